This design comes from an exercise in tuning for small area, a short achievable clock period and few clock cycles per item on the open sky130 flow, not from production work.
Only simulation tests tie the RTL to the original design; equivalence was not proved.
The runs stand in the order in which they began. Some may have run side by side, so a run need not build on the results above it, and the first need not be the original design.
Not every run is shown, and edits may drop behaviour that the tests do not exercise.
Power and IR drop assume default switching activity.

$ cat flow/run.sh
#!/bin/bash
# synth_recipe.tcl (not shown) runs the flow's synth.tcl, then flattens the netlist and writes it again
# the make line also repeats each setting of config.mk as NAME=value (left out here)
make -C /OpenROAD-flow-scripts/flow DESIGN_CONFIG=/design/flow/config.mk WORK_HOME=/design/flow/orfs CLKGATE_MAP_FILE= SYNTH_SCRIPT=/design/flow/synth_recipe.tcl finish
$ cat flow/config.mk
export PLATFORM = sky130hd
export DESIGN_NAME = decconv_enc
export DESIGN_NICKNAME = decconv_enc
export VERILOG_FILES = /design/flow/design.v
export SDC_FILE = /design/flow/constraint.sdc
export NUM_CORES = 4
export LEC_CHECK = 0
export CAP_MARGIN = 20
export CORE_MARGIN = 2
export CORE_UTILIZATION = 40
export SLEW_MARGIN = 20
export SYNTH_MEMORY_MAX_BITS = 16384
$ cat flow/constraint.sdc
create_clock -name core_clock -period 10.0 [get_ports {clk}]
set_input_delay 2.0000 -clock core_clock [delete_from_list [all_inputs] [get_ports {clk}]]
set_output_delay 2.0000 -clock core_clock [all_outputs]
set_load 0.01 [all_outputs]
$ cat flow/design.v
module decconv_pow10_rom (
  input  wire [5:0]   idx,
  output reg  [127:0] pow
);
  always @(*) begin
    case (idx)
      6'd0: pow = 128'h00000000000000000000000000000001;
      6'd1: pow = 128'h0000000000000000000000000000000a;
      6'd2: pow = 128'h00000000000000000000000000000064;
      6'd3: pow = 128'h000000000000000000000000000003e8;
      6'd4: pow = 128'h00000000000000000000000000002710;
      6'd5: pow = 128'h000000000000000000000000000186a0;
      6'd6: pow = 128'h000000000000000000000000000f4240;
      6'd7: pow = 128'h00000000000000000000000000989680;
      6'd8: pow = 128'h00000000000000000000000005f5e100;
      6'd9: pow = 128'h0000000000000000000000003b9aca00;
      6'd10: pow = 128'h000000000000000000000002540be400;
      6'd11: pow = 128'h0000000000000000000000174876e800;
      6'd12: pow = 128'h0000000000000000000000e8d4a51000;
      6'd13: pow = 128'h0000000000000000000009184e72a000;
      6'd14: pow = 128'h000000000000000000005af3107a4000;
      6'd15: pow = 128'h000000000000000000038d7ea4c68000;
      6'd16: pow = 128'h0000000000000000002386f26fc10000;
      6'd17: pow = 128'h0000000000000000016345785d8a0000;
      6'd18: pow = 128'h00000000000000000de0b6b3a7640000;
      6'd19: pow = 128'h00000000000000008ac7230489e80000;
      6'd20: pow = 128'h00000000000000056bc75e2d63100000;
      6'd21: pow = 128'h000000000000003635c9adc5dea00000;
      6'd22: pow = 128'h000000000000021e19e0c9bab2400000;
      6'd23: pow = 128'h000000000000152d02c7e14af6800000;
      6'd24: pow = 128'h000000000000d3c21bcecceda1000000;
      6'd25: pow = 128'h0000000000084595161401484a000000;
      6'd26: pow = 128'h000000000052b7d2dcc80cd2e4000000;
      6'd27: pow = 128'h00000000033b2e3c9fd0803ce8000000;
      6'd28: pow = 128'h00000000204fce5e3e25026110000000;
      6'd29: pow = 128'h00000001431e0fae6d7217caa0000000;
      6'd30: pow = 128'h0000000c9f2c9cd04674edea40000000;
      6'd31: pow = 128'h0000007e37be2022c0914b2680000000;
      6'd32: pow = 128'h000004ee2d6d415b85acef8100000000;
      6'd33: pow = 128'h0000314dc6448d9338c15b0a00000000;
      6'd34: pow = 128'h0001ed09bead87c0378d8e6400000000;
      6'd35: pow = 128'h0013426172c74d822b878fe800000000;
      6'd36: pow = 128'h00c097ce7bc90715b34b9f1000000000;
      6'd37: pow = 128'h0785ee10d5da46d900f436a000000000;
      6'd38: pow = 128'h4b3b4ca85a86c47a098a224000000000;
      default: pow = 128'd0;
    endcase
  end
endmodule
module decconv_enc (
  input  wire         clk,
  input  wire         rst_n,
  input  wire         start,
  input  wire         w128,
  input  wire [5:0]   scale,
  input  wire [127:0] a,
  output wire         busy,
  output reg          done,
  output reg          fault,
  output reg  [5:0]   len,
  output reg  [327:0] text
);
  localparam [2:0] ST_IDLE = 3'd0,
                   ST_DIV  = 3'd1,
                   ST_BCD  = 3'd2,
                   ST_SIGN = 3'd3,
                   ST_INT  = 3'd4,
                   ST_DOT  = 3'd5,
                   ST_FRAC = 3'd6,
                   ST_TRIM = 3'd7;
  reg [2:0]   state;
  reg [7:0]   cnt;
  reg         neg;
  reg [5:0]   s_r;
  reg [127:0] divisor;
  reg [127:0] quo;       
  reg [127:0] rem;
  reg [155:0] q_bcd;     
  reg [151:0] r_bcd;     
  reg         started;   
  assign busy = (state != ST_IDLE);
  wire [127:0] value   = w128 ? a : {{96{a[31]}}, a[31:0]};
  wire         v_neg   = value[127];
  wire [127:0] mag     = v_neg ? (~value + 128'd1) : value;
  wire [5:0]   kmax    = w128 ? 6'd38 : 6'd9;
  wire         bad_s   = (scale > kmax);
  wire [127:0] pow_s;
  decconv_pow10_rom u_rom (.idx(scale), .pow(pow_s));
  wire [127:0] trial   = {rem[126:0], quo[127]};
  wire         ge      = (trial >= divisor);
  wire [127:0] rem_nxt = ge ? (trial - divisor) : trial;
  function [155:0] dabble_q(input [155:0] d);
    integer k;
    begin
      for (k = 0; k < 39; k = k + 1)
        dabble_q[4*k +: 4] = (d[4*k +: 4] >= 4'd5) ? d[4*k +: 4] + 4'd3 : d[4*k +: 4];
    end
  endfunction
  function [151:0] dabble_r(input [151:0] d);
    integer k;
    begin
      for (k = 0; k < 38; k = k + 1)
        dabble_r[4*k +: 4] = (d[4*k +: 4] >= 4'd5) ? d[4*k +: 4] + 4'd3 : d[4*k +: 4];
    end
  endfunction
  wire [155:0] q_adj = dabble_q(q_bcd);
  wire [151:0] r_adj = dabble_r(r_bcd);
  wire [3:0] q_dig    = q_bcd[4*cnt[5:0] +: 4];
  wire [3:0] r_dig    = r_bcd[4*cnt[5:0] +: 4];
  wire [7:0] last_chr = text[8*(len - 6'd1) +: 8];
  always @(posedge clk) begin
    if (!rst_n) begin
      state <= ST_IDLE;
      done  <= 1'b0;
    end else begin
      done <= 1'b0;
      case (state)
        ST_IDLE: begin
          if (start) begin
            text <= 328'd0;
            len  <= 6'd0;
            if (bad_s) begin
              fault <= 1'b1;
              done  <= 1'b1;
            end else begin
              fault   <= 1'b0;
              neg     <= v_neg;
              s_r     <= scale;
              divisor <= pow_s;
              quo     <= mag;
              rem     <= 128'd0;
              cnt     <= 8'd0;
              state   <= ST_DIV;
            end
          end
        end
        ST_DIV: begin
          rem <= rem_nxt;
          quo <= {quo[126:0], ge};
          cnt <= cnt + 8'd1;
          if (cnt == 8'd127) begin
            cnt   <= 8'd0;
            q_bcd <= 156'd0;
            r_bcd <= 152'd0;
            state <= ST_BCD;
          end
        end
        ST_BCD: begin
          q_bcd <= {q_adj[154:0], quo[127]};
          r_bcd <= {r_adj[150:0], rem[127]};
          quo   <= {quo[126:0], 1'b0};
          rem   <= {rem[126:0], 1'b0};
          cnt   <= cnt + 8'd1;
          if (cnt == 8'd127)
            state <= ST_SIGN;
        end
        ST_SIGN: begin
          if (neg) begin
            text[8*len +: 8] <= 8'h2D;
            len <= len + 6'd1;
          end
          started <= 1'b0;
          cnt     <= 8'd38;
          state   <= ST_INT;
        end
        ST_INT: begin
          if (q_dig != 4'd0 || started || cnt == 8'd0) begin
            text[8*len +: 8] <= {4'h3, q_dig};
            len     <= len + 6'd1;
            started <= 1'b1;
          end
          cnt <= cnt - 8'd1;
          if (cnt == 8'd0) begin
            if (s_r != 6'd0 && r_bcd != 152'd0) begin
              state <= ST_DOT;
            end else begin
              done  <= 1'b1;
              state <= ST_IDLE;
            end
          end
        end
        ST_DOT: begin
          text[8*len +: 8] <= 8'h2E;
          len   <= len + 6'd1;
          cnt   <= {2'b00, s_r - 6'd1};
          state <= ST_FRAC;
        end
        ST_FRAC: begin
          text[8*len +: 8] <= {4'h3, r_dig};
          len <= len + 6'd1;
          cnt <= cnt - 8'd1;
          if (cnt == 8'd0)
            state <= ST_TRIM;
        end
        ST_TRIM: begin
          if (last_chr == 8'h30) begin
            text[8*(len - 6'd1) +: 8] <= 8'h00;
            len <= len - 6'd1;
          end else begin
            done  <= 1'b1;
            state <= ST_IDLE;
          end
        end
        default: state <= ST_IDLE;
      endcase
    end
  end
endmodule
==> impl_results.md, run 1 <==
* Max rail drop VDD at 0.167 mV
* Number of flops mapped to enable cells by yosys at 1033
* Cell count after synthesis at 6770
* Via-per-instance ratio at 5.95
* Fill cell total of the finished layout at 15447
* Unrepaired setup endpoints after global routing: false
* Async set-or-reset flop fraction in the synthesized netlist at 0
* Crit path setup slack, layout at 3.52 ns
* Worst Hold Class: reg2reg
* Total of max-cap violations at 0
* Min Clock Period, post-route at 6.48 ns
* Grt ovf at 0
* Initial antenna violation count at 6
* Critical path start-end classification: reg2reg
* Most frequently used flop master after synthesis: edfxtp_1
* Router iterations before antenna repair at 6
* Seq/Total Area, Yosys at 0.467
* Max Fclk at 154 MHz
* Count of different cell masters after synthesis at 95
* Crit start category: flip-flop
* Count of nets left with antenna violations after detail routing at 0
* Horizontal die dimension at 412 um
* Row count at 149
* Hold-fix buffers, CTS at 0
* Effective utilization at floorplan at 0.404
* Maximum number of pins on one net before global-route repair at 197
* Port Buffers at 474
* Die area at 170000 um^2
* Critical path data required time at 10.41 ns
* Synth cell count leaders: 1033 x edfxtp_1, 700 x nor2_1, 672 x a21oi_1
* Leading area contributor after synthesis: edfxtp_1
* Cell Count Post-Placement at 9142
* 1st-iter DRT viols at 6133
* Transition time at the pin with the least slew margin at 1.18 ns
* Power density over the cells at 233 nW/um^2
* Post-route fraction of the period consumed by the critical path at 0.648
* Number of gates given a new drive strength after cts at 0
* Most frequent cell after synthesis: edfxtp_1
* Area growth from synthesis to final layout at 16.5%
* Top cells by area, synth: edfxtp_1 47%, ha_1 6.9%, a21oi_1 5.0%, a22o_1 4.3%, nor2_1 3.9%
* Count of final setup violators at 0
* Non-filler instance count after layout at 9364
* DRC violation count after routing at 0
* # clock sinks at 1037
* Worst hold-check slack at 0.520 ns
* Cts bufs inserted at 119
* R2R Setup Slk at 3.52 ns
* Worst setup slack after placement at 3.59 ns
* Number of warning messages in the yosys log at 2
* Final worst clock skew at 0.100 ns
* Remaining max-slew budget at the tightest pin at 0.209
* Global routing usage summed across all routing layers at 0.246
* Detailed-route wire length at 218000 um
* Average cell area after synthesis at 9.85 um^2
* Worst Setup End Kind: flip-flop
* Number of vias after detailed routing at 55709
* RePlAce Congestion at 0.961
* Sum of negative setup slack at 0 ns
* Proportion of netlist area held by the largest area contributor at 0.465
* Startpoint of the worst hold path: quo[100]
* Final Hold Viols at 0
* Leakage component of the power at 28.0 nW
* Post-synthesis instance area at 66700 um^2
* Clock insertion delay at the later pin of the skew report at 0.83 ns
* I/O pin count at 475
* Post-CTS repair timing setup buffer count at 0
* Post-DP HPWL at 159000 um
* Result of the run: no timing/DRC/antenna violations
* TritonCTS clock tree: done
* Number of synthesized register bits at 1037
* Routed len/inst at 23.3 um
* Clock Pin Slew Worst Setup and Hold Paths at 0.06 ns
* Master cell of the clock root buffer: clkbuf_16
* Crit path arrival time at 6.89 ns
* Maximum root-to-sink buffer count at 3
* Share of layout cells above drive strength 1 at 0.0553
* Count of final max-slew check failures at 0
* Worst Path Max Fanout at 147
* Startpoint of the worst setup timing path: len[0]
* Number of levels in the clock H-tree at 3
* Core area at 165000 um^2
* Total number of nets in the final design at 7585
* Vias in the first global route at 52634
* FF-to-FF Start: len[0]
* Wire length of the first global-routing pass at 327000 um
* Die outline height at 412 um
report_power, final:
group | total, mW | switching (mW) | internal [mW]
clock network | 4.59 | 1.94 | 2.65
logic | 6.73 | 4.29 | 2.44
registers | 6.77 | 0.623 | 6.14
per-stage QoR:
stage | util | total power [mW] | instance area, um^2
finish | 0.470 | 18.1 | 77700
global route | 0.470 | 19.0 | 77700
CTS | 0.470 | 18.1 | 77600
detailed placement | 0.445 | 13.5 | 73500
global placement | 0.445 | 13.4 | 73500
floorplan | - | 11.2 | 66800
cells in the final DEF, fill, tap and decap left out, drive strengths merged, types with 107 or more instances in the layout:
| cell | count |
|---|---|
| nor2 | 701 |
| edfxtp | 1033 |
| o21ai | 535 |
| xor2 | 196 |
| nand4 | 107 |
| nand2 | 613 |
| clkdlybuf4s50 | 471 |
| nor3 | 172 |
| xnor2 | 215 |
| a22o | 324 |
| a21oi | 672 |
| nand2b | 115 |
| ha | 370 |
| inv | 355 |
| clkbuf | 141 |
worst paths after layout:
path,end,depth (start not counted)
setup reg to reg,text[37],16
setup / recovery,text[37],16
hold reg to reg,quo[101],2
hold / removal,quo[101],2
metal layers:
| layer | up-vias | share of wire | global-route usage |
|---|---|---|---|
| met1 | 27279 | 0.43 | 0.343 |
| met3 | 416 | 0.081 | 0.0416 |
| met4 | 6 | 0.033 | 0.0797 |
| met2 | 2390 | 0.45 | 0.390 |
| met5 | - | 0.00017 | 0 |
| li1 | 25618 | - | - |
cells by family after synthesis:
| logic type | Yosys count | share of synthesized area |
|---|---|---|
| mux | 106 | 0.0312 |
| simple gates | 2144 | 0.151 |
| buf+inv | 708 | 0.0404 |
| compound gates | 1992 | 0.187 |
| flops | 1037 | 0.467 |
| fa+ha+maj | 372 | 0.0701 |
| xor+xnor | 411 | 0.0540 |
registers in the layout, summed over array words and instances, names as in the netlist:
signal and flops:
s_r 6, cnt 8, done 1, started 1
q_bcd 156, state 3, rem 128, divisor 118
quo 128, neg 1, fault 1, len 6
r_bcd 152, text 328
layout make-up:
type | instances | area (um^2) | area share
diodes | 1 | 2.50 | 0.0000322
clock inverters | 79 | 998 | 0.0129
repair buffers | 536 | 5280 | 0.0680
multi-input cells | 5025 | 33100 | 0.426
well taps | 2189 | 2740 | 0.0353
inverters | 356 | 1360 | 0.0175
clock buffers | 141 | 3080 | 0.0397
flip-flops and latches | 1037 | 31100 | 0.400
worst max-delay path, cell delays in order, from the launching register on:
cell	delay, ns
edfxtp_1	0.47
clkinv_8	0.15
ha_4	0.84
nand2_1	0.59
nor3_1	0.31
o221ai_1	0.14
o22ai_1	0.15
o2111ai_1	0.13
o31ai_1	0.13
nor2_1	0.09
a211oi_2	0.59
mux2i_1	0.16
a21o_1	0.24
nor3_4	0.20
buf_12	0.29
buf_16	0.53
buf_4	0.73
Testbench counts, summed over its fixed seeds: cycles 301,945, items 960.
==> inputs of run 2 (changes only) <==
==> flow/design.v (replaced) <==
module decconv_nd_rom (
  input  wire [7:0] l,
  output reg  [5:0] nd
);
  always @(*) begin
    case (l)
      8'd0: nd = 6'd1;
      8'd1: nd = 6'd1;
      8'd2: nd = 6'd1;
      8'd3: nd = 6'd1;
      8'd4: nd = 6'd2;
      8'd5: nd = 6'd2;
      8'd6: nd = 6'd2;
      8'd7: nd = 6'd3;
      8'd8: nd = 6'd3;
      8'd9: nd = 6'd3;
      8'd10: nd = 6'd4;
      8'd11: nd = 6'd4;
      8'd12: nd = 6'd4;
      8'd13: nd = 6'd4;
      8'd14: nd = 6'd5;
      8'd15: nd = 6'd5;
      8'd16: nd = 6'd5;
      8'd17: nd = 6'd6;
      8'd18: nd = 6'd6;
      8'd19: nd = 6'd6;
      8'd20: nd = 6'd7;
      8'd21: nd = 6'd7;
      8'd22: nd = 6'd7;
      8'd23: nd = 6'd7;
      8'd24: nd = 6'd8;
      8'd25: nd = 6'd8;
      8'd26: nd = 6'd8;
      8'd27: nd = 6'd9;
      8'd28: nd = 6'd9;
      8'd29: nd = 6'd9;
      8'd30: nd = 6'd10;
      8'd31: nd = 6'd10;
      8'd32: nd = 6'd10;
      8'd33: nd = 6'd10;
      8'd34: nd = 6'd11;
      8'd35: nd = 6'd11;
      8'd36: nd = 6'd11;
      8'd37: nd = 6'd12;
      8'd38: nd = 6'd12;
      8'd39: nd = 6'd12;
      8'd40: nd = 6'd13;
      8'd41: nd = 6'd13;
      8'd42: nd = 6'd13;
      8'd43: nd = 6'd13;
      8'd44: nd = 6'd14;
      8'd45: nd = 6'd14;
      8'd46: nd = 6'd14;
      8'd47: nd = 6'd15;
      8'd48: nd = 6'd15;
      8'd49: nd = 6'd15;
      8'd50: nd = 6'd16;
      8'd51: nd = 6'd16;
      8'd52: nd = 6'd16;
      8'd53: nd = 6'd16;
      8'd54: nd = 6'd17;
      8'd55: nd = 6'd17;
      8'd56: nd = 6'd17;
      8'd57: nd = 6'd18;
      8'd58: nd = 6'd18;
      8'd59: nd = 6'd18;
      8'd60: nd = 6'd19;
      8'd61: nd = 6'd19;
      8'd62: nd = 6'd19;
      8'd63: nd = 6'd19;
      8'd64: nd = 6'd20;
      8'd65: nd = 6'd20;
      8'd66: nd = 6'd20;
      8'd67: nd = 6'd21;
      8'd68: nd = 6'd21;
      8'd69: nd = 6'd21;
      8'd70: nd = 6'd22;
      8'd71: nd = 6'd22;
      8'd72: nd = 6'd22;
      8'd73: nd = 6'd22;
      8'd74: nd = 6'd23;
      8'd75: nd = 6'd23;
      8'd76: nd = 6'd23;
      8'd77: nd = 6'd24;
      8'd78: nd = 6'd24;
      8'd79: nd = 6'd24;
      8'd80: nd = 6'd25;
      8'd81: nd = 6'd25;
      8'd82: nd = 6'd25;
      8'd83: nd = 6'd25;
      8'd84: nd = 6'd26;
      8'd85: nd = 6'd26;
      8'd86: nd = 6'd26;
      8'd87: nd = 6'd27;
      8'd88: nd = 6'd27;
      8'd89: nd = 6'd27;
      8'd90: nd = 6'd28;
      8'd91: nd = 6'd28;
      8'd92: nd = 6'd28;
      8'd93: nd = 6'd28;
      8'd94: nd = 6'd29;
      8'd95: nd = 6'd29;
      8'd96: nd = 6'd29;
      8'd97: nd = 6'd30;
      8'd98: nd = 6'd30;
      8'd99: nd = 6'd30;
      8'd100: nd = 6'd31;
      8'd101: nd = 6'd31;
      8'd102: nd = 6'd31;
      8'd103: nd = 6'd32;
      8'd104: nd = 6'd32;
      8'd105: nd = 6'd32;
      8'd106: nd = 6'd32;
      8'd107: nd = 6'd33;
      8'd108: nd = 6'd33;
      8'd109: nd = 6'd33;
      8'd110: nd = 6'd34;
      8'd111: nd = 6'd34;
      8'd112: nd = 6'd34;
      8'd113: nd = 6'd35;
      8'd114: nd = 6'd35;
      8'd115: nd = 6'd35;
      8'd116: nd = 6'd35;
      8'd117: nd = 6'd36;
      8'd118: nd = 6'd36;
      8'd119: nd = 6'd36;
      8'd120: nd = 6'd37;
      8'd121: nd = 6'd37;
      8'd122: nd = 6'd37;
      8'd123: nd = 6'd38;
      8'd124: nd = 6'd38;
      8'd125: nd = 6'd38;
      8'd126: nd = 6'd38;
      8'd127: nd = 6'd39;
      8'd128: nd = 6'd39;
      8'd129: nd = 6'd39;
      default: nd = 6'd39;
    endcase
  end
endmodule
module decconv_enc (
  input  wire         clk,
  input  wire         rst_n,
  input  wire         start,
  input  wire         w128,
  input  wire [5:0]   scale,
  input  wire [127:0] a,
  output wire         busy,
  output reg          done,
  output reg          fault,
  output reg  [5:0]   len,
  output wire [327:0] text
);
  localparam [1:0] ST_IDLE  = 2'd0,
                   ST_FETCH = 2'd1,
                   ST_DAB   = 2'd2,
                   ST_FIN   = 2'd3;
  reg [1:0]   state;
  reg [127:0] b;         
  reg         neg;
  reg [5:0]   s_r;
  reg [3:0]   p;         
  reg         lastw;     
  reg [7:0]   w;         
  reg [5:0]   c;         
  reg         uflag;     
  reg [5:0]   ds;        
  reg [163:0] r;         
  assign busy = (state != ST_IDLE);
  wire neg_in = w128 ? a[127] : a[31];
  reg [15:0] need;
  reg [3:0]  p0;
  integer q;
  always @(*) begin
    for (q = 0; q < 16; q = q + 1) begin
      if (q == 0)
        need[q] = neg_in ? ~&a[7:0] : |a[7:0];
      else
        need[q] = neg_in ? ~&a[8*q+7 -: 9] : |a[8*q +: 8];
      if (q >= 4)
        need[q] = need[q] & w128;
    end
    p0 = 4'd0;
    for (q = 1; q < 16; q = q + 1)
      if (need[q]) p0 = q[3:0];
  end
  wire bad_s = (scale > (w128 ? 6'd38 : 6'd9));
  reg [15:0] wnz;
  reg        lo;
  reg [7:0]  rw;
  reg        bb;
  reg [7:0]  mw;
  reg        run;
  integer j;
  always @(*) begin
    for (q = 0; q < 16; q = q + 1)
      wnz[q] = |b[8*q +: 8];
    lo = 1'b0;
    for (q = 0; q < 16; q = q + 1)
      if (q < p) lo = lo | wnz[q];
    rw = b[8*p +: 8];
    bb = (p == 4'd0) ? 1'b1 : b[8*p - 1];
    run = lo;
    for (j = 0; j < 8; j = j + 1) begin
      mw[j] = rw[j] ^ (neg & run);
      run   = run | rw[j];
    end
  end
  reg [8:0] hx;
  reg [3:0] hp;
  reg       hany;
  reg [7:0] lbits;
  always @(*) begin
    hx = neg ? ~{rw, bb} : {rw, 1'b0};
    hp = 4'd0;
    hany = |hx;
    for (j = 0; j < 9; j = j + 1)
      if (hx[j]) hp = j[3:0];
    if (hany)
      lbits = {1'b0, p, 3'b000} + {4'd0, hp} + {7'd0, neg};
    else
      lbits = {7'd0, neg};
  end
  wire [5:0] nd;
  decconv_nd_rom u_nd (.l(lbits), .nd(nd));
  wire [6:0] s1     = {1'b0, s_r} + 7'd1;
  wire       nd_gt  = ({1'b0, nd} > s1);
  wire [5:0] n_hi   = nd_gt ? nd : s1[5:0];
  wire [5:0] c_new  = 6'd40 - {5'd0, neg} - n_hi;
  function [3:0] dab(input [3:0] d);
    begin
      dab[3] = d[3] | (d[2] & (d[1] | d[0]));
      dab[2] = (d[2] & ~d[1] & ~d[0]) | (d[3] & d[0]);
      dab[1] = (d[1] & ~d[2] & ~d[3]) | (d[2] & d[1] & d[0]) | (d[3] & ~d[0]);
      dab[0] = (d[0] & ~d[2] & ~d[3]) | (d[2] & d[1] & ~d[0]) | (d[3] & ~d[0]);
    end
  endfunction
  reg [39:0]  inj;
  reg [159:0] x;
  reg [159:0] xn;
  reg [3:0]   ad;
  reg         cy;
  integer t, k;
  always @(*) begin
    for (k = 0; k < 40; k = k + 1)
      inj[k] = (c == k);
    x = r[159:0];
    for (t = 0; t < 8; t = t + 1) begin
      cy = 1'b0;
      for (k = 0; k < 40; k = k + 1) begin
        ad = dab(x[4*k +: 4]);
        xn[4*k +: 4] = {ad[2:0], cy | (inj[k] & w[7-t])};
        cy = ad[3];
      end
      x = xn;
    end
  end
  wire u = uflag & (neg ? (r[155:152] == 4'd0) : (r[159:156] == 4'd0));
  reg [40:0]  gt;       
  reg [40:0]  f;
  reg [5:0]   e;
  reg [163:0] rf;
  reg [3:0]   src0, src1, src2;
  integer s;
  always @(*) begin
    for (s = 0; s < 41; s = s + 1)
      gt[s] = (s > ds);
    for (s = 0; s < 41; s = s + 1)
      f[s] = ((r[4*s +: 4] != 4'd0) & ~gt[s] & (s != ds)) | (s == ds + 1);
    e = 6'd40;
    for (s = 40; s >= 0; s = s - 1)
      if (f[s]) e = s[5:0];
    for (s = 0; s < 41; s = s + 1) begin
      src0 = r[4*s +: 4];
      src1 = (s >= 1) ? r[4*(s-1) +: 4] : 4'd0;
      src2 = (s >= 2) ? r[4*(s-2) +: 4] : 4'd0;
      if (s == 40 && neg)
        rf[4*s +: 4] = 4'hD;
      else if (!u) begin
        if (gt[s])          rf[4*s +: 4] = src1;
        else if (s == ds)   rf[4*s +: 4] = 4'hE;
        else                rf[4*s +: 4] = src0;
      end else begin
        if ((s >= 1) && gt[s-1])  rf[4*s +: 4] = src2;
        else if (gt[s])           rf[4*s +: 4] = 4'hE;
        else                      rf[4*s +: 4] = src1;
      end
    end
  end
  wire [5:0] len_fin = 6'd41 - {5'd0, u} - e;
  always @(posedge clk) begin
    if (!rst_n) begin
      state <= ST_IDLE;
      done  <= 1'b0;
    end else begin
      done <= 1'b0;
      case (state)
        ST_IDLE: begin
          if (start) begin
            if (bad_s) begin
              fault <= 1'b1;
              len   <= 6'd0;
              done  <= 1'b1;
            end else begin
              fault <= 1'b0;
              state <= ST_FETCH;
            end
          end
        end
        ST_FETCH: state <= ST_DAB;
        ST_DAB:   if (lastw) state <= ST_FIN;
        default: begin
          len   <= len_fin;
          done  <= 1'b1;
          state <= ST_IDLE;
        end
      endcase
    end
  end
  always @(posedge clk) begin
    case (state)
      ST_IDLE: begin
        b   <= a;
        neg <= neg_in;
        s_r <= scale;
        p   <= p0;
      end
      ST_FETCH: begin
        w     <= mw;
        lastw <= (p == 4'd0);
        p     <= p - 4'd1;
        c     <= c_new;
        uflag <= nd_gt;
        r     <= 164'd0;
      end
      ST_DAB: begin
        w     <= mw;
        lastw <= (p == 4'd0);
        p     <= p - 4'd1;
        ds    <= c + s_r;
        r[159:0] <= x;
      end
      default: begin
        r <= rf;
      end
    endcase
  end
  genvar gi;
  generate
    for (gi = 0; gi < 41; gi = gi + 1) begin : g_txt
      wire [3:0] nib = r[4*(40-gi) +: 4];
      wire       v   = (len > gi);
      assign text[8*gi +: 8] = v ? {2'b00, 1'b1, ~(nib[3] & (nib[2] | nib[1])), nib} : 8'h00;
    end
  endgenerate
endmodule
==> run 2 against run 1 <==
  * Clock skew down 0.048 ns
  * Utilization fell by 3.5 points
  * Synthesized area up 3.1%
  * Register-to-register slack got worse by 1.8 ns
  * Die area grew 3.1%
  * First-iteration DRC count is 87% higher
  * Final area fell by 4.0%
  * Non-clock buffer count rose by 25
  * Fmax fell by 22%
  * Critical endpoint is now c[5]
  * Highest routed layer unchanged
==> impl_results.md, run 2 <==
* Result of the run: no timing/DRC/antenna violations
* Number of flops mapped to enable cells by yosys at 332
* Total area of multi-input combinational cells at 54100 um^2
* Post-CTS repair timing setup buffer count at 0
* Cell depth of the worst min-delay path at 2
* Die area at 175000 um^2
* Transition time at the pin with the least slew margin at 1.31 ns
* Total number of nets in the final design at 9817
* Router iterations before antenna repair at 7
* Wire length of the first global-routing pass at 458000 um
* Critical path data required time at 10.48 ns
* Count of final max-slew check failures at 0
* Largest register FFs at 164
* Share of layout cells above drive strength 1 at 0.0784
* Number of warning messages in the yosys log at 3
* Register with the most flip-flops: r
* Non-filler instance count after layout at 11907
* Largest registers: r (164), b (128), w (8)
* Number of vias after detailed routing at 83866
* Count of different cell masters after synthesis at 161
* Max Fclk at 121 MHz
* Min Clock Period, post-route at 8.29 ns
* Worst Hold Class: reg2reg
* Number of cells on the worst reg-to-reg path at 37
* Initial antenna violation count at 7
* Number of gates given a new drive strength after cts at 0
* Post-route fraction of the period consumed by the critical path at 0.829
* Final worst clock skew at 0.0521 ns
* Global routing usage summed across all routing layers at 0.328
* Combined buffer and inverter count along the critical path at 3
* Number of synthesized register bits at 335
* Final Hold Viols at 0
* Detailed-route wire length at 307000 um
* FF-to-FF Start: p[1]
* Core area at 171000 um^2
* Total of max-cap violations at 0
* Worst Path Max Fanout at 27
* Clock insertion delay at the later pin of the skew report at 0.68 ns
* FF/Latch Area at 10000 um^2
* Number of levels in the clock H-tree at 2
* Most used cell, CP: o21ai_0
* Seq/Total Area, Yosys at 0.146
* GRT met2 Usage at 0.503
* Slowest stage cell, crit path: edfxtp_1
* Area growth from synthesis to final layout at 8.47%
* # clock sinks at 335
* Synth cell count leaders: 1004 x nand2_1, 965 x nor2_1, 689 x a21oi_1
* Crit start category: flip-flop
* Kind of cell with the highest combined delay on the critical path: compound AO/OA/AOI/OAI gates
* Post-synthesis instance area at 68700 um^2
* Hold worst-path end: state[0]
* Worst Setup End Kind: flip-flop
* Worst path max stage delay at 0.84 ns
* Port Buffers at 392
* Maximum root-to-sink buffer count at 3
* Top cells by area, synth: edfxtp_1 15%, nand2_1 5.5%, nor2_1 5.3%, a21oi_1 5.0%, o21ai_0 3.9%
* Crit path arrival time at 8.77 ns
* Proportion of netlist area held by the largest area contributor at 0.145
* Most frequently used flop master after synthesis: edfxtp_1
* Die outline height at 418 um
* Async set-or-reset flop fraction in the synthesized netlist at 0
* 1st-iter DRT viols at 11470
* Most frequent cells in the layout: 1002 x nand2_1, 961 x nor2_1, 688 x a21oi_1
* Sum of negative setup slack at 0 ns
* Unrepaired setup endpoints after global routing: false
* RePlAce Congestion at 1.00
* Cts bufs inserted at 43
* Effective utilization at floorplan at 0.401
* Startpoint of the worst hold path: state[0]
* Hold-fix buffers, CTS at 0
* Clock Pin Slew Worst Setup and Hold Paths at 0.08 ns
* Met1 usage at 0.429
* Leading area contributor after synthesis: edfxtp_1
* Most common library cell in the layout ignoring fill and taps: nand2_1
* Master cell of the clock root buffer: clkbuf_16
* Row count at 152
* Cell Count Post-Placement at 11820
* Critical path start-end classification: reg2reg
* Summed area of non-filler cells in the final layout at 74500 um^2
* Placed Area at 73000 um^2
* Average cell area after synthesis at 6.97 um^2
* Vias in the first global route at 73890
* Maximum number of pins on one net before global-route repair at 90
* Count of final setup violators at 0
* DRC violation count after routing at 0
* Count of nets left with antenna violations after detail routing at 0
* TritonCTS clock tree: done
* Grt ovf at 0
* R2R Setup Slk at 1.71 ns
* Most frequent cell after synthesis: nand2_1
* Via-per-instance ratio at 7.04
* Busiest layer in global routing: met2
* Terminus of the critical flop-to-flop path: c[5]
* Remaining max-slew budget at the tightest pin at 0.127
* Fill cell total of the finished layout at 17532
* Routed len/inst at 25.8 um
* Post-DP HPWL at 224000 um
* Met3 GRT Util at 0.0578
* Horizontal die dimension at 418 um
* I/O pin count at 475
* Cell count after synthesis at 9860
run 2: cell types whose count changed after synthesis, moves of 133 or more:
cell      before   now
a211oi_1      21   163
a22o_1       324    28
clkbuf_1     294   611
edfxtp_1    1033   332
ha_1         370    43
inv_1        353   220
mux2i_1       19   157
nand2_1      613  1004
nand3_1       76   432
nor2_1       700   965
nor3_1       170   420
o211ai_1      30   191
o22ai_1       23   231
xor2_1       196    10
run 2: area by class of cell:
cell class | count | share of cell area
timing repair buffer | 561 | 0.0705
clock inverter | 26 | 0.00433
tap | 2233 | 0.0375
multi-input combinational | 8453 | 0.726
sequential | 335 | 0.135
clock buffer | 52 | 0.0149
inverter | 241 | 0.0122
antenna | 6 | 0.000201
run 2: worst max path at each step:
stage,startpoint,endpoint,depth (start not counted)
finish,p[1],c[5],37
global route,p[1],c[5],38
CTS,p[1],c[5],37
detailed placement,p[1],c[5],37
global placement,p[1],c[5],36
floorplan,p[0],c[5],38
run 2: cell families (layout without fill, tap and decap cells):
group           Yosys count  in the layout  share of synthesized area
buf+inv                1153            880                     0.0735
flops                   335            335                      0.146
xor+xnor                119            119                     0.0152
fa+ha+maj                74             74                     0.0125
mux                     260            260                     0.0475
compound gates         3766           3766                      0.404
simple gates           4151           4151                      0.301
other cells               2             89                   0.000109
run 2: routing by layer:
| layer | share of wire | wire [um] |
|---|---|---|
| met3 | 0.098 | 30100 |
| met1 | 0.40 | 122000 |
| met2 | 0.43 | 132000 |
| met5 | 0.00017 | 52 |
| met4 | 0.071 | 21900 |
run 2: per-stage QoR:
stage	util	hold WS (ns)	worst slack [ns]
global placement	0.427	0.617	1.71
finish	0.435	0.644	1.71
detailed placement	0.427	0.622	1.78
CTS	0.435	0.633	1.75
floorplan	-	0.540	2.11
global route	0.435	0.660	1.04
run 2: worst min-delay path, stage by stage (launching register included):
cell and delay (ns):
dfxtp_1 0.39, mux2i_1 0.16, nor2b_1 0.06
Testbench counts for the RTL of run 2, summed over its fixed seeds: cycles 9,750, items 960.
Power of run 2 is not shown: default switching activity piles up to over one toggle a cycle in this logic, so the estimate is an artifact.
==> inputs of run 3 (changes only) <==
--- a/flow/design.v
+++ b/flow/design.v
@@ -151,106 +151,185 @@
   output reg  [5:0]   len,
   output wire [327:0] text
 );
+  localparam integer K   = 8;                  
+  localparam integer NW  = (128 + K - 1) / K;  
+  localparam integer NB  = NW * K;             
+  localparam integer W32 = (32 + K - 1) / K;   
+  localparam integer PW  = (NW > 16) ? 5 : 4;  
   localparam [1:0] ST_IDLE  = 2'd0,
                    ST_FETCH = 2'd1,
                    ST_DAB   = 2'd2,
                    ST_FIN   = 2'd3;
-  reg [1:0]   state;
-  reg [127:0] b;         
-  reg         neg;
-  reg [5:0]   s_r;
-  reg [3:0]   p;         
-  reg         lastw;     
-  reg [7:0]   w;         
-  reg [5:0]   c;         
-  reg         uflag;     
-  reg [5:0]   ds;        
-  reg [163:0] r;         
+  reg [1:0]    state;
+  reg [127:0]  b;         
+  reg          w_r;
+  reg          neg;
+  reg [5:0]    s_r;
+  reg [PW-1:0] p;         
+  reg          lastw;     
+  reg [K-1:0]  w;         
+  reg [5:0]    c;         
+  reg          uflag;     
+  reg [5:0]    ds;        
+  reg [163:0]  r;         
   assign busy = (state != ST_IDLE);
   wire neg_in = w128 ? a[127] : a[31];
-  reg [15:0] need;
-  reg [3:0]  p0;
-  integer q;
+  reg [NB-1:0] ax;
+  reg [NW-1:0] need;
+  reg [PW-1:0] p0;
+  integer q, i;
   always @(*) begin
-    for (q = 0; q < 16; q = q + 1) begin
+    for (i = 0; i < NB; i = i + 1) begin
+      if (i >= 128)
+        ax[i] = neg_in;
+      else if (i >= 32 && i < W32 * K)
+        ax[i] = w128 ? a[i] : a[31];
+      else
+        ax[i] = a[i];
+    end
+    for (q = 0; q < NW; q = q + 1) begin
       if (q == 0)
-        need[q] = neg_in ? ~&a[7:0] : |a[7:0];
+        need[q] = neg_in ? ~&ax[K-1:0] : |ax[K-1:0];
       else
-        need[q] = neg_in ? ~&a[8*q+7 -: 9] : |a[8*q +: 8];
-      if (q >= 4)
+        need[q] = neg_in ? ~&ax[K*q+K-1 -: K+1] : |ax[K*q +: K];
+      if (q >= W32)
         need[q] = need[q] & w128;
     end
-    p0 = 4'd0;
-    for (q = 1; q < 16; q = q + 1)
-      if (need[q]) p0 = q[3:0];
+    p0 = {PW{1'b0}};
+    for (q = 1; q < NW; q = q + 1)
+      if (need[q]) p0 = q[PW-1:0];
   end
   wire bad_s = (scale > (w128 ? 6'd38 : 6'd9));
-  reg [15:0] wnz;
-  reg        lo;
-  reg [7:0]  rw;
-  reg        bb;
-  reg [7:0]  mw;
-  reg        run;
+  reg [NB-1:0] bx;
+  reg [NW-1:0] wnz;
+  reg          lo;
+  reg [K-1:0]  rw;
+  reg          bb;
+  reg [K-1:0]  mw;
+  reg          run;
   integer j;
   always @(*) begin
-    for (q = 0; q < 16; q = q + 1)
-      wnz[q] = |b[8*q +: 8];
+    for (i = 0; i < NB; i = i + 1) begin
+      if (i >= 128)
+        bx[i] = neg;
+      else if (i >= 32 && i < W32 * K)
+        bx[i] = w_r ? b[i] : b[31];
+      else
+        bx[i] = b[i];
+    end
+    for (q = 0; q < NW; q = q + 1)
+      wnz[q] = |bx[K*q +: K];
     lo = 1'b0;
-    for (q = 0; q < 16; q = q + 1)
+    for (q = 0; q < NW; q = q + 1)
       if (q < p) lo = lo | wnz[q];
-    rw = b[8*p +: 8];
-    bb = (p == 4'd0) ? 1'b1 : b[8*p - 1];
+    rw = bx[K*p +: K];
+    bb = (p == {PW{1'b0}}) ? 1'b1 : bx[K*p - 1];
     run = lo;
-    for (j = 0; j < 8; j = j + 1) begin
+    for (j = 0; j < K; j = j + 1) begin
       mw[j] = rw[j] ^ (neg & run);
       run   = run | rw[j];
     end
   end
-  reg [8:0] hx;
-  reg [3:0] hp;
-  reg       hany;
-  reg [7:0] lbits;
+  localparam integer NT = ((K + 1) * 30103) / 100000 + 1;   
+  function integer nd_f(input integer l);
+    begin
+      nd_f = (l * 30103) / 100000 + 1;
+    end
+  endfunction
+  reg [K:0]  hx;
+  reg [4:0]  hp;
+  reg [4:0]  xb;
   always @(*) begin
     hx = neg ? ~{rw, bb} : {rw, 1'b0};
-    hp = 4'd0;
-    hany = |hx;
-    for (j = 0; j < 9; j = j + 1)
-      if (hx[j]) hp = j[3:0];
-    if (hany)
-      lbits = {1'b0, p, 3'b000} + {4'd0, hp} + {7'd0, neg};
-    else
-      lbits = {7'd0, neg};
-  end
-  wire [5:0] nd;
-  decconv_nd_rom u_nd (.l(lbits), .nd(nd));
-  wire [6:0] s1     = {1'b0, s_r} + 7'd1;
-  wire       nd_gt  = ({1'b0, nd} > s1);
-  wire [5:0] n_hi   = nd_gt ? nd : s1[5:0];
-  wire [5:0] c_new  = 6'd40 - {5'd0, neg} - n_hi;
-  function [3:0] dab(input [3:0] d);
+    hp = 5'd0;
+    for (j = 0; j <= K; j = j + 1)
+      if (hx[j]) hp = j[4:0];
+    xb = hp + {4'd0, neg};
+  end
+  function integer th_f(input integer pw, input integer idx);
+    integer n, m, xv;
+    begin
+      n = 0;
+      for (xv = 1; xv <= K + 1; xv = xv + 1)
+        if (nd_f(pw * K + xv) != nd_f(pw * K + xv - 1)) n = n + 1;
+      th_f = 0;
+      m = NT - n;
+      for (xv = 1; xv <= K + 1; xv = xv + 1)
+        if (nd_f(pw * K + xv) != nd_f(pw * K + xv - 1)) begin
+          if (m == idx) th_f = xv;
+          m = m + 1;
+        end
+    end
+  endfunction
+  reg [5:0]  base;             
+  reg [4:0]  th [0:NT-1];      
+  integer    pp;
+  always @(*) begin
+    base = 6'd0;
+    for (i = 0; i < NT; i = i + 1) th[i] = 5'd0;
+    for (pp = 0; pp < NW; pp = pp + 1)
+      if (p == pp) begin
+        base = nd_f(pp * K + K + 1);
+        for (i = 0; i < NT; i = i + 1) th[i] = th_f(pp, i);
+      end
+  end
+  wire [6:0] cb  = 7'd40 - {6'd0, neg} - {1'b0, base};
+  wire [6:0] ys  = 7'd39 - {6'd0, neg} - {1'b0, s_r};
+  reg  [5:0] c_new;
+  reg        nd_gt;
+  reg  [6:0] ck;
+  reg        ltk;
+  integer    kk;
+  always @(*) begin
+    c_new = 6'd0;
+    nd_gt = 1'b0;
+    for (kk = 0; kk <= NT; kk = kk + 1) begin
+      ck  = cb + kk;
+      ltk = (ck < ys);
+      if ((kk == NT || xb >= th[NT-1-kk]) && (kk == 0 || xb < th[NT-kk])) begin
+        c_new = ltk ? ck[5:0] : ys[5:0];
+        nd_gt = ltk;
+      end
+    end
+  end
+  function [3:0] stp(input [3:0] s, input cin);
+    reg h, p, y1, y0, n1;
+    begin
+      {h, p, y1, y0} = s;
+      n1     = (~h & ~p & y0) | (h & p & ~y1 & ~y0);
+      stp[3] = (~h & ((p & y0) | y1)) | (h & y0) | (n1 & cin);
+      stp[2] = cin;
+      stp[1] = n1;
+      stp[0] = (~h & ((p & ~y0) | y1)) | (h & ~(p ^ y0));
+    end
+  endfunction
+  localparam [3:0] C_MINUS = 4'b0111,
+                   C_DOT   = 4'b0011;
+  function [4:0] chr(input [3:0] s);
+    reg h, p, y1, y0;
     begin
-      dab[3] = d[3] | (d[2] & (d[1] | d[0]));
-      dab[2] = (d[2] & ~d[1] & ~d[0]) | (d[3] & d[0]);
-      dab[1] = (d[1] & ~d[2] & ~d[3]) | (d[2] & d[1] & d[0]) | (d[3] & ~d[0]);
-      dab[0] = (d[0] & ~d[2] & ~d[3]) | (d[2] & d[1] & ~d[0]) | (d[3] & ~d[0]);
+      {h, p, y1, y0} = s;
+      chr[4] = ~(y1 & y0);
+      chr[3] = y0 & (h | y1);
+      chr[2] = (~h & y1) | (h & ~y0);
+      chr[1] = (~h & y0 & ~(y1 & p)) | (h & ~y1 & ~y0);
+      chr[0] = p;
     end
   endfunction
   reg [39:0]  inj;
   reg [159:0] x;
   reg [159:0] xn;
-  reg [3:0]   ad;
   reg         cy;
   integer t, k;
   always @(*) begin
     for (k = 0; k < 40; k = k + 1)
       inj[k] = (c == k);
     x = r[159:0];
-    for (t = 0; t < 8; t = t + 1) begin
+    for (t = 0; t < K; t = t + 1) begin
       cy = 1'b0;
       for (k = 0; k < 40; k = k + 1) begin
-        ad = dab(x[4*k +: 4]);
-        xn[4*k +: 4] = {ad[2:0], cy | (inj[k] & w[7-t])};
-        cy = ad[3];
+        xn[4*k +: 4] = stp(x[4*k +: 4], cy | (inj[k] & w[K-1-t]));
+        cy = x[4*k+3];
       end
       x = xn;
     end
@@ -266,23 +345,23 @@
     for (s = 0; s < 41; s = s + 1)
       gt[s] = (s > ds);
     for (s = 0; s < 41; s = s + 1)
-      f[s] = ((r[4*s +: 4] != 4'd0) & ~gt[s] & (s != ds)) | (s == ds + 1);
+      f[s] = ((s < 40) && (r[4*s +: 4] != 4'd0) && !gt[s] && (s != ds)) || (s == ds + 1);
     e = 6'd40;
     for (s = 40; s >= 0; s = s - 1)
       if (f[s]) e = s[5:0];
     for (s = 0; s < 41; s = s + 1) begin
-      src0 = r[4*s +: 4];
+      src0 = (s < 40) ? r[4*s +: 4] : 4'd0;
       src1 = (s >= 1) ? r[4*(s-1) +: 4] : 4'd0;
       src2 = (s >= 2) ? r[4*(s-2) +: 4] : 4'd0;
       if (s == 40 && neg)
-        rf[4*s +: 4] = 4'hD;
+        rf[4*s +: 4] = C_MINUS;
       else if (!u) begin
         if (gt[s])          rf[4*s +: 4] = src1;
-        else if (s == ds)   rf[4*s +: 4] = 4'hE;
+        else if (s == ds)   rf[4*s +: 4] = C_DOT;
         else                rf[4*s +: 4] = src0;
       end else begin
         if ((s >= 1) && gt[s-1])  rf[4*s +: 4] = src2;
-        else if (gt[s])           rf[4*s +: 4] = 4'hE;
+        else if (gt[s])           rf[4*s +: 4] = C_DOT;
         else                      rf[4*s +: 4] = src1;
       end
     end
@@ -321,22 +400,23 @@
     case (state)
       ST_IDLE: begin
         b   <= a;
+        w_r <= w128;
         neg <= neg_in;
         s_r <= scale;
         p   <= p0;
       end
       ST_FETCH: begin
         w     <= mw;
-        lastw <= (p == 4'd0);
-        p     <= p - 4'd1;
+        lastw <= (p == {PW{1'b0}});
+        p     <= p - 1'b1;
         c     <= c_new;
         uflag <= nd_gt;
         r     <= 164'd0;
       end
       ST_DAB: begin
         w     <= mw;
-        lastw <= (p == 4'd0);
-        p     <= p - 4'd1;
+        lastw <= (p == {PW{1'b0}});
+        p     <= p - 1'b1;
         ds    <= c + s_r;
         r[159:0] <= x;
       end
@@ -348,9 +428,9 @@
   genvar gi;
   generate
     for (gi = 0; gi < 41; gi = gi + 1) begin : g_txt
-      wire [3:0] nib = r[4*(40-gi) +: 4];
-      wire       v   = (len > gi);
-      assign text[8*gi +: 8] = v ? {2'b00, 1'b1, ~(nib[3] & (nib[2] | nib[1])), nib} : 8'h00;
+      wire [4:0] ch = chr(r[4*(40-gi) +: 4]);
+      wire       v  = (len > gi);
+      assign text[8*gi +: 8] = v ? {2'b00, 1'b1, ch} : 8'h00;
     end
   endgenerate
 endmodule
--- a/flow/config.mk
+++ b/flow/config.mk
@@ -5,6 +5,7 @@
 export SDC_FILE = /design/flow/constraint.sdc
 export NUM_CORES = 4
 export LEC_CHECK = 0
+export ABC_AREA = 1
 export CAP_MARGIN = 20
 export CORE_MARGIN = 2
 export CORE_UTILIZATION = 40
==> run 3 against run 2 <==
  * Sequential share of layout area is 2.1 points higher
  * Worst setup slack improved by 1.3 ns
  * Cell count fell by 6.3%
  * Die area down 17%
  * Highest routed layer unchanged
==> impl_results.md, run 3 <==
* Router iterations before antenna repair at 7
* Post-DP HPWL at 179000 um
* Final worst clock skew at 0.0383 ns
* DRC violation count after routing at 0
* Hold-fix buffers, CTS at 0
* Largest registers: r (164), b (128), w (8)
* Maximum root-to-sink buffer count at 3
* Async set-or-reset flop fraction in the synthesized netlist at 0
* Result of the run: no timing/DRC/antenna violations
* Sum of negative setup slack at 0 ns
* Number of synthesized register bits at 335
* TritonCTS clock tree: done
* Global routing usage summed across all routing layers at 0.293
* Share of layout cells above drive strength 1 at 0.0989
* Most common library cell in the layout ignoring fill and taps: nand2_1
* Number of vias after detailed routing at 61886
* Unrepaired setup endpoints after global routing: false
* Terminus of the critical flop-to-flop path: r[72]
* R2R Setup Slk at 3.13 ns
* Startpoint of the worst hold path: state[0]
* Maximum number of pins on one net before global-route repair at 93
* # clock sinks at 335
* Effective utilization at floorplan at 0.403
* Largest register FFs at 164
* Post-synthesis instance area at 57200 um^2
* Wire length of the first global-routing pass at 333000 um
* Number of levels in the clock H-tree at 2
* Most frequent cells in the layout: 2013 x nand2_1, 1301 x inv_1, 777 x nor2_1
* Core area at 142000 um^2
* Most frequently used flop master after synthesis: edfxtp_1
* FF-to-FF Start: w[7]
* Routed len/inst at 20.2 um
* Cell count after synthesis at 8892
* Initial antenna violation count at 12
* Proportion of netlist area held by the largest area contributor at 0.174
* Worst setup slack after placement at 3.25 ns
* Count of final max-slew check failures at 0
* Total of max-cap violations at 0
* Grt ovf at 0
* 1st-iter DRT viols at 5488
* Final core area utilization at 0.454
* Hold worst-path end: state[0]
* Horizontal die dimension at 382 um
* Post-route fraction of the period consumed by the critical path at 0.703
* Min Clock Period, post-route at 7.03 ns
* Clock Pin Slew Worst Setup and Hold Paths at 0.06 ns
* Worst Path Max Fanout at 15
* Top cells by area, synth: edfxtp_1 17%, ha_1 16%, nand2_1 13%, inv_1 8.6%, nor2_1 5.1%
* Antenna Diode Count at 0
* Critical path data required time at 8.00 ns
* Clock insertion delay at the later pin of the skew report at 0.64 ns
* Port Buffers at 392
* Transition time at the pin with the least slew margin at 1.24 ns
* Final Hold Viols at 0
* Die outline height at 382 um
* Number of flops mapped to enable cells by yosys at 332
* Cell depth of the worst min-delay path at 2
* Worst Hold Class: reg2reg
* Cts bufs inserted at 45
* Die area at 146000 um^2
* Critical path start-end classification: reg2out
* Crit start category: flip-flop
* Fill cell total of the finished layout at 14778
* I/O pin count at 475
* Worst Setup End Kind: primary output
* Max Fclk at 142 MHz
* Count of final setup violators at 0
* Crit path arrival time at 5.03 ns
* Count of nets left with antenna violations after detail routing at 0
* Number of cells on the worst reg-to-reg path at 29
* RePlAce Congestion at 0.985
* Crit path setup slack, layout at 2.97 ns
* Detailed-route wire length at 225000 um
* Master cell of the clock root buffer: clkbuf_16
* Via-per-instance ratio at 5.55
* Synth cell count leaders: 2014 x nand2_1, 1307 x inv_1, 778 x nor2_1
* Vias in the first global route at 57153
* Remaining max-slew budget at the tightest pin at 0.170
* Seq/Total Area, Yosys at 0.175
* Area growth from synthesis to final layout at 12.7%
* Number of gates given a new drive strength after cts at 0
* Total number of nets in the final design at 10081
* Row count at 138
* Most frequent cell after synthesis: nand2_1
* Average cell area after synthesis at 6.43 um^2
* Post-CTS repair timing setup buffer count at 0
* Number of warning messages in the yosys log at 3
* Count of different cell masters after synthesis at 89
* Leading area contributor after synthesis: edfxtp_1
* Register with the most flip-flops: r
-- run 3: logic make-up after synthesis --
kind of cell,after synthesis,share of synthesized area
compound gates,2183,0.244
xor+xnor,31,0.00475
fa+ha+maj,717,0.157
buf+inv,1789,0.125
flops,335,0.175
other cells,2,0.000131
simple gates,3835,0.293
-- run 3: worst max-delay path by stage --
stage | from | to
after floorplan | state[1] | busy
after global placement | w[7] | r[72]
after detailed placement | w[7] | r[72]
after CTS | len[5] | text[2]
after global routing | w[7] | r[72]
final | len[5] | text[2]
-- run 3: worst max-delay path, cell delays in order (launching register included) --
cell and delay (ns):
edfxtp_1 0.36, buf_4 0.25, nor2_1 0.75, inv_1 0.31, nor2_1 0.31, inv_1 0.27
nor2_1 0.70, nand2_1 0.56, nand2_1 0.17, inv_1 0.07, o21ai_0 0.07, inv_1 0.08
clkdlybuf4s50_1 0.48
-- run 3: metal layers --
layer | global-route usage | vias up | wire length [um]
met5 | 0 | - | 56
met4 | 0.136 | 8 | 11800
met3 | 0.0514 | 467 | 19400
met2 | 0.493 | 2432 | 103000
met1 | 0.364 | 28677 | 91200
li1 | - | 30302 | -
-- run 3: final cells by class --
type | count | area [um^2] | area share
tap | 1890 | 2360 | 0.0367
clock inverter | 33 | 337 | 0.00523
timing repair buffer | 446 | 4330 | 0.0672
inverter | 1548 | 5820 | 0.0904
multi-input combinational | 6850 | 40300 | 0.627
clock buffer | 49 | 1160 | 0.0181
sequential | 335 | 10000 | 0.156
-- run 3: per-stage QoR --
stage,hold slack (ns),cell area [um^2],std cells
2_1_floorplan,0.515,57500,8974
3_3_place_gp,0.615,62900,11069
3_5_place_dp,0.631,62900,11069
4_1_cts,0.639,64400,11151
5_1_grt,0.693,64400,11151
6_report,0.641,64400,11151
Testbench counts for the RTL of run 3, summed over its fixed seeds: cycles 9,750, items 960.
Power of run 3 is left out for the same reason.
==> inputs of run 4 (changes only) <==
--- a/flow/config.mk
+++ b/flow/config.mk
@@ -9,5 +9,6 @@
 export CAP_MARGIN = 20
 export CORE_MARGIN = 2
 export CORE_UTILIZATION = 40
+export SETUP_SLACK_MARGIN = 5
 export SLEW_MARGIN = 20
 export SYNTH_MEMORY_MAX_BITS = 16384
==> run 4 against run 3 <==
  * Still clean
  * Clock skew fell by 0.015 ns
  * Clock-buffer cell count did not move
  * Cell count rose by 11%
==> impl_results.md, run 4 <==
* Result of the run: no timing/DRC/antenna violations
* RePlAce Congestion at 1.00
* Most frequently used flop master after synthesis: edfxtp_1
* Worst path max stage delay at 0.50 ns
* Transition time at the pin with the least slew margin at 1.31 ns
* FF-to-FF Start: c[4]
* Count of final max-slew check failures at 0
* Clock insertion delay at the later pin of the skew report at 0.67 ns
* Most common library cell in the layout ignoring fill and taps: nand2_1
* Total of max-cap violations at 0
* Cell depth of the worst min-delay path at 2
* Busiest layer in global routing: met2
* Final worst clock skew at 0.0232 ns
* Synth cell count leaders: 2014 x nand2_1, 1307 x inv_1, 778 x nor2_1
* Seq/Total Area, Yosys at 0.175
* Global routing usage summed across all routing layers at 0.322
* Number of cells on the worst reg-to-reg path at 37
* TritonCTS clock tree: done
* Terminus of the critical flop-to-flop path: r[143]
* Effective utilization at floorplan at 0.403
* Final Hold Viols at 0
* Number of vias after detailed routing at 72043
* Unrepaired setup endpoints after global routing: true
* Row count at 138
* Count of different cell masters after synthesis at 89
* Area growth from synthesis to final layout at 58.1%
* Top cells by area, synth: edfxtp_1 17%, ha_1 16%, nand2_1 13%, inv_1 8.6%, nor2_1 5.1%
* Maximum number of pins on one net before global-route repair at 85
* Count of final setup violators at 0
* Max Fclk at 177 MHz
* Min Clock Period, post-route at 5.64 ns
* DRC violation count after routing at 0
* Async set-or-reset flop fraction in the synthesized netlist at 0
* 1st-iter DRT viols at 6861
* Average cell area after synthesis at 6.43 um^2
* Wire length of the first global-routing pass at 370000 um
* Cell count after synthesis at 8892
* Levels on crit path at 37
* Horizontal die dimension at 382 um
* Remaining max-slew budget at the tightest pin at 0.125
* Worst setup path endpoint: r[143]
* Clock Pin Slew Worst Setup and Hold Paths at 0.06 ns
* Post-DP HPWL at 177000 um
* GRT met2 Usage at 0.543
* Worst Path Max Fanout at 5
* Met3 GRT Util at 0.0624
* Crit path arrival time at 6.07 ns
* Via-per-instance ratio at 5.81
* Routed len/inst at 22.0 um
* Port Buffers at 392
* Met1 usage at 0.371
* Leading area contributor after synthesis: edfxtp_1
* Most used cell, CP: nand2_1
* Die outline height at 382 um
* Die area at 146000 um^2
* Total number of nets in the final design at 11328
* I/O pin count at 475
* Maximum root-to-sink buffer count at 3
* Core area at 142000 um^2
* Cts bufs inserted at 46
* Worst Setup End Kind: flip-flop
* Combined buffer and inverter count along the critical path at 12
* Detailed-route wire length at 273000 um
* Number of flops mapped to enable cells by yosys at 332
* Largest register FFs at 164
* Vias in the first global route at 65271
* Initial antenna violation count at 6
* Proportion of netlist area held by the largest area contributor at 0.174
* Sum of negative setup slack at 0 ns
* Kind of cell with the highest combined delay on the critical path: simple AND/OR/NAND/NOR gates
* Hold-fix buffers, CTS at 0
* Critical path start-end classification: reg2reg
* Register with the most flip-flops: r
* Share of layout cells above drive strength 1 at 0.422
* Router iterations before antenna repair at 7
* # clock sinks at 335
* R2R Setup Slk at 4.36 ns
* Critical path data required time at 10.42 ns
* Worst Hold Class: reg2reg
* Post-route fraction of the period consumed by the critical path at 0.564
* Number of warning messages in the yosys log at 3
* Post-synthesis instance area at 57200 um^2
* Largest registers: r (164), b (128), w (8)
* Most frequent cell after synthesis: nand2_1
* Most frequent cells in the layout: 1497 x nand2_1, 995 x buf_4, 884 x inv_1
* Startpoint of the worst setup timing path: c[4]
* Grt ovf at 0
* Master cell of the clock root buffer: clkbuf_16
* Number of synthesized register bits at 335
* Slowest stage cell, crit path: edfxtp_1
* Crit start category: flip-flop
* Count of nets left with antenna violations after detail routing at 0
* Number of levels in the clock H-tree at 2
run 4: cell counts after synthesis:
Identical to the previous run, type by type.
run 4: worst register-to-register path: cells and delay by family (launching register included):
| kind | cells | cell delay, ns |
|---|---|---|
| DFF | 1 | 0.50 |
| buffers and inverters | 12 | 1.31 |
| and+or+nand+nor | 14 | 1.81 |
| adders and majority gates | 2 | 0.32 |
| AOI/OAI and AO/OA | 9 | 1.49 |
run 4: how the worst min path moves through the flow:
stage	startpoint	to	slack [ns]
final	state[0]	state[0]	0.69
after detailed placement	state[0]	state[0]	0.66
after CTS	state[0]	state[0]	0.67
after global placement	state[0]	state[0]	0.66
after floorplan	state[0]	state[0]	0.52
after global routing	state[0]	state[0]	0.69
run 4: through the flow:
stage / area [um^2] / worst slack, ns / std cells / hold WS (ns) / util
global route: 90400 / 4.16 / 12398 / 0.685 / 0.638
detailed placement: 63600 / 3.18 / 11070 / 0.662 / 0.448
global placement: 63600 / 3.35 / 11070 / 0.663 / 0.448
floorplan: 58100 / 4.92 / 8974 / 0.519 / -
finish: 90400 / 4.36 / 12402 / 0.690 / 0.638
CTS: 78000 / 4.75 / 11882 / 0.670 / 0.550
run 4: routing by layer:
metal	part of all wire	wire length [um]	vias to the layer above
met5	0.000033	9	-
met4	0.088	23900	2
met3	0.095	26000	1300
met2	0.46	125000	3932
met1	0.36	98200	33954
li1	-	-	32855
run 4: layout make-up:
type,count,area [um^2]
inverters,1548,6160
clock buffers,49,1160
well taps,1890,2360
repair buffers,1690,15600
fillers,11354,51400
repair inverters,2,46.3
multi-input cells,6850,54600
flip-flops and latches,335,10000
clock inverters,34,427
diodes,4,10.0
run 4: logic make-up (layout without fill, tap and decap cells):
group	Yosys count	count (layout)	synth area share
compound gates	2183	2183	0.244
xor+xnor	31	31	0.00475
fa+ha+maj	717	717	0.157
buf+inv	1789	3323	0.125
flops	335	335	0.175
other cells	2	88	0.000131
simple gates	3835	3835	0.293
run 4: what timing repair did:
| action | CTS | global route |
|---|---|---|
| pin swaps | 876 | 991 |
| gates resized for setup | 1660 | 1987 |
| endpoints found under the setup margin | 396 | 269 |
| setup buffers | 723 | 514 |
| endpoints found under the hold margin | 0 | 0 |
| gates cloned | 6 | 2 |
Power of run 4 is left out for the same reason.
==> inputs of run 5 (changes only) <==
--- a/flow/design.v
+++ b/flow/design.v
@@ -177,27 +177,27 @@
   reg [NB-1:0] ax;
   reg [NW-1:0] need;
   reg [PW-1:0] p0;
-  integer q, i;
+  integer q1, i1;
   always @(*) begin
-    for (i = 0; i < NB; i = i + 1) begin
-      if (i >= 128)
-        ax[i] = neg_in;
-      else if (i >= 32 && i < W32 * K)
-        ax[i] = w128 ? a[i] : a[31];
+    for (i1 = 0; i1 < NB; i1 = i1 + 1) begin
+      if (i1 >= 128)
+        ax[i1] = neg_in;
+      else if (i1 >= 32 && i1 < W32 * K)
+        ax[i1] = w128 ? a[i1] : a[31];
       else
-        ax[i] = a[i];
+        ax[i1] = a[i1];
     end
-    for (q = 0; q < NW; q = q + 1) begin
-      if (q == 0)
-        need[q] = neg_in ? ~&ax[K-1:0] : |ax[K-1:0];
+    for (q1 = 0; q1 < NW; q1 = q1 + 1) begin
+      if (q1 == 0)
+        need[q1] = neg_in ? ~&ax[K-1:0] : |ax[K-1:0];
       else
-        need[q] = neg_in ? ~&ax[K*q+K-1 -: K+1] : |ax[K*q +: K];
-      if (q >= W32)
-        need[q] = need[q] & w128;
+        need[q1] = neg_in ? ~&ax[K*q1+K-1 -: K+1] : |ax[K*q1 +: K];
+      if (q1 >= W32)
+        need[q1] = need[q1] & w128;
     end
     p0 = {PW{1'b0}};
-    for (q = 1; q < NW; q = q + 1)
-      if (need[q]) p0 = q[PW-1:0];
+    for (q1 = 1; q1 < NW; q1 = q1 + 1)
+      if (need[q1]) p0 = q1[PW-1:0];
   end
   wire bad_s = (scale > (w128 ? 6'd38 : 6'd9));
   reg [NB-1:0] bx;
@@ -207,27 +207,27 @@
   reg          bb;
   reg [K-1:0]  mw;
   reg          run;
-  integer j;
+  integer j2, i2, q2, j3, i4;
   always @(*) begin
-    for (i = 0; i < NB; i = i + 1) begin
-      if (i >= 128)
-        bx[i] = neg;
-      else if (i >= 32 && i < W32 * K)
-        bx[i] = w_r ? b[i] : b[31];
+    for (i2 = 0; i2 < NB; i2 = i2 + 1) begin
+      if (i2 >= 128)
+        bx[i2] = neg;
+      else if (i2 >= 32 && i2 < W32 * K)
+        bx[i2] = w_r ? b[i2] : b[31];
       else
-        bx[i] = b[i];
+        bx[i2] = b[i2];
     end
-    for (q = 0; q < NW; q = q + 1)
-      wnz[q] = |bx[K*q +: K];
+    for (q2 = 0; q2 < NW; q2 = q2 + 1)
+      wnz[q2] = |bx[K*q2 +: K];
     lo = 1'b0;
-    for (q = 0; q < NW; q = q + 1)
-      if (q < p) lo = lo | wnz[q];
+    for (q2 = 0; q2 < NW; q2 = q2 + 1)
+      if (q2 < p) lo = lo | wnz[q2];
     rw = bx[K*p +: K];
     bb = (p == {PW{1'b0}}) ? 1'b1 : bx[K*p - 1];
     run = lo;
-    for (j = 0; j < K; j = j + 1) begin
-      mw[j] = rw[j] ^ (neg & run);
-      run   = run | rw[j];
+    for (j2 = 0; j2 < K; j2 = j2 + 1) begin
+      mw[j2] = rw[j2] ^ (neg & run);
+      run   = run | rw[j2];
     end
   end
   localparam integer NT = ((K + 1) * 30103) / 100000 + 1;   
@@ -238,13 +238,11 @@
   endfunction
   reg [K:0]  hx;
   reg [4:0]  hp;
-  reg [4:0]  xb;
   always @(*) begin
     hx = neg ? ~{rw, bb} : {rw, 1'b0};
     hp = 5'd0;
-    for (j = 0; j <= K; j = j + 1)
-      if (hx[j]) hp = j[4:0];
-    xb = hp + {4'd0, neg};
+    for (j3 = 0; j3 <= K; j3 = j3 + 1)
+      if (hx[j3]) hp = j3[4:0];
   end
   function integer th_f(input integer pw, input integer idx);
     integer n, m, xv;
@@ -261,69 +259,71 @@
         end
     end
   endfunction
-  reg [5:0]  base;             
-  reg [4:0]  th [0:NT-1];      
-  integer    pp;
+  reg [4:0]  th  [0:NT-1];
+  reg [5:0]  ckc [0:NT];
+  integer    pp, ng;
   always @(*) begin
-    base = 6'd0;
-    for (i = 0; i < NT; i = i + 1) th[i] = 5'd0;
+    for (i4 = 0; i4 < NT; i4 = i4 + 1) th[i4] = 5'd0;
+    for (i4 = 0; i4 <= NT; i4 = i4 + 1) ckc[i4] = 6'd0;
     for (pp = 0; pp < NW; pp = pp + 1)
-      if (p == pp) begin
-        base = nd_f(pp * K + K + 1);
-        for (i = 0; i < NT; i = i + 1) th[i] = th_f(pp, i);
-      end
+      for (ng = 0; ng < 2; ng = ng + 1)
+        if (p == pp && neg == ng) begin
+          for (i4 = 0; i4 < NT; i4 = i4 + 1)
+            th[i4] = (th_f(pp, i4) == 0) ? 0 : th_f(pp, i4) - ng;
+          for (i4 = 0; i4 <= NT; i4 = i4 + 1)
+            ckc[i4] = 40 - nd_f(pp * K + K + 1) + i4;
+        end
   end
-  wire [6:0] cb  = 7'd40 - {6'd0, neg} - {1'b0, base};
-  wire [6:0] ys  = 7'd39 - {6'd0, neg} - {1'b0, s_r};
+  wire [5:0] ys1 = 6'd39 - s_r;
+  reg  [5:0] cand [0:NT];
+  reg  [NT:0] ltk;
+  reg  [NT:0] sel;
   reg  [5:0] c_new;
   reg        nd_gt;
-  reg  [6:0] ck;
-  reg        ltk;
   integer    kk;
   always @(*) begin
+    for (kk = 0; kk <= NT; kk = kk + 1) begin
+      ltk[kk]  = (ckc[kk] < ys1);
+      cand[kk] = (ltk[kk] ? ckc[kk] : ys1) - {5'd0, neg};
+      sel[kk]  = (kk == NT || hp >= th[NT-1-kk]) && (kk == 0 || hp < th[NT-kk]);
+    end
     c_new = 6'd0;
     nd_gt = 1'b0;
-    for (kk = 0; kk <= NT; kk = kk + 1) begin
-      ck  = cb + kk;
-      ltk = (ck < ys);
-      if ((kk == NT || xb >= th[NT-1-kk]) && (kk == 0 || xb < th[NT-kk])) begin
-        c_new = ltk ? ck[5:0] : ys[5:0];
-        nd_gt = ltk;
+    for (kk = 0; kk <= NT; kk = kk + 1)
+      if (sel[kk]) begin
+        c_new = c_new | cand[kk];
+        nd_gt = nd_gt | ltk[kk];
       end
-    end
   end
   function [3:0] stp(input [3:0] s, input cin);
-    reg h, p, y1, y0, n1;
+    reg h, q, y1, y0;
     begin
-      {h, p, y1, y0} = s;
-      n1     = (~h & ~p & y0) | (h & p & ~y1 & ~y0);
-      stp[3] = (~h & ((p & y0) | y1)) | (h & y0) | (n1 & cin);
+      {h, q, y1, y0} = s;
+      stp[3] = (q & y1 & cin) | (~h & q & y1) | (~h & y1 & cin) | (h & ~y1 & ~y0) | (~h & y0);
       stp[2] = cin;
-      stp[1] = n1;
-      stp[0] = (~h & ((p & ~y0) | y1)) | (h & ~(p ^ y0));
+      stp[1] = h ^ q;
+      stp[0] = y1 & ~(h ^ q);
     end
   endfunction
   localparam [3:0] C_MINUS = 4'b0111,
                    C_DOT   = 4'b0011;
   function [4:0] chr(input [3:0] s);
-    reg h, p, y1, y0;
+    reg h, q, y1, y0;
     begin
-      {h, p, y1, y0} = s;
+      {h, q, y1, y0} = s;
       chr[4] = ~(y1 & y0);
-      chr[3] = y0 & (h | y1);
-      chr[2] = (~h & y1) | (h & ~y0);
-      chr[1] = (~h & y0 & ~(y1 & p)) | (h & ~y1 & ~y0);
-      chr[0] = p;
+      chr[3] = (y1 & y0) | (h & ~y1 & ~y0);
+      chr[2] = (h & y1) | y0;
+      chr[1] = (~q & y1) | (y1 & ~y0);
+      chr[0] = q;
     end
   endfunction
-  reg [39:0]  inj;
+  reg [39:0]  inj;       
   reg [159:0] x;
   reg [159:0] xn;
   reg         cy;
   integer t, k;
   always @(*) begin
-    for (k = 0; k < 40; k = k + 1)
-      inj[k] = (c == k);
     x = r[159:0];
     for (t = 0; t < K; t = t + 1) begin
       cy = 1'b0;
@@ -367,6 +367,7 @@
     end
   end
   wire [5:0] len_fin = 6'd41 - {5'd0, u} - e;
+  integer kr;
   always @(posedge clk) begin
     if (!rst_n) begin
       state <= ST_IDLE;
@@ -410,6 +411,8 @@
         lastw <= (p == {PW{1'b0}});
         p     <= p - 1'b1;
         c     <= c_new;
+        for (kr = 0; kr < 40; kr = kr + 1)
+          inj[kr] <= (c_new == kr);
         uflag <= nd_gt;
         r     <= 164'd0;
       end
@@ -425,11 +428,22 @@
       end
     endcase
   end
+  reg [5:0] gth, eqh;
+  reg [7:0] gtl;
+  integer hh;
+  always @(*) begin
+    for (hh = 0; hh < 6; hh = hh + 1) begin
+      gth[hh] = (len[5:3] > hh);
+      eqh[hh] = (len[5:3] == hh);
+    end
+    for (hh = 0; hh < 8; hh = hh + 1)
+      gtl[hh] = (len[2:0] > hh);
+  end
   genvar gi;
   generate
     for (gi = 0; gi < 41; gi = gi + 1) begin : g_txt
       wire [4:0] ch = chr(r[4*(40-gi) +: 4]);
-      wire       v  = (len > gi);
+      wire       v  = gth[gi / 8] | (eqh[gi / 8] & gtl[gi % 8]);
       assign text[8*gi +: 8] = v ? {2'b00, 1'b1, ch} : 8'h00;
     end
   endgenerate
--- a/flow/config.mk
+++ b/flow/config.mk
@@ -9,6 +9,5 @@
 export CAP_MARGIN = 20
 export CORE_MARGIN = 2
 export CORE_UTILIZATION = 40
-export SETUP_SLACK_MARGIN = 5
 export SLEW_MARGIN = 20
 export SYNTH_MEMORY_MAX_BITS = 16384
==> run 5 against run 4 <==
  * Hold slack worse by 0.11 ns
  * Fmax is 16% lower
  * Via count is 30% lower
  * Worst setup slack worse by 1.1 ns
  * Non-clock buffer count is 1256 lower
  * Die area is 14% lower
  * Global-route usage is 3.8 points lower
  * Clock-buffer cell count is 4 higher
  * Synthesized cell count is 20% lower
  * Wire length is 32% lower
  * Largest cell class unchanged
  * Still clean
  * Cell count is 27% lower
==> impl_results.md, run 5 <==
* Critical path data required time at 8.00 ns
* Maximum number of pins on one net before global-route repair at 77
* DRC violation count after routing at 0
* Synth cell count leaders: 1505 x nand2_1, 914 x inv_1, 581 x nor2_1
* Register with the most flip-flops: r
* Cts bufs inserted at 48
* Post-CTS repair timing setup buffer count at 0
* R2R Setup Slk at 3.73 ns
* Number of gates given a new drive strength after cts at 0
* Hold worst-path end: ds[0]
* Area growth from synthesis to final layout at 12.8%
* Post-synthesis instance area at 49000 um^2
* Count of nets left with antenna violations after detail routing at 0
* Final Hold Viols at 0
* Most common library cell in the layout ignoring fill and taps: nand2_1
* TritonCTS clock tree: done
* Xor and xnor area share after synthesis at 0.00733
* Cell count after synthesis at 7082
* Most frequent cell after synthesis: nand2_1
* Complex-gate fraction of the synthesized area at 0.250
* Final worst clock skew at 0.0608 ns
* Via-per-instance ratio at 5.58
* Slowest stage cell, crit path: nor2_1
* Row count at 128
* Count of final setup violators at 0
* GRT met2 Usage at 0.468
* Grt ovf at 0
* Remaining max-slew budget at the tightest pin at 0.182
* Count of different cell masters after synthesis at 84
* Result of the run: no timing/DRC/antenna violations
* Async set-or-reset flop fraction in the synthesized netlist at 0
* Maximum root-to-sink buffer count at 3
* Met3 GRT Util at 0.0513
* Kind of cell with the highest combined delay on the critical path: buffers and inverters
* Detailed-route wire length at 186000 um
* Effective utilization at floorplan at 0.403
* Ordered list of cells on the worst path: nor2_1, buf_4, inv_1, nor2_1, clkinv_1, nor2_1, inv_1, nand2_1, inv_1, a22oi_1, inv_1, clkdlybuf4s50_1
* Die outline height at 354 um
* Leading area contributor after synthesis: edfxtp_1
* Port Buffers at 392
* Largest registers: r (164), b (128), inj (40)
* Fraction of the mapped netlist area in simple logic gates at 0.290
* Hold-fix buffers, CTS at 0
* Core area at 122000 um^2
* Router iterations before antenna repair at 6
* Number of synthesized register bits at 375
* I/O pin count at 475
* Vias in the first global route at 46967
* Proportion of netlist area held by the largest area contributor at 0.228
* Startpoint of the worst hold path: c[0]
* Total number of nets in the final design at 7900
* Routed len/inst at 20.6 um
* Multiplexer fraction of the synthesized cell area at 0
* Crit start category: flip-flop
* Count of final max-slew check failures at 0
* # clock sinks at 375
* Most frequently used flop master after synthesis: edfxtp_1
* Combinational family with the most area after synthesis: simple AND/OR/NAND/NOR gates
* Total of max-cap violations at 0
* Terminus of the critical flop-to-flop path: inj[14]
* Post-route fraction of the period consumed by the critical path at 0.674
* Horizontal die dimension at 354 um
* Most frequent cells in the layout: 1504 x nand2_1, 908 x inv_1, 580 x nor2_1
* FF-to-FF Start: p[0]
* Most used cell, CP: inv_1
* Worst Hold Class: reg2reg
* Seq/Total Area, Yosys at 0.229
* Global routing usage summed across all routing layers at 0.285
* Wire length of the first global-routing pass at 280000 um
* Number of warning messages in the yosys log at 5
* Post-DP HPWL at 147000 um
* Clock Pin Slew Worst Setup and Hold Paths at 0.07 ns
* Busiest layer in global routing: met2
* Share of layout cells above drive strength 1 at 0.141
* Sum of negative setup slack at 0 ns
* Met1 usage at 0.371
* Number of cells on the worst reg-to-reg path at 31
* Critical path start-end classification: reg2out
* Die area at 125000 um^2
* Number of levels in the clock H-tree at 2
* Clock insertion delay at the later pin of the skew report at 0.68 ns
* Unrepaired setup endpoints after global routing: false
* Crit path arrival time at 4.74 ns
* Average cell area after synthesis at 6.92 um^2
* Master cell of the clock root buffer: clkbuf_16
* Top cells by area, synth: edfxtp_1 23%, nand2_1 12%, ha_1 11%, inv_1 7.0%, o21ai_0 5.6%
* Worst path max stage delay at 0.74 ns
* Number of vias after detailed routing at 50297
* Cell depth of the worst min-delay path at 1
* 1st-iter DRT viols at 4341
* Max Fclk at 148 MHz
* Largest register FFs at 164
* Min Clock Period, post-route at 6.74 ns
* Transition time at the pin with the least slew margin at 1.21 ns
* Worst Setup End Kind: primary output
* Number of flops mapped to enable cells by yosys at 372
* Initial antenna violation count at 4
* Combined buffer and inverter count along the critical path at 7
* RePlAce Congestion at 0.975
* Worst Path Max Fanout at 13
* Post-synthesis adder-cell area fraction at 0.108
-- run 5: per-stage QoR --
stage | setup WS (ns) | hold WS (ns) | utilization | cells | area [um^2]
6_report | 3.26 | 0.580 | 0.454 | 9006 | 55300
5_1_grt | 2.99 | 0.614 | 0.454 | 9005 | 55300
3_3_place_gp | 3.95 | 0.594 | 0.440 | 8915 | 53600
4_1_cts | 3.32 | 0.581 | 0.454 | 9005 | 55300
2_1_floorplan | 3.13 | 0.515 | - | 7163 | 49300
3_5_place_dp | 3.86 | 0.577 | 0.440 | 8915 | 53600
-- run 5: cell families (layout without fill, tap and decap cells) --
family / count (synthesis) / count (layout)
buf+inv: 1273 / 1490
xor+xnor: 41 / 41
fa+ha+maj: 422 / 422
flops: 375 / 375
compound gates: 1862 / 1862
other cells: 2 / 84
simple gates: 3107 / 3107
-- run 5: layout make-up --
type | instances | area (um^2)
fill | 12430 | 66400
multi-input combinational | 5515 | 32500
tap | 1625 | 2030
timing repair buffer | 434 | 4240
clock inverter | 37 | 459
antenna | 1 | 2.50
inverter | 966 | 3630
sequential | 375 | 11200
clock buffer | 53 | 1220
-- run 5: routing by layer --
layer	up-vias	wire length, um
met5	-	46
met4	6	7970
met3	351	16000
met2	2142	83500
met1	23391	78200
li1	24407	-
-- run 5: worst max-delay path by stage --
stage | from | endpoint | cells past startpoint
floorplan | state[1] | busy | 5
global placement | ds[5] | len[5] | 51
detailed placement | p[0] | inj[12] | 31
CTS | len[5] | text[10] | 12
global route | len[5] | text[10] | 12
finish | len[5] | text[10] | 12
Testbench counts for the RTL of run 5, summed over its fixed seeds: cycles 9,750, items 960.
Power of run 5 is left out for the same reason.
==> inputs of run 6 (changes only) <==
--- a/flow/design.v
+++ b/flow/design.v
@@ -276,23 +276,29 @@
   end
   wire [5:0] ys1 = 6'd39 - s_r;
   reg  [5:0] cand [0:NT];
+  reg  [39:0] ohc [0:NT];
   reg  [NT:0] ltk;
   reg  [NT:0] sel;
+  reg  [39:0] inj_new;
   reg  [5:0] c_new;
   reg        nd_gt;
-  integer    kk;
+  integer    kk, ks;
   always @(*) begin
     for (kk = 0; kk <= NT; kk = kk + 1) begin
       ltk[kk]  = (ckc[kk] < ys1);
       cand[kk] = (ltk[kk] ? ckc[kk] : ys1) - {5'd0, neg};
+      for (ks = 0; ks < 40; ks = ks + 1)
+        ohc[kk][ks] = (cand[kk] == ks);
       sel[kk]  = (kk == NT || hp >= th[NT-1-kk]) && (kk == 0 || hp < th[NT-kk]);
     end
-    c_new = 6'd0;
-    nd_gt = 1'b0;
+    inj_new = 40'd0;
+    c_new   = 6'd0;
+    nd_gt   = 1'b0;
     for (kk = 0; kk <= NT; kk = kk + 1)
       if (sel[kk]) begin
-        c_new = c_new | cand[kk];
-        nd_gt = nd_gt | ltk[kk];
+        inj_new = inj_new | ohc[kk];
+        c_new   = c_new | cand[kk];
+        nd_gt   = nd_gt | ltk[kk];
       end
   end
   function [3:0] stp(input [3:0] s, input cin);
@@ -337,10 +343,12 @@
   wire u = uflag & (neg ? (r[155:152] == 4'd0) : (r[159:156] == 4'd0));
   reg [40:0]  gt;       
   reg [40:0]  f;
+  reg [40:0]  pf;
+  reg [40:0]  vfin;
   reg [5:0]   e;
   reg [163:0] rf;
   reg [3:0]   src0, src1, src2;
-  integer s;
+  integer s, d;
   always @(*) begin
     for (s = 0; s < 41; s = s + 1)
       gt[s] = (s > ds);
@@ -349,6 +357,10 @@
     e = 6'd40;
     for (s = 40; s >= 0; s = s - 1)
       if (f[s]) e = s[5:0];
+    pf = f;
+    for (d = 1; d < 41; d = d * 2)
+      pf = pf | (pf << d);
+    vfin = u ? (pf << 1) : pf;
     for (s = 0; s < 41; s = s + 1) begin
       src0 = (s < 40) ? r[4*s +: 4] : 4'd0;
       src1 = (s >= 1) ? r[4*(s-1) +: 4] : 4'd0;
@@ -367,7 +379,7 @@
     end
   end
   wire [5:0] len_fin = 6'd41 - {5'd0, u} - e;
-  integer kr;
+  reg  [40:0] vm;       
   always @(posedge clk) begin
     if (!rst_n) begin
       state <= ST_IDLE;
@@ -380,6 +392,7 @@
             if (bad_s) begin
               fault <= 1'b1;
               len   <= 6'd0;
+              vm    <= 41'd0;
               done  <= 1'b1;
             end else begin
               fault <= 1'b0;
@@ -391,6 +404,7 @@
         ST_DAB:   if (lastw) state <= ST_FIN;
         default: begin
           len   <= len_fin;
+          vm    <= vfin;
           done  <= 1'b1;
           state <= ST_IDLE;
         end
@@ -410,9 +424,8 @@
         w     <= mw;
         lastw <= (p == {PW{1'b0}});
         p     <= p - 1'b1;
+        inj   <= inj_new;
         c     <= c_new;
-        for (kr = 0; kr < 40; kr = kr + 1)
-          inj[kr] <= (c_new == kr);
         uflag <= nd_gt;
         r     <= 164'd0;
       end
@@ -428,23 +441,11 @@
       end
     endcase
   end
-  reg [5:0] gth, eqh;
-  reg [7:0] gtl;
-  integer hh;
-  always @(*) begin
-    for (hh = 0; hh < 6; hh = hh + 1) begin
-      gth[hh] = (len[5:3] > hh);
-      eqh[hh] = (len[5:3] == hh);
-    end
-    for (hh = 0; hh < 8; hh = hh + 1)
-      gtl[hh] = (len[2:0] > hh);
-  end
   genvar gi;
   generate
     for (gi = 0; gi < 41; gi = gi + 1) begin : g_txt
       wire [4:0] ch = chr(r[4*(40-gi) +: 4]);
-      wire       v  = gth[gi / 8] | (eqh[gi / 8] & gtl[gi % 8]);
-      assign text[8*gi +: 8] = v ? {2'b00, 1'b1, ch} : 8'h00;
+      assign text[8*gi +: 8] = vm[40-gi] ? {2'b00, 1'b1, ch} : 8'h00;
     end
   endgenerate
 endmodule
==> run 6 against run 5 <==
  * Still clean
  * Hold slack better by 0.025 ns
  * Register-to-register slack lost 0.05 ns
  * Critical path depth is 15 higher
  * Synthesized area increased by 4.6%
  * Global-route usage rose by 1.0 points
  * Utilization about the same
  * Sequential cell count rose by 41
  * Worst setup slack gained 0.42 ns
  * Non-clock buffer count fell by 6
  * Highest routed layer is now met4
==> impl_results.md, run 6 <==
* FF-to-FF Start: p[1]
* Critical path start-end classification: reg2reg
* Total of max-cap violations at 0
* Maximum number of pins on one net before global-route repair at 75
* Most frequent cell after synthesis: nand2_1
* Terminus of the critical flop-to-flop path: inj[4]
* Post-route fraction of the period consumed by the critical path at 0.632
* Clock Pin Slew Worst Setup and Hold Paths at 0.06 ns
* Number of cells on the worst reg-to-reg path at 27
* Sum of negative setup slack at 0 ns
* Worst path max stage delay at 0.70 ns
* WL met3 at 16900 um
* Levels on crit path at 27
* Highest routing layer actually used: met4
* Clock insertion delay at the later pin of the skew report at 0.64 ns
* Share of layout cells above drive strength 1 at 0.110
* Count of final max-slew check failures at 0
* Combined buffer and inverter count along the critical path at 6
* DRC violation count after routing at 0
* Master cell of the clock root buffer: clkbuf_16
* Most common library cell in the layout ignoring fill and taps: nand2_1
* Startpoint of the worst setup timing path: p[1]
* RePlAce Congestion at 0.992
* Top cells by area, synth: edfxtp_1 24%, nand2_1 13%, ha_1 10%, inv_1 8.0%, o21ai_0 5.7%
* Wire length of the first global-routing pass at 301000 um
* Leading area contributor after synthesis: edfxtp_1
* Cts bufs inserted at 53
* Crit start category: flip-flop
* Via-per-instance ratio at 5.67
* Post-DP HPWL at 159000 um
* Most used cell, CP: nand2_1
* Crit path arrival time at 6.69 ns
* Routed len/inst at 21.0 um
* Proportion of netlist area held by the largest area contributor at 0.242
* 1st-iter DRT viols at 5477
* Final worst clock skew at 0.0244 ns
* Most frequent cells in the layout: 1770 x nand2_1, 1089 x inv_1, 601 x nor2_1
* Core area at 127000 um^2
* Synth cell count leaders: 1771 x nand2_1, 1096 x inv_1, 604 x nor2_1
* Unrepaired setup endpoints after global routing: false
* Antenna Diode Count at 0
* Row count at 131
* Critical path data required time at 10.37 ns
* Min Clock Period, post-route at 6.32 ns
* Most frequently used flop master after synthesis: edfxtp_1
* Global routing usage summed across all routing layers at 0.295
* Maximum root-to-sink buffer count at 3
* Seq/Total Area, Yosys at 0.243
* Count of different cell masters after synthesis at 86
* Total number of nets in the final design at 8400
* Worst setup path endpoint: inj[4]
* Number of flops mapped to enable cells by yosys at 413
* Effective utilization at floorplan at 0.402
* Worst Path Max Fanout at 19
* Die area at 131000 um^2
* Final Hold Viols at 0
* Number of warning messages in the yosys log at 6
* Worst Hold Class: reg2reg
* I/O pin count at 475
* Fill cell total of the finished layout at 13003
* Initial antenna violation count at 1
* Number of levels in the clock H-tree at 2
* Area growth from synthesis to final layout at 12.9%
* Largest registers: r (164), b (128), vm (41)
* Async set-or-reset flop fraction in the synthesized netlist at 0
* Number of synthesized register bits at 416
* Die outline height at 362 um
* Cell count after synthesis at 7542
* Slowest stage cell, crit path: edfxtp_1
* Detailed-route wire length at 201000 um
* Register with the most flip-flops: r
* # clock sinks at 416
* Count of nets left with antenna violations after detail routing at 0
* Result of the run: no timing/DRC/antenna violations
* Worst hold-check slack at 0.606 ns
* Number of gates given a new drive strength after cts at 0
* WL met2 at 88900 um
* R2R Setup Slk at 3.68 ns
* Largest register FFs at 164
* Transition time at the pin with the least slew margin at 1.13 ns
* Worst Setup End Kind: flip-flop
* TritonCTS clock tree: done
* Remaining max-slew budget at the tightest pin at 0.239
* Hold-fix buffers, CTS at 0
* Kind of cell with the highest combined delay on the critical path: simple AND/OR/NAND/NOR gates
* Horizontal die dimension at 362 um
* Total area of multi-input combinational cells at 33100 um^2
* Number of vias after detailed routing at 54086
* Vias in the first global route at 49854
* Post-synthesis instance area at 51200 um^2
* Routed length on met1 at 85600 um
* Count of final setup violators at 0
* Grt ovf at 0
* Max Fclk at 158 MHz
* FF/Latch Area at 12500 um^2
* Port Buffers at 392
* Post-CTS repair timing setup buffer count at 0
* Average cell area after synthesis at 6.80 um^2
* Router iterations before antenna repair at 6
## run 6: cell count changes after synthesis, sizes merged, moves of 19 or more
cell    change
o21ai      -79
a21oi      -83
nand2     +171
a32o       -19
nor2       +42
nand3      +25
o22ai      +76
inv       +178
buf        -54
o221ai     +57
nand3b     +38
edfxtp     +41
## run 6: kinds of logic after synthesis
group,count (synthesis),share of synthesized area
other,1,0.0000732
buffers and inverters,1407,0.118
adder cells (fa/ha/maj),421,0.103
XOR/XNOR,32,0.00547
AND/OR/NAND/NOR,3427,0.302
AO/OA/AOI/OAI,1838,0.229
flip-flops,416,0.243
## run 6: layout make-up
cell class                      count  share of cell area
Multi-Input combinational cell   5800               0.572
Sequential cell                   416               0.215
Inverter                         1142              0.0741
Timing Repair Buffer              428              0.0725
Tap cell                         1662              0.0359
Clock buffer                       60              0.0237
Clock inverter                     38             0.00655
## run 6: metal layers
layer / vias to the layer above / GRT usage
met5: - / 0
met4: 0 / 0.118
met3: 377 / 0.0451
met2: 2326 / 0.477
met1: 25266 / 0.393
li1: 26117 / -
## run 6: worst reg2reg max path, cell delays in order (launching register included)
cell and delay [ns]:
edfxtp_1 0.70, inv_1 0.59, ha_1 0.25, inv_1 0.09, nor2_1 0.48, inv_1 0.30, o21ai_0 0.17, nand2_1 0.11
nand3_1 0.08, nand2_1 0.12, nand2_1 0.10, nand2_1 0.05, a21oi_1 0.20, ha_1 0.27, inv_1 0.05, nor2_1 0.04
o21ai_1 0.12, nand2_1 0.22, o21ai_0 0.40, nand3_1 0.16, nor2_1 0.15, nand2_1 0.08, xor2_1 0.24, inv_1 0.09
nand2_1 0.35, inv_2 0.21, a221oi_1 0.33, o21ai_0 0.13
## run 6: worst min path at each step
stage / startpoint / to / slack (ns) / cells after the start
finish: r[47] / r[51] / 0.61 / 2
global route: r[47] / r[51] / 0.62 / 2
CTS: r[47] / r[51] / 0.59 / 2
detailed placement: r[47] / r[51] / 0.58 / 2
global placement: r[47] / r[51] / 0.57 / 2
floorplan: state[0] / state[0] / 0.52 / 2
## run 6: metrics by stage
step / area (um^2) / setup slack [ns] / util / std cells
6_report: 57900 / 3.68 / 0.454 / 9546
5_1_grt: 57900 / 3.04 / 0.454 / 9546
4_1_cts: 57900 / 3.86 / 0.454 / 9546
3_5_place_dp: 56100 / 3.80 / 0.441 / 9448
3_3_place_gp: 56100 / 3.86 / 0.441 / 9448
2_1_floorplan: 51600 / 3.57 / - / 7623
Testbench counts for the RTL of run 6, summed over its fixed seeds: cycles 9,750, items 960.
Power of run 6 is left out for the same reason.
==> inputs of run 7 (changes only) <==
--- a/flow/config.mk
+++ b/flow/config.mk
@@ -8,6 +8,7 @@
 export ABC_AREA = 1
 export CAP_MARGIN = 20
 export CORE_MARGIN = 2
-export CORE_UTILIZATION = 40
+export CORE_UTILIZATION = 55
+export PLACE_DENSITY = 0.75
 export SLEW_MARGIN = 20
 export SYNTH_MEMORY_MAX_BITS = 16384
==> run 7 against run 6 <==
  * Still clean on timing, DRC and antenna
  * Die area shrank 27%
  * Fmax shrank 2.6%
  * Clock-buffer cell count shrank 8
  * Critical path type unchanged
==> impl_results.md, run 7 <==
* Post-CTS repair timing setup buffer count at 0
* Maximum root-to-sink buffer count at 3
* Clock Pin Slew Worst Setup and Hold Paths at 0.06 ns
* Met1 usage at 0.485
* Cell depth of the worst min-delay path at 2
* Count of final max-slew check failures at 0
* Most frequently used flop master after synthesis: edfxtp_1
* Max Fclk at 154 MHz
* Post-DP HPWL at 145000 um
* Total number of nets in the final design at 8393
* Register with the most flip-flops: r
* Hold-fix buffers, CTS at 0
* Result of the run: no timing/DRC/antenna violations
* Area growth from synthesis to final layout at 11.5%
* Final worst clock skew at 0.0340 ns
* Top cells by area, synth: edfxtp_1 24%, nand2_1 13%, ha_1 10%, inv_1 8.0%, o21ai_0 5.7%
* Post-route fraction of the period consumed by the critical path at 0.649
* Critical path data required time at 10.33 ns
* TritonCTS clock tree: done
* Worst Hold Class: reg2reg
* Post-synthesis instance area at 51200 um^2
* Total area of multi-input combinational cells at 33100 um^2
* Average cell area after synthesis at 6.80 um^2
* Number of vias after detailed routing at 54314
* Die outline height at 309 um
* Routed len/inst at 20.3 um
* Unrepaired setup endpoints after global routing: false
* Detailed-route wire length at 185000 um
* Clock insertion delay at the later pin of the skew report at 0.63 ns
* Critical path start-end classification: reg2reg
* Largest registers: r (164), b (128), vm (41)
* Maximum number of pins on one net before global-route repair at 91
* Wire length of the first global-routing pass at 280000 um
* 1st-iter DRT viols at 5662
* R2R Setup Slk at 3.51 ns
* Fill cell total of the finished layout at 8641
* Port Buffers at 392
* Grt ovf at 0
* Sum of negative setup slack at 0 ns
* Most frequent cells in the layout: 1770 x nand2_1, 1089 x inv_1, 601 x nor2_1
* Worst Path Max Fanout at 39
* Worst setup slack after placement at 3.77 ns
* Largest register FFs at 164
* GRT met2 Usage at 0.603
* Router iterations before antenna repair at 7
* Cts bufs inserted at 47
* Number of flops mapped to enable cells by yosys at 413
* DRC violation count after routing at 0
* Share of layout cells above drive strength 1 at 0.109
* Transition time at the pin with the least slew margin at 1.11 ns
* Leading area contributor after synthesis: edfxtp_1
* Met3 GRT Util at 0.0628
* Die area at 95600 um^2
* Vias in the first global route at 50072
* RePlAce Congestion at 0.999
* Number of warning messages in the yosys log at 6
* Number of cells on the worst reg-to-reg path at 26
* Master cell of the clock root buffer: clkbuf_16
* Crit path setup slack, layout at 3.51 ns
* Most frequent cell after synthesis: nand2_1
* FF-to-FF Start: p[0]
* Horizontal die dimension at 309 um
* Hold worst-path end: r[51]
* Total of max-cap violations at 0
* Cell count after synthesis at 7542
* Core area at 91900 um^2
* Count of different cell masters after synthesis at 86
* Async set-or-reset flop fraction in the synthesized netlist at 0
* # clock sinks at 416
* Busiest layer in global routing: met2
* Crit start category: flip-flop
* Count of final setup violators at 0
* Worst Setup End Kind: flip-flop
* Remaining max-slew budget at the tightest pin at 0.259
* Final Hold Viols at 0
* Row count at 111
* Effective utilization at floorplan at 0.557
* Number of synthesized register bits at 416
* Global routing usage summed across all routing layers at 0.375
* Startpoint of the worst hold path: r[47]
* Synth cell count leaders: 1771 x nand2_1, 1096 x inv_1, 604 x nor2_1
* Terminus of the critical flop-to-flop path: inj[6]
* I/O pin count at 475
* Final core area utilization at 0.622
* Initial antenna violation count at 5
* Crit path arrival time at 6.82 ns
* Number of gates given a new drive strength after cts at 0
* Via-per-instance ratio at 5.96
* Count of nets left with antenna violations after detail routing at 0
* Seq/Total Area, Yosys at 0.243
* Proportion of netlist area held by the largest area contributor at 0.242
* FF/Latch Area at 12500 um^2
* Most common library cell in the layout ignoring fill and taps: nand2_1
* Min Clock Period, post-route at 6.49 ns
* Number of levels in the clock H-tree at 2
[run 7: worst max path at each step]
stage                         to      from  depth (start not counted)  slack [ns]
after floorplan             busy  state[1]                          5        3.57
after global placement    inj[4]      p[0]                         22        3.82
after detailed placement  inj[4]      p[0]                         22        3.77
after CTS                 inj[4]      p[0]                         22        3.72
after global routing      inj[4]      p[0]                         22        2.94
final                     inj[6]      p[0]                         26        3.51
[run 7: cells by family (layout without fill, tap and decap cells)]
group	count (synthesis)	count (layout)	synth area share
and+or+nand+nor	3427	3427	0.302
AOI/OAI and AO/OA	1838	1838	0.229
buffers and inverters	1407	1655	0.118
adders and majority gates	421	421	0.103
DFF	416	416	0.243
xor gates and xnor gates	32	32	0.00547
other	1	84	0.0000732
[run 7: critical path, cell delays in order, from the launching register on]
cell and delay (ns):
edfxtp_1 0.36, clkinv_1 0.59, buf_4 0.53, ha_1 0.26, inv_1 0.15, nor2_1 0.16, inv_1 0.28, a31oi_1 0.12
o21ai_0 0.23, a21oi_1 0.11, o31ai_1 0.35, inv_1 0.11, ha_1 0.28, o21ai_1 0.07, inv_1 0.06, o21ai_1 0.11
nand2_1 0.22, o21ai_0 0.30, ha_1 0.22, nand3_1 0.11, nand3b_1 0.20, xor2_1 0.31, inv_1 0.10, nand2_2 0.24
inv_1 0.23, a221oi_1 0.36, o21ai_0 0.15
[run 7: metal layers]
layer / up-vias / share of wire
li1: 26098 / -
met1: 25154 / 0.41
met2: 2511 / 0.44
met3: 543 / 0.092
met4: 8 / 0.060
met5: - / 0.00028
[run 7: layout make-up]
cell class                      instances  area share
Clock inverter                         34     0.00613
Multi-Input combinational cell       5800       0.579
Inverter                             1142      0.0751
Tap cell                             1243      0.0272
Antenna cell                            2   0.0000876
Clock buffer                           52      0.0213
Timing Repair Buffer                  427      0.0732
Sequential cell                       416       0.218
[run 7: per-stage QoR]
stage | area, um^2 | hold WS [ns] | cells
after global placement | 55600 | 0.585 | 9028
after CTS | 57200 | 0.599 | 9114
after floorplan | 51600 | 0.515 | 7623
after global routing | 57200 | 0.657 | 9115
final | 57200 | 0.615 | 9116
after detailed placement | 55600 | 0.586 | 9028
Power of run 7 is left out for the same reason.
==> inputs of run 8 (changes only) <==
--- a/flow/config.mk
+++ b/flow/config.mk
@@ -8,7 +8,7 @@
 export ABC_AREA = 1
 export CAP_MARGIN = 20
 export CORE_MARGIN = 2
-export CORE_UTILIZATION = 55
-export PLACE_DENSITY = 0.75
-export SLEW_MARGIN = 20
+export CORE_UTILIZATION = 40
+export SETUP_SLACK_MARGIN = 4.5
+export SLEW_MARGIN = 40
 export SYNTH_MEMORY_MAX_BITS = 16384
==> run 8 against run 7 <==
  * Synthesized cell count unchanged
  * Critical endpoint is now busy
  * Still clean
  * Hold slack got worse by 0.0051 ns
  * Largest cell class unchanged
  * Final area increased by 3.8%
  * Global-route usage decreased by 8.5 points
  * Critical path type is now reg2out
==> impl_results.md, run 8 <==
* Worst Setup End Kind: primary output
* Maximum root-to-sink buffer count at 3
* Cell count after synthesis at 7542
* Post-synthesis instance area at 51200 um^2
* Port Buffers at 392
* Number of cells on the worst reg-to-reg path at 10
* Register with the most flip-flops: r
* Vias in the first global route at 49974
* Detailed-route wire length at 198000 um
* Number of warning messages in the yosys log at 6
* Summed area of non-filler cells in the final layout at 59300 um^2
* Unrepaired setup endpoints after global routing: true
* Synth cell count leaders: 1771 x nand2_1, 1096 x inv_1, 604 x nor2_1
* Number of synthesized register bits at 416
* Terminus of the critical flop-to-flop path: vm[15]
* FF/Latch Area at 12500 um^2
* Number of vias after detailed routing at 54404
* Async set-or-reset flop fraction in the synthesized netlist at 0
* Most frequent cell after synthesis: nand2_1
* Total area of multi-input combinational cells at 33500 um^2
* Total of max-cap violations at 0
* Result of the run: no timing/DRC/antenna violations
* Area growth from synthesis to final layout at 15.7%
* Leading area contributor after synthesis: edfxtp_1
* # clock sinks at 416
* 1st-iter DRT viols at 5235
* Hold worst-path end: r[51]
* Critical path start-end classification: reg2out
* Fill cell total of the finished layout at 12913
* Cts bufs inserted at 51
* Critical path data required time at 8.00 ns
* Count of nets left with antenna violations after detail routing at 0
* Post-route fraction of the period consumed by the critical path at 0.539
* Core area at 127000 um^2
* Most frequent cells in the layout: 1761 x nand2_1, 1073 x inv_1, 571 x nor2_1
* Min Clock Period, post-route at 5.39 ns
* Clock insertion delay at the later pin of the skew report at 0.64 ns
* Seq/Total Area, Yosys at 0.243
* Largest registers: r (164), b (128), vm (41)
* Clock Pin Slew Worst Setup and Hold Paths at 0.07 ns
* FF-to-FF Start: neg
* TritonCTS clock tree: done
* Top cells by area, synth: edfxtp_1 24%, nand2_1 13%, ha_1 10%, inv_1 8.0%, o21ai_0 5.7%
* Count of final setup violators at 0
* Startpoint of the worst hold path: r[47]
* Post-DP HPWL at 155000 um
* RePlAce Congestion at 0.967
* Share of layout cells above drive strength 1 at 0.131
* Router iterations before antenna repair at 8
* Proportion of netlist area held by the largest area contributor at 0.242
* Average cell area after synthesis at 6.80 um^2
* Placed Area at 56100 um^2
* DRC violation count after routing at 0
* Initial antenna violation count at 3
* R2R Setup Slk at 4.74 ns
* Number of levels in the clock H-tree at 2
* Grt ovf at 0
* Row count at 131
* Worst Hold Class: reg2reg
* Count of different cell masters after synthesis at 86
* Worst hold-check slack at 0.610 ns
* Final worst clock skew at 0.0387 ns
* Crit start category: flip-flop
* Die outline height at 362 um
* Max Fclk at 186 MHz
* Most common library cell in the layout ignoring fill and taps: nand2_1
* Horizontal die dimension at 362 um
* Final Hold Viols at 0
* Sum of negative setup slack at 0 ns
* Crit path arrival time at 3.39 ns
* Wire length of the first global-routing pass at 297000 um
* Maximum number of pins on one net before global-route repair at 77
* Master cell of the clock root buffer: clkbuf_16
* Via-per-instance ratio at 5.65
* Remaining max-slew budget at the tightest pin at 0.411
* Largest register FFs at 164
* Total number of nets in the final design at 8479
* Routed len/inst at 20.6 um
* Die area at 131000 um^2
* Worst Path Max Fanout at 37
* Most frequently used flop master after synthesis: edfxtp_1
* Transition time at the pin with the least slew margin at 0.873 ns
* Effective utilization at floorplan at 0.402
* Global routing usage summed across all routing layers at 0.290
* I/O pin count at 475
* Count of final max-slew check failures at 0
* Cell depth of the worst min-delay path at 2
* Number of flops mapped to enable cells by yosys at 413
-- run 8: worst max-delay path by stage --
| stage | start | endpoint |
|---|---|---|
| finish | state[1] | busy |
| CTS | p[1] | inj[4] |
| global placement | w128 | vm[6] |
| global route | w[7] | r[31] |
| floorplan | p[0] | inj[10] |
| detailed placement | p[0] | inj[4] |
-- run 8: final cells by class --
type                    instances  share of cell area
well taps                    1662              0.0351
multi-input cells            5802               0.565
flip-flops and latches        416               0.210
clock inverters                40             0.00909
clock buffers                  55              0.0221
inverters                    1142              0.0736
diodes                          1           0.0000422
repair buffers                507              0.0848
-- run 8: kinds of logic after synthesis --
group / share of synthesized area
compound gates: 0.229
buf+inv: 0.118
xor+xnor: 0.00547
flops: 0.243
fa+ha+maj: 0.103
other cells: 0.0000732
simple gates: 0.302
-- run 8: routing by layer --
layer	track usage	up-vias	routed length, um
met3	0.0469	399	17200
met1	0.384	25300	83300
met5	0	-	0
li1	-	26308	-
met2	0.470	2397	88600
met4	0.117	0	9370
-- run 8: metrics by stage --
step           utilization  worst slack [ns]  cells
5_1_grt              0.466              4.43   9624
3_3_place_gp         0.440              3.89   9444
3_5_place_dp         0.441              3.84   9444
6_report             0.466              4.61   9625
2_1_floorplan            -              4.54   7623
4_1_cts              0.457              4.50   9546
-- run 8: worst max-delay path, stage by stage, from the launching register on --
cell and delay, ns:
dfxtp_4 0.76, clkinv_2 0.45, ha_4 0.37, inv_1 0.38, clkdlybuf4s50_1 0.77
-- run 8: what timing repair did --
action | CTS | global route
pin swaps | 0 | 13
hold buffers | 0 | 0
cloned | 2 | 4
setup buffers | 5 | 73
gates resized for setup | 29 | 123
setup endpoints to repair | 139 | 159
Power of run 8 is left out for the same reason.
==> inputs of run 9 (changes only) <==
--- a/flow/design.v
+++ b/flow/design.v
@@ -1,140 +1,49 @@
-module decconv_nd_rom (
-  input  wire [7:0] l,
-  output reg  [5:0] nd
+module decconv_pow10_rom (
+  input  wire [5:0]   idx,
+  output reg  [127:0] pow
 );
   always @(*) begin
-    case (l)
-      8'd0: nd = 6'd1;
-      8'd1: nd = 6'd1;
-      8'd2: nd = 6'd1;
-      8'd3: nd = 6'd1;
-      8'd4: nd = 6'd2;
-      8'd5: nd = 6'd2;
-      8'd6: nd = 6'd2;
-      8'd7: nd = 6'd3;
-      8'd8: nd = 6'd3;
-      8'd9: nd = 6'd3;
-      8'd10: nd = 6'd4;
-      8'd11: nd = 6'd4;
-      8'd12: nd = 6'd4;
-      8'd13: nd = 6'd4;
-      8'd14: nd = 6'd5;
-      8'd15: nd = 6'd5;
-      8'd16: nd = 6'd5;
-      8'd17: nd = 6'd6;
-      8'd18: nd = 6'd6;
-      8'd19: nd = 6'd6;
-      8'd20: nd = 6'd7;
-      8'd21: nd = 6'd7;
-      8'd22: nd = 6'd7;
-      8'd23: nd = 6'd7;
-      8'd24: nd = 6'd8;
-      8'd25: nd = 6'd8;
-      8'd26: nd = 6'd8;
-      8'd27: nd = 6'd9;
-      8'd28: nd = 6'd9;
-      8'd29: nd = 6'd9;
-      8'd30: nd = 6'd10;
-      8'd31: nd = 6'd10;
-      8'd32: nd = 6'd10;
-      8'd33: nd = 6'd10;
-      8'd34: nd = 6'd11;
-      8'd35: nd = 6'd11;
-      8'd36: nd = 6'd11;
-      8'd37: nd = 6'd12;
-      8'd38: nd = 6'd12;
-      8'd39: nd = 6'd12;
-      8'd40: nd = 6'd13;
-      8'd41: nd = 6'd13;
-      8'd42: nd = 6'd13;
-      8'd43: nd = 6'd13;
-      8'd44: nd = 6'd14;
-      8'd45: nd = 6'd14;
-      8'd46: nd = 6'd14;
-      8'd47: nd = 6'd15;
-      8'd48: nd = 6'd15;
-      8'd49: nd = 6'd15;
-      8'd50: nd = 6'd16;
-      8'd51: nd = 6'd16;
-      8'd52: nd = 6'd16;
-      8'd53: nd = 6'd16;
-      8'd54: nd = 6'd17;
-      8'd55: nd = 6'd17;
-      8'd56: nd = 6'd17;
-      8'd57: nd = 6'd18;
-      8'd58: nd = 6'd18;
-      8'd59: nd = 6'd18;
-      8'd60: nd = 6'd19;
-      8'd61: nd = 6'd19;
-      8'd62: nd = 6'd19;
-      8'd63: nd = 6'd19;
-      8'd64: nd = 6'd20;
-      8'd65: nd = 6'd20;
-      8'd66: nd = 6'd20;
-      8'd67: nd = 6'd21;
-      8'd68: nd = 6'd21;
-      8'd69: nd = 6'd21;
-      8'd70: nd = 6'd22;
-      8'd71: nd = 6'd22;
-      8'd72: nd = 6'd22;
-      8'd73: nd = 6'd22;
-      8'd74: nd = 6'd23;
-      8'd75: nd = 6'd23;
-      8'd76: nd = 6'd23;
-      8'd77: nd = 6'd24;
-      8'd78: nd = 6'd24;
-      8'd79: nd = 6'd24;
-      8'd80: nd = 6'd25;
-      8'd81: nd = 6'd25;
-      8'd82: nd = 6'd25;
-      8'd83: nd = 6'd25;
-      8'd84: nd = 6'd26;
-      8'd85: nd = 6'd26;
-      8'd86: nd = 6'd26;
-      8'd87: nd = 6'd27;
-      8'd88: nd = 6'd27;
-      8'd89: nd = 6'd27;
-      8'd90: nd = 6'd28;
-      8'd91: nd = 6'd28;
-      8'd92: nd = 6'd28;
-      8'd93: nd = 6'd28;
-      8'd94: nd = 6'd29;
-      8'd95: nd = 6'd29;
-      8'd96: nd = 6'd29;
-      8'd97: nd = 6'd30;
-      8'd98: nd = 6'd30;
-      8'd99: nd = 6'd30;
-      8'd100: nd = 6'd31;
-      8'd101: nd = 6'd31;
-      8'd102: nd = 6'd31;
-      8'd103: nd = 6'd32;
-      8'd104: nd = 6'd32;
-      8'd105: nd = 6'd32;
-      8'd106: nd = 6'd32;
-      8'd107: nd = 6'd33;
-      8'd108: nd = 6'd33;
-      8'd109: nd = 6'd33;
-      8'd110: nd = 6'd34;
-      8'd111: nd = 6'd34;
-      8'd112: nd = 6'd34;
-      8'd113: nd = 6'd35;
-      8'd114: nd = 6'd35;
-      8'd115: nd = 6'd35;
-      8'd116: nd = 6'd35;
-      8'd117: nd = 6'd36;
-      8'd118: nd = 6'd36;
-      8'd119: nd = 6'd36;
-      8'd120: nd = 6'd37;
-      8'd121: nd = 6'd37;
-      8'd122: nd = 6'd37;
-      8'd123: nd = 6'd38;
-      8'd124: nd = 6'd38;
-      8'd125: nd = 6'd38;
-      8'd126: nd = 6'd38;
-      8'd127: nd = 6'd39;
-      8'd128: nd = 6'd39;
-      8'd129: nd = 6'd39;
-      default: nd = 6'd39;
+    case (idx)
+      6'd0: pow = 128'h00000000000000000000000000000001;
+      6'd1: pow = 128'h0000000000000000000000000000000a;
+      6'd2: pow = 128'h00000000000000000000000000000064;
+      6'd3: pow = 128'h000000000000000000000000000003e8;
+      6'd4: pow = 128'h00000000000000000000000000002710;
+      6'd5: pow = 128'h000000000000000000000000000186a0;
+      6'd6: pow = 128'h000000000000000000000000000f4240;
+      6'd7: pow = 128'h00000000000000000000000000989680;
+      6'd8: pow = 128'h00000000000000000000000005f5e100;
+      6'd9: pow = 128'h0000000000000000000000003b9aca00;
+      6'd10: pow = 128'h000000000000000000000002540be400;
+      6'd11: pow = 128'h0000000000000000000000174876e800;
+      6'd12: pow = 128'h0000000000000000000000e8d4a51000;
+      6'd13: pow = 128'h0000000000000000000009184e72a000;
+      6'd14: pow = 128'h000000000000000000005af3107a4000;
+      6'd15: pow = 128'h000000000000000000038d7ea4c68000;
+      6'd16: pow = 128'h0000000000000000002386f26fc10000;
+      6'd17: pow = 128'h0000000000000000016345785d8a0000;
+      6'd18: pow = 128'h00000000000000000de0b6b3a7640000;
+      6'd19: pow = 128'h00000000000000008ac7230489e80000;
+      6'd20: pow = 128'h00000000000000056bc75e2d63100000;
+      6'd21: pow = 128'h000000000000003635c9adc5dea00000;
+      6'd22: pow = 128'h000000000000021e19e0c9bab2400000;
+      6'd23: pow = 128'h000000000000152d02c7e14af6800000;
+      6'd24: pow = 128'h000000000000d3c21bcecceda1000000;
+      6'd25: pow = 128'h0000000000084595161401484a000000;
+      6'd26: pow = 128'h000000000052b7d2dcc80cd2e4000000;
+      6'd27: pow = 128'h00000000033b2e3c9fd0803ce8000000;
+      6'd28: pow = 128'h00000000204fce5e3e25026110000000;
+      6'd29: pow = 128'h00000001431e0fae6d7217caa0000000;
+      6'd30: pow = 128'h0000000c9f2c9cd04674edea40000000;
+      6'd31: pow = 128'h0000007e37be2022c0914b2680000000;
+      6'd32: pow = 128'h000004ee2d6d415b85acef8100000000;
+      6'd33: pow = 128'h0000314dc6448d9338c15b0a00000000;
+      6'd34: pow = 128'h0001ed09bead87c0378d8e6400000000;
+      6'd35: pow = 128'h0013426172c74d822b878fe800000000;
+      6'd36: pow = 128'h00c097ce7bc90715b34b9f1000000000;
+      6'd37: pow = 128'h0785ee10d5da46d900f436a000000000;
+      6'd38: pow = 128'h4b3b4ca85a86c47a098a224000000000;
+      default: pow = 128'd0;
     endcase
   end
 endmodule
==> run 9 against run 8 <==
  * Clock-buffer cell count unchanged
  * First-iteration DRC count unchanged
  * Register-to-register slack about the same
  * Via count unchanged
  * Cell count unchanged
  * Synthesized cell count unchanged
  * Worst setup slack unchanged
  * Global-route usage unchanged
  * Die area unchanged
==> impl_results.md, run 9 <==
* Number of flops mapped to enable cells by yosys at 413
* Proportion of netlist area held by the largest area contributor at 0.242
* Leading area contributor after synthesis: edfxtp_1
* Clock insertion delay at the later pin of the skew report at 0.64 ns
* Result of the run: no timing/DRC/antenna violations
* Global routing usage summed across all routing layers at 0.290
* Post-synthesis instance area at 51200 um^2
* Ordered list of cells on the worst path: clkinv_2, ha_4, inv_1, clkdlybuf4s50_1
* Count of final setup violators at 0
* Count of nets left with antenna violations after detail routing at 0
* Master cell of the clock root buffer: clkbuf_16
* Wire length of the first global-routing pass at 297000 um
* Row count at 131
* Most frequently used flop master after synthesis: edfxtp_1
* Top cells by area, synth: edfxtp_1 24%, nand2_1 13%, ha_1 10%, inv_1 8.0%, o21ai_0 5.7%
* Horizontal die dimension at 362 um
* Max Fclk at 186 MHz
* Total number of nets in the final design at 8479
* Final worst clock skew at 0.0387 ns
* Total of max-cap violations at 0
* 1st-iter DRT viols at 5235
* Router iterations before antenna repair at 8
* Cell count after synthesis at 7542
* Number of warning messages in the yosys log at 6
* Die outline height at 362 um
* Average cell area after synthesis at 6.80 um^2
* Crit start category: flip-flop
* Vias in the first global route at 49974
* Startpoint of the worst hold path: r[47]
* Cts bufs inserted at 51
* Grt ovf at 0
* Hold-fix buffers, CTS at 0
* Total area of multi-input combinational cells at 33500 um^2
* Sum of negative setup slack at 0 ns
* TritonCTS clock tree: done
* FF-to-FF Start: neg
* Routed len/inst at 20.6 um
* Seq/Total Area, Yosys at 0.243
* Count of different cell masters after synthesis at 86
* Combinational family with the most area after synthesis: simple AND/OR/NAND/NOR gates
* Critical path start-end classification: reg2out
* Largest register FFs at 164
* Min Clock Period, post-route at 5.39 ns
* Initial antenna violation count at 3
* Worst path max stage delay at 0.77 ns
* Area growth from synthesis to final layout at 15.7%
* DRC violation count after routing at 0
* RePlAce Congestion at 0.967
* Xor and xnor area share after synthesis at 0.00547
* Number of vias after detailed routing at 54404
* Worst Path Max Fanout at 37
* Remaining max-slew budget at the tightest pin at 0.411
* Fill cell total of the finished layout at 12913
* Effective utilization at floorplan at 0.402
* Core area at 127000 um^2
* Via-per-instance ratio at 5.65
* Port Buffers at 392
* Maximum number of pins on one net before global-route repair at 77
* Worst Hold Class: reg2reg
* Number of synthesized register bits at 416
* FF/Latch Area at 12500 um^2
* Complex-gate fraction of the synthesized area at 0.229
* Post-route fraction of the period consumed by the critical path at 0.539
* Synth cell count leaders: 1771 x nand2_1, 1096 x inv_1, 604 x nor2_1
* Count of final max-slew check failures at 0
* R2R Setup Slk at 4.74 ns
* Register with the most flip-flops: r
* Die area at 131000 um^2
* Transition time at the pin with the least slew margin at 0.873 ns
* Crit path arrival time at 3.39 ns
* Post-synthesis adder-cell area fraction at 0.103
* Worst Setup End Kind: primary output
* Startpoint of the worst setup timing path: state[1]
* Slowest stage cell, crit path: clkdlybuf4s50_1
* Post-DP HPWL at 155000 um
* Fraction of the mapped netlist area in simple logic gates at 0.302
* Most common library cell in the layout ignoring fill and taps: nand2_1
* Critical path data required time at 8.00 ns
* Largest registers: r (164), b (128), vm (41)
* Final core area utilization at 0.466
* Unrepaired setup endpoints after global routing: true
* Most frequent cell after synthesis: nand2_1
* Share of layout cells above drive strength 1 at 0.131
* Final Hold Viols at 0
* Clock Pin Slew Worst Setup and Hold Paths at 0.07 ns
* Maximum root-to-sink buffer count at 3
* Most frequent cells in the layout: 1761 x nand2_1, 1073 x inv_1, 571 x nor2_1
* I/O pin count at 475
* Multiplexer fraction of the synthesized cell area at 0
* Async set-or-reset flop fraction in the synthesized netlist at 0
* # clock sinks at 416
* Number of levels in the clock H-tree at 2
* Detailed-route wire length at 198000 um
run 9: cell counts in the layout (fill, tap and decap cells not counted):
No cell type changed its count.
run 9: per-stage QoR:
stage                     cells  setup slack (ns)  instance area (um^2)  hold slack (ns)
final                      9625              4.61                 59300            0.610
after floorplan            7623              4.54                 51600            0.519
after detailed placement   9444              3.84                 56100            0.579
after global placement     9444              3.89                 56100            0.578
after global routing       9624              4.43                 59300            0.645
after CTS                  9546              4.50                 58200            0.593
run 9: final cells by class:
class / instances / area share
Inverter: 1142 / 0.0736
Timing Repair Buffer: 507 / 0.0848
Sequential cell: 416 / 0.210
Antenna cell: 1 / 0.0000422
Tap cell: 1662 / 0.0351
Multi-Input combinational cell: 5802 / 0.565
Clock buffer: 55 / 0.0221
Clock inverter: 40 / 0.00909
run 9: path summary, 6_finish.rpt:
kind | end | depth (start not counted)
worst max-delay path | busy | 4
worst min-delay path | r[51] | 2
worst max register to register | vm[15] | 10
worst min register to register | r[51] | 2
run 9: routing by layer:
metal | routed length, um | part of all wire | GRT usage
met5 | 0 | 0 | 0
met3 | 17200 | 0.086 | 0.0469
met1 | 83300 | 0.42 | 0.384
met4 | 9370 | 0.047 | 0.117
met2 | 88600 | 0.45 | 0.470
run 9: timing repair:
action,CTS,global route
setup buffers,5,73
endpoints found under the setup margin,139,159
cloned,2,4
pin swaps,0,13
resized for setup,29,123
run 9: cell families after synthesis:
logic type | count (synthesis)
buffers and inverters | 1407
adders and majority gates | 421
xor gates and xnor gates | 32
AOI/OAI and AO/OA | 1838
DFF | 416
and+or+nand+nor | 3427
other | 1
run 9: worst max-delay path, delay by kind of cell (launching register included):
kind                     cells  cell delay, ns
buffers and inverters        3            1.60
flip-flops                   1            0.76
adder cells (fa/ha/maj)      1            0.37
Testbench counts for the RTL of run 9, summed over its fixed seeds: cycles 9,750, items 960.
Power of run 9 is left out for the same reason.
==> inputs of run 10 (changes only) <==
--- a/flow/config.mk
+++ b/flow/config.mk
@@ -9,6 +9,6 @@
 export CAP_MARGIN = 20
 export CORE_MARGIN = 2
 export CORE_UTILIZATION = 40
-export SETUP_SLACK_MARGIN = 4.5
-export SLEW_MARGIN = 40
+export SETUP_SLACK_MARGIN = 4.7
+export SLEW_MARGIN = 50
 export SYNTH_MEMORY_MAX_BITS = 16384
==> run 10 against run 9 <==
  * Non-clock buffer count rose by 72
  * Die area did not move
  * Critical path depth did not move
  * Synthesized cell count did not move
  * Via count rose by 0.60%
  * Utilization rose by 0.82 points
  * Fmax rose by 4.2%
  * Global-route usage rose by 0.50 points
  * Worst setup slack improved by 0.22 ns
  * Largest cell class unchanged
  * Highest routed layer is now met5
==> impl_results.md, run 10 <==
* Count of final max-slew check failures at 0
* Number of warning messages in the yosys log at 6
* Levels on crit path at 4
* Fill cell total of the finished layout at 12932
* Most frequent cell after synthesis: nand2_1
* Vias in the first global route at 50123
* Row count at 131
* Combined buffer and inverter count along the critical path at 3
* TritonCTS clock tree: done
* Most common library cell in the layout ignoring fill and taps: nand2_1
* Number of flops mapped to enable cells by yosys at 413
* I/O pin count at 475
* Post-route fraction of the period consumed by the critical path at 0.517
* Most frequent cells in the layout: 1747 x nand2_1, 1061 x inv_1, 556 x nor2_1, 556 x o21ai_0, 413 x edfxtp_1
* Detailed-route wire length at 202000 um
* Largest registers: r (164), b (128), vm (41)
* Ordered list of cells on the worst path: clkinv_1, ha_4, inv_1, clkdlybuf4s50_1
* Initial antenna violation count at 5
* Router iterations before antenna repair at 8
* Routed len/inst at 20.9 um
* Total of max-cap violations at 0
* Worst path max stage delay at 0.76 ns
* Hold-fix buffers, CTS at 0
* Number of vias after detailed routing at 54729
* Sum of negative setup slack at 0 ns
* Unrepaired setup endpoints after global routing: true
* Port Buffers at 392
* Average cell area after synthesis at 6.80 um^2
* Kind of cell with the highest combined delay on the critical path: buffers and inverters
* FF-to-FF Start: r[7]
* Count of final setup violators at 0
* Wire length of the first global-routing pass at 301000 um
* Largest register FFs at 164
* Transition time at the pin with the least slew margin at 0.896 ns
* Remaining max-slew budget at the tightest pin at 0.403
* Maximum number of pins on one net before global-route repair at 72
* Worst Hold Class: reg2reg
* # clock sinks at 416
* Startpoint of the worst hold path: r[47]
* Core area at 127000 um^2
* Placed Area at 56200 um^2
* Most frequently used flop master after synthesis: edfxtp_1
* Leading area contributor after synthesis: edfxtp_1
* Post-synthesis instance area at 51200 um^2
* Synth cell count leaders: 1771 x nand2_1, 1096 x inv_1, 604 x nor2_1
* Cell depth of the worst min-delay path at 2
* Cts bufs inserted at 52
* Horizontal die dimension at 362 um
* Number of synthesized register bits at 416
* DRC violation count after routing at 0
* Summed area of non-filler cells in the final layout at 60400 um^2
* Die outline height at 362 um
* Max Fclk at 193 MHz
* Count of nets left with antenna violations after detail routing at 0
* Global routing usage summed across all routing layers at 0.295
* Clock Pin Slew Worst Setup and Hold Paths at 0.06 ns
* Worst Setup End Kind: primary output
* Effective utilization at floorplan at 0.402
* Share of layout cells above drive strength 1 at 0.151
* Worst Path Max Fanout at 14
* RePlAce Congestion at 0.960
* Min Clock Period, post-route at 5.17 ns
* Async set-or-reset flop fraction in the synthesized netlist at 0
* Crit path arrival time at 3.17 ns
* Proportion of netlist area held by the largest area contributor at 0.242
* Critical path start-end classification: reg2out
* Number of levels in the clock H-tree at 2
* Total number of nets in the final design at 8556
* Area growth from synthesis to final layout at 17.8%
* Master cell of the clock root buffer: clkbuf_16
* 1st-iter DRT viols at 5353
* Cell count after synthesis at 7542
* Count of different cell masters after synthesis at 86
* Seq/Total Area, Yosys at 0.243
* Crit start category: flip-flop
* Maximum root-to-sink buffer count at 3
* Slowest stage cell, crit path: clkdlybuf4s50_1
* Terminus of the critical flop-to-flop path: r[12]
* Via-per-instance ratio at 5.64
* Critical path data required time at 8.00 ns
* Final worst clock skew at 0.0224 ns
* Clock insertion delay at the later pin of the skew report at 0.66 ns
* Hold worst-path end: r[51]
* Top cells by area, synth: edfxtp_1 24%, nand2_1 13%, ha_1 10%, inv_1 8.0%, o21ai_0 5.7%
* Result of the run: no timing/DRC/antenna violations
* R2R Setup Slk at 4.83 ns
* Register with the most flip-flops: r
* Number of cells on the worst reg-to-reg path at 34
* Final Hold Viols at 0
* Post-DP HPWL at 157000 um
* Grt ovf at 0
* Die area at 131000 um^2
[run 10: cell count changes in the layout (fill, tap and decap cells not counted), sizes merged]
cell	change
clkinv	+2
nand2	+1
diode	+1
bufinv	-6
clkinvlp	+6
buf	+76
bufbuf	-1
clkbuf	+1
[run 10: per-layer routing]
metal  track usage  part of all wire  up-vias
met4         0.131             0.053        8
met3        0.0491             0.086      441
met2         0.475              0.44     2381
met1         0.388              0.42    25449
met5             0           0.00029        -
li1              -                 -    26450
[run 10: repair_timing]
item / 4_1_cts / 5_1_grt
pin swaps: 1 / 65
setup buffers: 13 / 134
setup endpoints to repair: 119 / 188
gates cloned: 2 / 6
gates resized for setup: 48 / 237
[run 10: worst max-delay path by stage]
stage	end	slack [ns]	from
after global placement	vm[6]	3.75	w128
after detailed placement	inj[5]	3.70	p[1]
after CTS	inj[5]	4.68	p[2]
after global routing	r[12]	4.51	r[7]
final	busy	4.83	state[1]
after floorplan	inj[20]	4.72	p[0]
[run 10: final cells by class]
type / count / area, um^2 / area share
diodes: 2 / 5.00 / 0.0000829
clock buffers: 59 / 1350 / 0.0223
clock inverters: 39 / 387 / 0.00641
inverters: 1142 / 4400 / 0.0728
multi-input cells: 5803 / 34000 / 0.563
flip-flops and latches: 416 / 12500 / 0.206
well taps: 1662 / 2080 / 0.0345
repair buffers: 579 / 5640 / 0.0934
repair inverters: 3 / 30.0 / 0.000498
[run 10: tightest hold or removal path: cells and delay by family (launching register included)]
family          cells  cell delay, ns
flops               1            0.35
compound gates      1            0.10
simple gates        1            0.06
[run 10: cell families (layout without fill, tap and decap cells)]
family                   after synthesis  in the layout  share of synthesized area
buffers and inverters               1407           1822                      0.118
flip-flops                           416            416                      0.243
adder cells (fa/ha/maj)              421            421                      0.103
other                                  1             84                  0.0000732
XOR/XNOR                              32             32                    0.00547
AO/OA/AOI/OAI                       1838           1838                      0.229
AND/OR/NAND/NOR                     3427           3430                      0.302
[run 10: through the flow]
stage                     std cells  worst slack, ns  hold WS, ns   util
after floorplan                7623             4.72        0.519      -
after global placement         9448             3.75        0.573  0.441
after detailed placement       9449             3.70        0.585  0.441
after CTS                      9562             4.68        0.604  0.457
after global routing           9703             4.51        0.665  0.474
final                          9705             4.83        0.618  0.474
Power of run 10 is left out for the same reason.
==> inputs of run 11 (changes only) <==
--- a/flow/design.v
+++ b/flow/design.v
@@ -252,12 +252,10 @@
   wire u = uflag & (neg ? (r[155:152] == 4'd0) : (r[159:156] == 4'd0));
   reg [40:0]  gt;       
   reg [40:0]  f;
-  reg [40:0]  pf;
-  reg [40:0]  vfin;
   reg [5:0]   e;
   reg [163:0] rf;
   reg [3:0]   src0, src1, src2;
-  integer s, d;
+  integer s;
   always @(*) begin
     for (s = 0; s < 41; s = s + 1)
       gt[s] = (s > ds);
@@ -266,10 +264,6 @@
     e = 6'd40;
     for (s = 40; s >= 0; s = s - 1)
       if (f[s]) e = s[5:0];
-    pf = f;
-    for (d = 1; d < 41; d = d * 2)
-      pf = pf | (pf << d);
-    vfin = u ? (pf << 1) : pf;
     for (s = 0; s < 41; s = s + 1) begin
       src0 = (s < 40) ? r[4*s +: 4] : 4'd0;
       src1 = (s >= 1) ? r[4*(s-1) +: 4] : 4'd0;
@@ -288,7 +282,6 @@
     end
   end
   wire [5:0] len_fin = 6'd41 - {5'd0, u} - e;
-  reg  [40:0] vm;       
   always @(posedge clk) begin
     if (!rst_n) begin
       state <= ST_IDLE;
@@ -301,7 +294,6 @@
             if (bad_s) begin
               fault <= 1'b1;
               len   <= 6'd0;
-              vm    <= 41'd0;
               done  <= 1'b1;
             end else begin
               fault <= 1'b0;
@@ -313,7 +305,6 @@
         ST_DAB:   if (lastw) state <= ST_FIN;
         default: begin
           len   <= len_fin;
-          vm    <= vfin;
           done  <= 1'b1;
           state <= ST_IDLE;
         end
@@ -350,11 +341,23 @@
       end
     endcase
   end
+  reg [5:0] gth, eqh;
+  reg [7:0] gtl;
+  integer hh;
+  always @(*) begin
+    for (hh = 0; hh < 6; hh = hh + 1) begin
+      gth[hh] = (len[5:3] > hh);
+      eqh[hh] = (len[5:3] == hh);
+    end
+    for (hh = 0; hh < 8; hh = hh + 1)
+      gtl[hh] = (len[2:0] > hh);
+  end
   genvar gi;
   generate
     for (gi = 0; gi < 41; gi = gi + 1) begin : g_txt
       wire [4:0] ch = chr(r[4*(40-gi) +: 4]);
-      assign text[8*gi +: 8] = vm[40-gi] ? {2'b00, 1'b1, ch} : 8'h00;
+      wire       v  = gth[gi / 8] | (eqh[gi / 8] & gtl[gi % 8]);
+      assign text[8*gi +: 8] = v ? {2'b00, 1'b1, ch} : 8'h00;
     end
   endgenerate
 endmodule
==> run 11 against run 10 <==
  * Clock-buffer cell count fell by 7
  * Sequential share of layout area fell by 1.9 points
  * Hold slack got worse by 0.035 ns
  * Via count fell by 0.37%
  * Synthesized cell count fell by 1.4%
  * Utilization rose by 0.20 points
  * Worst setup slack got worse by 0.21 ns
  * Global-route usage rose by 1.9 points
  * Critical path depth rose by 4
  * Critical path type unchanged
==> impl_results.md, run 11 <==
* Count of final setup violators at 0
* R2R Setup Slk at 4.72 ns
* Placed Area at 55700 um^2
* Crit start category: flip-flop
* Max Fclk at 186 MHz
* Cell count after synthesis at 7436
* Async set-or-reset flop fraction in the synthesized netlist at 0
* TritonCTS clock tree: done
* Total number of nets in the final design at 8421
* Critical path start-end classification: reg2out
* Count of final max-slew check failures at 0
* RePlAce Congestion at 1.02
* Hold worst-path end: ds[0]
* Global routing usage summed across all routing layers at 0.314
* Number of cells on the worst reg-to-reg path at 31
* Unrepaired setup endpoints after global routing: true
* Largest register FFs at 164
* Count of nets left with antenna violations after detail routing at 0
* Min Clock Period, post-route at 5.38 ns
* Horizontal die dimension at 361 um
* Routed len/inst at 22.4 um
* Sum of negative setup slack at 0 ns
* Cts bufs inserted at 49
* Die outline height at 361 um
* Clock insertion delay at the later pin of the skew report at 0.68 ns
* Transition time at the pin with the least slew margin at 0.797 ns
* Remaining max-slew budget at the tightest pin at 0.464
* Number of vias after detailed routing at 54527
* Seq/Total Area, Yosys at 0.221
* Crit path arrival time at 3.38 ns
* Maximum number of pins on one net before global-route repair at 82
* Number of flops mapped to enable cells by yosys at 372
* Top cells by area, synth: edfxtp_1 22%, nand2_1 12%, ha_1 10%, inv_1 7.7%, o21ai_0 5.7%
* I/O pin count at 475
* Proportion of netlist area held by the largest area contributor at 0.220
* Final Hold Viols at 0
* Detailed-route wire length at 214000 um
* Number of warning messages in the yosys log at 6
* Via-per-instance ratio at 5.71
* Most frequent cell after synthesis: nand2_1
* Synth cell count leaders: 1587 x nand2_1, 1045 x inv_1, 614 x nor2_1
* Worst Path Max Fanout at 10
* Crit path setup slack, layout at 4.62 ns
* Hold-fix buffers, CTS at 0
* Most common library cell in the layout ignoring fill and taps: nand2_1
* Post-DP HPWL at 169000 um
* Effective utilization at floorplan at 0.404
* Master cell of the clock root buffer: clkbuf_16
* Area growth from synthesis to final layout at 17.8%
* Cell depth of the worst min-delay path at 1
* Clock Pin Slew Worst Setup and Hold Paths at 0.07 ns
* Count of different cell masters after synthesis at 93
* Router iterations before antenna repair at 6
* Vias in the first global route at 50430
* Die area at 130000 um^2
* Number of synthesized register bits at 375
* Largest registers: r (164), b (128), inj (40)
* Initial antenna violation count at 6
* Leading area contributor after synthesis: edfxtp_1
* Worst setup slack after placement at 3.59 ns
* Most frequently used flop master after synthesis: edfxtp_1
* Average cell area after synthesis at 6.84 um^2
* Post-route fraction of the period consumed by the critical path at 0.538
* Terminus of the critical flop-to-flop path: len[5]
* Critical path data required time at 8.00 ns
* Worst Setup End Kind: primary output
* # clock sinks at 375
* Post-synthesis instance area at 50800 um^2
* Port Buffers at 392
* Grt ovf at 0
* Total of max-cap violations at 0
* Summed area of non-filler cells in the final layout at 59900 um^2
* Number of levels in the clock H-tree at 2
* Startpoint of the worst hold path: c[0]
* Core area at 126000 um^2
* Result of the run: no timing/DRC/antenna violations
* Final core area utilization at 0.476
* Final worst clock skew at 0.0430 ns
* Most frequent cells in the layout: 1563 x nand2_1, 988 x inv_1, 564 x nor2_1
* Register with the most flip-flops: r
* DRC violation count after routing at 0
* Row count at 130
* 1st-iter DRT viols at 5232
* FF-to-FF Start: ds[5]
* Wire length of the first global-routing pass at 314000 um
* Worst Hold Class: reg2reg
* Maximum root-to-sink buffer count at 3
* Share of layout cells above drive strength 1 at 0.185
-- run 11: worst max-delay path, cell delays in order (launching register included) --
cell and delay, ns:
edfxtp_1 0.52, clkinv_4 0.21, nor3_1 0.07, buf_4 0.20, nor2_4 0.28, clkinvlp_4 0.19
buf_4 0.19, a211oi_1 0.38, clkdlybuf4s50_1 0.67
-- run 11: timing repair --
item | in CTS | in global routing
endpoints found under the hold margin | 0 | 0
setup endpoints to repair | 376 | 172
resized for setup | 108 | 225
cloned | 4 | 3
setup buffers | 36 | 102
pin swaps | 5 | 40
-- run 11: metal layers --
| layer | routed length, um | global-route usage | up-vias |
|---|---|---|---|
| li1 | - | - | 25908 |
| met1 | 87900 | 0.413 | 25621 |
| met2 | 94900 | 0.501 | 2525 |
| met3 | 19800 | 0.0556 | 471 |
| met4 | 11800 | 0.143 | 2 |
| met5 | 13 | 0 | - |
-- run 11: logic make-up (layout without fill, tap and decap cells) --
logic type	count (synthesis)	count (layout)	synth area share
adder cells (fa/ha/maj)	423	423	0.104
flip-flops	375	375	0.221
AO/OA/AOI/OAI	1892	1892	0.242
XOR/XNOR	35	35	0.00632
buffers and inverters	1391	1773	0.119
other	2	85	0.000148
AND/OR/NAND/NOR	3318	3319	0.307
-- run 11: how the worst max path moves through the flow --
stage,from,end,slack [ns],cells past startpoint
3_3_place_gp,len[5],text[26],3.56,11
2_1_floorplan,p[0],inj[22],4.72,35
5_1_grt,ds[1],len[5],4.49,45
6_report,len[5],text[313],4.62,8
4_1_cts,len[1],text[242],4.66,8
3_5_place_dp,len[5],text[10],3.59,11
-- run 11: final cells by class --
class / instances / area [um^2]
diodes: 2 / 5.00
clock buffers: 52 / 1240
clock inverters: 39 / 403
fillers: 12757 / 66000
inverters: 1091 / 4240
multi-input cells: 5752 / 35000
flip-flops and latches: 375 / 11200
well taps: 1650 / 2060
repair buffers: 589 / 5730
repair inverters: 2 / 23.8
-- run 11: stage by stage --
stage	cells	hold slack [ns]
floorplan	7517	0.519
global placement	9311	0.564
detailed placement	9314	0.579
CTS	9445	0.585
global route	9550	0.617
finish	9552	0.584
Testbench counts for the RTL of run 11, summed over its fixed seeds: cycles 9,750, items 960.
Power of run 11 is left out for the same reason.
==> inputs of run 12 (changes only) <==
--- a/flow/design.v
+++ b/flow/design.v
@@ -81,7 +81,8 @@
   reg          uflag;     
   reg [5:0]    ds;        
   reg [163:0]  r;         
-  assign busy = (state != ST_IDLE);
+  reg          busy_r;    
+  assign busy = busy_r;
   wire neg_in = w128 ? a[127] : a[31];
   reg [NB-1:0] ax;
   reg [NW-1:0] need;
@@ -252,10 +253,12 @@
   wire u = uflag & (neg ? (r[155:152] == 4'd0) : (r[159:156] == 4'd0));
   reg [40:0]  gt;       
   reg [40:0]  f;
+  reg [40:0]  pf;
+  reg [40:0]  vfin;
   reg [5:0]   e;
   reg [163:0] rf;
   reg [3:0]   src0, src1, src2;
-  integer s;
+  integer s, d;
   always @(*) begin
     for (s = 0; s < 41; s = s + 1)
       gt[s] = (s > ds);
@@ -264,6 +267,10 @@
     e = 6'd40;
     for (s = 40; s >= 0; s = s - 1)
       if (f[s]) e = s[5:0];
+    pf = f;
+    for (d = 1; d < 41; d = d * 2)
+      pf = pf | (pf << d);
+    vfin = u ? (pf << 1) : pf;
     for (s = 0; s < 41; s = s + 1) begin
       src0 = (s < 40) ? r[4*s +: 4] : 4'd0;
       src1 = (s >= 1) ? r[4*(s-1) +: 4] : 4'd0;
@@ -282,10 +289,12 @@
     end
   end
   wire [5:0] len_fin = 6'd41 - {5'd0, u} - e;
+  reg  [40:0] vm;       
   always @(posedge clk) begin
     if (!rst_n) begin
-      state <= ST_IDLE;
-      done  <= 1'b0;
+      state  <= ST_IDLE;
+      busy_r <= 1'b0;
+      done   <= 1'b0;
     end else begin
       done <= 1'b0;
       case (state)
@@ -294,10 +303,12 @@
             if (bad_s) begin
               fault <= 1'b1;
               len   <= 6'd0;
+              vm    <= 41'd0;
               done  <= 1'b1;
             end else begin
-              fault <= 1'b0;
-              state <= ST_FETCH;
+              fault  <= 1'b0;
+              state  <= ST_FETCH;
+              busy_r <= 1'b1;
             end
           end
         end
@@ -305,8 +316,10 @@
         ST_DAB:   if (lastw) state <= ST_FIN;
         default: begin
           len   <= len_fin;
-          done  <= 1'b1;
-          state <= ST_IDLE;
+          vm    <= vfin;
+          done   <= 1'b1;
+          state  <= ST_IDLE;
+          busy_r <= 1'b0;
         end
       endcase
     end
@@ -341,23 +354,11 @@
       end
     endcase
   end
-  reg [5:0] gth, eqh;
-  reg [7:0] gtl;
-  integer hh;
-  always @(*) begin
-    for (hh = 0; hh < 6; hh = hh + 1) begin
-      gth[hh] = (len[5:3] > hh);
-      eqh[hh] = (len[5:3] == hh);
-    end
-    for (hh = 0; hh < 8; hh = hh + 1)
-      gtl[hh] = (len[2:0] > hh);
-  end
   genvar gi;
   generate
     for (gi = 0; gi < 41; gi = gi + 1) begin : g_txt
       wire [4:0] ch = chr(r[4*(40-gi) +: 4]);
-      wire       v  = gth[gi / 8] | (eqh[gi / 8] & gtl[gi % 8]);
-      assign text[8*gi +: 8] = v ? {2'b00, 1'b1, ch} : 8'h00;
+      assign text[8*gi +: 8] = vm[40-gi] ? {2'b00, 1'b1, ch} : 8'h00;
     end
   endgenerate
 endmodule
==> run 12 against run 11 <==
  * Clock-buffer cell count is 8 higher
  * Worst setup slack better by 0.21 ns
  * First-iteration DRC count is 0.92% lower
  * Global-route usage is 3.0 points lower
  * Utilization is 0.60 points higher
  * Synthesized area is 3.2% higher
==> impl_results.md, run 12 <==
* FF/Latch Area at 12500 um^2
* Number of levels in the clock H-tree at 2
* Startpoint of the worst setup timing path: w[7]
* Global routing usage summed across all routing layers at 0.284
* Most frequent cell after synthesis: nand2_1
* # clock sinks at 417
* Final worst clock skew at 0.0357 ns
* Via-per-instance ratio at 5.62
* Maximum root-to-sink buffer count at 3
* Master cell of the clock root buffer: clkbuf_16
* Summed area of non-filler cells in the final layout at 62600 um^2
* Transition time at the pin with the least slew margin at 0.729 ns
* Async set-or-reset flop fraction in the synthesized netlist at 0
* Port Buffers at 392
* Max Fclk at 193 MHz
* Most common library cell in the layout ignoring fill and taps: nand2_1
* Terminus of the critical flop-to-flop path: r[136]
* Maximum number of pins on one net before global-route repair at 105
* Number of synthesized register bits at 417
* Unrepaired setup endpoints after global routing: true
* Fill cell total of the finished layout at 13012
* Crit path arrival time at 5.57 ns
* Largest registers: r (164), b (128), vm (41)
* Wire length of the first global-routing pass at 300000 um
* Number of warning messages in the yosys log at 6
* Total of max-cap violations at 0
* Vias in the first global route at 50336
* Cell count after synthesis at 7581
* Die area at 134000 um^2
* Min Clock Period, post-route at 5.18 ns
* Count of final max-slew check failures at 0
* Critical path start-end classification: reg2reg
* Top cells by area, synth: edfxtp_1 24%, nand2_1 12%, ha_1 10%, inv_1 7.9%, o21ai_0 5.1%
* Worst Hold Class: reg2reg
* Non-filler instance count after layout at 9858
* Crit start category: flip-flop
* Worst Setup End Kind: flip-flop
* Worst hold-check slack at 0.638 ns
* Clock insertion delay at the later pin of the skew report at 0.66 ns
* Row count at 132
* Cell Count Post-Placement at 9571
* FF-to-FF Start: w[7]
* Number of cells on the worst reg-to-reg path at 36
* Slowest stage cell, crit path: edfxtp_1
* Most frequently used flop master after synthesis: edfxtp_1
* Synth cell count leaders: 1687 x nand2_1, 1104 x inv_1, 537 x o21ai_0
* Register with the most flip-flops: r
* Clock Pin Slew Worst Setup and Hold Paths at 0.06 ns
* Router iterations before antenna repair at 6
* TritonCTS clock tree: done
* Count of different cell masters after synthesis at 97
* Worst Path Max Fanout at 8
* Share of layout cells above drive strength 1 at 0.186
* Leading area contributor after synthesis: edfxtp_1
* Count of nets left with antenna violations after detail routing at 0
* Worst path max stage delay at 0.46 ns
* Remaining max-slew budget at the tightest pin at 0.506
* Seq/Total Area, Yosys at 0.238
* Initial antenna violation count at 4
* Total area of multi-input combinational cells at 35800 um^2
* DRC violation count after routing at 0
* Final Hold Viols at 0
* Sum of negative setup slack at 0 ns
* Number of vias after detailed routing at 55420
* Core area at 130000 um^2
* Cell depth of the worst min-delay path at 2
* 1st-iter DRT viols at 5184
* Critical path data required time at 10.39 ns
* Post-DP HPWL at 157000 um
* Total number of nets in the final design at 8634
* Detailed-route wire length at 204000 um
* Worst setup path endpoint: r[136]
* Largest register FFs at 164
* R2R Setup Slk at 4.82 ns
* Die outline height at 366 um
* Effective utilization at floorplan at 0.404
* Placed Area at 57700 um^2
* Count of final setup violators at 0
* Number of flops mapped to enable cells by yosys at 413
* Routed len/inst at 20.7 um
* Grt ovf at 0
* Result of the run: no timing/DRC/antenna violations
* I/O pin count at 475
* Area growth from synthesis to final layout at 19.2%
* Proportion of netlist area held by the largest area contributor at 0.236
* Cts bufs inserted at 52
* RePlAce Congestion at 1.00
* Most frequent cells in the layout: 1636 x nand2_1, 1079 x inv_1, 507 x o21ai_0
* Average cell area after synthesis at 6.92 um^2
* Post-route fraction of the period consumed by the critical path at 0.518
* Horizontal die dimension at 366 um
* Post-synthesis instance area at 52500 um^2
run 12: cell count changes in the layout (fill, tap and decap cells not counted), sizes merged, moves of 17 or more:
cell	change
nor2	-73
buf	+35
inv	+70
o22ai	+31
o21ai	-56
edfxtp	+41
or2	+17
nand2	+95
run 12: stage by stage:
step,setup WS (ns),util
floorplan,4.74,-
global placement,3.55,0.443
detailed placement,3.79,0.444
CTS,4.60,0.460
global route,4.49,0.482
finish,4.82,0.482
run 12: worst min path at each step:
stage / slack [ns] / start / endpoint
finish: 0.64 / state[0] / state[0]
global route: 0.66 / r[15] / r[23]
CTS: 0.62 / r[7] / r[15]
detailed placement: 0.61 / r[7] / r[15]
global placement: 0.61 / state[0] / state[0]
floorplan: 0.51 / state[0] / state[0]
run 12: area by class of cell:
type / instances / area share
multi-input combinational: 5832 / 0.573
tap: 1742 / 0.0348
clock buffer: 60 / 0.0213
sequential: 417 / 0.200
inverter: 1147 / 0.0699
clock inverter: 35 / 0.00580
timing repair inverter: 1 / 0.0000800
antenna: 1 / 0.0000400
timing repair buffer: 623 / 0.0958
run 12: repair_timing:
action	4_1_cts	5_1_grt
setup buffers	22	162
endpoints found under the setup margin	140	150
gates resized for setup	41	353
cloned	1	6
pin swaps	0	124
hold buffers	0	0
run 12: metal layers:
metal  part of all wire  track usage  vias to the layer above  wire length, um
met5           0.000064            0                        -               13
met4              0.046        0.109                        2             9330
met3              0.079       0.0399                      431            16200
met2               0.46        0.469                     2350            93100
met1               0.42        0.375                    25982            85500
li1                   -            -                    26655                -
run 12: cell families (layout without fill, tap and decap cells):
| group | Yosys count | count (layout) | synth area share |
|---|---|---|---|
| xor+xnor | 37 | 37 | 0.00632 |
| simple gates | 3378 | 3380 | 0.302 |
| flops | 417 | 417 | 0.238 |
| other cells | 2 | 84 | 0.000143 |
| buf+inv | 1415 | 1866 | 0.115 |
| compound gates | 1910 | 1910 | 0.238 |
| fa+ha+maj | 422 | 422 | 0.101 |
run 12: critical path, delay by kind of cell (launching register included):
kind,cells,cell delay [ns]
AOI/OAI and AO/OA,8,0.95
adders and majority gates,6,1.11
buffers and inverters,8,1.03
DFF,1,0.46
and+or+nand+nor,14,1.34
Testbench counts for the RTL of run 12, summed over its fixed seeds: cycles 9,750, items 960.
Power of run 12 is left out for the same reason.

==> separate check: timing with driven ports <==
The flow's constraints put no driver on any port. The routed layouts listed below were extracted and timed again, unchanged, in two steps. Step 1 assumes that a clkbuf_16 drives the clock port and a buf_2 every other input. Step 2 moves the port delays by t, midway between the first and last clock arrival at a register: inputs arrive t later, outputs are due t later. That takes back most of the time a late clock gives input paths. a / b / c = ideal / step 1 / step 2; a / b = the first two.
run	t, ns	slack for setup (ns)	worst setup path at the end	latest minus earliest clock arrival (ns)	worst register clock-pin slew, ns
run 1	0.856	3.520 / 3.520 / 3.509	input to register	0.104 / 0.104	0.07 / 0.07
run 2	0.721	1.708 / 1.708 / 1.708	register to register	0.052 / 0.052	0.08 / 0.08
run 3	0.694	2.967 / 2.897 / 3.131	register to register	0.038 / 0.038	0.07 / 0.07
run 4	0.726	4.356 / 4.356 / 4.356	register to register	0.027 / 0.028	0.07 / 0.07
run 5	0.713	3.256 / 3.189 / 3.728	register to register	0.060 / 0.061	0.07 / 0.07
run 6	0.701	3.678 / 3.678 / 3.678	register to register	0.026 / 0.026	0.07 / 0.07
run 7	0.681	3.511 / 3.511 / 3.511	register to register	0.034 / 0.034	0.07 / 0.07
run 8	0.695	4.609 / 4.538 / 4.645	input to register	0.040 / 0.040	0.07 / 0.07
run 9	0.695	4.609 / 4.538 / 4.645	input to register	0.040 / 0.040	0.07 / 0.07
run 10	0.718	4.827 / 4.753 / 4.671	input to register	0.022 / 0.022	0.07 / 0.07
run 11	0.738	4.615 / 4.539 / 4.470	input to register	0.043 / 0.043	0.07 / 0.07
run 12	0.704	4.823 / 4.823 / 4.501	input to register	0.037 / 0.037	0.07 / 0.07
After both steps every run listed still meets setup and hold. For run 12, which loses most, drivers alone change the setup slack by 0.000 ns; drivers and shift together by -0.322 ns.
